Context: an optimization exercise on an open-source flow, tuned for small area. The choices shown serve that exercise and are no tape-out recipe. The RTL was checked by simulation tests, not by an equivalence proof against the original design. The runs stand in the order in which they began. Some may have run side by side, so a run need not build on the results above it, and the first need not be the original design. The series may have gaps, and a smaller design here may also do less where the tests do not look.

## flow/run.sh

```bash
#!/bin/bash
# synth_recipe.tcl (not shown) runs the flow's synth.tcl, then flattens the netlist and writes it again
# the make line also repeats each setting of config.mk as NAME=value (left out here)
make -C /OpenROAD-flow-scripts/flow DESIGN_CONFIG=/design/flow/config.mk WORK_HOME=/design/flow/orfs CLKGATE_MAP_FILE= SYNTH_SCRIPT=/design/flow/synth_recipe.tcl finish
```

## flow/config.mk

```make
export PLATFORM = sky130hd
export DESIGN_NAME = softspi_exp
export DESIGN_NICKNAME = softspi_exp
export VERILOG_FILES = /design/flow/design.v
export SDC_FILE = /design/flow/constraint.sdc
export NUM_CORES = 4
export LEC_CHECK = 0
export CAP_MARGIN = 20
export CORE_MARGIN = 2
export CORE_UTILIZATION = 40
export SLEW_MARGIN = 20
```

## flow/constraint.sdc

```tcl
create_clock -name core_clock -period 10.0 [get_ports {clk}]
set_input_delay 2.0000 -clock core_clock [delete_from_list [all_inputs] [get_ports {clk}]]
set_output_delay 2.0000 -clock core_clock [all_outputs]
set_load 0.01 [all_outputs]
```

## flow/design.v

```verilog
module softspi_exp (
    input  wire        clk,
    input  wire        rst,           
    input  wire        cmd_valid,
    output wire        cmd_ready,
    input  wire [31:0] cmd,
    input  wire [31:0] now,           
    output reg         rsp_valid,
    output wire [15:0] rsp_data,
    output reg         rsp_refused,
    output reg         pins_oe,       
    output reg         out_data,
    output reg         out_clk,       
    output wire        out_latch,
    output wire        in_latch,      
    output wire        in_clk,        
    input  wire        in_data,
    output wire        dac_cs,
    output reg         dac_data,
    output wire        adc_convst,
    input  wire        adc_data
);
    localparam [7:0] OP_START = 8'h01, OP_STOP  = 8'h02,
                     OP_WPIN  = 8'h10, OP_WPORT = 8'h11,
                     OP_SCAN  = 8'h20, OP_RPIN  = 8'h21,
                     OP_SETCH = 8'h30,
                     OP_CONV  = 8'h40, OP_RSMP  = 8'h41, OP_RCH = 8'h42,
                     OP_TASK  = 8'h50;
    localparam [3:0] S_IDLE  = 4'd0,
                     S_CFG   = 4'd1,    
                     S_DRV   = 4'd2,    
                     S_LO    = 4'd3,    
                     S_LAT1  = 4'd4,
                     S_LAT0  = 4'd5,
                     S_DCS0  = 4'd6,    
                     S_DT    = 4'd7,    
                     S_DCS1  = 4'd8,
                     S_SLAT0 = 4'd9,    
                     S_SLAT1 = 4'd10,
                     S_SI    = 4'd11,   
                     S_RCS0  = 4'd12,   
                     S_RS    = 4'd13,   
                     S_RCS1  = 4'd14,
                     S_CV    = 4'd15;   
    reg [3:0]  state;
    reg [3:0]  ph;
    reg [6:0]  bc;
    reg        op_start, op_task;
    reg [4:0]  idx;          
    reg        val;          
    reg [23:0] out_state;
    reg        out_z;        
    reg [15:0] in_s;         
    reg        in_z;         
    reg [15:0] aw [0:7];     
    reg [2:0]  aoff;
    reg        adc_z;        
    reg        pend, pflag;  
    reg [31:0] last;
    reg        primed;
    reg        enabled;
    reg [16:0] dv;           
    reg        rk_pin, rk_ch;
    integer i;
    wire [7:0]  c_op  = cmd[31:24];
    wire [7:0]  c_idx = cmd[15:8];
    wire [7:0]  c_ch  = cmd[23:16];
    reg c_legal;
    always @(*) begin
        case (c_op)
            OP_START, OP_STOP, OP_SCAN, OP_CONV, OP_RSMP, OP_TASK:
                c_legal = (cmd[23:0] == 24'd0);
            OP_WPIN:
                c_legal = (cmd[23:16] == 8'd0) && (cmd[7:1] == 7'd0);
            OP_RPIN, OP_RCH:
                c_legal = (cmd[23:16] == 8'd0) && (cmd[7:0] == 8'd0);
            OP_WPORT, OP_SETCH:
                c_legal = 1'b1;
            default:
                c_legal = 1'b0;
        endcase
    end
    wire idle   = (state == S_IDLE);
    wire accept = cmd_valid && idle;
    wire [32:0] bo;
    wire [31:0] df;
    assign bo[0] = 1'b0;
    genvar g;
    generate
        for (g = 0; g < 32; g = g + 1) begin : g_sub
            assign df[g]   = now[g] ^ last[g] ^ bo[g];
            assign bo[g+1] = (~now[g] & last[g]) | (~(now[g] ^ last[g]) & bo[g]);
        end
    endgenerate
    wire lt30 = ~|df[31:5] & ~(df[4] & df[3] & df[2] & df[1]);
    wire due    = primed || !lt30;
    assign cmd_ready = idle;
    wire in_si = (state == S_SI);
    wire in_rs = (state == S_RS);
    assign out_latch  = (state == S_LAT0);
    assign in_latch   = !((state == S_SLAT1) || in_rs || (state == S_RCS1));
    assign in_clk     = !((in_si && ph != 4'd0) ||
                          (in_rs && (ph == 4'd1 || ph == 4'd2 || ph == 4'd3 || ph == 4'd4)));
    assign dac_cs     = !((state == S_DT) || (state == S_DCS1));
    assign adc_convst = !((state == S_CV) && ph != 4'd0);
    wire [2:0]  rsel = idx[2:0] + aoff;
    reg  [15:0] rd_ch;
    reg         rd_in;
    always @(*) begin
        rd_ch = 16'd0;
        for (i = 0; i < 8; i = i + 1)
            rd_ch = rd_ch | (aw[i] & {16{rsel == i}});
        rd_in = 1'b0;
        for (i = 0; i < 16; i = i + 1)
            rd_in = rd_in | (in_s[i] & ({~idx[3], idx[2:0]} == i));
    end
    assign rsp_data = (rd_ch & {16{rk_ch && !adc_z}}) |
                      {15'd0, rd_in & rk_pin & !in_z};
    wire lo_bit = (bc[4:0] == idx) ? val : (!out_z && out_state[23]);
    reg init_bit;
    always @(*) begin
        case (idx[2:0])
            3'd0:    init_bit = (bc[4:0] == 5'd21) || (bc[4:0] == 5'd1) || (bc[4:0] == 5'd0);
            3'd1:    init_bit = (bc[4:0] == 5'd21) || (bc[4:0] == 5'd20) || (bc[4:0] == 5'd1) || (bc[4:0] == 5'd0);
            3'd2:    init_bit = (bc[4:0] >= 5'd15) && (bc[4:0] <= 5'd20);
            3'd3:    init_bit = (bc[4:0] == 5'd21) || (bc[4:0] == 5'd20) || (bc[4:0] == 5'd19) || (bc[4:0] == 5'd0);
            default: init_bit = (bc[4:0] == 5'd17);
        endcase
    end
    wire dt_bit = op_start ? init_bit :
                  (bc[4:0] >= 5'd17) ? ((bc[4:0] == 5'd20) || (bc[4:0] == 5'd19)) : dv[0];
    reg [16:0] dv_load;
    always @(*) begin
        for (i = 0; i < 17; i = i + 1)
            dv_load[(70 + 51 - 3 * i) % 17] = cmd[i];
    end
    wire [2:0] cpos = ~bc[6:4] + aoff;    
    wire       wr   = pflag && (cpos[1:0] == 2'b11);
    wire       wr_a = wr && cpos[2];      
    wire       wr_b = wr && !cpos[2];     
    always @(posedge clk) begin
        aw[0] <= wr_a ? {aw[7][14:0], pend} : aw[7];
        aw[1] <= aw[0];
        aw[2] <= aw[1];
        aw[3] <= aw[2];
        aw[4] <= wr_b ? {aw[3][14:0], pend} : aw[3];
        aw[5] <= aw[4];
        aw[6] <= aw[5];
        aw[7] <= aw[6];
        dv    <= idle ? dv_load : {dv[0], dv[16:1]};
        if (in_rs && ph == 4'd3)
            pend <= adc_data;
    end
    always @(posedge clk) begin
        if (rst) begin
            state     <= S_IDLE;
            ph        <= 4'd0;
            aoff      <= 3'd0;
            pflag     <= 1'b0;
            out_z     <= 1'b1;
            in_z      <= 1'b1;
            adc_z     <= 1'b1;
            primed    <= 1'b0;
            enabled   <= 1'b0;
            rsp_valid <= 1'b0;
            pins_oe   <= 1'b0;
            out_data  <= 1'b0;
            out_clk   <= 1'b0;
            dac_data  <= 1'b0;
        end else begin
            aoff        <= aoff + 3'd1;
            rsp_valid   <= 1'b0;
            rsp_refused <= 1'b0;
            rk_pin      <= 1'b0;
            rk_ch       <= 1'b0;
            ph          <= 4'd0;
            if (wr)
                pflag <= 1'b0;
            case (state)
            S_IDLE: begin
                op_start <= (c_op == OP_START);
                op_task  <= (c_op == OP_TASK);
                idx      <= cmd[12:8] | {5{cmd[28] & cmd[24]}};
                val      <= cmd[0];
                bc       <= 7'd23;
                if (accept) begin
                    if (!c_legal) begin
                        rsp_refused <= 1'b1;
                        rsp_valid   <= 1'b1;
                    end else begin
                        case (c_op)
                        OP_START: state <= S_CFG;
                        OP_STOP: begin
                            pins_oe   <= 1'b0;
                            in_z      <= 1'b1;
                            out_z     <= 1'b1;
                            enabled   <= 1'b0;
                            rsp_valid <= 1'b1;
                        end
                        OP_WPIN: begin
                            if (c_idx < 8'd24)
                                state <= S_LO;
                            else
                                rsp_valid <= 1'b1;
                        end
                        OP_WPORT: begin
                            out_state <= cmd[23:0];
                            out_z     <= 1'b0;
                            state     <= S_LO;
                        end
                        OP_SCAN:  state <= S_SLAT0;
                        OP_RPIN: begin
                            rk_pin    <= (c_idx < 8'd16);
                            rsp_valid <= 1'b1;
                        end
                        OP_SETCH: begin
                            if (c_ch < 8'd2)
                                state <= S_DCS0;
                            else
                                rsp_valid <= 1'b1;
                        end
                        OP_CONV:  state <= S_CV;
                        OP_RSMP:  state <= S_RCS0;
                        OP_RCH: begin
                            rk_ch     <= (c_idx < 8'd8);
                            rsp_valid <= 1'b1;
                        end
                        OP_TASK: begin
                            if (enabled && due) begin
                                last   <= now;
                                primed <= 1'b0;
                                state  <= S_SLAT0;
                            end else begin
                                rsp_valid <= 1'b1;
                            end
                        end
                        default: rsp_valid <= 1'b1;
                        endcase
                    end
                end
            end
            S_CFG: begin
                pins_oe <= 1'b1;
                state   <= S_DRV;
            end
            S_DRV: begin
                out_data <= 1'b0;
                out_clk  <= 1'b0;
                dac_data <= 1'b0;
                out_z    <= 1'b1;
                in_z     <= 1'b1;
                adc_z    <= 1'b1;
                state    <= S_LO;
            end
            S_LO: begin
                ph <= ph + 4'd1;
                if (ph == 4'd0) begin
                    out_data  <= lo_bit;
                    out_state <= {out_state[22:0], lo_bit};
                end
                if (ph == 4'd3)
                    out_clk <= 1'b0;
                if (ph == 4'd4) begin
                    out_clk <= 1'b1;
                    ph      <= 4'd0;
                    bc      <= bc - 7'd1;
                    if (bc[4:0] == 5'd0)
                        state <= S_LAT1;
                end
            end
            S_LAT1: begin
                out_z <= 1'b0;
                state <= S_LAT0;
            end
            S_LAT0: begin
                bc <= 7'd23;
                if (op_start)
                    state <= S_DCS0;
                else begin
                    rsp_valid <= 1'b1;
                    state     <= S_IDLE;
                end
            end
            S_DCS0: begin
                bc    <= 7'd23;
                state <= S_DT;
            end
            S_DT: begin
                ph <= ph + 4'd1;
                if (ph == 4'd0)
                    dac_data <= dt_bit;
                if (ph == 4'd1)
                    out_clk <= 1'b1;
                if (ph == 4'd2) begin
                    out_clk <= 1'b0;
                    ph      <= 4'd0;
                    bc      <= bc - 7'd1;
                    if (bc[4:0] == 5'd0)
                        state <= S_DCS1;
                end
            end
            S_DCS1: begin
                if (op_start && idx[2:0] != 3'd4) begin
                    idx   <= idx + 5'd1;
                    state <= S_DCS0;
                end else begin
                    if (op_start) begin
                        primed  <= 1'b1;
                        enabled <= 1'b1;
                    end
                    rsp_valid <= 1'b1;
                    state     <= S_IDLE;
                end
            end
            S_SLAT0: state <= S_SLAT1;
            S_SLAT1: begin
                bc    <= 7'd15;
                state <= S_SI;
            end
            S_SI: begin
                ph <= ph + 4'd1;
                if (ph == 4'd4)
                    in_s <= {in_s[14:0], in_data};
                if (ph == 4'd8) begin
                    ph <= 4'd0;
                    bc <= bc - 7'd1;
                    if (bc[3:0] == 4'd0) begin
                        in_z <= 1'b0;
                        if (op_task)
                            state <= S_RCS0;
                        else begin
                            rsp_valid <= 1'b1;
                            state     <= S_IDLE;
                        end
                    end
                end
            end
            S_RCS0: begin
                bc    <= 7'd0;
                state <= S_RS;
            end
            S_RS: begin
                ph <= ph + 4'd1;
                if (ph == 4'd0)
                    bc <= bc - 7'd1;
                if (ph == 4'd3)
                    pflag <= 1'b1;
                if (ph == 4'd6) begin
                    ph <= 4'd0;
                    if (bc == 7'd0)
                        state <= S_RCS1;
                end
            end
            S_RCS1: begin
                adc_z <= 1'b0;
                if (op_task)
                    state <= S_CV;
                else begin
                    rsp_valid <= 1'b1;
                    state     <= S_IDLE;
                end
            end
            S_CV: begin
                ph <= ph + 4'd1;
                if (ph == 4'd3) begin
                    rsp_valid <= 1'b1;
                    state     <= S_IDLE;
                end
            end
            default: state <= S_IDLE;
            endcase
        end
    end
endmodule
```

==> results.tsv, run 1 <==
stage	metric	value	unit
clock_network	cts_tree	done	
logic_synthesis	synth_top_cell_by_area	dfxtp_1	
setup_path	path_max_fanout	8	
logic_synthesis	synth-warning-count	2	
sta	tightest_slew	0.968	ns
layout	syn2layout_area_growth	22.7	%
sta	timing.fmax	76.1	MHz
floorplanning	start_util	40.6	%
setup_path	crit_family	adder cells	
logic_synthesis	synth_seq_area_share	55.5	%
hold_path	min_path_type	reg -> reg	
floorplanning	die_area	28700	sq um
setup_path	path_class	in -> reg	
grt	grt_pass1_vias	7785	
grt	grt_pass1_wl	41200	um
grt	antenna_found_initial	0	
detailed_routing	first_pass_iters	6	
detailed_routing	wl_met1	11500	um
sta	post-route-min-period	13.14	ns
sta	fin_crit_sh	131	%
floorplanning	rows	60	
setup_path	crit_path_end_kind	flop	
detailed_routing	dr_total_vias	7667	
detailed_routing	wirelength	25600	um
detailed_routing	postRouteAntennaNets	0	
setup_path	slowest_delay	0.37	ns
detailed_routing	drcViolationCount	0	
clock_network	cts_buffer_depth	3	
sta	final-max-slew-violation-count	0	
setup_path	crit_top_cell	fa_2	
floorplanning	core	27000	sq um
detailed_routing	dr.first_iter.drc_count	398	
placement	dp_hpwl	17000	um
setup_path	startpoint_type	primary input	
clock_network	cts.sinks	258	
logic_synthesis	syn-num-nets	1084	
sta	holdWs	0.342	ns
sta	layout_setup_ws	-3.14	ns
sta	rsz0062_at_grt	true	
layout	drive_gt1_share	17.2	%
floorplanning	die_h	169	um
placement	gp_congestion	0.865	
floorplanning	die_x	169	um
layout	diodes	0	
clock_network	cts_buffers	28	
logic_synthesis	yosysTopAreaCellShare	30.5	%
clock_network	htreeDepth	1	
logic_synthesis	ys_ff_latch	258	
grt	grt_overflow	0	
logic_synthesis	synth-main-ff-cell	dfxtp_1	
logic_synthesis	netlist_area	10900	sq um
sta	clock_skew	0.00745	ns
status	outcome	finished with violations	
setup_path	slowest_stage	fa_2	
clock_network	clk_latency	0.54	ns
detailed_routing	wl_met3	1280	um
status	check-failures	setup timing	
setup_path	crit_buf_inv	4	
detailed_routing	vias_per_cell	5.37	
logic_synthesis	synthArstFlopShare	0	%
layout	fillers	2444	
clock_network	clk_pin_slew_worst_paths	0.06	ns
run	drv_cap	0	
setup_path	crit_required	10.25	ns
detailed_routing	dr_wl_met2	12400	um
sta	hold_viol	0	
floorplanning	ioPinCount	97	
grt	grt_max_degree	31	
sta	slew_headroom	35.4	%
detailed_routing	wl_per_cell	17.9	um
logic_synthesis	synth_area_leaders	dfxtp_1, edfxtp_1, fa_1, mux2_2, a22oi_1	
setup_path	cp_data_arrival_time	13.39	ns
clock_network	root_buffer	clkbuf_16	
detailed_routing	routed.top_layer	met4	
sta	setup_violations	38	
logic_synthesis	synth_cells	967	
layout	nNetsFinal	1182	
logic_synthesis	synth_edf_count	91	
logic_synthesis	syn_area_per_cell	11.3	sq um
grt	track_usage	17.9	%
logic_synthesis	ys_types	68	
placement	port_buffers	96	
worst reg2reg max path: cells and delay by family (launching register included):
kind            cells  cell delay [ns]
flops               1             0.41
fa+ha+maj          30            10.02
buf+inv             3             0.34
simple gates        3             0.50
xor+xnor            2             0.27
compound gates      1             0.19
cells in the mapped netlist, types with 10 or more instances:
| cell type | instances |
|---|---|
| nor2b_1 | 11 |
| nor3_1 | 22 |
| o21ai_0 | 29 |
| edfxtp_1 | 91 |
| fa_1 | 32 |
| mux2_2 | 55 |
| inv_1 | 49 |
| nand3_1 | 18 |
| nand2b_1 | 12 |
| nor4_1 | 11 |
| nor2_1 | 58 |
| ha_1 | 16 |
| a41oi_1 | 15 |
| dfxtp_1 | 167 |
| a21oi_1 | 37 |
| a22oi_1 | 71 |
| clkbuf_1 | 39 |
| nand2_1 | 96 |
| xnor2_1 | 16 |
| a31oi_1 | 10 |
placed cells by master (no fill, tap or decap), types with 4 or more instances in the layout:
master             n
dfxtp_1          167
nand2_1           96
clkdlybuf4s50_1   92
edfxtp_1          91
a22oi_1           71
mux2_2            55
nor2_1            51
inv_1             48
a21oi_1           36
fa_2              30
clkbuf_16         30
o21ai_0           29
nor3_1            19
nand3_1           18
xnor2_1           16
ha_1              16
buf_4             16
a41oi_1           15
nand2b_1          11
nor4_1            11
nor2b_1           10
a31oi_1           10
and2_1             7
nor2_2             7
nand4_1            7
xor2_1             6
nand3b_1           5
a211oi_1           5
clkinv_2           5
o22ai_1            4
o211ai_1           4
o31ai_1            4
clkinvlp_4         4
clkbuf_1           4
cell type report:
type | count | area [sq um] | area share [%]
Timing Repair Buffer | 116 | 1140 | 8.52
Multi-Input combinational cell | 611 | 4650 | 34.6
Clock inverter | 15 | 145 | 1.08
Sequential cell | 258 | 6080 | 45.2
Clock buffer | 37 | 807 | 6.01
Inverter | 50 | 188 | 1.40
Tap cell | 341 | 427 | 3.17
metal layers:
| metal | track usage (%) | up-vias |
|---|---|---|
| met5 | 0 | - |
| met4 | 3.90 | 0 |
| met3 | 2.96 | 39 |
| met2 | 31.4 | 206 |
| met1 | 23.3 | 3712 |
| li1 | - | 3710 |
registers in the layout (all words and copies together) (netlist names), 3 cells and up:
signal,cells
aw,128
aoff,3
state,4
bc,7
out_state,24
in_s,16
ph,4
dv,17
idx,5
last,32
worst paths after layout:
| path | startpoint | end | slack [ns] | depth (start not counted) |
|---|---|---|---|---|
| worst max register to register | last[0] | last[23] | -2.00 | 39 |
| worst min-delay path | aw[2][0] | aw[3][0] | 0.34 | 0 |
| worst max-delay path | now[0] | last[23] | -3.14 | 40 |
| worst min register to register | aw[2][0] | aw[3][0] | 0.34 | 0 |
what timing repair did:
action / 4_1_cts / 5_1_grt
setup endpoints to repair: 38 / 38
gates resized for setup: 19 / 7
setup buffers: 4 / 1
pin swaps: 1 / 0
hold buffers: 0 / 0
gates cloned: 2 / 0
stage by stage:
stage          instance area (sq um)  util (%)  setup WS, ns  TNS [ns]  instances
6_report                       13400      49.9         -3.14   -117.69       1428
5_1_grt                        13400      49.9         -3.42   -128.30       1428
4_1_cts                        13400      49.9         -3.12   -116.04       1429
3_5_place_dp                   12400      46.0         -4.00   -150.84       1371
3_3_place_gp                   12400      46.0         -3.87   -145.70       1371
2_1_floorplan                  11000         -         -3.70   -135.95        967
cell families after synthesis:
family	Yosys count	synth area share [%]
multiplexers	58	5.93
XOR/XNOR	23	1.84
AND/OR/NAND/NOR	272	12.2
buffers and inverters	98	3.42
adder cells (fa/ha/maj)	48	7.68
flip-flops	258	55.5
AO/OA/AOI/OAI	210	13.4
Power of run 1 is not shown: the default activity estimate is doubtful for this run.
==> inputs of run 2 (changes only) <==
--- a/flow/design.v
+++ b/flow/design.v
@@ -82,17 +82,20 @@
     end
     wire idle   = (state == S_IDLE);
     wire accept = cmd_valid && idle;
-    wire [32:0] bo;
-    wire [31:0] df;
+    wire [5:0] bo;
+    wire [4:0] df;
     assign bo[0] = 1'b0;
     genvar g;
     generate
-        for (g = 0; g < 32; g = g + 1) begin : g_sub
+        for (g = 0; g < 5; g = g + 1) begin : g_sub
             assign df[g]   = now[g] ^ last[g] ^ bo[g];
             assign bo[g+1] = (~now[g] & last[g]) | (~(now[g] ^ last[g]) & bo[g]);
         end
     endgenerate
-    wire lt30 = ~|df[31:5] & ~(df[4] & df[3] & df[2] & df[1]);
+    wire [31:5] xu = now[31:5] ^ last[31:5];
+    wire [30:5] gu = ~now[30:5] & last[30:5];
+    wire up_ok = (xu[5] == bo[5]) && (xu[31:6] == gu[30:5]);
+    wire lt30  = up_ok && !(df[4] && df[3] && df[2] && df[1]);
     wire due    = primed || !lt30;
     assign cmd_ready = idle;
     wire in_si = (state == S_SI);
@@ -167,6 +170,9 @@
             out_data  <= 1'b0;
             out_clk   <= 1'b0;
             dac_data  <= 1'b0;
+            rsp_refused <= 1'b0;
+            rk_pin    <= 1'b0;
+            rk_ch     <= 1'b0;
         end else begin
             aoff        <= aoff + 3'd1;
             rsp_valid   <= 1'b0;
==> run 2 against run 1 <==
Effect of this change: the run now finishes clean; non-clock buffer count decreased by 1; global-route usage about the same; critical path depth decreased by 30; via count is 4.1% higher; wire length grew 1.7%; synthesized cell count grew 4.9%; setup slack better by 7.2 ns; fmax is 120% higher; count of clock-buffer cells in the layout rose by 1; final cell count is 5.7% higher; clock skew is 0.0054 ns higher; highest routed layer unchanged.
==> results.tsv, run 2 <==
stage	metric	value	unit
logic_synthesis	synth_edf_count	88	
placement	port_buffers	96	
detailed_routing	wirelength	26100	um
layout	final_common_cell	dfxtp_1	
logic_synthesis	yosysTopAreaCellShare	30.5	%
clock_network	root_buffer	clkbuf_16	
layout	fillers	2547	
sta	post-route-min-period	5.98	ns
setup_path	startpoint_type	flop	
floorplanning	die_h	171	um
grt	grt_overflow	0	
grt	grt_pass1_wl	42000	um
sta	timing.fmax	167	MHz
placement	placedCellCount	1458	
layout	regMostFlops	aw	
logic_synthesis	synth_area_leaders	dfxtp_1, edfxtp_1, mux2_2, ha_1, a22oi_1	
floorplanning	core	27600	sq um
layout	diodes	0	
layout	final_cell_mix	dfxtp_1, clkdlybuf4s50_1, nand2_1	
layout	instances_no_fill	1509	
clock_network	cts_hold_buf	0	
clock_network	htreeDepth	1	
logic_synthesis	synth_cells	1014	
clock_network	clk_latency	0.54	ns
layout	largest_reg_flops	128	
sta	final-max-slew-violation-count	0	
logic_synthesis	netlist_area	11200	sq um
setup_path	path_class	reg -> out	
logic_synthesis	synth_top_cell_by_area	dfxtp_1	
layout	syn2layout_area_growth	21.1	%
detailed_routing	wl_per_cell	17.3	um
logic_synthesis	ys_ff_latch	258	
clock_network	cts.sinks	258	
logic_synthesis	syn-num-nets	1131	
grt	grt_max_degree	36	
clock_network	cts-resized-gates	0	
logic_synthesis	synth_seq_area_share	54.1	%
sta	tightest_slew	0.916	ns
layout	multi_input_area	4760	sq um
floorplanning	die_area	29300	sq um
logic_synthesis	synth.most_common_cell	dfxtp_1	
setup_path	crit_required	8.00	ns
sta	hold_viol	0	
logic_synthesis	ys_types	71	
floorplanning	start_util	40.4	%
grt	antenna_found_initial	0	
setup_path	crit_path_end_kind	primary output	
sta	rsz0062_at_grt	false	
logic_synthesis	syn_area_per_cell	11.0	sq um
logic_synthesis	synthArstFlopShare	0	%
layout	seqCellArea	6050	sq um
detailed_routing	dr_total_vias	7978	
clock_network	cts_buffer_depth	3	
detailed_routing	first_pass_iters	6	
sta	fin_crit_sh	59.8	%
grt	track_usage	17.9	%
layout	nNetsFinal	1227	
run	drv_cap	0	
clock_network	clk_pin_slew_worst_paths	0.06	ns
detailed_routing	postRouteAntennaNets	0	
hold_path	min_path_type	reg -> reg	
floorplanning	rows	61	
setup_path	cp_data_arrival_time	3.98	ns
layout	top_regs	aw x128, last x32, out_state x24	
clock_network	cts_tree	done	
sta	clock_skew	0.0129	ns
sta	setup_violations	0	
logic_synthesis	synth-main-ff-cell	dfxtp_1	
logic_synthesis	synth-warning-count	2	
sta	tns	0	ns
detailed_routing	drcViolationCount	0	
setup_path	path_max_fanout	10	
sta	slew_headroom	38.5	%
status	outcome	no timing/DRC/antenna violations	
clock_network	post-cts-setup-buffers	0	
logic_synthesis	synthTopCellsByCount	dfxtp_1, nand2_1, edfxtp_1	
clock_network	cts_buffers	28	
placement	gp_congestion	0.871	
detailed_routing	vias_per_cell	5.29	
detailed_routing	dr.first_iter.drc_count	503	
grt	grt_pass1_vias	7921	
layout	drive_gt1_share	11.7	%
floorplanning	ioPinCount	97	
placement	dp_hpwl	17800	um
floorplanning	die_x	171	um
==> run 2: cell type report <==
class | count | share of cell area (%)
Clock buffer | 38 | 5.91
Clock inverter | 13 | 1.12
Inverter | 53 | 1.47
Multi-Input combinational cell | 654 | 35.2
Sequential cell | 258 | 44.7
Tap cell | 378 | 3.49
Timing Repair Buffer | 115 | 8.15
==> run 2: logic make-up after synthesis <==
family,Yosys count,synth area share (%)
simple gates,279,12.9
flops,258,54.1
compound gates,219,13.8
buf+inv,102,3.57
mux,59,5.90
xor+xnor,49,3.97
fa+ha+maj,48,5.78
==> run 2: path summary, 6_finish.rpt <==
kind	start	end	slack, ns	cells past startpoint
worst max-delay path	idx[0]	rsp_data[0]	4.02	10
worst min-delay path	aw[2][13]	aw[3][13]	0.35	0
worst max register to register	state[0]	out_state[10]	6.43	6
worst min register to register	aw[2][13]	aw[3][13]	0.35	0
==> run 2: worst max-delay path, stage by stage (launching register included) <==
cell             delay, ns
edfxtp_1              0.51
ha_1                  0.26
fa_1                  0.42
xnor2_1               0.21
xnor2_1               0.15
nor3_2                0.50
buf_4                 0.31
a22oi_1               0.08
and3_1                0.19
o32ai_1               0.21
clkdlybuf4s50_1       0.61
==> run 2: per-stage QoR <==
step / worst slack [ns] / utilization, % / instance area [sq um] / hold WS [ns]
floorplan: 3.11 / - / 11200 / 0.331
global placement: 4.30 / 45.6 / 12600 / 0.334
detailed placement: 4.21 / 45.6 / 12600 / 0.337
CTS: 3.93 / 49.0 / 13500 / 0.349
global route: 3.77 / 49.0 / 13500 / 0.354
finish: 4.02 / 49.0 / 13500 / 0.348
==> run 2: per-layer routing <==
metal	track usage [%]	vias up	wire [um]
li1	-	3920	-
met1	24.2	3811	12000
met2	29.9	200	12300
met3	2.71	47	1120
met4	4.72	0	658
met5	0	-	0
Power of run 2 is not shown: the default activity estimate is doubtful for this run.
==> inputs of run 3 (changes only) <==
--- a/flow/config.mk
+++ b/flow/config.mk
@@ -8,4 +8,6 @@
 export CAP_MARGIN = 20
 export CORE_MARGIN = 2
 export CORE_UTILIZATION = 40
+export CTS_BUF_LIST = sky130_fd_sc_hd__clkbuf_2 sky130_fd_sc_hd__clkbuf_4
+export CTS_CLUSTER_SIZE = 30
 export SLEW_MARGIN = 20
==> run 3 against run 2 <==
Effect of this change: clock skew increased by 0.046 ns; global-route usage increased by 0.62 points; via count increased by 3.6%; sequential share of layout area decreased by 0.14 points; worst hold slack got worse by 0.036 ns; critical endpoint unchanged.
==> results.tsv, run 3 <==
stage	metric	value	unit
status	outcome	no timing/DRC/antenna violations	
layout	nNetsFinal	1271	
floorplanning	start_util	40.4	%
sta	rsz0062_at_grt	false	
layout	multi_input_area	4760	sq um
layout	regMostFlops	aw	
floorplanning	die_area	29300	sq um
sta	hold_viol	0	
floorplanning	die_x	171	um
sta	post-route-min-period	6.13	ns
setup_path	path_max_fanout	10	
detailed_routing	first_pass_iters	6	
floorplanning	core	27600	sq um
logic_synthesis	syn-num-nets	1131	
clock_network	cts_buffer_depth	3	
grt	grt_pass1_wl	43000	um
clock_network	htreeDepth	3	
layout	seqCellArea	6050	sq um
sta	slew_headroom	35.6	%
logic_synthesis	syn_area_per_cell	11.0	sq um
sta	holdWs	0.312	ns
clock_network	clk_latency	0.70	ns
setup_path	path_class	reg -> out	
logic_synthesis	synthArstFlopShare	0	%
placement	dp_hpwl	17800	um
detailed_routing	dr.first_iter.drc_count	457	
run	drv_cap	0	
layout	top_regs	aw x128, last x32, out_state x24	
grt	track_usage	18.5	%
placement	gp_congestion	0.871	
logic_synthesis	synth_cells	1014	
sta	tns	0	ns
sta	clock_skew	0.0587	ns
placement	port_buffers	96	
detailed_routing	postRouteAntennaNets	0	
clock_network	clk_pin_slew_worst_paths	0.07	ns
layout	syn2layout_area_growth	21.5	%
sta	final-max-slew-violation-count	0	
logic_synthesis	synth-main-ff-cell	dfxtp_1	
sta	tightest_slew	0.960	ns
sta	fin_crit_sh	61.3	%
logic_synthesis	synth-warning-count	2	
grt	grt_overflow	0	
logic_synthesis	yosysTopAreaCellShare	30.5	%
grt	grt_max_degree	36	
sta	setup_violations	0	
detailed_routing	wirelength	26700	um
sta	timing.fmax	163	MHz
clock_network	root_buffer	clkbuf_4	
floorplanning	die_h	171	um
clock_network	cts_hold_buf	0	
floorplanning	rows	61	
clock_network	cts-resized-gates	0	
grt	grt_pass1_vias	8371	
logic_synthesis	synth_edf_count	88	
detailed_routing	drcViolationCount	0	
setup_path	cp_data_arrival_time	4.13	ns
logic_synthesis	synth_area_leaders	dfxtp_1, edfxtp_1, mux2_2, ha_1, a22oi_1	
logic_synthesis	synth_seq_area_share	54.1	%
detailed_routing	wl_per_cell	16.8	um
setup_path	crit_path_end_kind	primary output	
layout	final_common_cell	dfxtp_1	
logic_synthesis	ys_types	71	
layout	fillers	2586	
detailed_routing	vias_per_cell	5.19	
logic_synthesis	synth_top_cell_by_area	dfxtp_1	
clock_network	cts.sinks	258	
layout	largest_reg_flops	128	
logic_synthesis	synth.most_common_cell	dfxtp_1	
logic_synthesis	netlist_area	11200	sq um
grt	antenna_found_initial	1	
clock_network	cts_tree	done	
layout	final_cell_mix	dfxtp_1, clkbuf_4, clkdlybuf4s50_1	
logic_synthesis	synthTopCellsByCount	dfxtp_1, nand2_1, edfxtp_1	
setup_path	startpoint_type	flop	
logic_synthesis	ys_ff_latch	258	
floorplanning	ioPinCount	97	
hold_path	min_path_type	reg -> reg	
clock_network	post-cts-setup-buffers	0	
detailed_routing	dr_total_vias	8267	
setup_path	crit_required	8.00	ns
layout	drive_gt1_share	16.7	%
clock_network	cts_buffers	72	
==> run 3: kinds of logic after synthesis <==
logic type	synth area share [%]
XOR/XNOR	3.97
buffers and inverters	3.57
adder cells (fa/ha/maj)	5.78
AO/OA/AOI/OAI	13.8
AND/OR/NAND/NOR	12.9
flip-flops	54.1
multiplexers	5.90
==> run 3: critical path, cell delays in order (launching register included) <==
cell and delay, ns:
edfxtp_1 0.51, ha_1 0.26, fa_1 0.42, xnor2_1 0.21, xnor2_1 0.15, nor3_2 0.52, buf_4 0.31, a22oi_1 0.08
and3_1 0.19, o32ai_1 0.20, clkdlybuf4s50_1 0.61
==> run 3: path summary, 6_finish.rpt <==
path / to / cells after the start / startpoint / slack (ns)
worst max-delay path: rsp_data[0] / 10 / idx[0] / 3.87
worst min-delay path: aw[3][8] / 0 / aw[2][8] / 0.31
worst max register to register: out_state[8] / 6 / state[0] / 6.41
worst min register to register: aw[3][8] / 0 / aw[2][8] / 0.31
==> run 3: layout make-up <==
class                           instances  share of cell area (%)
Tap cell                              378                    3.48
Multi-Input combinational cell        654                    35.1
Antenna cell                            2                  0.0369
Inverter                               53                    1.46
Sequential cell                       258                    44.5
Clock buffer                          105                    5.80
Timing Repair Buffer                  115                    8.13
Clock inverter                         27                    1.48
==> run 3: per-stage QoR <==
step	utilization, %	cells	cell area [sq um]	setup slack (ns)
2_1_floorplan	-	1014	11200	3.11
3_3_place_gp	45.6	1458	12600	4.30
3_5_place_dp	45.6	1458	12600	4.21
4_1_cts	49.1	1590	13600	3.77
5_1_grt	49.2	1592	13600	3.63
6_report	49.2	1592	13600	3.87
==> run 3: per-layer routing <==
metal	vias up	track usage, %	part of all wire, %
met5	-	0	0
met4	0	7.30	2.7
met3	58	4.12	5.3
met2	239	30.2	47
met1	3916	23.8	45
li1	4054	-	-
Power of run 3 is not shown: the default activity estimate is doubtful for this run.
==> inputs of run 4 (changes only) <==
--- a/flow/config.mk
+++ b/flow/config.mk
@@ -8,6 +8,5 @@
 export CAP_MARGIN = 20
 export CORE_MARGIN = 2
 export CORE_UTILIZATION = 40
-export CTS_BUF_LIST = sky130_fd_sc_hd__clkbuf_2 sky130_fd_sc_hd__clkbuf_4
-export CTS_CLUSTER_SIZE = 30
+export CTS_BUF_LIST = sky130_fd_sc_hd__clkbuf_4
 export SLEW_MARGIN = 20
==> run 4 against run 3 <==
Effect of this change: setup slack unchanged; critical path depth unchanged; first-iteration DRC count stayed put; count of clock-buffer cells in the layout unchanged; critical endpoint unchanged; fmax did not move; critical path type unchanged; clock skew unchanged; via count stayed put; still clean on timing, DRC and antenna.
==> results.tsv, run 4 <==
stage	metric	value	unit
clock_network	post-cts-setup-buffers	0	
sta	fin_crit_sh	61.3	%
layout	regMostFlops	aw	
layout	fin_area	13600	sq um
layout	final_cell_mix	dfxtp_1, clkbuf_4, clkdlybuf4s50_1	
sta	tightest_slew	0.960	ns
layout	final_common_cell	dfxtp_1	
sta	slew_headroom	35.6	%
run	drv_cap	0	
clock_network	clk_pin_slew_worst_paths	0.07	ns
logic_synthesis	synth_top_cell_by_area	dfxtp_1	
setup_path	worst-r2r-setup-slack	6.41	ns
hold_path	min_to	aw[3][8]	
hold_path	min-delay-start	aw[2][8]	
logic_synthesis	synth_seq_area_share	54.1	%
detailed_routing	first_pass_iters	6	
floorplanning	core	27600	sq um
logic_synthesis	synth-main-ff-cell	dfxtp_1	
detailed_routing	wl_per_cell	16.8	um
status	outcome	no timing/DRC/antenna violations	
detailed_routing	wirelength	26700	um
placement	gp_congestion	0.871	
layout	top_regs	aw x128, last x32, out_state x24	
setup_path	reg2reg_from	state[0]	
logic_synthesis	synth_edf_count	88	
setup_path	worstReg2RegEnd	out_state[8]	
sta	hold_viol	0	
logic_synthesis	synthTopCellsByCount	dfxtp_1, nand2_1, edfxtp_1	
logic_synthesis	synth-warning-count	2	
sta	timing.fmax	163	MHz
sta	rsz0062_at_grt	false	
logic_synthesis	syn-num-nets	1131	
detailed_routing	postRouteAntennaNets	0	
setup_path	path_class	reg -> out	
layout	fillers	2586	
hold_path	min_path_type	reg -> reg	
clock_network	htreeDepth	3	
grt	grt_pass1_wl	43000	um
logic_synthesis	syn_area_per_cell	11.0	sq um
setup_path	critPathLaunch	idx[0]	
grt	track_usage	18.5	%
sta	final-max-slew-violation-count	0	
hold_path	holdPathStages	0	
floorplanning	die_area	29300	sq um
logic_synthesis	netlist_area	11200	sq um
logic_synthesis	yosysTopAreaCellShare	30.5	%
layout	largest_reg_flops	128	
detailed_routing	dr.first_iter.drc_count	457	
setup_path	crit_buf_inv	2	
logic_synthesis	ys_ff_latch	258	
logic_synthesis	synth_area_leaders	dfxtp_1, edfxtp_1, mux2_2, ha_1, a22oi_1	
floorplanning	start_util	40.4	%
setup_path	path_max_fanout	10	
clock_network	cts_buffer_depth	3	
setup_path	slowest_stage	clkdlybuf4s50_1	
placement	dp_hpwl	17800	um
floorplanning	die_h	171	um
layout	syn2layout_area_growth	21.5	%
layout	drive_gt1_share	16.7	%
clock_network	cts_buffers	72	
clock_network	cts-resized-gates	0	
setup_path	crit_required	8.00	ns
clock_network	cts.sinks	258	
grt	grt_max_degree	36	
setup_path	startpoint_type	flop	
clock_network	clk_latency	0.70	ns
placement	place_area	12600	sq um
setup_path	slowest_delay	0.61	ns
setup_path	r2r_cells	6	
setup_path	cp_cell_sequence	ha_1 -> fa_1 -> xnor2_1 -> xnor2_1 -> nor3_2 -> buf_4 -> a22oi_1 -> and3_1 -> o32ai_1 -> clkdlybuf4s50_1	
setup_path	crit_top_cell	xnor2_1	
placement	port_buffers	96	
sta	post-route-min-period	6.13	ns
logic_synthesis	synth.most_common_cell	dfxtp_1	
floorplanning	rows	61	
sta	setup_violations	0	
logic_synthesis	ys_types	71	
grt	antenna_found_initial	1	
floorplanning	ioPinCount	97	
detailed_routing	vias_per_cell	5.19	
logic_synthesis	synthArstFlopShare	0	%
clock_network	cts_tree	done	
setup_path	cp_data_arrival_time	4.13	ns
sta	tns	0	ns
setup_path	crit_family	buffers and inverters	
detailed_routing	dr_total_vias	8267	
clock_network	root_buffer	clkbuf_4	
grt	grt_pass1_vias	8371	
floorplanning	die_x	171	um
logic_synthesis	synth_cells	1014	
detailed_routing	drcViolationCount	0	
clock_network	cts_hold_buf	0	
layout	nNetsFinal	1271	
grt	grt_overflow	0	
setup_path	crit_path_end_kind	primary output	
sta	clock_skew	0.0587	ns
==> run 4: cell counts after synthesis <==
Identical to the previous run, type by type.
==> run 4: cells by family after synthesis <==
group / Yosys count / synth area share (%)
simple gates: 279 / 12.9
flops: 258 / 54.1
compound gates: 219 / 13.8
buf+inv: 102 / 3.57
mux: 59 / 5.90
xor+xnor: 49 / 3.97
fa+ha+maj: 48 / 5.78
==> run 4: worst max-delay path by stage <==
stage	end	slack (ns)	cells past startpoint
2_1_floorplan	last[0]	3.11	11
3_3_place_gp	last[9]	4.30	13
3_5_place_dp	last[2]	4.21	13
4_1_cts	rsp_data[0]	3.77	10
5_1_grt	rsp_data[0]	3.63	10
6_report	rsp_data[0]	3.87	10
==> run 4: area by class of cell <==
class	count	area [sq um]	share of cell area, %
Sequential cell	258	6050	44.5
Multi-Input combinational cell	654	4760	35.1
Timing Repair Buffer	115	1100	8.13
Clock buffer	105	788	5.80
Tap cell	378	473	3.48
Clock inverter	27	201	1.48
Inverter	53	199	1.46
Antenna cell	2	5.00	0.0369
==> run 4: metal layers <==
| layer | vias up | global-route usage [%] | routed length, um |
|---|---|---|---|
| met5 | - | 0 | 0 |
| met4 | 0 | 7.30 | 720 |
| met3 | 58 | 4.12 | 1410 |
| met2 | 239 | 30.2 | 12500 |
| met1 | 3916 | 23.8 | 12100 |
| li1 | 4054 | - | - |
==> run 4: through the flow <==
| step | cells | hold slack [ns] | util (%) | setup slack (ns) |
|---|---|---|---|---|
| floorplan | 1014 | 0.331 | - | 3.11 |
| global placement | 1458 | 0.334 | 45.6 | 4.30 |
| detailed placement | 1458 | 0.337 | 45.6 | 4.21 |
| CTS | 1590 | 0.310 | 49.1 | 3.77 |
| global route | 1592 | 0.316 | 49.2 | 3.63 |
| finish | 1592 | 0.312 | 49.2 | 3.87 |
Power of run 4 is not shown: the default activity estimate is doubtful for this run.
==> inputs of run 5 (changes only) <==
==> flow/flow/run.sh (new file) <==
#!/bin/bash
# Own layout flow: the standard ORFS flow (standard.sh), with
#  - port buffers of the smallest buffer cell (every port still gets one),
#  - clock tree synthesis without dummy loads, from small clock buffers.
# Each tool's full output goes to a log file in this folder; ORFS keeps its
# per-step logs under orfs/logs.
set -euo pipefail
export BUFFER_PORTS_ARGS="-buffer_cell sky130_fd_sc_hd__buf_1"
export CTS_ARGS="-sink_clustering_enable -repair_clock_nets -dont_use_dummy_load -buf_list {sky130_fd_sc_hd__clkbuf_4 sky130_fd_sc_hd__clkbuf_8}"
bash standard.sh > standard_finish.log 2>&1
==> flow/standard.sh (new file) <==
#!/bin/bash
# synth_recipe.tcl (not shown) runs the flow's synth.tcl, then flattens the netlist and writes it again
# the make line also repeats each setting of config.mk as NAME=value (left out here)
make -C /OpenROAD-flow-scripts/flow DESIGN_CONFIG=/design/flow/config.mk WORK_HOME=/design/flow/orfs CLKGATE_MAP_FILE= SYNTH_SCRIPT=/design/flow/synth_recipe.tcl "${@:-finish}"
--- a/flow/config.mk
+++ b/flow/config.mk
@@ -8,5 +8,4 @@
 export CAP_MARGIN = 20
 export CORE_MARGIN = 2
 export CORE_UTILIZATION = 40
-export CTS_BUF_LIST = sky130_fd_sc_hd__clkbuf_4
 export SLEW_MARGIN = 20
removed: flow/run.sh
==> run 5 against run 4 <==
Effect of this change: still clean; critical path depth fell by 1; non-clock buffer count fell by 1; via count fell by 2.8%; area after synthesis stayed put; clock skew rose by 0.017 ns; count of clock-buffer cells in the layout decreased by 60; global-route usage decreased by 0.51 points; core utilization fell by 3.6 points; first-iteration DRC count increased by 8.5%; die area stayed put; register-to-register slack better by 0.08 ns; critical endpoint unchanged.
==> results.tsv, run 5 <==
stage	metric	value	unit
logic_synthesis	syn-num-nets	1131	
grt	track_usage	18.0	%
setup_path	path_class	reg -> out	
grt	grt_max_degree	36	
layout	regMostFlops	aw	
sta	clock_skew	0.0759	ns
placement	port_buffers	96	
layout	final_common_cell	dfxtp_1	
clock_network	post-cts-setup-buffers	0	
floorplanning	die_x	171	um
detailed_routing	first_pass_iters	5	
logic_synthesis	synth-warning-count	2	
setup_path	path_max_fanout	16	
setup_path	crit_path_end_kind	primary output	
run	drv_cap	0	
sta	slew_headroom	35.4	%
logic_synthesis	synth.area.mux_share	5.90	%
layout	drive_gt1_share	11.9	%
sta	timing.fmax	177	MHz
status	outcome	no timing/DRC/antenna violations	
setup_path	reg2reg_from	last[1]	
layout	largest_reg_flops	128	
floorplanning	core	27600	sq um
grt	grt_overflow	0	
setup_path	endpoint	rsp_data[0]	
layout	fin_area	12600	sq um
logic_synthesis	synth_cells	1014	
placement	place_area	12000	sq um
logic_synthesis	synth_edf_count	88	
setup_path	crit_required	8.00	ns
clock_network	cts-resized-gates	0	
logic_synthesis	yosys.area_share.adder	5.78	%
logic_synthesis	synth_top_cell_by_area	dfxtp_1	
setup_path	worst-r2r-setup-slack	6.49	ns
sta	fin_crit_sh	56.5	%
logic_synthesis	synth_simple_gate_area_share	12.9	%
setup_path	worstReg2RegEnd	last[4]	
grt	antenna_found_initial	0	
detailed_routing	wirelength	26000	um
layout	diodes	0	
floorplanning	start_util	40.4	%
clock_network	cts.sinks	258	
floorplanning	ioPinCount	97	
sta	tns	0	ns
logic_synthesis	syn_area_per_cell	11.0	sq um
detailed_routing	vias_per_cell	5.35	
logic_synthesis	synth_area_leaders	dfxtp_1, edfxtp_1, mux2_2, ha_1, a22oi_1	
detailed_routing	dr_total_vias	8033	
grt	grt_pass1_vias	8056	
detailed_routing	drcViolationCount	0	
layout	syn2layout_area_growth	12.8	%
sta	tightest_slew	0.963	ns
floorplanning	rows	61	
floorplanning	die_h	171	um
clock_network	cts_tree	done	
clock_network	htreeDepth	2	
detailed_routing	dr.first_iter.drc_count	496	
sta	post-route-min-period	5.65	ns
logic_synthesis	synth_comb_area_leader	compound AO/OA/AOI/OAI gates	
logic_synthesis	synthTopCellsByCount	dfxtp_1, nand2_1, edfxtp_1	
logic_synthesis	synthXorXnorAreaFrac	3.97	%
grt	grt_pass1_wl	42000	um
logic_synthesis	synth-main-ff-cell	dfxtp_1	
logic_synthesis	synth_seq_area_share	54.1	%
setup_path	critPathLaunch	idx[0]	
clock_network	cts_hold_buf	0	
layout	nNetsFinal	1243	
logic_synthesis	synth_compound_area_share	13.8	%
sta	setup_violations	0	
logic_synthesis	yosysTopAreaCellShare	30.5	%
setup_path	r2r_cells	12	
layout	top_regs	aw x128, last x32, out_state x24	
detailed_routing	wl_per_cell	17.3	um
logic_synthesis	synthArstFlopShare	0	%
sta	final-max-slew-violation-count	0	
clock_network	clk_latency	0.55	ns
setup_path	cp_data_arrival_time	3.65	ns
layout	final_cell_mix	dfxtp_1, buf_1, nand2_1	
logic_synthesis	ys_ff_latch	258	
logic_synthesis	ys_types	71	
placement	gp_congestion	0.880	
hold_path	min_path_type	reg -> reg	
floorplanning	die_area	29300	sq um
setup_path	startpoint_type	flop	
detailed_routing	postRouteAntennaNets	0	
clock_network	root_buffer	clkbuf_8	
logic_synthesis	synth.most_common_cell	dfxtp_1	
placement	dp_hpwl	17700	um
clock_network	cts_buffers	45	
logic_synthesis	netlist_area	11200	sq um
clock_network	clk_pin_slew_worst_paths	0.06	ns
sta	hold_viol	0	
sta	rsz0062_at_grt	false	
clock_network	cts_buffer_depth	3	
-- run 5: cell count changes in the layout (fill, tap and decap cells not counted) --
cell,previous run,this run
buf_1,0,96
buf_4,19,18
bufinv_16,3,0
clkbuf_4,105,0
clkbuf_8,0,45
clkdlybuf4s50_1,96,0
clkinv_1,19,0
clkinv_2,1,0
clkinv_4,1,0
diode_2,2,0
inv_6,3,0
nor2_1,51,50
nor2_2,0,1
-- run 5: worst max-delay path, cell delays in order, from the launching register on --
cell	delay (ns)
edfxtp_1	0.50
ha_1	0.26
fa_1	0.41
xnor2_1	0.21
xnor2_1	0.16
nor2_2	0.77
a22oi_1	0.19
and3_1	0.24
o32ai_1	0.19
buf_1	0.19
-- run 5: worst min path at each step --
stage / start / to / slack (ns) / depth (start not counted)
6_report: aw[0][3] / aw[1][3] / 0.32 / 0
5_1_grt: aw[0][3] / aw[1][3] / 0.32 / 0
4_1_cts: aw[0][3] / aw[1][3] / 0.31 / 0
3_5_place_dp: aw[2][12] / aw[3][12] / 0.34 / 0
3_3_place_gp: aw[1][0] / aw[2][0] / 0.33 / 0
2_1_floorplan: aw[0][11] / aw[1][11] / 0.33 / 0
-- run 5: layer usage --
layer	up-vias	GRT usage [%]	share of wire, %
met3	44	3.26	4.9
met4	0	4.72	1.8
met2	213	30.5	48
li1	3920	-	-
met1	3856	23.7	46
met5	-	0	0
-- run 5: layout make-up --
cell class | instances | area, sq um
Inverter | 53 | 199
Timing Repair Buffer | 114 | 495
Sequential cell | 258 | 6050
Tap cell | 378 | 473
Multi-Input combinational cell | 654 | 4770
Clock buffer | 45 | 619
Fill cell | 2652 | 15000
-- run 5: cells by family after synthesis --
| group | Yosys count |
|---|---|
| fa+ha+maj | 48 |
| mux | 59 |
| xor+xnor | 49 |
| compound gates | 219 |
| flops | 258 |
| buf+inv | 102 |
| simple gates | 279 |
-- run 5: through the flow --
stage	std cells	utilization (%)	hold WS (ns)	setup WS, ns
4_1_cts	1502	45.6	0.313	4.31
3_5_place_dp	1457	43.4	0.337	4.57
6_report	1502	45.6	0.319	4.35
5_1_grt	1502	45.6	0.318	4.10
2_1_floorplan	1014	-	0.331	3.11
3_3_place_gp	1457	43.4	0.333	4.65
Power of run 5 is not shown: the default activity estimate is doubtful for this run.
==> inputs of run 6 (changes only) <==
--- a/flow/flow/run.sh
+++ b/flow/flow/run.sh
@@ -6,5 +6,5 @@
 # per-step logs under orfs/logs.
 set -euo pipefail
 export BUFFER_PORTS_ARGS="-buffer_cell sky130_fd_sc_hd__buf_1"
-export CTS_ARGS="-sink_clustering_enable -repair_clock_nets -dont_use_dummy_load -buf_list {sky130_fd_sc_hd__clkbuf_4 sky130_fd_sc_hd__clkbuf_8}"
+export CTS_ARGS="-sink_clustering_enable -repair_clock_nets -dont_use_dummy_load -sink_clustering_size 24 -sink_clustering_max_diameter 80 -buf_list {sky130_fd_sc_hd__clkbuf_8 sky130_fd_sc_hd__clkbuf_16}"
 bash standard.sh > standard_finish.log 2>&1
==> run 6 against run 5 <==
Effect of this change: area after synthesis stayed put; flip-flop and latch count unchanged; sequential share of layout area rose by 0.85 points; first-iteration DRC count down 12%; count of clock-buffer cells in the layout down 29; non-clock buffer count did not move; final cell count decreased by 1.9%; critical endpoint unchanged; wire length fell by 1.8%; setup slack improved by 0.040 ns; core utilization fell by 0.79 points; critical path depth stayed put; clock skew fell by 0.044 ns.
==> results.tsv, run 6 <==
stage	metric	value	unit
status	outcome	no timing/DRC/antenna violations	
detailed_routing	postRouteAntennaNets	0	
run	drv_cap	0	
sta	tns	0	ns
grt	track_usage	17.6	%
clock_network	cts_hold_buf	0	
setup_path	reg2reg_from	last[1]	
clock_network	cts.sinks	258	
logic_synthesis	synth.most_common_cell	dfxtp_1	
setup_path	cp_data_arrival_time	3.61	ns
logic_synthesis	netlist_area	11200	sq um
clock_network	post-cts-setup-buffers	0	
layout	final_common_cell	dfxtp_1	
layout	diodes	0	
detailed_routing	wl_per_cell	17.3	um
floorplanning	die_h	171	um
clock_network	clk_pin_slew_worst_paths	0.09	ns
setup_path	worst-r2r-setup-slack	6.49	ns
logic_synthesis	synth_edf_count	88	
sta	setup_violations	0	
setup_path	path_class	reg -> out	
placement	port_buffers	96	
layout	nNetsFinal	1214	
clock_network	cts_buffers	16	
sta	slew_headroom	36.2	%
floorplanning	ioPinCount	97	
placement	dp_hpwl	17700	um
logic_synthesis	synth-main-ff-cell	dfxtp_1	
detailed_routing	first_pass_iters	5	
detailed_routing	dr_total_vias	7849	
grt	grt_pass1_vias	7778	
floorplanning	rows	61	
layout	final_cell_mix	dfxtp_1, buf_1, nand2_1	
grt	grt_overflow	0	
floorplanning	core	27600	sq um
grt	antenna_found_initial	0	
floorplanning	start_util	40.4	%
layout	instances_no_fill	1473	
detailed_routing	wirelength	25500	um
detailed_routing	vias_per_cell	5.33	
sta	final-max-slew-violation-count	0	
setup_path	endpoint	rsp_data[0]	
hold_path	min_path_type	reg -> reg	
logic_synthesis	synthTopCellsByCount	dfxtp_1, nand2_1, edfxtp_1	
layout	drive_gt1_share	9.59	%
logic_synthesis	synth_area_leaders	dfxtp_1, edfxtp_1, mux2_2, ha_1, a22oi_1	
setup_path	path_max_fanout	16	
grt	grt_max_degree	36	
sta	hold_viol	0	
logic_synthesis	ys_ff_latch	258	
sta	timing.fmax	178	MHz
hold_path	holdPathStages	0	
logic_synthesis	syn-num-nets	1131	
logic_synthesis	synthArstFlopShare	0	%
sta	fin_crit_sh	56.1	%
grt	grt_pass1_wl	41200	um
placement	gp_congestion	0.880	
clock_network	cts_tree	done	
sta	tightest_slew	0.951	ns
detailed_routing	drcViolationCount	0	
logic_synthesis	syn_area_per_cell	11.0	sq um
sta	clock_skew	0.0320	ns
logic_synthesis	ys_types	71	
clock_network	cts_buffer_depth	3	
placement	placedCellCount	1457	
clock_network	clk_latency	0.49	ns
logic_synthesis	synth_cells	1014	
layout	top_regs	aw x128, last x32, out_state x24	
setup_path	startpoint_type	flop	
clock_network	cts-resized-gates	0	
logic_synthesis	synth_seq_area_share	54.1	%
logic_synthesis	synth_top_cell_by_area	dfxtp_1	
layout	syn2layout_area_growth	10.8	%
sta	rsz0062_at_grt	false	
detailed_routing	dr.first_iter.drc_count	438	
sta	post-route-min-period	5.61	ns
setup_path	worstReg2RegEnd	last[2]	
layout	largest_reg_flops	128	
clock_network	htreeDepth	1	
setup_path	r2r_cells	12	
clock_network	root_buffer	clkbuf_16	
logic_synthesis	synth-warning-count	2	
layout	regMostFlops	aw	
setup_path	critPathLaunch	idx[0]	
floorplanning	die_x	171	um
logic_synthesis	yosysTopAreaCellShare	30.5	%
setup_path	crit_required	8.00	ns
setup_path	crit_path_end_kind	primary output	
floorplanning	die_area	29300	sq um
layout	fillers	2658	
-- run 6: cell counts after synthesis --
Identical to the previous run, type by type.
-- run 6: how the worst min path moves through the flow --
stage / from / end / slack (ns)
global placement: aw[1][0] / aw[2][0] / 0.33
floorplan: aw[0][11] / aw[1][11] / 0.33
detailed placement: aw[2][12] / aw[3][12] / 0.34
CTS: aw[4][1] / aw[5][1] / 0.34
global route: aw[0][3] / aw[1][3] / 0.35
finish: aw[0][3] / aw[1][3] / 0.34
-- run 6: area by class of cell --
class	instances	area, sq um	area share (%)
clock buffer	16	400	3.23
inverter	53	199	1.61
timing repair buffer	114	495	4.00
multi-input combinational	654	4770	38.5
tap	378	473	3.82
sequential	258	6050	48.8
-- run 6: logic make-up after synthesis --
kind of cell / after synthesis / share of synthesized area, %
and+or+nand+nor: 279 / 12.9
xor gates and xnor gates: 49 / 3.97
DFF: 258 / 54.1
AOI/OAI and AO/OA: 219 / 13.8
adders and majority gates: 48 / 5.78
buffers and inverters: 102 / 3.57
muxes: 59 / 5.90
-- run 6: worst max-delay path, stage by stage (launching register included) --
cell and delay (ns):
edfxtp_1 0.51, ha_1 0.26, fa_1 0.41, xnor2_1 0.21, xnor2_1 0.16, nor2_2 0.77
a22oi_1 0.19, and3_1 0.24, o32ai_1 0.19, buf_1 0.19
-- run 6: layer usage --
metal	global-route usage, %	part of all wire (%)
met5	0	0
met4	3.57	1.8
met3	2.22	3.8
met1	23.9	47
met2	30.2	48
-- run 6: per-stage QoR --
stage | hold slack, ns | setup slack (ns) | utilization, % | cell area, sq um
detailed placement | 0.337 | 4.57 | 43.4 | 12000
floorplan | 0.331 | 3.11 | - | 11200
global route | 0.351 | 4.14 | 44.8 | 12400
global placement | 0.333 | 4.65 | 43.4 | 12000
CTS | 0.340 | 4.35 | 44.8 | 12400
finish | 0.340 | 4.39 | 44.8 | 12400
Power of run 6 is not shown: the default activity estimate is doubtful for this run.
==> inputs of run 7 (changes only) <==
--- a/flow/flow/run.sh
+++ b/flow/flow/run.sh
@@ -6,5 +6,5 @@
 # per-step logs under orfs/logs.
 set -euo pipefail
 export BUFFER_PORTS_ARGS="-buffer_cell sky130_fd_sc_hd__buf_1"
-export CTS_ARGS="-sink_clustering_enable -repair_clock_nets -dont_use_dummy_load -sink_clustering_size 24 -sink_clustering_max_diameter 80 -buf_list {sky130_fd_sc_hd__clkbuf_8 sky130_fd_sc_hd__clkbuf_16}"
+export CTS_ARGS="-sink_clustering_enable -repair_clock_nets -dont_use_dummy_load -buf_list {sky130_fd_sc_hd__clkbuf_4}"
 bash standard.sh > standard_finish.log 2>&1
==> run 7 against run 6 <==
Effect of this change: still clean on timing, DRC and antenna; clock skew up 0.058 ns; fmax is 1.8% lower; register-to-register slack got worse by 0.04 ns; worst hold slack lost 0.029 ns; synthesized cell count is the same; setup slack lost 0.10 ns; count of clock-buffer cells in the layout up 56; via count grew 4.3%; first-iteration DRC count grew 5.9%; non-clock buffer count unchanged; global-route usage rose by 0.70 points; critical path type unchanged.
==> results.tsv, run 7 <==
stage	metric	value	unit
status	outcome	no timing/DRC/antenna violations	
setup_path	crit_required	8.00	ns
floorplanning	die_x	171	um
setup_path	path_depth	9	
layout	fillers	2670	
sta	rsz0062_at_grt	false	
logic_synthesis	synth-warning-count	2	
layout	drive_gt1_share	14.0	%
floorplanning	die_area	29300	sq um
layout	final_common_cell	dfxtp_1	
detailed_routing	dr_total_vias	8187	
setup_path	cp_data_arrival_time	3.72	ns
setup_path	crit_buf_inv	1	
detailed_routing	wl_per_cell	17.1	um
setup_path	crit_top_cell	xnor2_1	
logic_synthesis	syn-num-nets	1131	
logic_synthesis	netlist_area	11200	sq um
sta	timing.fmax	175	MHz
layout	regMostFlops	aw	
logic_synthesis	synth_cells	1014	
clock_network	cts.sinks	258	
placement	dp_hpwl	17700	um
floorplanning	core	27600	sq um
sta	final-max-slew-violation-count	0	
hold_path	min_path_type	reg -> reg	
floorplanning	rows	61	
logic_synthesis	synthTopCellsByCount	dfxtp_1, nand2_1, edfxtp_1	
clock_network	cts_buffers	72	
setup_path	cp_cell_sequence	ha_1 -> fa_1 -> xnor2_1 -> xnor2_1 -> nor2_2 -> a22oi_1 -> and3_1 -> o32ai_1 -> buf_1	
setup_path	r2r_cells	12	
logic_synthesis	synth_area_leaders	dfxtp_1, edfxtp_1, mux2_2, ha_1, a22oi_1	
setup_path	slowest_delay	0.74	ns
sta	hold_viol	0	
layout	syn2layout_area_growth	12.1	%
logic_synthesis	ys_types	71	
placement	gp_congestion	0.880	
setup_path	slowest_stage	nor2_2	
logic_synthesis	synth_seq_area_share	54.1	%
grt	grt_overflow	0	
logic_synthesis	synth.most_common_cell	dfxtp_1	
clock_network	post-cts-setup-buffers	0	
sta	post-route-min-period	5.72	ns
setup_path	crit_family	simple AND/OR/NAND/NOR gates	
grt	grt_max_degree	36	
layout	multi_input_area	4770	sq um
setup_path	path_class	reg -> out	
setup_path	crit_path_end_kind	primary output	
logic_synthesis	synth-main-ff-cell	dfxtp_1	
clock_network	cts_tree	done	
clock_network	cts_buffer_depth	3	
detailed_routing	vias_per_cell	5.35	
sta	holdWs	0.311	ns
layout	largest_reg_flops	128	
layout	top_regs	aw x128, last x32, out_state x24	
logic_synthesis	syn_area_per_cell	11.0	sq um
run	drv_cap	0	
layout	seqCellArea	6050	sq um
setup_path	path_max_fanout	16	
grt	grt_pass1_wl	42400	um
sta	fin_crit_sh	57.2	%
floorplanning	start_util	40.4	%
sta	clock_skew	0.0895	ns
clock_network	htreeDepth	3	
layout	nNetsFinal	1270	
logic_synthesis	ys_ff_latch	258	
layout	final_cell_mix	dfxtp_1, buf_1, nand2_1	
sta	tightest_slew	0.936	ns
detailed_routing	postRouteAntennaNets	0	
clock_network	cts-resized-gates	0	
detailed_routing	first_pass_iters	6	
grt	track_usage	18.3	%
setup_path	startpoint_type	flop	
grt	antenna_found_initial	1	
hold_path	holdPathStages	0	
detailed_routing	wirelength	26200	um
setup_path	worst-r2r-setup-slack	6.45	ns
detailed_routing	drcViolationCount	0	
sta	slew_headroom	37.2	%
sta	setup_violations	0	
placement	port_buffers	96	
logic_synthesis	synth_edf_count	88	
floorplanning	die_h	171	um
clock_network	root_buffer	clkbuf_4	
clock_network	clk_latency	0.66	ns
floorplanning	ioPinCount	97	
grt	grt_pass1_vias	8293	
sta	tns	0	ns
clock_network	clk_pin_slew_worst_paths	0.06	ns
logic_synthesis	yosysTopAreaCellShare	30.5	%
logic_synthesis	synth_top_cell_by_area	dfxtp_1	
logic_synthesis	synthArstFlopShare	0	%
clock_network	cts_hold_buf	0	
detailed_routing	dr.first_iter.drc_count	464	
==> run 7: changes by cell type in the layout (fill, tap and decap cells not counted), sizes merged <==
cell,before,now
clkbuf,16,72
diode,0,2
==> run 7: path summary, 6_finish.rpt <==
kind | from | endpoint
worst max register to register | last[1] | last[22]
worst min-delay path | aw[4][14] | aw[5][14]
worst min register to register | aw[4][14] | aw[5][14]
worst max-delay path | idx[0] | rsp_data[0]
==> run 7: cell families after synthesis <==
family	count (synthesis)	synth area share (%)
buffers and inverters	102	3.57
multiplexers	59	5.90
flip-flops	258	54.1
adder cells (fa/ha/maj)	48	5.78
AND/OR/NAND/NOR	279	12.9
XOR/XNOR	49	3.97
AO/OA/AOI/OAI	219	13.8
==> run 7: worst register-to-register path, delay by kind of cell, from the launching register on <==
family,cells,cell delay (ns)
compound gates,1,0.14
fa+ha+maj,4,1.54
buf+inv,3,0.51
flops,1,0.32
simple gates,4,0.62
==> run 7: final cells by class <==
type	count	area share [%]
repair buffers	114	3.96
well taps	378	3.78
flip-flops and latches	258	48.3
inverters	53	1.59
clock buffers	72	4.32
diodes	2	0.0400
multi-input cells	654	38.1
==> run 7: metal layers <==
| metal | share of wire, % | vias up | routed length [um] | GRT usage (%) |
|---|---|---|---|---|
| met5 | 0 | - | 0 | 0 |
| met4 | 2.0 | 0 | 528 | 6.23 |
| met3 | 5.4 | 42 | 1410 | 4.07 |
| met2 | 48 | 240 | 12600 | 30.4 |
| met1 | 45 | 3909 | 11700 | 23.6 |
| li1 | - | 3996 | - | - |
==> run 7: through the flow <==
step / instances / cell area [sq um] / setup WS [ns] / util, %
6_report: 1531 / 12500 / 4.28 / 45.3
3_5_place_dp: 1457 / 12000 / 4.57 / 43.4
4_1_cts: 1529 / 12500 / 4.19 / 45.3
3_3_place_gp: 1457 / 12000 / 4.65 / 43.4
2_1_floorplan: 1014 / 11200 / 3.11 / -
5_1_grt: 1531 / 12500 / 3.98 / 45.3
Power of run 7 is not shown: the default activity estimate is doubtful for this run.
==> inputs of run 8 (changes only) <==
--- a/flow/design.v
+++ b/flow/design.v
@@ -27,21 +27,21 @@
                      OP_CONV  = 8'h40, OP_RSMP  = 8'h41, OP_RCH = 8'h42,
                      OP_TASK  = 8'h50;
     localparam [3:0] S_IDLE  = 4'd0,
-                     S_CFG   = 4'd1,    
-                     S_DRV   = 4'd2,    
-                     S_LO    = 4'd3,    
-                     S_LAT1  = 4'd4,
-                     S_LAT0  = 4'd5,
-                     S_DCS0  = 4'd6,    
-                     S_DT    = 4'd7,    
-                     S_DCS1  = 4'd8,
-                     S_SLAT0 = 4'd9,    
-                     S_SLAT1 = 4'd10,
-                     S_SI    = 4'd11,   
-                     S_RCS0  = 4'd12,   
+                     S_CFG   = 4'd5,    
+                     S_DRV   = 4'd6,    
+                     S_LO    = 4'd11,    
+                     S_LAT1  = 4'd9,
+                     S_LAT0  = 4'd2,
+                     S_DCS0  = 4'd8,    
+                     S_DT    = 4'd10,    
+                     S_DCS1  = 4'd14,
+                     S_SLAT0 = 4'd7,    
+                     S_SLAT1 = 4'd4,
+                     S_SI    = 4'd3,   
+                     S_RCS0  = 4'd1,   
                      S_RS    = 4'd13,   
-                     S_RCS1  = 4'd14,
-                     S_CV    = 4'd15;   
+                     S_RCS1  = 4'd15,
+                     S_CV    = 4'd12;   
     reg [3:0]  state;
     reg [3:0]  ph;
     reg [6:0]  bc;
@@ -137,21 +137,23 @@
         for (i = 0; i < 17; i = i + 1)
             dv_load[(70 + 51 - 3 * i) % 17] = cmd[i];
     end
+    wire       smp  = in_rs && (ph == 4'd3);
     wire [2:0] cpos = ~bc[6:4] + aoff;    
-    wire       wr   = pflag && (cpos[1:0] == 2'b11);
+    wire       wr   = (smp || pflag) && (cpos[1:0] == 2'b11);
+    wire       wbit = smp ? adc_data : pend;
     wire       wr_a = wr && cpos[2];      
     wire       wr_b = wr && !cpos[2];     
     always @(posedge clk) begin
-        aw[0] <= wr_a ? {aw[7][14:0], pend} : aw[7];
+        aw[0] <= wr_a ? {aw[7][14:0], wbit} : aw[7];
         aw[1] <= aw[0];
         aw[2] <= aw[1];
         aw[3] <= aw[2];
-        aw[4] <= wr_b ? {aw[3][14:0], pend} : aw[3];
+        aw[4] <= wr_b ? {aw[3][14:0], wbit} : aw[3];
         aw[5] <= aw[4];
         aw[6] <= aw[5];
         aw[7] <= aw[6];
         dv    <= idle ? dv_load : {dv[0], dv[16:1]};
-        if (in_rs && ph == 4'd3)
+        if (smp)
             pend <= adc_data;
     end
     always @(posedge clk) begin
@@ -342,17 +344,16 @@
                 end
             end
             S_RCS0: begin
-                bc    <= 7'd0;
+                bc    <= 7'd127;
                 state <= S_RS;
             end
             S_RS: begin
                 ph <= ph + 4'd1;
-                if (ph == 4'd0)
-                    bc <= bc - 7'd1;
-                if (ph == 4'd3)
+                if (ph == 4'd3 && !wr)
                     pflag <= 1'b1;
                 if (ph == 4'd6) begin
                     ph <= 4'd0;
+                    bc <= bc - 7'd1;
                     if (bc == 7'd0)
                         state <= S_RCS1;
                 end
==> flow/flow/run.sh (replaced) <==
#!/bin/bash
set -euo pipefail
WORK=$(pwd)
export BUFFER_PORTS_ARGS="-buffer_cell sky130_fd_sc_hd__buf_1"
export CTS_ARGS="-sink_clustering_enable -repair_clock_nets -dont_use_dummy_load -sink_clustering_size 24 -sink_clustering_max_diameter 80 -buf_list {sky130_fd_sc_hd__clkbuf_8 sky130_fd_sc_hd__clkbuf_16}"
R=$WORK/orfs/results/$FLOW_PLATFORM/softspi_exp/base
LIB=$FLOW_HOME/platforms/$FLOW_PLATFORM/lib/sky130_fd_sc_hd__tt_025C_1v80.lib
YOSYS=$(dirname "$FLOW_HOME")/tools/install/yosys/bin/yosys
[ -x "$YOSYS" ] || YOSYS=yosys

bash standard.sh synth > standard_synth.log 2>&1
cp "$R/1_2_yosys.v" "$WORK/synth_standard.v"

best=""; best_area=""
for s in 1 2 3; do
  if bash flow/remap.sh "$WORK/synth_standard.v" "$WORK/remap_$s.v" "$LIB" "$WORK/flow/abc$s.script" "$YOSYS" "$WORK/remap_$s.ys" > "remap_$s.log" 2>&1; then
    a=$(grep -i "chip area for module" "remap_$s.log" | tail -1 | awk '{print $NF}')
    echo "abc$s area $a" >> remap_choice.log
    if [ -z "$best" ] || awk "BEGIN{exit !($a < $best_area)}"; then best=$s; best_area=$a; fi
  fi
done
echo "chosen abc$best area $best_area" >> remap_choice.log
if [ -n "$best" ]; then
  cp "$WORK/remap_$best.v" "$R/1_2_yosys.v"
  touch "$R/1_2_yosys.v"
fi

bash standard.sh > standard_finish.log 2>&1
==> flow/flow/abc1.script (new file) <==
strash
dch -f
amap
==> flow/flow/abc2.script (new file) <==
strash
dch -f
amap
strash
dch
amap
==> flow/flow/abc3.script (new file) <==
strash
dch -f
map -a
strash
dch -f
amap
==> flow/flow/remap.sh (new file) <==
#!/bin/bash
# remap.sh IN.v OUT.v LIB ABC_SCRIPT YOSYS YS_FILE
# Re-maps the combinational logic of a synthesized netlist with ABC; every
# flip-flop instance is kept as it is (same name, cell type and connections).
set -euo pipefail
IN=$1; OUT=$2; LIB=$3; SCRIPT=$4; YOSYS=$5; YS=$6
DU=""
for c in sky130_fd_sc_hd__probe_p_8 sky130_fd_sc_hd__probec_p_8 sky130_fd_sc_hd__lpflow_bleeder_1 \
    sky130_fd_sc_hd__lpflow_clkbufkapwr_1 sky130_fd_sc_hd__lpflow_clkbufkapwr_16 sky130_fd_sc_hd__lpflow_clkbufkapwr_2 \
    sky130_fd_sc_hd__lpflow_clkbufkapwr_4 sky130_fd_sc_hd__lpflow_clkbufkapwr_8 sky130_fd_sc_hd__lpflow_clkinvkapwr_1 \
    sky130_fd_sc_hd__lpflow_clkinvkapwr_16 sky130_fd_sc_hd__lpflow_clkinvkapwr_2 sky130_fd_sc_hd__lpflow_clkinvkapwr_4 \
    sky130_fd_sc_hd__lpflow_clkinvkapwr_8 sky130_fd_sc_hd__lpflow_inputiso0n_1 sky130_fd_sc_hd__lpflow_inputiso0p_1 \
    sky130_fd_sc_hd__lpflow_inputiso1n_1 sky130_fd_sc_hd__lpflow_inputiso1p_1 sky130_fd_sc_hd__lpflow_inputisolatch_1 \
    sky130_fd_sc_hd__lpflow_isobufsrc_1 sky130_fd_sc_hd__lpflow_isobufsrc_16 sky130_fd_sc_hd__lpflow_isobufsrc_2 \
    sky130_fd_sc_hd__lpflow_isobufsrc_4 sky130_fd_sc_hd__lpflow_isobufsrc_8 sky130_fd_sc_hd__lpflow_isobufsrckapwr_16; do
  DU="$DU -dont_use $c"
done
FFS=$(grep -o "sky130_fd_sc_hd__[a-z0-9_]*df[a-z0-9_]*" "$IN" | sort -u | tr '\n' ' ')
cat > "$YS" <<EOY
read_liberty -overwrite -ignore_miss_func $LIB
read_verilog $IN
hierarchy -top softspi_exp
setattr -mod -set keep_hierarchy 1 $FFS
flatten
opt_clean -purge
abc -liberty $LIB -script $SCRIPT $DU
opt_clean -purge
hilomap -singleton -hicell sky130_fd_sc_hd__conb_1 HI -locell sky130_fd_sc_hd__conb_1 LO
splitnets
opt_clean -purge
insbuf -buf sky130_fd_sc_hd__buf_4 A X
read_liberty -lib -overwrite -ignore_miss_func $LIB
check -assert -mapped
stat -liberty $LIB
write_verilog -noattr -nohex -nodec $OUT
EOY
"$YOSYS" -s "$YS"
==> run 8 against run 7 <==
Effect of this change: global-route usage up 0.74 points; sequential share of layout area up 5.1 points; clock skew down 0.034 ns; count of clock-buffer cells in the layout down 56; synthesized cell count down 3.6%; setup slack worse by 0.66 ns; die area down 10%; wire length down 4.3%; final cell count down 6.8%; register-to-register slack worse by 0.42 ns; cell area down 9.7%; area after synthesis down 10%; critical path type unchanged; highest routed layer unchanged.
==> results.tsv, run 8 <==
stage	metric	value	unit
status	outcome	no timing/DRC/antenna violations	
detailed_routing	wirelength	25100	um
floorplanning	rows	57	
layout	syn2layout_area_growth	13.1	%
setup_path	crit_buf_inv	5	
detailed_routing	first_pass_iters	7	
detailed_routing	vias_per_cell	5.67	
sta	rsz0062_at_grt	false	
clock_network	cts_hold_buf	0	
layout	top_regs	aw x128, last x32, out_state x24	
placement	placedCellCount	1411	
detailed_routing	dr.first_iter.drc_count	681	
setup_path	startpoint_type	flop	
sta	hold_viol	0	
detailed_routing	drcViolationCount	0	
sta	holdWs	0.333	ns
hold_path	min_path_type	reg -> reg	
grt	grt_pass1_wl	40500	um
layout	instances_no_fill	1427	
floorplanning	ioPinCount	97	
clock_network	htreeDepth	1	
setup_path	crit_required	8.00	ns
grt	grt_pass1_vias	7599	
detailed_routing	wl_per_cell	17.6	um
placement	place_area	10900	sq um
layout	largest_reg_flops	128	
layout	nNetsFinal	1174	
clock_network	cts_buffer_depth	3	
sta	tns	0	ns
setup_path	cp_data_arrival_time	4.38	ns
setup_path	slowest_stage	clkinv_1	
sta	clock_skew	0.0554	ns
logic_synthesis	syn-num-nets	1046	
sta	setup_violations	0	
setup_path	path_max_fanout	16	
layout	drive_gt1_share	3.63	%
layout	final_cell_mix	dfxtp_1, nor2_1, clkinv_1	
grt	track_usage	19.1	%
logic_synthesis	synth_cells	977	
setup_path	slowest_delay	0.57	ns
run	drv_cap	0	
grt	antenna_found_initial	0	
floorplanning	die_h	162	um
placement	port_buffers	96	
floorplanning	die_area	26300	sq um
grt	grt_overflow	0	
placement	dp_hpwl	17400	um
placement	gp_congestion	0.936	
layout	fillers	2310	
clock_network	cts_buffers	16	
clock_network	clk_latency	0.50	ns
sta	slew_headroom	35.5	%
grt	grt_max_degree	33	
clock_network	cts_tree	done	
logic_synthesis	syn_area_per_cell	10.2	sq um
floorplanning	start_util	40.9	%
setup_path	cp_cell_sequence	clkinv_1 -> nor2_1 -> clkinv_1 -> o22ai_1 -> nor2_1 -> a21oi_1 -> clkinv_1 -> nand3_1 -> clkinv_1 -> a222oi_1 -> nand2_1 -> a221oi_1 -> o21ai_0 -> buf_1	
layout	fin_area	11300	sq um
layout	regMostFlops	aw	
setup_path	crit_path_end_kind	primary output	
layout	seqCellArea	6040	sq um
clock_network	post-cts-setup-buffers	0	
clock_network	root_buffer	clkbuf_16	
setup_path	crit_top_cell	clkinv_1	
logic_synthesis	synth-warning-count	2	
clock_network	cts.sinks	258	
sta	post-route-min-period	6.38	ns
layout	diodes	0	
setup_path	path_class	reg -> out	
detailed_routing	postRouteAntennaNets	0	
sta	final-max-slew-violation-count	0	
detailed_routing	dr_total_vias	8092	
clock_network	cts-resized-gates	0	
floorplanning	core	24500	sq um
sta	fin_crit_sh	63.8	%
sta	tightest_slew	0.958	ns
layout	final_common_cell	dfxtp_1	
logic_synthesis	netlist_area	10000	sq um
clock_network	clk_pin_slew_worst_paths	0.10	ns
sta	timing.fmax	157	MHz
floorplanning	die_x	162	um
setup_path	crit_family	compound AO/OA/AOI/OAI gates	
layout	multi_input_area	3630	sq um
==> run 8: per-stage QoR <==
step | utilization [%] | setup WS, ns
2_1_floorplan | - | 4.40
3_3_place_gp | 44.6 | 4.36
3_5_place_dp | 44.6 | 4.19
4_1_cts | 46.3 | 3.63
5_1_grt | 46.3 | 3.23
6_report | 46.3 | 3.62
==> run 8: final cells by class <==
cell class	instances	area share, %
Clock buffer	16	3.54
Inverter	101	3.35
Timing Repair Buffer	110	4.11
Sequential cell	258	53.3
Multi-Input combinational cell	618	32.1
Tap cell	324	3.58
==> run 8: final timing paths <==
kind	from	to	slack [ns]	cells past startpoint
worst max-delay path	idx[0]	rsp_data[0]	3.62	14
worst min-delay path	aw[6][4]	aw[7][4]	0.33	0
worst max register to register	state[3]	out_state[0]	6.03	8
worst min register to register	aw[6][4]	aw[7][4]	0.33	0
==> run 8: routing by layer <==
metal	wire, um	vias to the layer above	share of wire (%)	track usage (%)
li1	-	3951	-	-
met1	11700	3808	47	27.4
met2	11200	287	45	30.3
met3	1550	46	6.2	2.30
met4	607	0	2.4	5.71
met5	0	-	0	0
==> run 8: worst register-to-register path: stages, from the launching register on <==
cell	delay [ns]
dfxtp_1	0.54
clkinv_1	0.34
nor2_1	0.27
clkinv_1	0.22
nor2_1	0.18
buf_4	0.30
clkinv_1	0.75
nor2_1	0.39
o21a_2	0.58
Power of run 8 is not shown: the default activity estimate is doubtful for this run.
==> inputs of run 9 (changes only) <==
--- a/flow/design.v
+++ b/flow/design.v
@@ -47,7 +47,6 @@
     reg [6:0]  bc;
     reg        op_start, op_task;
     reg [4:0]  idx;          
-    reg        val;          
     reg [23:0] out_state;
     reg        out_z;        
     reg [15:0] in_s;         
@@ -119,7 +118,7 @@
     end
     assign rsp_data = (rd_ch & {16{rk_ch && !adc_z}}) |
                       {15'd0, rd_in & rk_pin & !in_z};
-    wire lo_bit = (bc[4:0] == idx) ? val : (!out_z && out_state[23]);
+    wire lo_bit = (bc[4:0] == idx) ? pend : (!out_z && out_state[23]);
     reg init_bit;
     always @(*) begin
         case (idx[2:0])
@@ -153,7 +152,9 @@
         aw[6] <= aw[5];
         aw[7] <= aw[6];
         dv    <= idle ? dv_load : {dv[0], dv[16:1]};
-        if (smp)
+        if (idle)
+            pend <= cmd[0];
+        else if (smp)
             pend <= adc_data;
     end
     always @(posedge clk) begin
@@ -189,7 +190,6 @@
                 op_start <= (c_op == OP_START);
                 op_task  <= (c_op == OP_TASK);
                 idx      <= cmd[12:8] | {5{cmd[28] & cmd[24]}};
-                val      <= cmd[0];
                 bc       <= 7'd23;
                 if (accept) begin
                     if (!c_legal) begin
@@ -309,7 +309,7 @@
             end
             S_DCS1: begin
                 if (op_start && idx[2:0] != 3'd4) begin
-                    idx   <= idx + 5'd1;
+                    idx[2:0] <= idx[2:0] + 3'd1;
                     state <= S_DCS0;
                 end else begin
                     if (op_start) begin
--- a/flow/flow/run.sh
+++ b/flow/flow/run.sh
@@ -2,7 +2,7 @@
 set -euo pipefail
 WORK=$(pwd)
 export BUFFER_PORTS_ARGS="-buffer_cell sky130_fd_sc_hd__buf_1"
-export CTS_ARGS="-sink_clustering_enable -repair_clock_nets -dont_use_dummy_load -sink_clustering_size 24 -sink_clustering_max_diameter 80 -buf_list {sky130_fd_sc_hd__clkbuf_8 sky130_fd_sc_hd__clkbuf_16}"
+export CTS_ARGS="-sink_clustering_enable -repair_clock_nets -dont_use_dummy_load -sink_clustering_size 30 -sink_clustering_max_diameter 100 -buf_list {sky130_fd_sc_hd__clkbuf_8 sky130_fd_sc_hd__clkbuf_16}"
 R=$WORK/orfs/results/$FLOW_PLATFORM/softspi_exp/base
 LIB=$FLOW_HOME/platforms/$FLOW_PLATFORM/lib/sky130_fd_sc_hd__tt_025C_1v80.lib
 YOSYS=$(dirname "$FLOW_HOME")/tools/install/yosys/bin/yosys
==> run 9 against run 8 <==
Effect of this change: still clean on timing, DRC and antenna; cell area fell by 0.68%; fmax rose by 6.7%; area after synthesis rose by 0.23%; setup slack improved by 0.40 ns; die area rose by 0.22%; via count fell by 1.4%; non-clock buffer count fell by 3; core utilization fell by 0.31 points; clock skew fell by 0.021 ns; synthesized cell count rose by 2.7%; critical path depth fell by 5.
==> results.tsv, run 9 <==
stage	metric	value	unit
status	outcome	no timing/DRC/antenna violations	
layout	final_common_cell	dfxtp_1	
sta	slew_headroom	36.6	%
sta	rsz0062_at_grt	false	
clock_network	post-cts-setup-buffers	0	
placement	port_buffers	96	
layout	syn2layout_area_growth	12.1	%
floorplanning	die_h	162	um
sta	post-route-min-period	5.98	ns
sta	fin_crit_sh	59.8	%
floorplanning	core	24500	sq um
placement	placedCellCount	1434	
layout	largest_reg_flops	128	
sta	timing.fmax	167	MHz
placement	dp_slack	4.63	ns
clock_network	clk_latency	0.49	ns
hold_path	holdPathStages	0	
clock_network	root_buffer	clkbuf_16	
setup_path	r2r_cells	10	
grt	grt_overflow	0	
grt	grt_pass1_wl	40900	um
detailed_routing	vias_per_cell	5.51	
detailed_routing	dr_total_vias	7978	
logic_synthesis	syn-num-nets	1072	
setup_path	path_class	reg -> out	
floorplanning	die_area	26300	sq um
layout	regMostFlops	aw	
logic_synthesis	netlist_area	10000	sq um
logic_synthesis	synth-warning-count	2	
detailed_routing	drcViolationCount	0	
layout	nNetsFinal	1194	
layout	drive_gt1_share	2.94	%
detailed_routing	wl_per_cell	17.6	um
layout	instances_no_fill	1447	
sta	layout_setup_ws	4.02	ns
clock_network	cts.sinks	257	
logic_synthesis	synth_cells	1003	
layout	final_cell_mix	dfxtp_1, nor2_1, clkinv_1	
run	drv_cap	0	
placement	gp_congestion	0.937	
hold_path	min_path_type	reg -> reg	
detailed_routing	postRouteAntennaNets	0	
setup_path	crit_path_end_kind	primary output	
logic_synthesis	syn_area_per_cell	9.99	sq um
sta	setup_violations	0	
layout	diodes	0	
detailed_routing	dr.first_iter.drc_count	674	
setup_path	path_max_fanout	15	
sta	tns	0	ns
sta	clock_skew	0.0348	ns
placement	dp_hpwl	18000	um
layout	top_regs	aw x128, last x32, out_state x24	
clock_network	cts_hold_buf	0	
grt	track_usage	19.3	%
grt	grt_pass1_vias	7580	
grt	grt_max_degree	33	
floorplanning	rows	57	
placement	place_area	10900	sq um
sta	final-max-slew-violation-count	0	
floorplanning	ioPinCount	97	
grt	antenna_found_initial	0	
sta	hold_viol	0	
sta	tightest_slew	0.949	ns
clock_network	cts_buffer_depth	3	
clock_network	cts-resized-gates	0	
setup_path	cp_data_arrival_time	3.98	ns
layout	fin_area	11200	sq um
floorplanning	die_x	162	um
setup_path	startpoint_type	flop	
detailed_routing	wirelength	25400	um
detailed_routing	first_pass_iters	5	
setup_path	crit_required	8.00	ns
clock_network	cts_tree	done	
clock_network	cts_buffers	13	
clock_network	htreeDepth	1	
floorplanning	start_util	41.0	%
clock_network	clk_pin_slew_worst_paths	0.11	ns
run 9: routing by layer:
layer  track usage [%]  routed length (um)
met2              30.8               11600
met1              27.9               12000
met4              3.78                 386
met3              2.96                1430
met5                 0                   0
run 9: worst max-delay path, stage by stage, from the launching register on:
cell and delay [ns]:
edfxtp_1 0.56, o21ai_0 0.57, clkinv_1 0.30, nand3_1 0.17
clkinv_1 0.51, a222oi_1 0.55, nand2_1 0.08, a2111oi_0 0.44
a21oi_1 0.14, buf_1 0.17
run 9: final cells by class:
type	instances	area, sq um
Clock buffer	13	325
Tap cell	324	405
Fill cell	2349	13200
Sequential cell	257	6010
Inverter	112	420
Timing Repair Buffer	107	443
Multi-Input combinational cell	634	3640
run 9: stage by stage:
| stage | utilization, % | hold WS [ns] |
|---|---|---|
| 2_1_floorplan | - | 0.324 |
| 3_3_place_gp | 44.6 | 0.331 |
| 3_5_place_dp | 44.6 | 0.336 |
| 4_1_cts | 45.9 | 0.343 |
| 5_1_grt | 45.9 | 0.347 |
| 6_report | 45.9 | 0.335 |
run 9: final timing paths:
check / from / endpoint / slack, ns
worst max-delay path: idx[0] / rsp_data[9] / 4.02
worst min-delay path: aw[0][7] / aw[1][7] / 0.33
worst min register to register: aw[0][7] / aw[1][7] / 0.33
worst max register to register: state[3] / aw[4][1] / 5.73
Power of run 9 is not shown: the default activity estimate is doubtful for this run.
==> inputs of run 10 (changes only) <==
--- a/flow/flow/run.sh
+++ b/flow/flow/run.sh
@@ -2,7 +2,7 @@
 set -euo pipefail
 WORK=$(pwd)
 export BUFFER_PORTS_ARGS="-buffer_cell sky130_fd_sc_hd__buf_1"
-export CTS_ARGS="-sink_clustering_enable -repair_clock_nets -dont_use_dummy_load -sink_clustering_size 30 -sink_clustering_max_diameter 100 -buf_list {sky130_fd_sc_hd__clkbuf_8 sky130_fd_sc_hd__clkbuf_16}"
+export CTS_ARGS="-sink_clustering_enable -repair_clock_nets -dont_use_dummy_load -sink_clustering_size 34 -sink_clustering_max_diameter 120 -buf_list {sky130_fd_sc_hd__clkbuf_8 sky130_fd_sc_hd__clkbuf_16}"
 R=$WORK/orfs/results/$FLOW_PLATFORM/softspi_exp/base
 LIB=$FLOW_HOME/platforms/$FLOW_PLATFORM/lib/sky130_fd_sc_hd__tt_025C_1v80.lib
 YOSYS=$(dirname "$FLOW_HOME")/tools/install/yosys/bin/yosys
==> run 10 against run 9 <==
Effect of this change: worst hold slack improved by 0.017 ns; still clean; area after synthesis unchanged; via count about the same; highest routed layer unchanged.
==> results.tsv, run 10 <==
stage	metric	value	unit
layout	diodes	0	
clock_network	clk_pin_slew_worst_paths	0.12	ns
sta	final-max-slew-violation-count	0	
detailed_routing	wl_per_cell	17.5	um
detailed_routing	wirelength	25300	um
clock_network	cts_buffer_depth	3	
sta	tightest_slew	0.940	ns
setup_path	crit_required	8.00	ns
grt	met1_usage	27.9	%
floorplanning	rows	57	
clock_network	cts-resized-gates	0	
setup_path	startpoint_type	flop	
detailed_routing	postRouteAntennaNets	0	
grt	grt_max_degree	35	
clock_network	cts.sinks	257	
setup_path	slowest_delay	0.51	ns
detailed_routing	first_pass_iters	5	
sta	timing.fmax	168	MHz
grt	grt_pass1_wl	40600	um
setup_path	crit_path_end_kind	primary output	
grt	met2_usage	30.4	%
layout	regMostFlops	aw	
floorplanning	die_h	162	um
clock_network	cts_hold_buf	0	
logic_synthesis	synth_cells	1003	
detailed_routing	dr_total_vias	7982	
status	outcome	no timing/DRC/antenna violations	
grt	track_usage	19.2	%
clock_network	clk_latency	0.49	ns
layout	largest_reg_flops	128	
layout	drive_gt1_share	2.77	%
floorplanning	start_util	41.0	%
logic_synthesis	syn_area_per_cell	9.99	sq um
clock_network	cts_buffers	11	
sta	hold_viol	0	
layout	final_common_cell	dfxtp_1	
layout	top_regs	aw x128, last x32, out_state x24	
clock_network	post-cts-setup-buffers	0	
layout	fillers	2365	
floorplanning	core	24500	sq um
sta	slew_headroom	37.2	%
setup_path	cp_cell_sequence	clkinv_1 -> o22ai_1 -> nor2_1 -> a21oi_1 -> clkinv_1 -> and3_1 -> a222oi_1 -> nand2_1 -> a2111oi_0 -> a21oi_1 -> buf_1	
detailed_routing	dr.first_iter.drc_count	685	
grt	grt_pass1_vias	7572	
sta	post-route-min-period	5.94	ns
run	drv_cap	0	
placement	placedCellCount	1434	
layout	syn2layout_area_growth	11.6	%
floorplanning	die_x	162	um
clock_network	htreeDepth	1	
logic_synthesis	netlist_area	10000	sq um
hold_path	min_path_type	reg -> reg	
layout	instances_no_fill	1445	
sta	tns	0	ns
sta	setup_violations	0	
setup_path	worst-r2r-setup-slack	5.72	ns
sta	fin_crit_sh	59.4	%
logic_synthesis	syn-num-nets	1072	
grt	grt_overflow	0	
detailed_routing	vias_per_cell	5.52	
layout	multi_input_area	3640	sq um
grt	busiest_layer	met2	
layout	seqCellArea	6010	sq um
setup_path	crit_family	compound AO/OA/AOI/OAI gates	
floorplanning	die_area	26300	sq um
setup_path	path_class	reg -> out	
layout	final_cell_mix	dfxtp_1, nor2_1, clkinv_1	
setup_path	crit_buf_inv	3	
layout	nNetsFinal	1192	
setup_path	path_max_fanout	16	
placement	dp_hpwl	18000	um
clock_network	cts_tree	done	
sta	clock_skew	0.0398	ns
detailed_routing	drcViolationCount	0	
clock_network	root_buffer	clkbuf_16	
grt	met3_usage	2.58	%
setup_path	cp_data_arrival_time	3.94	ns
sta	rsz0062_at_grt	false	
logic_synthesis	synth-warning-count	2	
placement	gp_congestion	0.937	
setup_path	slowest_stage	edfxtp_1	
sta	holdWs	0.352	ns
grt	antenna_found_initial	0	
floorplanning	ioPinCount	97	
placement	port_buffers	96	
-- run 10: cell type report --
class	count	area share (%)
flip-flops and latches	257	53.7
multi-input cells	634	32.5
repair buffers	107	3.96
inverters	112	3.76
well taps	324	3.62
clock buffers	11	2.46
-- run 10: path summary, 6_finish.rpt --
check                           startpoint  cells after the start     endpoint
worst max-delay path                idx[2]                     11  rsp_data[9]
worst min register to register    aw[1][7]                      0     aw[2][7]
worst max register to register    state[3]                     10     aw[4][1]
worst min-delay path              aw[1][7]                      0     aw[2][7]
-- run 10: through the flow --
stage	util [%]	worst slack [ns]	instance area, sq um
finish	45.7	4.06	11200
global route	45.7	3.69	11200
CTS	45.7	4.07	11200
detailed placement	44.6	4.63	10900
global placement	44.6	4.76	10900
floorplan	-	4.19	10000
-- run 10: per-layer routing --
layer / share of wire, % / wire (um)
met5: 0 / 0
met4: 1.9 / 469
met3: 5.4 / 1370
met2: 45 / 11400
met1: 47 / 12000
Power of run 10 is not shown: the default activity estimate is doubtful for this run.
==> inputs of run 11 (changes only) <==
==> flow/flow/run.sh (replaced) <==
#!/bin/bash
set -euo pipefail
WORK=$(pwd)
export BUFFER_PORTS_ARGS="-buffer_cell sky130_fd_sc_hd__buf_1"
export CTS_ARGS="-sink_clustering_enable -repair_clock_nets -dont_use_dummy_load -sink_clustering_size 30 -sink_clustering_max_diameter 100 -buf_list {sky130_fd_sc_hd__clkbuf_8 sky130_fd_sc_hd__clkbuf_16}"
R=$WORK/orfs/results/$FLOW_PLATFORM/softspi_exp/base
LIB=$FLOW_HOME/platforms/$FLOW_PLATFORM/lib/sky130_fd_sc_hd__tt_025C_1v80.lib
YOSYS=$(dirname "$FLOW_HOME")/tools/install/yosys/bin/yosys
[ -x "$YOSYS" ] || YOSYS=yosys

bash standard.sh synth > standard_synth.log 2>&1
cp "$R/1_2_yosys.v" "$WORK/synth_standard.v"

# Two rounds: each runs every ABC script on the current netlist and keeps the
# smallest result if it is smaller than the current one.
cur="$WORK/synth_standard.v"
cur_area=$(python3 - "$cur" "$LIB" <<'EOP'
import re,sys
area={}; c=None
for l in open(sys.argv[2]):
    m=re.match(r'\s*cell \("?(\w+)"?\)',l)
    if m: c=m.group(1)
    m=re.match(r'\s*area\s*:\s*([\d.]+)',l)
    if m and c and c not in area: area[c]=float(m.group(1))
print(sum(area.get(t,0) for t in re.findall(r'^\s*(sky130_fd_sc_hd__\w+)\s',open(sys.argv[1]).read(),re.M)))
EOP
)
echo "standard area $cur_area" >> remap_choice.log
for round in 1 2; do
  best=""; best_area=$cur_area
  for s in 1 2 3 4; do
    out="$WORK/remap_r${round}_$s"
    if bash flow/remap.sh "$cur" "$out.v" "$LIB" "$WORK/flow/abc$s.script" "$YOSYS" "$out.ys" > "$out.log" 2>&1; then
      a=$(grep -i "chip area for module" "$out.log" | tail -1 | awk '{print $NF}')
      echo "round $round abc$s area $a" >> remap_choice.log
      if awk "BEGIN{exit !($a < $best_area)}"; then best="$out.v"; best_area=$a; fi
    fi
  done
  [ -n "$best" ] || break
  cur="$best"; cur_area=$best_area
  echo "round $round chose $best area $best_area" >> remap_choice.log
done
cp "$cur" "$R/1_2_yosys.v"
touch "$R/1_2_yosys.v"

bash standard.sh > standard_finish.log 2>&1
==> flow/flow/abc4.script (new file) <==
strash
dch -f
amap
strash
dch
amap
strash
dch
amap
==> run 11 against run 10 <==
Effect of this change: cell area shrank 0.56%; setup slack got worse by 0.25 ns; sequential share of layout area rose by 0.30 points; fmax fell by 4.0%; clock skew grew 0.037 ns; flip-flop and latch count unchanged; area after synthesis decreased by 0.95%; global-route usage up 0.20 points; wire length shrank 0.18%; largest cell class unchanged.
==> results.tsv, run 11 <==
stage	metric	value	unit
setup_path	cp_data_arrival_time	4.19	ns
floorplanning	ioPinCount	97	
detailed_routing	wirelength	25200	um
grt	busiest_layer	met2	
grt	met2_usage	30.4	%
hold_path	min_path_type	reg -> reg	
clock_network	cts_tree	done	
logic_synthesis	netlist_area	9930	sq um
sta	tns	0	ns
placement	dp_slack	4.47	ns
grt	antenna_found_initial	0	
clock_network	cts.sinks	257	
sta	slew_headroom	36.6	%
layout	drive_gt1_share	2.75	%
detailed_routing	drcViolationCount	0	
floorplanning	rows	57	
clock_network	clk_pin_slew_worst_paths	0.11	ns
placement	place_area	10800	sq um
placement	gp_congestion	0.902	
logic_synthesis	synth_cells	971	
setup_path	slowest_stage	a222oi_1	
sta	final-max-slew-violation-count	0	
grt	grt_pass1_wl	40900	um
placement	dp_hpwl	17600	um
clock_network	cts_buffer_depth	3	
logic_synthesis	synth-warning-count	2	
sta	rsz0062_at_grt	false	
sta	fin_crit_sh	61.9	%
clock_network	cts_buffers	13	
detailed_routing	vias_per_cell	5.54	
status	outcome	no timing/DRC/antenna violations	
grt	track_usage	19.4	%
clock_network	cts-resized-gates	0	
setup_path	path_class	reg -> out	
setup_path	crit_buf_inv	4	
grt	grt_pass1_vias	7608	
setup_path	crit_top_cell	clkinv_1	
grt	met1_usage	28.8	%
sta	setup_violations	0	
setup_path	cp_cell_sequence	clkinv_1 -> nor2_1 -> clkinv_1 -> o21ai_0 -> nor2_1 -> nand2_1 -> clkinv_1 -> a222oi_1 -> nand4_1 -> a221o_1 -> a32o_1 -> buf_1	
layout	final_common_cell	dfxtp_1	
layout	final_cell_mix	dfxtp_1, nor2_1, clkinv_1	
layout	fin_area	11100	sq um
grt	grt_overflow	0	
clock_network	post-cts-setup-buffers	0	
layout	final_core_utilization	45.8	%
setup_path	slowest_delay	0.52	ns
setup_path	startpoint_type	flop	
layout	nNetsFinal	1162	
setup_path	crit_required	8.00	ns
clock_network	htreeDepth	1	
grt	grt_max_degree	33	
sta	hold_viol	0	
grt	met3_usage	2.75	%
sta	timing.fmax	162	MHz
sta	layout_setup_ws	3.81	ns
sta	tightest_slew	0.928	ns
floorplanning	die_area	26100	sq um
logic_synthesis	syn_area_per_cell	10.2	sq um
sta	clock_skew	0.0763	ns
run	drv_cap	0	
detailed_routing	dr.first_iter.drc_count	660	
floorplanning	die_x	162	um
layout	diodes	0	
layout	fillers	2300	
clock_network	root_buffer	clkbuf_16	
floorplanning	die_h	162	um
placement	port_buffers	96	
clock_network	cts_hold_buf	0	
sta	post-route-min-period	6.19	ns
setup_path	path_max_fanout	13	
layout	syn2layout_area_growth	12.1	%
detailed_routing	first_pass_iters	6	
floorplanning	start_util	40.8	%
detailed_routing	dr_total_vias	7842	
detailed_routing	wl_per_cell	17.8	um
layout	regMostFlops	aw	
layout	top_regs	aw x128, last x32, out_state x24	
layout	largest_reg_flops	128	
floorplanning	core	24300	sq um
logic_synthesis	syn-num-nets	1040	
detailed_routing	postRouteAntennaNets	0	
setup_path	crit_family	compound AO/OA/AOI/OAI gates	
clock_network	clk_latency	0.50	ns
setup_path	crit_path_end_kind	primary output	
run 11: path summary, 6_finish.rpt:
| path | startpoint | to | slack (ns) | cells after the start |
|---|---|---|---|---|
| worst max-delay path | idx[0] | rsp_data[0] | 3.81 | 12 |
| worst min-delay path | aw[6][5] | aw[7][5] | 0.35 | 0 |
| worst max register to register | state[3] | out_state[20] | 5.82 | 11 |
| worst min register to register | aw[6][5] | aw[7][5] | 0.35 | 0 |
run 11: stage by stage:
step	hold slack, ns	instances
final	0.352	1415
after global routing	0.358	1415
after CTS	0.353	1415
after detailed placement	0.329	1402
after global placement	0.326	1402
after floorplan	0.324	971
run 11: metal layers:
layer,vias up,share of wire [%]
li1,3892,-
met1,3690,49
met2,239,44
met3,21,6.3
met4,0,1.3
met5,-,0
run 11: worst reg2reg max path, stage by stage (launching register included):
cell,delay [ns]
dfxtp_1,0.45
nor2_1,0.37
clkinv_1,0.28
nor2_1,0.27
clkinv_1,0.15
nor2_1,0.11
buf_4,0.30
clkinv_1,0.66
nor2_1,0.58
nand2_1,0.15
o21ai_2,0.15
buf_4,0.31
run 11: cell type report:
cell class / count / area (sq um) / share of cell area (%)
clock buffers: 13 / 325 / 2.92
inverters: 100 / 375 / 3.37
multi-input cells: 614 / 3570 / 32.1
flip-flops and latches: 257 / 6010 / 54.0
well taps: 324 / 405 / 3.64
repair buffers: 107 / 443 / 3.98
Power of run 11 is not shown: the default activity estimate is doubtful for this run.
==> inputs of run 12 (changes only) <==
--- a/flow/design.v
+++ b/flow/design.v
@@ -45,7 +45,9 @@
     reg [3:0]  state;
     reg [3:0]  ph;
     reg [6:0]  bc;
-    reg        op_start, op_task;
+    reg        op_seq;
+    wire       op_start = op_seq;
+    wire       op_task  = op_seq;
     reg [4:0]  idx;          
     reg [23:0] out_state;
     reg        out_z;        
@@ -54,7 +56,7 @@
     reg [15:0] aw [0:7];     
     reg [2:0]  aoff;
     reg        adc_z;        
-    reg        pend, pflag;  
+    reg        pend;         
     reg [31:0] last;
     reg        primed;
     reg        enabled;
@@ -138,7 +140,7 @@
     end
     wire       smp  = in_rs && (ph == 4'd3);
     wire [2:0] cpos = ~bc[6:4] + aoff;    
-    wire       wr   = (smp || pflag) && (cpos[1:0] == 2'b11);
+    wire       wr   = in_rs && (ph[2] || ph[1:0] == 2'b11) && (cpos[1:0] == 2'b11);
     wire       wbit = smp ? adc_data : pend;
     wire       wr_a = wr && cpos[2];      
     wire       wr_b = wr && !cpos[2];     
@@ -162,7 +164,6 @@
             state     <= S_IDLE;
             ph        <= 4'd0;
             aoff      <= 3'd0;
-            pflag     <= 1'b0;
             out_z     <= 1'b1;
             in_z      <= 1'b1;
             adc_z     <= 1'b1;
@@ -183,12 +184,9 @@
             rk_pin      <= 1'b0;
             rk_ch       <= 1'b0;
             ph          <= 4'd0;
-            if (wr)
-                pflag <= 1'b0;
             case (state)
             S_IDLE: begin
-                op_start <= (c_op == OP_START);
-                op_task  <= (c_op == OP_TASK);
+                op_seq   <= (c_op == OP_START) || (c_op == OP_TASK);
                 idx      <= cmd[12:8] | {5{cmd[28] & cmd[24]}};
                 bc       <= 7'd23;
                 if (accept) begin
@@ -349,8 +347,6 @@
             end
             S_RS: begin
                 ph <= ph + 4'd1;
-                if (ph == 4'd3 && !wr)
-                    pflag <= 1'b1;
                 if (ph == 4'd6) begin
                     ph <= 4'd0;
                     bc <= bc - 7'd1;
--- a/flow/flow/run.sh
+++ b/flow/flow/run.sh
@@ -2,7 +2,7 @@
 set -euo pipefail
 WORK=$(pwd)
 export BUFFER_PORTS_ARGS="-buffer_cell sky130_fd_sc_hd__buf_1"
-export CTS_ARGS="-sink_clustering_enable -repair_clock_nets -dont_use_dummy_load -sink_clustering_size 30 -sink_clustering_max_diameter 100 -buf_list {sky130_fd_sc_hd__clkbuf_8 sky130_fd_sc_hd__clkbuf_16}"
+export CTS_ARGS="-sink_clustering_enable -repair_clock_nets -dont_use_dummy_load -sink_clustering_size 15 -sink_clustering_max_diameter 60 -buf_list {sky130_fd_sc_hd__clkbuf_8}"
 R=$WORK/orfs/results/$FLOW_PLATFORM/softspi_exp/base
 LIB=$FLOW_HOME/platforms/$FLOW_PLATFORM/lib/sky130_fd_sc_hd__tt_025C_1v80.lib
 YOSYS=$(dirname "$FLOW_HOME")/tools/install/yosys/bin/yosys
==> run 12 against run 11 <==
Effect of this change: final cell count increased by 0.28%; non-clock buffer count rose by 4; count of clock-buffer cells in the layout is 13 higher; setup slack better by 0.12 ns; clock skew rose by 0.0077 ns; still clean; area after synthesis shrank 0.86%.
==> results.tsv, run 12 <==
stage	metric	value	unit
grt	grt_overflow	0	
run	drv_cap	0	
clock_network	cts_hold_buf	0	
floorplanning	die_h	161	um
grt	grt_max_degree	33	
clock_network	clk_latency	0.58	ns
clock_network	cts.sinks	255	
sta	slew_headroom	38.7	%
floorplanning	die_x	161	um
sta	timing.fmax	165	MHz
layout	drive_gt1_share	4.57	%
sta	rsz0062_at_grt	false	
detailed_routing	wl_per_cell	18.1	um
sta	layout_setup_ws	3.94	ns
detailed_routing	dr_total_vias	7984	
floorplanning	start_util	40.6	%
setup_path	crit_required	8.00	ns
detailed_routing	first_pass_iters	5	
layout	regMostFlops	aw	
layout	multi_input_area	3530	sq um
sta	clock_skew	0.0840	ns
floorplanning	ioPinCount	97	
setup_path	worst-r2r-setup-slack	5.79	ns
detailed_routing	wirelength	25700	um
logic_synthesis	syn-num-nets	1027	
placement	port_buffers	96	
layout	final_cell_mix	dfxtp_1, nor2_1, clkinv_1	
sta	hold_viol	0	
placement	place_area	10800	sq um
hold_path	min_path_type	reg -> reg	
setup_path	startpoint_type	flop	
layout	largest_reg_flops	128	
logic_synthesis	netlist_area	9840	sq um
layout	fillers	2366	
layout	fin_area	11100	sq um
detailed_routing	drcViolationCount	0	
layout	final_common_cell	dfxtp_1	
placement	dp_hpwl	18100	um
clock_network	clk_pin_slew_worst_paths	0.09	ns
floorplanning	die_area	25900	sq um
setup_path	path_class	reg -> out	
grt	antenna_found_initial	0	
sta	final-max-slew-violation-count	0	
logic_synthesis	syn_area_per_cell	10.3	sq um
logic_synthesis	synth-warning-count	2	
sta	post-route-min-period	6.06	ns
clock_network	htreeDepth	1	
clock_network	cts_tree	done	
clock_network	post-cts-setup-buffers	0	
layout	top_regs	aw x128, last x32, out_state x24	
layout	diodes	0	
grt	track_usage	19.6	%
detailed_routing	dr.first_iter.drc_count	679	
setup_path	reg2reg_from	state[2]	
floorplanning	rows	57	
setup_path	crit_path_end_kind	primary output	
clock_network	cts_buffers	26	
placement	gp_congestion	0.922	
layout	syn2layout_area_growth	12.9	%
sta	tns	0	ns
sta	setup_violations	0	
setup_path	path_max_fanout	15	
grt	grt_pass1_vias	7749	
sta	tightest_slew	0.917	ns
layout	nNetsFinal	1166	
hold_path	min-delay-start	aw[0][0]	
clock_network	root_buffer	clkbuf_8	
detailed_routing	vias_per_cell	5.63	
logic_synthesis	synth_cells	958	
layout	seqCellArea	5960	sq um
status	outcome	no timing/DRC/antenna violations	
clock_network	cts-resized-gates	0	
setup_path	critPathLaunch	idx[1]	
floorplanning	core	24200	sq um
clock_network	cts_buffer_depth	3	
grt	grt_pass1_wl	41200	um
setup_path	cp_data_arrival_time	4.06	ns
sta	fin_crit_sh	60.6	%
detailed_routing	postRouteAntennaNets	0	
placement	dp_slack	4.55	ns
[run 12: critical path: stages, from the launching register on]
cell and delay (ns):
edfxtp_1 0.46, clkinv_1 0.29, nor2_1 0.22, o22ai_1 0.12, a21oi_1 0.38, clkinv_1 0.26, nand3_1 0.19, clkinv_1 0.50
a222oi_1 0.49, a31oi_1 0.20, a31o_1 0.27, buf_1 0.13
[run 12: final timing paths]
check | end | cells past startpoint
worst max-delay path | rsp_data[0] | 11
worst min-delay path | aw[1][0] | 0
worst min register to register | aw[1][0] | 0
worst max register to register | out_state[14] | 12
[run 12: area by class of cell]
type	count	area share, %
Timing Repair Buffer	111	4.23
Clock buffer	26	3.22
Inverter	105	3.55
Multi-Input combinational cell	598	31.8
Tap cell	324	3.65
Sequential cell	255	53.6
[run 12: routing by layer]
metal / track usage, % / vias up / wire length, um
met3: 4.31 / 54 / 1650
met5: 0 / - / 0
li1: - / 3906 / -
met1: 27.1 / 3794 / 11900
met4: 6.66 / 0 / 720
met2: 30.6 / 230 / 11400
[run 12: through the flow]
stage                     utilization [%]  cells  hold WS (ns)
after floorplan                         -    958         0.324
after global placement               44.3   1392         0.326
after detailed placement             44.4   1393         0.331
after CTS                            45.8   1419         0.283
after global routing                 45.8   1419         0.278
final                                45.8   1419         0.283
Power of run 12 is not shown: the default activity estimate is doubtful for this run.
==> inputs of run 13 (changes only) <==
--- a/flow/flow/run.sh
+++ b/flow/flow/run.sh
@@ -2,7 +2,7 @@
 set -euo pipefail
 WORK=$(pwd)
 export BUFFER_PORTS_ARGS="-buffer_cell sky130_fd_sc_hd__buf_1"
-export CTS_ARGS="-sink_clustering_enable -repair_clock_nets -dont_use_dummy_load -sink_clustering_size 15 -sink_clustering_max_diameter 60 -buf_list {sky130_fd_sc_hd__clkbuf_8}"
+export CTS_ARGS="-sink_clustering_enable -repair_clock_nets -dont_use_dummy_load -sink_clustering_size 30 -sink_clustering_max_diameter 100 -buf_list {sky130_fd_sc_hd__clkbuf_8 sky130_fd_sc_hd__clkbuf_16}"
 R=$WORK/orfs/results/$FLOW_PLATFORM/softspi_exp/base
 LIB=$FLOW_HOME/platforms/$FLOW_PLATFORM/lib/sky130_fd_sc_hd__tt_025C_1v80.lib
 YOSYS=$(dirname "$FLOW_HOME")/tools/install/yosys/bin/yosys
==> run 13 against run 12 <==
Effect of this change: via count fell by 0.75%; clock skew down 0.027 ns; setup slack better by 0.068 ns; critical path depth unchanged; register-to-register slack improved by 0.02 ns; global-route usage shrank 0.20 points; worst hold slack better by 0.068 ns; count of clock-buffer cells in the layout shrank 13; first-iteration DRC count rose by 6.0%; synthesized cell count unchanged; core utilization is 0.13 points lower.
==> results.tsv, run 13 <==
stage	metric	value	unit
status	outcome	no timing/DRC/antenna violations	
layout	nNetsFinal	1153	
hold_path	min_path_type	reg -> reg	
placement	port_buffers	96	
detailed_routing	drcViolationCount	0	
floorplanning	ioPinCount	97	
grt	grt_pass1_wl	40700	um
layout	final_cell_mix	dfxtp_1, nor2_1, clkinv_1	
setup_path	reg2reg_from	state[2]	
grt	grt_max_degree	33	
floorplanning	start_util	40.6	%
clock_network	post-cts-setup-buffers	0	
setup_path	path_max_fanout	15	
logic_synthesis	synth_cells	958	
setup_path	critPathLaunch	idx[1]	
setup_path	worstReg2RegEnd	out_state[9]	
layout	top_regs	aw x128, last x32, out_state x24	
sta	post-route-min-period	5.99	ns
logic_synthesis	syn-num-nets	1027	
setup_path	cp_data_arrival_time	3.99	ns
detailed_routing	postRouteAntennaNets	0	
placement	gp_congestion	0.922	
clock_network	htreeDepth	1	
layout	drive_gt1_share	3.42	%
clock_network	cts_buffer_depth	3	
clock_network	cts_hold_buf	0	
floorplanning	die_h	161	um
detailed_routing	wl_per_cell	18.0	um
clock_network	clk_latency	0.50	ns
setup_path	crit_family	compound AO/OA/AOI/OAI gates	
clock_network	cts_buffers	13	
run	drv_cap	0	
grt	grt_overflow	0	
grt	antenna_found_initial	0	
sta	slew_headroom	40.4	%
clock_network	cts-resized-gates	0	
setup_path	slowest_stage	clkinv_1	
setup_path	endpoint	rsp_data[0]	
hold_path	holdPathStages	0	
layout	syn2layout_area_growth	12.6	%
logic_synthesis	syn_area_per_cell	10.3	sq um
sta	fin_crit_sh	59.9	%
clock_network	root_buffer	clkbuf_16	
setup_path	slowest_delay	0.51	ns
clock_network	clk_pin_slew_worst_paths	0.11	ns
floorplanning	die_area	25900	sq um
sta	rsz0062_at_grt	false	
setup_path	path_class	reg -> out	
grt	grt_pass1_vias	7624	
logic_synthesis	netlist_area	9840	sq um
detailed_routing	wirelength	25300	um
setup_path	crit_top_cell	clkinv_1	
sta	layout_setup_ws	4.01	ns
layout	final_common_cell	dfxtp_1	
layout	largest_reg_flops	128	
sta	hold_viol	0	
placement	dp_slack	4.55	ns
grt	track_usage	19.4	%
sta	timing.fmax	167	MHz
setup_path	r2r_cells	12	
detailed_routing	dr_total_vias	7924	
detailed_routing	first_pass_iters	5	
sta	tns	0	ns
setup_path	crit_buf_inv	4	
floorplanning	rows	57	
clock_network	cts_tree	done	
layout	regMostFlops	aw	
setup_path	path_depth	11	
layout	fin_area	11100	sq um
placement	dp_hpwl	18100	um
sta	clock_skew	0.0567	ns
logic_synthesis	synth-warning-count	2	
setup_path	crit_path_end_kind	primary output	
detailed_routing	dr.first_iter.drc_count	720	
sta	tightest_slew	0.891	ns
sta	final-max-slew-violation-count	0	
setup_path	startpoint_type	flop	
floorplanning	core	24200	sq um
floorplanning	die_x	161	um
setup_path	worst-r2r-setup-slack	5.81	ns
placement	place_area	10800	sq um
sta	holdWs	0.351	ns
sta	setup_violations	0	
detailed_routing	vias_per_cell	5.64	
clock_network	cts.sinks	255	
setup_path	cp_cell_sequence	clkinv_1 -> nor2_1 -> o22ai_1 -> a21oi_1 -> clkinv_1 -> nand3_1 -> clkinv_1 -> a222oi_1 -> a31oi_1 -> a31o_1 -> buf_1	
setup_path	crit_required	8.00	ns
layout	diodes	0	
## run 13: cell count changes in the layout (fill, tap and decap cells not counted), sizes merged
| cell | change |
|---|---|
| clkbuf | -13 |
## run 13: routing by layer
metal  track usage (%)  vias up  share of wire, %
li1                  -     3872                 -
met1              27.1     3759                46
met2              30.5      249                44
met4              6.13        0               2.7
met5                 0        -                 0
met3              3.82       44               6.7
## run 13: worst min-delay path by stage
stage	startpoint	end	slack [ns]
after floorplan	aw[0][15]	aw[1][15]	0.32
after global placement	aw[5][3]	aw[6][3]	0.33
after detailed placement	aw[1][3]	aw[2][3]	0.33
after CTS	aw[4][1]	aw[5][1]	0.35
after global routing	aw[6][11]	aw[7][11]	0.36
final	aw[1][3]	aw[2][3]	0.35
## run 13: stage by stage
| step | std cells | util (%) |
|---|---|---|
| after floorplan | 958 | - |
| after global placement | 1392 | 44.3 |
| after detailed placement | 1393 | 44.4 |
| after CTS | 1406 | 45.7 |
| after global routing | 1406 | 45.7 |
| final | 1406 | 45.7 |
## run 13: area by class of cell
| type | instances | area (sq um) |
|---|---|---|
| Clock buffer | 13 | 325 |
| Fill cell | 2362 | 13200 |
| Inverter | 105 | 394 |
| Multi-Input combinational cell | 598 | 3530 |
| Sequential cell | 255 | 5960 |
| Tap cell | 324 | 405 |
| Timing Repair Buffer | 111 | 470 |
Power of run 13 is not shown: the default activity estimate is doubtful for this run.
==> inputs of run 14 (changes only) <==
--- a/flow/config.mk
+++ b/flow/config.mk
@@ -5,7 +5,7 @@
 export SDC_FILE = /design/flow/constraint.sdc
 export NUM_CORES = 4
 export LEC_CHECK = 0
-export CAP_MARGIN = 20
+export CAP_MARGIN = 0
 export CORE_MARGIN = 2
 export CORE_UTILIZATION = 40
-export SLEW_MARGIN = 20
+export SLEW_MARGIN = 0
==> run 14 against run 13 <==
Effect of this change: still clean; wire length grew 0.33%; setup slack gained 0.0071 ns; critical path depth is the same; cell area is essentially flat; area after synthesis is the same; synthesized cell count is the same; worst hold slack gained 0.0018 ns; global-route usage grew 0.15 points; sequential share of layout area is essentially flat; fmax grew 0.12%; die area is the same; count of clock-buffer cells in the layout is the same; critical endpoint unchanged; largest cell class unchanged.
==> results.tsv, run 14 <==
stage	metric	value	unit
detailed_routing	vias_per_cell	5.62	
setup_path	path_class	reg -> out	
setup_path	worstReg2RegEnd	out_state[9]	
floorplanning	rows	57	
placement	dp_hpwl	17900	um
setup_path	crit_top_cell	clkinv_1	
sta	timing.fmax	167	MHz
sta	post-route-min-period	5.99	ns
grt	antenna_found_initial	0	
logic_synthesis	netlist_area	9840	sq um
grt	met3_usage	3.54	%
grt	busiest_layer	met2	
clock_network	cts.sinks	255	
setup_path	path_max_fanout	15	
sta	slew_headroom	18.3	%
logic_synthesis	syn-num-nets	1027	
layout	drive_gt1_share	3.33	%
hold_path	min_to	aw[1][5]	
layout	nNetsFinal	1152	
layout	regMostFlops	aw	
floorplanning	die_area	25900	sq um
grt	grt_max_degree	33	
clock_network	htreeDepth	1	
clock_network	cts_hold_buf	0	
logic_synthesis	syn_area_per_cell	10.3	sq um
layout	syn2layout_area_growth	12.5	%
floorplanning	die_h	161	um
setup_path	startpoint_type	flop	
detailed_routing	postRouteAntennaNets	0	
grt	met1_usage	27.7	%
setup_path	crit_required	8.00	ns
layout	final_cell_mix	dfxtp_1, nor2_1, clkinv_1	
sta	setup_violations	0	
clock_network	cts-resized-gates	0	
clock_network	cts_buffers	13	
clock_network	clk_latency	0.50	ns
clock_network	clk_pin_slew_worst_paths	0.11	ns
grt	track_usage	19.6	%
detailed_routing	drcViolationCount	0	
clock_network	cts_buffer_depth	3	
clock_network	root_buffer	clkbuf_16	
layout	final_common_cell	dfxtp_1	
setup_path	r2r_cells	12	
grt	grt_pass1_vias	7608	
layout	top_regs	aw x128, last x32, out_state x24	
setup_path	worst-r2r-setup-slack	5.76	ns
hold_path	min-delay-start	aw[0][5]	
logic_synthesis	synth-warning-count	2	
grt	grt_pass1_wl	40800	um
setup_path	reg2reg_from	state[2]	
placement	port_buffers	96	
status	outcome	no timing/DRC/antenna violations	
clock_network	cts_tree	done	
sta	rsz0062_at_grt	false	
setup_path	slowest_delay	0.53	ns
grt	grt_overflow	0	
floorplanning	die_x	161	um
sta	final-max-slew-violation-count	0	
logic_synthesis	synth_cells	958	
setup_path	slowest_stage	edfxtp_1	
placement	gp_congestion	0.922	
sta	tns	0	ns
sta	fin_crit_sh	59.9	%
setup_path	cp_data_arrival_time	3.99	ns
hold_path	min_path_type	reg -> reg	
grt	met2_usage	31.0	%
sta	clock_skew	0.0572	ns
layout	largest_reg_flops	128	
floorplanning	start_util	40.6	%
floorplanning	core	24200	sq um
layout	diodes	0	
run	drv_cap	0	
detailed_routing	wirelength	25400	um
sta	hold_viol	0	
hold_path	holdPathStages	0	
detailed_routing	dr.first_iter.drc_count	721	
detailed_routing	first_pass_iters	5	
setup_path	cp_cell_sequence	clkinv_1 -> nor2_1 -> o22ai_1 -> a21oi_1 -> clkinv_1 -> nand3_1 -> clkinv_1 -> a222oi_1 -> a31oi_1 -> a31o_1 -> buf_1	
clock_network	post-cts-setup-buffers	0	
floorplanning	ioPinCount	97	
detailed_routing	dr_total_vias	7892	
sta	tightest_slew	1.21	ns
detailed_routing	wl_per_cell	18.1	um
setup_path	crit_path_end_kind	primary output	
## run 14: worst max-delay path: cells and delay by family (launching register included)
kind,cells,cell delay [ns]
buffers and inverters,4,1.13
and+or+nand+nor,2,0.41
DFF,1,0.53
AOI/OAI and AO/OA,5,1.44
## run 14: per-stage QoR
stage	util (%)	hold WS, ns	area (sq um)	worst slack, ns	std cells
2_1_floorplan	-	0.324	9840	4.35	958
3_3_place_gp	44.3	0.326	10800	4.67	1392
3_5_place_dp	44.3	0.331	10800	4.55	1392
4_1_cts	45.7	0.351	11100	4.02	1405
5_1_grt	45.7	0.361	11100	3.60	1405
6_report	45.7	0.353	11100	4.01	1405
## run 14: how the worst max path moves through the flow
stage	slack, ns	endpoint	start
final	4.01	rsp_data[0]	idx[0]
after global routing	3.60	rsp_data[0]	idx[0]
after CTS	4.02	rsp_data[0]	idx[0]
after detailed placement	4.55	rsp_data[0]	idx[0]
after global placement	4.67	last[6]	now[8]
after floorplan	4.35	last[0]	cmd[29]
## run 14: cell type report
class,instances,area (sq um)
Timing Repair Buffer,110,465
Inverter,105,394
Fill cell,2349,13200
Tap cell,324,405
Clock buffer,13,325
Multi-Input combinational cell,598,3530
Sequential cell,255,5960
## run 14: per-layer routing
layer	vias to the layer above	share of wire [%]	routed length (um)
li1	3863	-	-
met1	3717	47	11900
met2	276	45	11400
met3	36	6.4	1630
met4	0	2.2	565
met5	-	0	0
Power of run 14 is not shown: the default activity estimate is doubtful for this run.
==> inputs of run 15 (changes only) <==
==> flow/config.mk (replaced) <==
export PLATFORM = sky130hd
export DESIGN_NAME = softspi_exp
export DESIGN_NICKNAME = softspi_exp
export VERILOG_FILES = /design/flow/design.v
export SDC_FILE = /design/flow/constraint.sdc
export NUM_CORES = 4
export LEC_CHECK = 0
export CAP_MARGIN = 20
export CORE_MARGIN = 2
export CORE_UTILIZATION = 60
export SLEW_MARGIN = 20
==> run 15 against run 14 <==
Effect of this change: still clean; via count rose by 2.0%; count of clock-buffer cells in the layout fell by 1; global-route usage rose by 8.3 points; die area fell by 33%; flip-flop and latch count did not move; register-to-register slack improved by 0.36 ns.
==> results.tsv, run 15 <==
stage	metric	value	unit
clock_network	cts_hold_buf	0	
detailed_routing	wl_per_cell	18.9	um
logic_synthesis	syn_area_per_cell	10.3	sq um
layout	regMostFlops	aw	
hold_path	min_path_type	reg -> reg	
layout	diodes	0	
setup_path	crit_required	8.00	ns
setup_path	cp_cell_sequence	clkinv_1 -> nor2_1 -> o22ai_1 -> a21oi_1 -> clkinv_1 -> nand3_1 -> clkinv_1 -> a22o_1 -> a2111oi_0 -> a31oi_1 -> buf_1	
detailed_routing	vias_per_cell	6.21	
setup_path	cp_data_arrival_time	3.99	ns
status	outcome	no timing/DRC/antenna violations	
grt	track_usage	27.9	%
clock_network	cts-resized-gates	0	
setup_path	slowest_delay	0.54	ns
clock_network	clk_pin_slew_worst_paths	0.11	ns
sta	slew_headroom	42.5	%
clock_network	cts_buffer_depth	3	
detailed_routing	wirelength	24500	um
hold_path	min-delay-start	aw[6][0]	
detailed_routing	postRouteAntennaNets	0	
clock_network	cts.sinks	255	
grt	grt_pass1_vias	7547	
logic_synthesis	synth_cells	958	
layout	drive_gt1_share	3.33	%
sta	final-max-slew-violation-count	0	
setup_path	path_max_fanout	15	
floorplanning	die_area	17400	sq um
setup_path	worst-r2r-setup-slack	6.12	ns
logic_synthesis	synth-warning-count	2	
layout	nNetsFinal	1151	
hold_path	holdPathStages	0	
setup_path	worstReg2RegEnd	out_state[4]	
floorplanning	start_util	61.7	%
floorplanning	core	15900	sq um
floorplanning	die_x	132	um
setup_path	r2r_cells	12	
setup_path	crit_path_end_kind	primary output	
clock_network	cts_buffers	12	
setup_path	startpoint_type	flop	
clock_network	post-cts-setup-buffers	0	
setup_path	path_class	reg -> out	
sta	hold_viol	0	
layout	final_core_utilization	68.5	%
placement	dp_hpwl	17200	um
grt	grt_max_degree	33	
layout	top_regs	aw x128, last x32, out_state x24	
clock_network	clk_latency	0.48	ns
floorplanning	rows	46	
logic_synthesis	netlist_area	9840	sq um
grt	grt_overflow	0	
setup_path	reg2reg_from	state[2]	
grt	antenna_found_initial	0	
setup_path	crit_top_cell	clkinv_1	
logic_synthesis	syn-num-nets	1027	
hold_path	min_to	aw[7][0]	
sta	timing.fmax	167	MHz
setup_path	crit_family	compound AO/OA/AOI/OAI gates	
sta	clock_skew	0.0346	ns
layout	syn2layout_area_growth	11.0	%
placement	port_buffers	96	
run	drv_cap	0	
detailed_routing	drcViolationCount	0	
floorplanning	ioPinCount	97	
layout	largest_reg_flops	128	
layout	final_common_cell	dfxtp_1	
sta	rsz0062_at_grt	false	
sta	fin_crit_sh	59.9	%
setup_path	slowest_stage	edfxtp_1	
setup_path	crit_buf_inv	4	
detailed_routing	dr.first_iter.drc_count	838	
detailed_routing	dr_total_vias	8052	
detailed_routing	first_pass_iters	9	
grt	grt_pass1_wl	39400	um
sta	post-route-min-period	5.99	ns
clock_network	htreeDepth	1	
clock_network	cts_tree	done	
floorplanning	die_h	132	um
placement	gp_congestion	1.01	
layout	fillers	1316	
clock_network	root_buffer	clkbuf_16	
sta	tightest_slew	0.863	ns
sta	setup_violations	0	
sta	tns	0	ns
layout	final_cell_mix	dfxtp_1, nor2_1, clkinv_1	
run 15: worst register-to-register path, cell delays in order, from the launching register on:
cell      delay (ns)
dfxtp_1         0.44
nor2_1          0.23
clkinv_1        0.17
nor2_1          0.12
clkinv_1        0.17
nor2_1          0.14
buf_4           0.26
clkinv_1        0.63
nor2_1          0.59
clkinv_1        0.17
o21a_1          0.22
nor2_2          0.07
buf_4           0.32
run 15: through the flow:
stage	instances	hold WS, ns	cell area [sq um]	worst slack [ns]
2_1_floorplan	958	0.324	9840	4.35
3_3_place_gp	1284	0.331	10600	4.55
3_5_place_dp	1284	0.333	10600	4.40
4_1_cts	1296	0.353	10900	3.85
5_1_grt	1296	0.356	10900	3.73
6_report	1296	0.349	10900	4.01
run 15: per-layer routing:
layer  part of all wire, %  up-vias  global-route usage, %
li1                      -     3861                      -
met1                    44     3814                   39.4
met2                    47      326                   45.8
met3                   6.6       51                   3.34
met4                   2.5        0                   7.73
met5                     0        -                      0
run 15: layout make-up:
cell class	count	area, sq um	share of cell area [%]
multi-input cells	598	3540	32.4
clock buffers	12	300	2.75
inverters	105	394	3.61
repair buffers	110	465	4.26
flip-flops and latches	255	5960	54.5
well taps	216	270	2.47
run 15: how the worst max path moves through the flow:
| stage | cells past startpoint | endpoint | startpoint | slack (ns) |
|---|---|---|---|---|
| 2_1_floorplan | 15 | last[0] | cmd[29] | 4.35 |
| 5_1_grt | 11 | rsp_data[3] | idx[0] | 3.73 |
| 3_5_place_dp | 10 | rsp_data[0] | idx[1] | 4.40 |
| 4_1_cts | 10 | rsp_data[0] | idx[1] | 3.85 |
| 6_report | 11 | rsp_data[3] | idx[0] | 4.01 |
| 3_3_place_gp | 10 | rsp_data[0] | idx[1] | 4.55 |
Power of run 15 is not shown: the default activity estimate is doubtful for this run.
==> inputs of run 16 (changes only) <==
--- a/flow/design.v
+++ b/flow/design.v
@@ -7,7 +7,7 @@
     input  wire [31:0] now,           
     output reg         rsp_valid,
     output wire [15:0] rsp_data,
-    output reg         rsp_refused,
+    output wire        rsp_refused,
     output reg         pins_oe,       
     output reg         out_data,
     output reg         out_clk,       
@@ -61,7 +61,10 @@
     reg        primed;
     reg        enabled;
     reg [16:0] dv;           
-    reg        rk_pin, rk_ch;
+    reg  [1:0] rk;
+    wire       rk_pin = rk[1] & !rk[0];
+    wire       rk_ch  = rk[1] &  rk[0];
+    assign     rsp_refused = !rk[1] & rk[0];
     integer i;
     wire [7:0]  c_op  = cmd[31:24];
     wire [7:0]  c_idx = cmd[15:8];
@@ -174,15 +177,11 @@
             out_data  <= 1'b0;
             out_clk   <= 1'b0;
             dac_data  <= 1'b0;
-            rsp_refused <= 1'b0;
-            rk_pin    <= 1'b0;
-            rk_ch     <= 1'b0;
+            rk        <= 2'b00;
         end else begin
             aoff        <= aoff + 3'd1;
             rsp_valid   <= 1'b0;
-            rsp_refused <= 1'b0;
-            rk_pin      <= 1'b0;
-            rk_ch       <= 1'b0;
+            rk          <= 2'b00;
             ph          <= 4'd0;
             case (state)
             S_IDLE: begin
@@ -191,7 +190,7 @@
                 bc       <= 7'd23;
                 if (accept) begin
                     if (!c_legal) begin
-                        rsp_refused <= 1'b1;
+                        rk          <= 2'b01;
                         rsp_valid   <= 1'b1;
                     end else begin
                         case (c_op)
@@ -216,7 +215,7 @@
                         end
                         OP_SCAN:  state <= S_SLAT0;
                         OP_RPIN: begin
-                            rk_pin    <= (c_idx < 8'd16);
+                            rk        <= {(c_idx < 8'd16), 1'b0};
                             rsp_valid <= 1'b1;
                         end
                         OP_SETCH: begin
@@ -228,7 +227,7 @@
                         OP_CONV:  state <= S_CV;
                         OP_RSMP:  state <= S_RCS0;
                         OP_RCH: begin
-                            rk_ch     <= (c_idx < 8'd8);
+                            rk        <= {(c_idx < 8'd8), (c_idx < 8'd8)};
                             rsp_valid <= 1'b1;
                         end
                         OP_TASK: begin
--- a/flow/config.mk
+++ b/flow/config.mk
@@ -7,5 +7,5 @@
 export LEC_CHECK = 0
 export CAP_MARGIN = 20
 export CORE_MARGIN = 2
-export CORE_UTILIZATION = 60
+export CORE_UTILIZATION = 75
 export SLEW_MARGIN = 20
==> run 16 against run 15 <==
Effect of this change: global-route usage is 10 points higher; core utilization is 16 points higher; critical path depth is 1 lower; largest cell class unchanged; still clean; non-clock buffer count is 4 lower.
==> results.tsv, run 16 <==
stage	metric	value	unit
layout	top_regs	aw x128, last x32, out_state x24	
floorplanning	die_x	119	um
clock_network	htreeDepth	1	
detailed_routing	postRouteAntennaNets	0	
logic_synthesis	syn-num-nets	1038	
clock_network	cts_hold_buf	0	
placement	dp_hpwl	18400	um
hold_path	min_to	aw[1][13]	
setup_path	path_max_fanout	15	
clock_network	clk_pin_slew_worst_paths	0.12	ns
floorplanning	die_h	119	um
run	drv_cap	0	
sta	tns	0	ns
sta	rsz0062_at_grt	false	
layout	regMostFlops	aw	
clock_network	post-cts-setup-buffers	0	
layout	syn2layout_area_growth	9.86	%
detailed_routing	wirelength	27200	um
floorplanning	core	12700	sq um
grt	antenna_found_initial	0	
grt	grt_pass1_vias	8322	
floorplanning	rows	41	
clock_network	cts_tree	done	
detailed_routing	dr_total_vias	8679	
logic_synthesis	syn_area_per_cell	10.2	sq um
grt	grt_max_degree	33	
layout	final_common_cell	dfxtp_1	
clock_network	clk_latency	0.48	ns
floorplanning	start_util	77.3	%
detailed_routing	vias_per_cell	6.89	
setup_path	cp_data_arrival_time	3.82	ns
clock_network	root_buffer	clkbuf_16	
placement	gp_congestion	1.04	
sta	slew_headroom	29.5	%
layout	nNetsFinal	1158	
layout	largest_reg_flops	128	
floorplanning	ioPinCount	97	
sta	final-max-slew-violation-count	0	
setup_path	startpoint_type	flop	
setup_path	reg2reg_from	state[3]	
logic_synthesis	synth_cells	969	
logic_synthesis	netlist_area	9840	sq um
floorplanning	die_area	14000	sq um
placement	port_buffers	96	
clock_network	cts-resized-gates	0	
sta	post-route-min-period	5.82	ns
layout	diodes	0	
sta	clock_skew	0.0540	ns
sta	setup_violations	0	
detailed_routing	dr.first_iter.drc_count	1156	
clock_network	cts_buffers	12	
setup_path	path_class	reg -> out	
setup_path	crit_required	8.00	ns
detailed_routing	first_pass_iters	9	
clock_network	cts_buffer_depth	3	
layout	final_cell_mix	dfxtp_1, nor2_1, clkinv_1	
setup_path	worstReg2RegEnd	out_state[21]	
detailed_routing	drcViolationCount	0	
sta	hold_viol	0	
sta	tightest_slew	1.06	ns
setup_path	crit_path_end_kind	primary output	
setup_path	r2r_cells	10	
hold_path	min_path_type	reg -> reg	
hold_path	min-delay-start	aw[0][13]	
sta	fin_crit_sh	58.2	%
logic_synthesis	synth-warning-count	2	
hold_path	holdPathStages	0	
setup_path	worst-r2r-setup-slack	5.45	ns
status	outcome	no timing/DRC/antenna violations	
layout	drive_gt1_share	2.39	%
detailed_routing	wl_per_cell	21.6	um
grt	grt_pass1_wl	42900	um
sta	timing.fmax	172	MHz
clock_network	cts.sinks	254	
grt	track_usage	38.2	%
grt	grt_overflow	0	
run 16: how the worst max path moves through the flow:
stage / end / from / depth (start not counted) / slack, ns
after floorplan: last[0] / cmd[26] / 10 / 4.43
after global placement: out_state[20] / cmd[26] / 11 / 4.89
after detailed placement: out_state[20] / cmd[26] / 11 / 4.80
after CTS: rsp_data[15] / idx[0] / 10 / 4.32
after global routing: rsp_data[15] / idx[0] / 10 / 3.96
final: rsp_data[15] / idx[0] / 10 / 4.18
run 16: area by class of cell:
cell class                      count  area, sq um
Timing Repair Buffer              106          435
Multi-Input combinational cell    607         3510
Sequential cell                   254         5940
Clock buffer                       12          300
Tap cell                          172          215
Fill cell                         667         1920
Inverter                          108          405
run 16: worst max-delay path, cell delays in order, from the launching register on:
cell	delay, ns
edfxtp_1	0.50
clkinv_1	0.20
nor2_1	0.23
o22ai_1	0.13
a21oi_1	0.36
clkinv_1	0.24
nand2_1	0.15
clkinv_1	0.50
a222oi_1	0.62
a41oi_1	0.24
buf_1	0.18
run 16: metal layers:
metal / vias up / global-route usage [%] / wire, um
li1: 3874 / - / -
met1: 3963 / 49.9 / 10000
met2: 715 / 65.0 / 13000
met3: 127 / 4.87 / 2950
met4: 0 / 15.1 / 1230
met5: - / 0 / 0
run 16: stage by stage:
step | instance area [sq um] | util [%] | setup slack, ns | instances | hold WS (ns)
after floorplan | 9840 | - | 4.43 | 969 | 0.324
after global placement | 10500 | 82.6 | 4.89 | 1247 | 0.329
after detailed placement | 10500 | 82.6 | 4.80 | 1247 | 0.332
after CTS | 10800 | 84.9 | 4.32 | 1259 | 0.355
after global routing | 10800 | 84.9 | 3.96 | 1259 | 0.360
final | 10800 | 84.9 | 4.18 | 1259 | 0.354
Power of run 16 is not shown: the default activity estimate is doubtful for this run.
==> inputs of run 17 (changes only) <==
--- a/flow/config.mk
+++ b/flow/config.mk
@@ -7,5 +7,5 @@
 export LEC_CHECK = 0
 export CAP_MARGIN = 20
 export CORE_MARGIN = 2
-export CORE_UTILIZATION = 75
+export CORE_UTILIZATION = 40
 export SLEW_MARGIN = 20
==> run 17 against run 16 <==
Effect of this change: critical endpoint is now rsp_data[0]; clock skew down 0.012 ns; wire length down 8.6%; largest cell class unchanged; count of clock-buffer cells in the layout unchanged; die area up 84%; sequential share of layout area down 0.95 points; worst hold slack worse by 0.0060 ns; non-clock buffer count unchanged; setup slack better by 0.14 ns.
==> results.tsv, run 17 <==
stage	metric	value	unit
sta	rsz0062_at_grt	false	
clock_network	cts_tree	done	
sta	fin_crit_sh	56.8	%
detailed_routing	routed.top_layer	met4	
layout	largest_reg_flops	128	
sta	tightest_slew	1.03	ns
clock_network	cts_buffers	12	
grt	grt_pass1_wl	39800	um
sta	slew_headroom	31.4	%
layout	final_common_cell	dfxtp_1	
layout	drive_gt1_share	2.39	%
hold_path	holdPathStages	0	
floorplanning	die_area	25900	sq um
sta	layout_setup_ws	4.32	ns
setup_path	startpoint_type	flop	
sta	clock_skew	0.0421	ns
setup_path	worst-r2r-setup-slack	5.78	ns
sta	post-route-min-period	5.68	ns
clock_network	cts_hold_buf	0	
detailed_routing	wl_per_cell	17.6	um
detailed_routing	dr_total_vias	7919	
sta	final-max-slew-violation-count	0	
detailed_routing	dr.first_iter.drc_count	750	
floorplanning	die_x	161	um
placement	port_buffers	96	
layout	top_regs	aw x128, last x32, out_state x24	
status	outcome	no timing/DRC/antenna violations	
sta	setup_violations	0	
detailed_routing	wl_met3	1880	um
clock_network	cts.sinks	254	
logic_synthesis	syn-num-nets	1038	
sta	tns	0	ns
sta	hold_viol	0	
detailed_routing	postRouteAntennaNets	0	
clock_network	clk_latency	0.49	ns
setup_path	cp_data_arrival_time	3.68	ns
layout	fin_area	11000	sq um
grt	grt_overflow	0	
layout	final_cell_mix	dfxtp_1, nor2_1, clkinv_1	
clock_network	root_buffer	clkbuf_16	
placement	gp_congestion	0.923	
grt	track_usage	19.1	%
grt	grt_max_degree	33	
clock_network	htreeDepth	1	
setup_path	crit_required	8.00	ns
layout	final_core_utilization	45.4	%
floorplanning	ioPinCount	97	
setup_path	worstReg2RegEnd	out_state[12]	
clock_network	cts-resized-gates	0	
logic_synthesis	synth_cells	969	
floorplanning	die_h	161	um
setup_path	r2r_cells	9	
detailed_routing	wirelength	24900	um
setup_path	reg2reg_from	state[3]	
logic_synthesis	syn_area_per_cell	10.2	sq um
grt	grt_pass1_vias	7439	
clock_network	clk_pin_slew_worst_paths	0.11	ns
clock_network	post-cts-setup-buffers	0	
placement	place_area	10700	sq um
run	drv_cap	0	
sta	timing.fmax	176	MHz
floorplanning	rows	57	
detailed_routing	vias_per_cell	5.61	
layout	diodes	0	
detailed_routing	wl_met1	11300	um
clock_network	cts_buffer_depth	3	
setup_path	crit_path_end_kind	primary output	
grt	antenna_found_initial	0	
placement	dp_slack	4.80	ns
logic_synthesis	synth-warning-count	2	
layout	regMostFlops	aw	
detailed_routing	first_pass_iters	6	
setup_path	path_class	reg -> out	
setup_path	path_max_fanout	16	
detailed_routing	dr_wl_met2	11200	um
layout	syn2layout_area_growth	11.8	%
hold_path	min_to	aw[3][8]	
placement	dp_hpwl	17400	um
floorplanning	start_util	40.6	%
detailed_routing	drcViolationCount	0	
hold_path	min_path_type	reg -> reg	
logic_synthesis	netlist_area	9840	sq um
hold_path	min-delay-start	aw[2][8]	
layout	nNetsFinal	1158	
floorplanning	core	24200	sq um
## run 17: worst max-delay path by stage
| stage | cells past startpoint | slack, ns | endpoint | from |
|---|---|---|---|---|
| floorplan | 10 | 4.43 | last[0] | cmd[26] |
| global placement | 11 | 4.90 | out_state[18] | cmd[26] |
| detailed placement | 11 | 4.80 | out_state[19] | cmd[26] |
| CTS | 11 | 4.30 | rsp_data[0] | idx[0] |
| global route | 11 | 4.00 | rsp_data[0] | idx[0] |
| finish | 11 | 4.32 | rsp_data[0] | idx[0] |
## run 17: worst max-delay path: stages (launching register included)
cell	delay, ns
edfxtp_1	0.46
clkinv_1	0.18
nor2_1	0.23
o22ai_1	0.12
a21oi_1	0.38
clkinv_1	0.22
and3_1	0.52
a2111oi_0	0.53
o2111ai_1	0.16
nand2_1	0.14
o41ai_1	0.08
buf_1	0.16
## run 17: routing by layer
layer / global-route usage [%] / vias to the layer above
met2: 30.8 / 283
met4: 4.18 / 0
met5: 0 / -
met1: 27.5 / 3717
met3: 2.71 / 40
li1: - / 3879
## run 17: layout make-up
class | count | area, sq um
Inverter | 108 | 405
Sequential cell | 254 | 5940
Multi-Input combinational cell | 607 | 3510
Tap cell | 324 | 405
Clock buffer | 12 | 300
Timing Repair Buffer | 106 | 435
Fill cell | 2404 | 13300
## run 17: through the flow
stage | std cells | hold WS [ns]
finish | 1411 | 0.348
detailed placement | 1399 | 0.336
global route | 1411 | 0.360
global placement | 1399 | 0.329
CTS | 1411 | 0.351
floorplan | 969 | 0.324
Power of run 17 is not shown: the default activity estimate is doubtful for this run.
==> inputs of run 18 (changes only) <==
--- a/flow/flow/run.sh
+++ b/flow/flow/run.sh
@@ -2,7 +2,7 @@
 set -euo pipefail
 WORK=$(pwd)
 export BUFFER_PORTS_ARGS="-buffer_cell sky130_fd_sc_hd__buf_1"
-export CTS_ARGS="-sink_clustering_enable -repair_clock_nets -dont_use_dummy_load -sink_clustering_size 30 -sink_clustering_max_diameter 100 -buf_list {sky130_fd_sc_hd__clkbuf_8 sky130_fd_sc_hd__clkbuf_16}"
+export CTS_ARGS="-sink_clustering_enable -repair_clock_nets -dont_use_dummy_load -sink_clustering_size 30 -sink_clustering_max_diameter 100 -buf_list {sky130_fd_sc_hd__clkbuf_8 sky130_fd_sc_hd__clkbuf_16} -root_buf sky130_fd_sc_hd__clkbuf_8 -tree_buf sky130_fd_sc_hd__clkbuf_8"
 R=$WORK/orfs/results/$FLOW_PLATFORM/softspi_exp/base
 LIB=$FLOW_HOME/platforms/$FLOW_PLATFORM/lib/sky130_fd_sc_hd__tt_025C_1v80.lib
 YOSYS=$(dirname "$FLOW_HOME")/tools/install/yosys/bin/yosys
==> run 18 against run 17 <==
Effect of this change: still clean on timing, DRC and antenna; count of clock-buffer cells in the layout did not move; final cell count unchanged; wire length up 0.48%; fmax shrank 1.3%; area after synthesis is the same; synthesized cell count did not move; global-route usage is 0.067 points higher; first-iteration DRC count up 1.2%.
==> results.tsv, run 18 <==
stage	metric	value	unit
sta	holdWs	0.347	ns
layout	largest_reg_flops	128	
clock_network	cts_buffers	12	
floorplanning	die_area	25900	sq um
sta	tightest_slew	1.05	ns
placement	dp_hpwl	17400	um
clock_network	cts_hold_buf	0	
setup_path	path_depth	11	
sta	final-max-slew-violation-count	0	
setup_path	cp_data_arrival_time	3.75	ns
clock_network	cts-resized-gates	0	
logic_synthesis	synth_cells	969	
clock_network	root_buffer	clkbuf_8	
setup_path	crit_buf_inv	3	
setup_path	crit_required	8.00	ns
detailed_routing	dr.first_iter.drc_count	759	
sta	slew_headroom	30.2	%
setup_path	startpoint_type	flop	
sta	hold_viol	0	
setup_path	slowest_stage	a2111oi_0	
layout	top_regs	aw x128, last x32, out_state x24	
sta	timing.fmax	174	MHz
layout	diodes	0	
logic_synthesis	synth-warning-count	2	
clock_network	post-cts-setup-buffers	0	
floorplanning	die_x	161	um
grt	grt_pass1_wl	39800	um
grt	grt_pass1_vias	7449	
floorplanning	rows	57	
sta	clock_skew	0.0531	ns
sta	rsz0062_at_grt	false	
run	drv_cap	0	
grt	grt_max_degree	33	
grt	antenna_found_initial	0	
layout	syn2layout_area_growth	11.4	%
setup_path	cp_cell_sequence	clkinv_1 -> nor2_1 -> o22ai_1 -> a21oi_1 -> clkinv_1 -> and3_1 -> a2111oi_0 -> o2111ai_1 -> nand2_1 -> o41ai_1 -> buf_1	
sta	post-route-min-period	5.75	ns
status	outcome	no timing/DRC/antenna violations	
floorplanning	ioPinCount	97	
logic_synthesis	netlist_area	9840	sq um
detailed_routing	wl_per_cell	17.7	um
setup_path	path_max_fanout	16	
setup_path	reg2reg_from	state[3]	
clock_network	htreeDepth	1	
detailed_routing	wirelength	25000	um
clock_network	clk_latency	0.54	ns
clock_network	cts_tree	done	
floorplanning	die_h	161	um
hold_path	min_to	aw[3][8]	
detailed_routing	postRouteAntennaNets	0	
detailed_routing	vias_per_cell	5.60	
sta	tns	0	ns
clock_network	cts_buffer_depth	3	
setup_path	r2r_cells	9	
setup_path	critPathLaunch	idx[0]	
logic_synthesis	syn_area_per_cell	10.2	sq um
layout	regMostFlops	aw	
setup_path	slowest_delay	0.54	ns
hold_path	min_path_type	reg -> reg	
detailed_routing	dr_total_vias	7904	
placement	port_buffers	96	
layout	final_cell_mix	dfxtp_1, nor2_1, clkinv_1	
setup_path	path_class	reg -> out	
detailed_routing	drcViolationCount	0	
clock_network	clk_pin_slew_worst_paths	0.12	ns
floorplanning	core	24200	sq um
setup_path	crit_path_end_kind	primary output	
sta	fin_crit_sh	57.5	%
detailed_routing	first_pass_iters	7	
setup_path	crit_top_cell	clkinv_1	
layout	nNetsFinal	1158	
sta	setup_violations	0	
logic_synthesis	syn-num-nets	1038	
hold_path	min-delay-start	aw[2][8]	
setup_path	crit_family	compound AO/OA/AOI/OAI gates	
layout	drive_gt1_share	2.39	%
setup_path	worst-r2r-setup-slack	5.77	ns
grt	track_usage	19.2	%
hold_path	holdPathStages	0	
clock_network	cts.sinks	254	
layout	final_common_cell	dfxtp_1	
placement	gp_congestion	0.923	
grt	grt_overflow	0	
setup_path	worstReg2RegEnd	out_state[12]	
floorplanning	start_util	40.6	%
==> run 18: changes by cell type in the layout (fill, tap and decap cells not counted) <==
cell       previous run  this run
clkbuf_8              0         3
clkbuf_16            12         9
==> run 18: metal layers <==
layer / part of all wire (%) / track usage [%] / vias to the layer above
li1: - / - / 3885
met1: 46 / 27.5 / 3710
met2: 45 / 30.8 / 271
met3: 7.3 / 2.76 / 38
met4: 1.7 / 4.55 / 0
met5: 0 / 0 / -
==> run 18: stage by stage <==
step                      utilization (%)  instances  worst slack [ns]  area, sq um
after floorplan                         -        969              4.43         9840
after global placement               44.1       1399              4.90        10700
after detailed placement             44.1       1399              4.80        10700
after CTS                            45.2       1411              4.26        11000
after global routing                 45.2       1411              3.95        11000
final                                45.2       1411              4.25        11000
==> run 18: worst max-delay path by stage <==
stage	to	slack, ns
after floorplan	last[0]	4.43
after global placement	out_state[18]	4.90
after detailed placement	out_state[19]	4.80
after CTS	rsp_data[0]	4.26
after global routing	rsp_data[0]	3.95
final	rsp_data[0]	4.25
==> run 18: area by class of cell <==
class,instances,area (sq um)
Tap cell,324,405
Clock buffer,12,267
Sequential cell,254,5940
Timing Repair Buffer,106,435
Multi-Input combinational cell,607,3510
Fill cell,2409,13300
Inverter,108,405
Power of run 18 is not shown: the default activity estimate is doubtful for this run.
==> inputs of run 19 (changes only) <==
--- a/flow/flow/run.sh
+++ b/flow/flow/run.sh
@@ -2,7 +2,7 @@
 set -euo pipefail
 WORK=$(pwd)
 export BUFFER_PORTS_ARGS="-buffer_cell sky130_fd_sc_hd__buf_1"
-export CTS_ARGS="-sink_clustering_enable -repair_clock_nets -dont_use_dummy_load -sink_clustering_size 30 -sink_clustering_max_diameter 100 -buf_list {sky130_fd_sc_hd__clkbuf_8 sky130_fd_sc_hd__clkbuf_16} -root_buf sky130_fd_sc_hd__clkbuf_8 -tree_buf sky130_fd_sc_hd__clkbuf_8"
+export CTS_ARGS="-sink_clustering_enable -repair_clock_nets -dont_use_dummy_load -sink_clustering_size 30 -sink_clustering_max_diameter 100 -buf_list {sky130_fd_sc_hd__clkbuf_8 sky130_fd_sc_hd__clkbuf_16} -root_buf sky130_fd_sc_hd__clkbuf_4 -tree_buf sky130_fd_sc_hd__clkbuf_4"
 R=$WORK/orfs/results/$FLOW_PLATFORM/softspi_exp/base
 LIB=$FLOW_HOME/platforms/$FLOW_PLATFORM/lib/sky130_fd_sc_hd__tt_025C_1v80.lib
 YOSYS=$(dirname "$FLOW_HOME")/tools/install/yosys/bin/yosys
==> run 19 against run 18 <==
Effect of this change: still clean; sequential share of layout area increased by 0.081 points; clock skew is 0.011 ns higher; flip-flop and latch count did not move; area after synthesis did not move; count of clock-buffer cells in the layout unchanged; non-clock buffer count is the same; fmax decreased by 1.2%; critical endpoint unchanged.
==> results.tsv, run 19 <==
stage	metric	value	unit
floorplanning	die_x	161	um
clock_network	cts_hold_buf	0	
layout	nNetsFinal	1158	
detailed_routing	vias_per_cell	5.58	
logic_synthesis	syn_area_per_cell	10.2	sq um
detailed_routing	first_pass_iters	6	
setup_path	crit_path_end_kind	primary output	
clock_network	clk_pin_slew_worst_paths	0.12	ns
grt	track_usage	19.2	%
sta	slew_headroom	30.1	%
grt	grt_pass1_wl	39800	um
clock_network	cts_buffer_depth	3	
layout	regMostFlops	aw	
floorplanning	core	24200	sq um
placement	port_buffers	96	
sta	tightest_slew	1.05	ns
logic_synthesis	synth-warning-count	2	
detailed_routing	wirelength	24900	um
floorplanning	rows	57	
floorplanning	ioPinCount	97	
clock_network	post-cts-setup-buffers	0	
sta	fin_crit_sh	58.2	%
placement	placedCellCount	1399	
sta	post-route-min-period	5.82	ns
sta	setup_violations	0	
floorplanning	die_h	161	um
setup_path	path_max_fanout	16	
sta	final-max-slew-violation-count	0	
layout	final_cell_mix	dfxtp_1, nor2_1, clkinv_1	
grt	antenna_found_initial	1	
clock_network	root_buffer	clkbuf_4	
layout	syn2layout_area_growth	11.3	%
sta	layout_setup_ws	4.18	ns
hold_path	min_path_type	reg -> reg	
sta	clock_skew	0.0638	ns
layout	drive_gt1_share	2.39	%
grt	grt_overflow	0	
setup_path	startpoint_type	flop	
sta	tns	0	ns
detailed_routing	drcViolationCount	0	
logic_synthesis	synth_cells	969	
logic_synthesis	syn-num-nets	1038	
layout	multi_input_area	3510	sq um
clock_network	cts-resized-gates	0	
floorplanning	die_area	25900	sq um
layout	top_regs	aw x128, last x32, out_state x24	
placement	gp_congestion	0.923	
detailed_routing	dr_total_vias	7873	
detailed_routing	wl_per_cell	17.7	um
placement	dp_slack	4.80	ns
sta	timing.fmax	172	MHz
detailed_routing	dr.first_iter.drc_count	748	
layout	seqCellArea	5940	sq um
setup_path	path_class	reg -> out	
sta	hold_viol	0	
layout	largest_reg_flops	128	
detailed_routing	postRouteAntennaNets	0	
grt	grt_pass1_vias	7449	
logic_synthesis	netlist_area	9840	sq um
status	outcome	no timing/DRC/antenna violations	
sta	rsz0062_at_grt	false	
run	drv_cap	0	
layout	instances_no_fill	1412	
clock_network	cts.sinks	254	
clock_network	clk_latency	0.65	ns
floorplanning	start_util	40.6	%
clock_network	cts_tree	done	
grt	grt_max_degree	33	
clock_network	cts_buffers	12	
layout	fillers	2412	
layout	final_common_cell	dfxtp_1	
setup_path	crit_required	8.00	ns
setup_path	cp_data_arrival_time	3.82	ns
clock_network	htreeDepth	1	
placement	dp_hpwl	17400	um
-- run 19: cell type report --
class / instances / share of cell area (%)
antenna: 1 / 0.0229
multi-input combinational: 607 / 32.1
sequential: 254 / 54.2
inverter: 108 / 3.70
tap: 324 / 3.70
clock buffer: 12 / 2.26
timing repair buffer: 106 / 3.98
-- run 19: metal layers --
metal | vias to the layer above | GRT usage, % | wire [um] | share of wire [%]
met5 | - | 0 | 0 | 0
met4 | 0 | 4.42 | 465 | 1.9
met3 | 44 | 2.74 | 1840 | 7.4
met2 | 290 | 30.8 | 11300 | 45
met1 | 3655 | 27.5 | 11300 | 46
li1 | 3884 | - | - | -
-- run 19: critical path, cell delays in order, from the launching register on --
cell	delay [ns]
edfxtp_1	0.46
clkinv_1	0.18
nor2_1	0.23
o22ai_1	0.12
a21oi_1	0.39
clkinv_1	0.22
and3_1	0.52
a2111oi_0	0.54
o2111ai_1	0.17
nand2_1	0.14
o41ai_1	0.08
buf_1	0.16
-- run 19: final timing paths --
check	startpoint	to	slack, ns	depth (start not counted)
worst max-delay path	idx[0]	rsp_data[0]	4.18	11
worst min-delay path	aw[2][8]	aw[3][8]	0.35	0
worst max register to register	state[3]	out_state[12]	5.75	9
worst min register to register	aw[2][8]	aw[3][8]	0.35	0
-- run 19: stage by stage --
stage          area, sq um  hold slack [ns]  util, %
2_1_floorplan         9840            0.324        -
3_3_place_gp         10700            0.329     44.1
3_5_place_dp         10700            0.336     44.1
4_1_cts              10900            0.356     45.1
5_1_grt              10900            0.360     45.1
6_report             10900            0.347     45.1
Power of run 19 is not shown: the default activity estimate is doubtful for this run.

## port drivers added, routing unchanged
How much do the figures lean on ideal ports? The routed layouts below were timed once more, with nothing changed but the port constraints. Step 1 sets driving cells, clkbuf_16 on the clock port and buf_2 on the other inputs (assumed; they add their load-dependent delay and slew). Step 2 times the ports against the registers' clock, not the clock port: input delays grow and output delays shrink by t, the midpoint of the rising clock arrivals with the driver on. a / b / c = ideal ports / drivers / drivers and shift; a / b = the first two.
run | shift t [ns] | slack for setup (ns) | worst data-port slew with drivers (ns)
run 1 | 0.583 | -3.142 / -3.133 / -3.715 | 0.04
run 2 | 0.581 | 4.020 / 3.974 / 4.253 | 0.04
run 3 | 0.706 | 3.874 / 3.831 / 4.216 | 0.04
run 4 | 0.706 | 3.874 / 3.831 / 4.216 | 0.04
run 5 | 0.556 | 4.345 / 4.302 / 4.591 | 0.04
run 6 | 0.524 | 4.385 / 4.338 / 4.629 | 0.04
run 7 | 0.670 | 4.283 / 4.238 / 4.568 | 0.04
run 8 | 0.516 | 3.620 / 3.575 / 4.090 | 0.06
run 9 | 0.522 | 4.023 / 3.976 / 4.497 | 0.04
run 10 | 0.520 | 4.064 / 4.014 / 4.535 | 0.04
run 11 | 0.502 | 3.814 / 3.771 / 4.273 | 0.06
run 12 | 0.576 | 3.939 / 3.897 / 4.473 | 0.07
run 13 | 0.514 | 4.007 / 3.960 / 4.474 | 0.07
run 14 | 0.520 | 4.014 / 3.962 / 4.482 | 0.06
run 15 | 0.508 | 4.015 / 3.969 / 4.476 | 0.05
run 16 | 0.496 | 4.179 / 4.137 / 4.633 | 0.05
run 17 | 0.514 | 4.322 / 4.278 / 4.791 | 0.05
run 18 | 0.554 | 4.246 / 4.202 / 4.756 | 0.05
run 19 | 0.659 | 4.177 / 4.132 / 4.791 | 0.05
For run 1, which loses most, drivers alone change the setup slack by +0.009 ns; drivers and shift together by -0.573 ns.
